Source: an optimization exercise on an open RTL-to-GDS flow (aim: small area, a short achievable clock period and few clock cycles). Production flows keep margins and buffers that such runs may drop. Where RTL was checked, it was by simulation tests only, not by an equivalence proof against the original. Order is by start time. A run may have started before the one above it ended, and the first run may already hold edits. Not every run is shown, and edits may drop behaviour that the tests do not exercise. Function not checked in runs 5 to 7 and 17: the RTL went through the layout flow alone. No activity file was given, so power comes from the tool's default toggle rates.

==> flow/design.v <==
module elf_cu (
    input  wire        clk,
    input  wire        rst,
    input  wire        in_valid,
    output wire        in_ready,
    input  wire [1:0]  in_op,
    input  wire [63:0] in_data,
    input  wire [6:0]  in_nbits,
    output wire        out_valid,
    input  wire        out_ready,
    output wire [63:0] out_data,
    output wire        out_last,
    output wire [3:0]  out_bytes
);
    localparam [63:0] END_SIGN = 64'h7FF8000000000000;
    localparam [1:0] OP_ADD     = 2'd0;
    localparam [1:0] OP_CLOSE   = 2'd1;
    localparam [1:0] OP_PUTBITS = 2'd2;
    localparam [1:0] OP_REFRESH = 2'd3;
    localparam [1:0] K_DATA  = 2'd0;
    localparam [1:0] K_CLOSE = 2'd1;
    localparam [1:0] K_DROP  = 2'd2;
    localparam [1:0] M_NORMAL = 2'd0;
    localparam [1:0] M_FLUSH  = 2'd1;
    localparam [1:0] M_DROP   = 2'd2;
    localparam BUFW = 160;
    function [6:0] clz64;
        input [63:0] x;
        reg [63:0] y;
        reg [5:0]  n;
        begin
            y = x;
            n = 6'd0;
            if (y[63:32] == 32'd0) begin n = n + 6'd32; y = y << 32; end
            if (y[63:48] == 16'd0) begin n = n + 6'd16; y = y << 16; end
            if (y[63:56] == 8'd0)  begin n = n + 6'd8;  y = y << 8;  end
            if (y[63:60] == 4'd0)  begin n = n + 6'd4;  y = y << 4;  end
            if (y[63:62] == 2'd0)  begin n = n + 6'd2;  y = y << 2;  end
            if (y[63] == 1'b0)     begin n = n + 6'd1;               end
            clz64 = (x == 64'd0) ? 7'd64 : {1'b0, n};
        end
    endfunction
    function [6:0] ctz64;
        input [63:0] x;
        reg [63:0] y;
        reg [5:0]  n;
        begin
            y = x;
            n = 6'd0;
            if (y[31:0] == 32'd0) begin n = n + 6'd32; y = y >> 32; end
            if (y[15:0] == 16'd0) begin n = n + 6'd16; y = y >> 16; end
            if (y[7:0] == 8'd0)   begin n = n + 6'd8;  y = y >> 8;  end
            if (y[3:0] == 4'd0)   begin n = n + 6'd4;  y = y >> 4;  end
            if (y[1:0] == 2'd0)   begin n = n + 6'd2;  y = y >> 2;  end
            if (y[0] == 1'b0)     begin n = n + 6'd1;               end
            ctz64 = (x == 64'd0) ? 7'd64 : {1'b0, n};
        end
    endfunction
    function [4:0] lround;
        input [6:0] n;
        begin
            if (n >= 7'd24)      lround = 5'd24;
            else if (n >= 7'd22) lround = 5'd22;
            else if (n >= 7'd20) lround = 5'd20;
            else if (n >= 7'd18) lround = 5'd18;
            else if (n >= 7'd16) lround = 5'd16;
            else if (n >= 7'd12) lround = 5'd12;
            else if (n >= 7'd8)  lround = 5'd8;
            else                 lround = 5'd0;
        end
    endfunction
    function [2:0] lcode;
        input [4:0] b;
        begin
            case (b)
                5'd0:    lcode = 3'd0;
                5'd8:    lcode = 3'd1;
                5'd12:   lcode = 3'd2;
                5'd16:   lcode = 3'd3;
                5'd18:   lcode = 3'd4;
                5'd20:   lcode = 3'd5;
                5'd22:   lcode = 3'd6;
                default: lcode = 3'd7;
            endcase
        end
    endfunction
    reg        first;
    reg [63:0] stored_val;
    reg        win_valid;      
    reg [4:0]  stored_lz;      
    reg [5:0]  stored_tz;      
    reg        tok_valid;
    reg [74:0] tok_code;       
    reg [6:0]  tok_len;        
    reg [1:0]  tok_kind;
    reg [BUFW-1:0] pbuf;       
    reg [7:0]      fill;       
    reg [1:0]      mode;
    reg [63:0] v;
    reg [63:0] x;
    reg [6:0]  lzc_raw;
    reg [6:0]  tzc;
    reg [4:0]  lzb;
    reg [6:0]  cb;
    reg [10:0] hdr;
    reg [3:0]  hdr_len;
    reg [6:0]  pay_len;
    reg [6:0]  sh;
    reg [63:0] pay;
    reg        reuse;
    reg [74:0] enc_code;
    reg [6:0]  enc_len;
    reg [63:0] mask;
    always @* begin
        v = (in_op == OP_CLOSE) ? END_SIGN : in_data;
        x = first ? v : (stored_val ^ v);
        lzc_raw = clz64(x);
        tzc = ctz64(x);
        lzb = lround(lzc_raw);
        cb = 7'd64 - {2'b00, lzb} - tzc;
        reuse = win_valid && (lzb == stored_lz) && (tzc >= {1'b0, stored_tz});
        hdr = 11'd0;
        hdr_len = 4'd0;
        pay_len = 7'd0;
        sh = 7'd0;
        if (first) begin
            hdr = {4'd0, tzc};
            hdr_len = 4'd7;
            sh = tzc;
            pay_len = 7'd64 - tzc;
        end else if (x == 64'd0) begin
            hdr = 11'b01;
            hdr_len = 4'd2;
            pay_len = 7'd0;
        end else if (reuse) begin
            hdr = 11'b00;
            hdr_len = 4'd2;
            sh = {1'b0, stored_tz};
            pay_len = 7'd64 - {2'b00, stored_lz} - {1'b0, stored_tz};
        end else if (cb <= 7'd16) begin
            hdr = {2'b00, 2'b10, lcode(lzb), cb[3:0]};
            hdr_len = 4'd9;
            sh = tzc;
            pay_len = cb;
        end else begin
            hdr = {2'b11, lcode(lzb), cb[5:0]};
            hdr_len = 4'd11;
            sh = tzc;
            pay_len = cb;
        end
        pay = x >> sh;
        mask = (in_nbits >= 7'd64) ? {64{1'b1}} : ~({64{1'b1}} << in_nbits);
        case (in_op)
            OP_PUTBITS: begin
                enc_code = {11'd0, in_data & mask};
                enc_len = (in_nbits > 7'd64) ? 7'd64 : in_nbits;
            end
            OP_REFRESH: begin
                enc_code = 75'd0;
                enc_len = 7'd0;
            end
            default: begin
                enc_code = ({64'd0, hdr} << pay_len) | {11'd0, pay};
                enc_len = {3'b000, hdr_len} + pay_len;
            end
        endcase
    end
    wire tok_take = tok_valid && (mode == M_NORMAL) &&
                    ({1'b0, fill} + {2'b00, tok_len} <= BUFW);
    assign in_ready = !tok_valid || tok_take;
    wire in_fire = in_valid && in_ready;
    assign out_valid = (fill >= 8'd64) || ((mode == M_FLUSH) && (fill != 8'd0));
    assign out_data  = pbuf[BUFW-1 -: 64];
    assign out_last  = (mode == M_FLUSH) && (fill <= 8'd64);
    assign out_bytes = out_last ? ((fill[6:0] + 7'd7) >> 3) : 4'd8;
    wire out_fire = out_valid && out_ready;
    always @(posedge clk) begin
        if (rst) begin
            first      <= 1'b1;
            stored_val <= 64'd0;
            win_valid  <= 1'b0;
            stored_lz  <= 5'd0;
            stored_tz  <= 6'd0;
            tok_valid  <= 1'b0;
            tok_code   <= 75'd0;
            tok_len    <= 7'd0;
            tok_kind   <= K_DATA;
        end else begin
            if (tok_take)
                tok_valid <= 1'b0;
            if (in_fire) begin
                tok_valid <= 1'b1;
                tok_code  <= enc_code;
                tok_len   <= enc_len;
                case (in_op)
                    OP_CLOSE:   tok_kind <= K_CLOSE;
                    OP_REFRESH: tok_kind <= K_DROP;
                    default:    tok_kind <= K_DATA;
                endcase
                if (in_op == OP_ADD) begin
                    first      <= 1'b0;
                    stored_val <= v;
                    if (!first && x != 64'd0 && !reuse) begin
                        win_valid <= 1'b1;
                        stored_lz <= lzb;
                        stored_tz <= tzc[5:0];
                    end
                end else if (in_op == OP_CLOSE || in_op == OP_REFRESH) begin
                    first      <= 1'b1;
                    stored_val <= 64'd0;
                    win_valid  <= 1'b0;
                    stored_lz  <= 5'd0;
                    stored_tz  <= 6'd0;
                end
            end
        end
    end
    reg [BUFW-1:0] b1;
    reg [7:0]      f1;
    reg [7:0]      place;
    always @* begin
        b1 = out_fire ? (pbuf << 64) : pbuf;
        f1 = out_fire ? ((fill > 8'd64) ? (fill - 8'd64) : 8'd0) : fill;
        place = BUFW[7:0] - f1 - {1'b0, tok_len};
    end
    always @(posedge clk) begin
        if (rst) begin
            pbuf <= {BUFW{1'b0}};
            fill <= 8'd0;
            mode <= M_NORMAL;
        end else if (mode == M_DROP && fill < 8'd64) begin
            pbuf <= {BUFW{1'b0}};
            fill <= 8'd0;
            mode <= M_NORMAL;
        end else begin
            if (tok_take) begin
                pbuf <= b1 | ({{(BUFW-75){1'b0}}, tok_code} << place);
                fill <= f1 + {1'b0, tok_len};
                if (tok_kind == K_CLOSE)
                    mode <= M_FLUSH;
                else if (tok_kind == K_DROP)
                    mode <= M_DROP;
            end else begin
                pbuf <= b1;
                fill <= f1;
            end
            if (mode == M_FLUSH && out_fire && out_last)
                mode <= M_NORMAL;
        end
    end
endmodule
==> flow/run.sh <==
#!/bin/bash
# synth_recipe.tcl (not shown) runs the flow's synth.tcl, then flattens the netlist and writes it again
# the make line also repeats each setting of config.mk as NAME=value (left out here)
make -C /OpenROAD-flow-scripts/flow DESIGN_CONFIG=/design/flow/config.mk WORK_HOME=/design/flow/orfs CLKGATE_MAP_FILE= SYNTH_SCRIPT=/design/flow/synth_recipe.tcl finish
==> flow/config.mk <==
export PLATFORM = sky130hd
export DESIGN_NAME = elf_cu
export DESIGN_NICKNAME = elf_cu
export VERILOG_FILES = /design/flow/design.v
export SDC_FILE = /design/flow/constraint.sdc
export NUM_CORES = 4
export LEC_CHECK = 0
export CAP_MARGIN = 20
export CORE_MARGIN = 2
export CORE_UTILIZATION = 40
export SLEW_MARGIN = 20
==> flow/constraint.sdc <==
create_clock -name core_clock -period 11.0 [get_ports {clk}]
set_input_delay 2.2000 -clock core_clock [delete_from_list [all_inputs] [get_ports {clk}]]
set_output_delay 2.2000 -clock core_clock [all_outputs]
set_load 0.01 [all_outputs]
==> results of run 1 <==
==> cell usage after synthesis, types with 45 or more instances <==
library cell    n
nor2_1        513
a22oi_1       115
and3_1         52
a211oi_1       45
buf_4          81
o21ai_0       258
nand3_1       113
a31oi_1       137
clkbuf_1      248
nor3_1        109
mux2_2         45
mux2i_1       227
nand2_1       703
ha_1           55
nand2b_1       60
o22ai_1        63
inv_1          84
dfxtp_1       331
a21oi_1       324
mux4_2         63
==> cell families (layout without fill, tap and decap cells) <==
logic type                 count (synthesis)  after routing  share of synthesized area (%)
other                                      0              6                              0
AOI/OAI and AO/OA                       1313           1313                           27.3
buffers and inverters                    510            623                           7.66
xor gates and xnor gates                  56             56                           1.57
adders and majority gates                 64             64                           2.74
muxes                                    339            339                           13.6
and+or+nand+nor                         1792           1792                           25.9
DFF                                      331            331                           21.1
==> flip-flops by register name, indices dropped and copies added, names as in the netlist <==
| signal | count |
|---|---|
| tok_valid | 1 |
| tok_code | 75 |
| win_valid | 1 |
| first | 1 |
| mode | 2 |
| fill | 8 |
| tok_kind | 2 |
| stored_lz | 4 |
| pbuf | 160 |
| stored_val | 64 |
| stored_tz | 6 |
| tok_len | 7 |
==> metrics by stage <==
stage,instances,hold WS [ns],util [%],total power [uW]
2_1_floorplan,4405,0.432,-,3750
3_3_place_gp,5481,0.442,44.8,5260
3_5_place_dp,5481,0.456,44.8,5250
4_1_cts,5557,0.463,46.6,6670
5_1_grt,5563,0.483,46.6,7030
6_report,5564,0.459,46.6,6800
==> power groups by stage <==
stage / registers [uW] / logic (uW) / clock network, uW
after floorplan: 1360 / 2390 / 0
after global placement: 1400 / 3860 / 0
after detailed placement: 1410 / 3840 / 0
after CTS: 1380 / 3850 / 1440
after global routing: 1390 / 4160 / 1480
final: 1390 / 3980 / 1430
==> worst min-delay path by stage <==
stage	startpoint	slack [ns]	cells after the start	to
global placement	tok_kind[1]	0.44	2	tok_kind[1]
detailed placement	tok_kind[1]	0.46	2	tok_kind[1]
finish	tok_kind[1]	0.46	2	tok_kind[1]
global route	tok_kind[1]	0.48	2	tok_kind[1]
floorplan	tok_kind[1]	0.43	2	tok_kind[1]
CTS	tok_kind[1]	0.46	2	tok_kind[1]
==> final cells by class <==
| cell class | instances | area, um2 | area share (%) |
|---|---|---|---|
| flip-flops and latches | 331 | 6630 | 18.3 |
| inverters | 91 | 342 | 0.946 |
| clock inverters | 16 | 179 | 0.495 |
| clock buffers | 60 | 1210 | 3.35 |
| well taps | 1040 | 1300 | 3.60 |
| multi-input cells | 3564 | 22500 | 62.3 |
| diodes | 6 | 15.0 | 0.0416 |
| repair buffers | 456 | 3940 | 10.9 |
==> critical path, delay by kind of cell <==
family	cells	cell delay, ns
and+or+nand+nor	9	2.49
AOI/OAI and AO/OA	18	4.41
muxes	2	0.37
buffers and inverters	4	1.18
adders and majority gates	1	0.27
==> layer usage <==
metal | vias up | part of all wire (%) | global-route usage (%) | wire length [um]
li1 | 16155 | - | - | -
met1 | 17240 | 39 | 51.3 | 67600
met2 | 2057 | 44 | 64.9 | 76600
met3 | 515 | 8.4 | 7.32 | 14700
met4 | 4 | 8.7 | 30.3 | 15200
met5 | - | 0.015 | 0 | 26
==> qor.yml, run 1 <==
timing:
  final_hold_viol_count: 0
  layout_min_cycle_time_ns: 10.42
  finalWorstSetupSlack_ns: 0.579
  worstMarginPinSlew_ns: 1.25
  skew_ns: 0.0423
  setup_viol: 0
  timing.final.crit_share_pct: 94.7
  slew_viol_final: 0
  slew_headroom_pct: 16.2
  rsz0062_at_grt: "false"
  tns_ns: 0
  fmax_ghz: 0.0960
finish:
  drive_gt1_share_pct: 13.6
  num-fill-cells: 8117
  final_common_cell: "nand2_1"
  area_growth_pct: 15.3
  design_area_um2: 36100
  nets: 4626
  layout_common_cells: "698 x nand2_1, 510 x nor2_1, 330 x dfxtp_1"
die:
  std_cell_rows: 102
  fp.dieArea_um2: 80600
  ioPinCount: 148
  core-area_um2: 77500
  initial_core_util_pct: 40.4
  die_y_um: 284
  die_w_um: 284
setup_path:
  critical_path_class: "in2reg"
  timing.rr.start: "first"
  reg2reg_slack_ns: 2.01
  endpoint_kind: "flop"
  cp_common_cell: "a21oi_1"
  cp-endpoint: "tok_code[15]"
  cp.required_ns: 11.55
  worstReg2RegEnd: "tok_code[15]"
  cp_data_arrival_time_ns: 10.97
  max_stage_delay_ns: 0.56
  cp_max_fo: 17
  startpoint_type: "input pin"
  crit_slowest_cell: "a2111oi_4"
  reg2reg_depth: 35
  cp-startpoint: "in_op[1]"
power_and_ir_drop:
  p_int_uw: 3320
  p_sw_uw: 3480
  pwr-share-seq_pct: 20.4
  vdd_ir_drop_max_v: 0.000170
  clock_power_share_pct: 21.0
  switching_share_pct: 51.1
  power_density_nw_per_um2: 188
  p_leak_uw: 0.0137
  comb_power_share_pct: 58.6
synthesis:
  synth_nets: 4545
  synthTopCellsByArea: "dfxtp_1 21%, nand2_1 8.4%, mux2i_1 7.3%, nor2_1 6.1%, a21oi_1 5.2%"
  async_reset_ff_share_pct: 0
  synth_ff_type: "dfxtp_1"
  synth_area_um2: 31300
  yosysWarnings: 1
  synth_top_area_cell: "dfxtp_1"
  synth.distinct_cells: 121
  synth_enable_flop_cells: 0
  syn_area_per_cell_um2: 7.11
  ys_ff_latch: 331
  synth_cells: 4405
  synth_top_area_share_pct: 21.1
  ys_seq_area_share_pct: 21.1
grt:
  groute.usage.overall_pct: 41.5
  grt_pass1_wl_um: 245000
  grt_max_degree: 119
  antenna_found_initial: 11
  overflow: 0
  grt_pass1_vias: 33234
routing:
  drt-pass1-iter-count: 6
  wl_per_cell_um: 31.3
  initialDrtViolationCount: 4195
  routed_wl_um: 174000
  via_per_inst: 6.46
  remaining_drc_errors: 0
  antenna_left: 0
  vias: 35971
cts:
  htreeDepth: 2
  cts_setup_buffers: 0
  postCtsHoldBufs: 0
  cts.path.max_buffers: 3
  clk_latency_ns: 0.62
  root_buffer: "clkbuf_16"
  clk_pin_slew_worst_paths_ns: 0.07
  post_cts_resized: 0
  cts_tree: "built"
  cts_made_buffers: 42
  clock-sinks: 331
place:
  place_congestion: 1.05
  pre_cts_ws_ns: 0.222
  place_area_um2: 34700
  io_buffers: 147
  hpwl_um: 137000
run_status:
  status: "no timing/DRC/antenna violations"
worst_hold_path:
  hp-class: "reg2reg"
job:
  maxCapViolCount: 0
Testbench counts, summed over its fixed seeds: cycles 39,566.
==> run 2: changes to the inputs <==
==> flow/design.v (replaced) <==
module elf_cu (
    input  wire        clk,
    input  wire        rst,
    input  wire        in_valid,
    output wire        in_ready,
    input  wire [1:0]  in_op,
    input  wire [63:0] in_data,
    input  wire [6:0]  in_nbits,
    output wire        out_valid,
    input  wire        out_ready,
    output wire [63:0] out_data,
    output wire        out_last,
    output wire [3:0]  out_bytes
);
    localparam [63:0] END_SIGN = 64'h7FF8000000000000;
    localparam [1:0] OP_ADD     = 2'd0;
    localparam [1:0] OP_CLOSE   = 2'd1;
    localparam [1:0] OP_PUTBITS = 2'd2;
    localparam [1:0] OP_REFRESH = 2'd3;
    function [6:0] ctz64;
        input [63:0] a;
        reg [63:0] y;
        reg [5:0]  n;
        begin
            y = a;
            n = 6'd0;
            if (y[31:0] == 32'd0) begin n = n + 6'd32; y = y >> 32; end
            if (y[15:0] == 16'd0) begin n = n + 6'd16; y = y >> 16; end
            if (y[7:0] == 8'd0)   begin n = n + 6'd8;  y = y >> 8;  end
            if (y[3:0] == 4'd0)   begin n = n + 6'd4;  y = y >> 4;  end
            if (y[1:0] == 2'd0)   begin n = n + 6'd2;  y = y >> 2;  end
            if (y[0] == 1'b0)     begin n = n + 6'd1;               end
            ctz64 = (a == 64'd0) ? 7'd64 : {1'b0, n};
        end
    endfunction
    function [2:0] lzcode;
        input [63:0] a;
        begin
            if (a[63:40] == 24'd0)      lzcode = 3'd7;
            else if (a[63:42] == 22'd0) lzcode = 3'd6;
            else if (a[63:44] == 20'd0) lzcode = 3'd5;
            else if (a[63:46] == 18'd0) lzcode = 3'd4;
            else if (a[63:48] == 16'd0) lzcode = 3'd3;
            else if (a[63:52] == 12'd0) lzcode = 3'd2;
            else if (a[63:56] == 8'd0)  lzcode = 3'd1;
            else                        lzcode = 3'd0;
        end
    endfunction
    function [4:0] lzbucket;
        input [2:0] c;
        begin
            case (c)
                3'd0:    lzbucket = 5'd0;
                3'd1:    lzbucket = 5'd8;
                3'd2:    lzbucket = 5'd12;
                3'd3:    lzbucket = 5'd16;
                3'd4:    lzbucket = 5'd18;
                3'd5:    lzbucket = 5'd20;
                3'd6:    lzbucket = 5'd22;
                default: lzbucket = 5'd24;
            endcase
        end
    endfunction
    reg  adv;         
    reg  in_rdy;      
    wire adv_n;
    wire s0_v_n;
    assign in_ready = in_rdy;
    wire in_fire = in_valid && in_rdy;
    reg        s0_v;
    reg [1:0]  s0_op;
    reg [63:0] s0_d;
    reg [6:0]  s0_n;
    assign s0_v_n = in_fire || (s0_v && !adv);
    always @(posedge clk) begin
        if (in_rdy) begin
            s0_op <= in_op;
            s0_d  <= in_data;
            s0_n  <= in_nbits;
        end
    end
    reg        first;
    reg [63:0] stored_val;
    wire [63:0] v1c = (s0_op == OP_CLOSE) ? END_SIGN : s0_d;
    wire [63:0] x1c = first ? v1c : (stored_val ^ v1c);
    wire        val1c = (s0_op == OP_ADD) || (s0_op == OP_CLOSE);
    reg        s1_v;
    reg [1:0]  s1_op;
    reg [63:0] s1_x;       
    reg [2:0]  s1_lc;
    reg [6:0]  s1_tz;
    reg        s1_xz;
    reg        s1_first;
    reg [6:0]  s1_n;
    always @(posedge clk) begin
        if (adv) begin
            s1_op    <= s0_op;
            s1_x     <= val1c ? x1c : s0_d;
            s1_lc    <= lzcode(x1c);
            s1_tz    <= ctz64(x1c);
            s1_xz    <= (x1c == 64'd0);
            s1_first <= first;
            s1_n     <= (s0_n > 7'd64) ? 7'd64 : s0_n;
        end
    end
    always @(posedge clk) begin
        if (rst) begin
            first <= 1'b1;
        end else if (adv && s0_v) begin
            if (s0_op == OP_ADD) begin
                first      <= 1'b0;
                stored_val <= v1c;
            end else if (s0_op == OP_CLOSE || s0_op == OP_REFRESH) begin
                first <= 1'b1;
            end
        end
    end
    reg        win_v;
    reg [2:0]  w_lc;
    reg [5:0]  w_tz;
    wire [4:0] lz2   = lzbucket(s1_lc);
    wire [4:0] wlz2  = lzbucket(w_lc);
    wire [6:0] cb2   = 7'd64 - {2'b00, lz2} - s1_tz;
    wire       reuse = win_v && (s1_lc == w_lc) && (s1_tz[5:0] >= w_tz);
    reg [10:0] hdr2c;
    reg [6:0]  len2c;
    reg [6:0]  m2c;
    always @* begin
        hdr2c = 11'd0;
        len2c = 7'd0;
        m2c   = 7'd0;
        case (s1_op)
            OP_PUTBITS: begin
                len2c = s1_n;
                m2c   = s1_n;
            end
            OP_REFRESH: begin
                len2c = 7'd0;
                m2c   = 7'd0;
            end
            default: begin
                if (s1_first) begin
                    hdr2c = {s1_tz, 4'd0};
                    len2c = 7'd71 - s1_tz;
                    m2c   = 7'd71;
                end else if (s1_xz) begin
                    hdr2c = {2'b01, 9'd0};
                    len2c = 7'd2;
                    m2c   = 7'd0;
                end else if (reuse) begin
                    hdr2c = 11'd0;
                    len2c = 7'd66 - {2'b00, wlz2} - {1'b0, w_tz};
                    m2c   = 7'd66 - {2'b00, wlz2};
                end else if (cb2 <= 7'd16) begin
                    hdr2c = {2'b10, s1_lc, cb2[3:0], 2'b00};
                    len2c = 7'd9 + cb2;
                    m2c   = 7'd73 - {2'b00, lz2};
                end else begin
                    hdr2c = {2'b11, s1_lc, cb2[5:0]};
                    len2c = 7'd11 + cb2;
                    m2c   = 7'd75 - {2'b00, lz2};
                end
            end
        endcase
    end
    reg        s2_v;
    reg [1:0]  s2_op;
    reg [63:0] s2_x;
    reg [10:0] s2_hdr;
    reg [6:0]  s2_len;
    reg [6:0]  s2_m;
    always @(posedge clk) begin
        if (adv) begin
            s2_op  <= s1_op;
            s2_x   <= s1_x;
            s2_hdr <= hdr2c;
            s2_len <= len2c;
            s2_m   <= m2c;
        end
    end
    always @(posedge clk) begin
        if (rst) begin
            win_v <= 1'b0;
        end else if (adv && s1_v) begin
            if (s1_op == OP_CLOSE || s1_op == OP_REFRESH) begin
                win_v <= 1'b0;
            end else if (s1_op == OP_ADD && !s1_first && !s1_xz && !reuse) begin
                win_v <= 1'b1;
                w_lc  <= s1_lc;
                w_tz  <= s1_tz[5:0];
            end
        end
    end
    wire [138:0] sh3 = {s2_x, 75'd0} >> s2_m;
    wire [74:0]  code3c = {s2_hdr, 64'd0} | sh3[74:0];
    reg        s3_v;
    reg [1:0]  s3_op;
    reg [74:0] s3_code;
    reg [6:0]  s3_len;
    always @(posedge clk) begin
        if (adv) begin
            s3_op   <= s2_op;
            s3_code <= code3c;
            s3_len  <= s2_len;
        end
    end
    always @(posedge clk) begin
        if (rst) begin
            s1_v <= 1'b0;
            s2_v <= 1'b0;
            s3_v <= 1'b0;
        end else if (adv) begin
            s1_v <= s0_v;
            s2_v <= s1_v;
            s3_v <= s2_v;
        end
    end
    reg [5:0]  p;          
    reg [63:0] cur;        
    reg [10:0] ext;        
    reg        st_full;    
    reg        st_flush;   
    reg        st_close;   
    wire [138:0] w4    = {s3_code, 64'd0} >> p;
    wire [7:0]   tot4  = {2'b00, p} + {1'b0, s3_len};
    wire [63:0]  word0 = cur | w4[138:75];
    wire take4 = adv && s3_v;
    wire busy4 = st_full || st_flush;
    reg        q0_v, q1_v;
    reg [63:0] q0_d, q1_d;
    reg        q0_l, q1_l;
    reg [3:0]  q0_b, q1_b;
    reg        push;
    reg [63:0] push_d;
    reg        push_l;
    reg [3:0]  push_b;
    reg [5:0]  p_n;
    reg [63:0] cur_n;
    reg [10:0] ext_n;
    reg        st_full_n, st_flush_n, st_close_n;
    always @* begin
        push   = 1'b0;
        push_d = word0;
        push_l = 1'b0;
        push_b = 4'd8;
        p_n    = p;
        cur_n  = cur;
        ext_n  = ext;
        st_full_n  = st_full;
        st_flush_n = st_flush;
        st_close_n = st_close;
        if (busy4) begin
            if (!q1_v) begin
                push   = 1'b1;
                push_d = cur;
                if (st_full) begin
                    push_l = st_close && (p == 6'd0);
                    push_b = 4'd8;
                    cur_n  = {ext, 53'd0};
                    st_full_n = 1'b0;
                    if (st_close) begin
                        if (p == 6'd0) begin
                            cur_n = 64'd0;
                            st_close_n = 1'b0;
                        end else begin
                            st_flush_n = 1'b1;
                        end
                    end
                end else begin
                    push_l = 1'b1;
                    push_b = {1'b0, 3'd0} + (({1'b0, p[5:0]} + 7'd7) >> 3);
                    cur_n  = 64'd0;
                    p_n    = 6'd0;
                    st_flush_n = 1'b0;
                    st_close_n = 1'b0;
                end
            end
        end else if (take4) begin
            if (s3_op == OP_REFRESH) begin
                cur_n = 64'd0;
                p_n   = 6'd0;
            end else if (tot4 < 8'd64) begin
                if (s3_op == OP_CLOSE) begin
                    push   = 1'b1;
                    push_l = 1'b1;
                    push_b = (tot4[6:0] + 7'd7) >> 3;
                    cur_n  = 64'd0;
                    p_n    = 6'd0;
                end else begin
                    cur_n = word0;
                    p_n   = tot4[5:0];
                end
            end else begin
                push   = 1'b1;
                push_l = (s3_op == OP_CLOSE) && (tot4 == 8'd64);
                cur_n  = w4[74:11];
                p_n    = tot4[5:0];
                if (tot4 < 8'd128) begin
                    if (s3_op == OP_CLOSE) begin
                        if (tot4 == 8'd64) begin
                            cur_n = 64'd0;
                        end else begin
                            st_flush_n = 1'b1;
                            st_close_n = 1'b1;
                        end
                    end
                end else begin
                    ext_n      = w4[10:0];
                    st_full_n  = 1'b1;
                    st_close_n = (s3_op == OP_CLOSE);
                end
            end
        end
    end
    always @(posedge clk) begin
        if (rst) begin
            p        <= 6'd0;
            cur      <= 64'd0;
            st_full  <= 1'b0;
            st_flush <= 1'b0;
            st_close <= 1'b0;
        end else begin
            p        <= p_n;
            cur      <= cur_n;
            st_full  <= st_full_n;
            st_flush <= st_flush_n;
            st_close <= st_close_n;
        end
        ext <= ext_n;
    end
    wire pop = q0_v && out_ready;
    reg  q0_v_n, q1_v_n;
    always @* begin
        q0_v_n = q0_v;
        q1_v_n = q1_v;
        if (q1_v) begin
            if (pop) q1_v_n = 1'b0;
        end else if (!q0_v || pop) begin
            q0_v_n = push;
        end else if (push) begin
            q1_v_n = 1'b1;
        end
    end
    always @(posedge clk) begin
        if (q1_v) begin
            if (pop) begin
                q0_d <= q1_d;
                q0_l <= q1_l;
                q0_b <= q1_b;
            end
        end else if (!q0_v || pop) begin
            q0_d <= push_d;
            q0_l <= push_l;
            q0_b <= push_b;
        end else if (push) begin
            q1_d <= push_d;
            q1_l <= push_l;
            q1_b <= push_b;
        end
    end
    always @(posedge clk) begin
        if (rst) begin
            q0_v <= 1'b0;
            q1_v <= 1'b0;
        end else begin
            q0_v <= q0_v_n;
            q1_v <= q1_v_n;
        end
    end
    assign out_valid = q0_v;
    assign out_data  = q0_d;
    assign out_last  = q0_l;
    assign out_bytes = q0_b;
    assign adv_n = !st_full_n && !st_flush_n && !q1_v_n;
    always @(posedge clk) begin
        if (rst) begin
            adv    <= 1'b1;
            in_rdy <= 1'b1;
            s0_v   <= 1'b0;
        end else begin
            adv    <= adv_n;
            in_rdy <= !s0_v_n || adv_n;
            s0_v   <= s0_v_n;
        end
    end
endmodule
==> qor.yml, run 2 <==
synthesis:
  synth_top_area_cell: "edfxtp_1"
  async_reset_ff_share_pct: 0
  synth_nets: 3673
  ys_ff_latch: 636
  yosys-top-cells-count: "553 x edfxtp_1, 437 x nor2_1, 378 x nand2_1"
  synth_area_um2: 37600
  synth_enable_flop_cells: 553
  synth_top_area_share_pct: 44.2
  synth_cells: 3564
  synth.distinct_cells: 79
  synth_ff_type: "edfxtp_1"
  synth.most_common_cell: "edfxtp_1"
  ys_seq_area_share_pct: 48.6
  yosysWarnings: 1
  synthTopCellsByArea: "edfxtp_1 44%, mux4_2 6.7%, mux2_2 5.0%, mux2i_1 5.0%, dfxtp_1 4.4%"
  syn_area_per_cell_um2: 10.5
setup_path:
  startpoint_type: "flop"
  endpoint_kind: "flop"
  timing.rr.start: "s0_op[1]"
  worstPathCellList: "buf_4, nand2b_2, buf_4, and2_1, xnor2_1, or4_4, nor4_2, nand2_1, a2111oi_0, nor2_1, a41oi_2, nor4_2, a221oi_1"
  cp.required_ns: 11.44
  cp_max_fo: 66
  critical_path_class: "reg2reg"
  crit_slowest_cell: "nor4_2"
  cp-startpoint: "s0_op[1]"
  max_stage_delay_ns: 0.89
  cp_data_arrival_time_ns: 6.24
power_and_ir_drop:
  switching_share_pct: 29.8
  pwr-share-seq_pct: 43.7
  vdd_ir_drop_max_v: 0.000159
  p_sw_uw: 2070
  power_density_nw_per_um2: 164
  p_int_uw: 4870
  p_leak_uw: 0.0159
  comb_power_share_pct: 22.6
  clock_power_share_pct: 33.6
cts:
  postCtsHoldBufs: 0
  post_cts_resized: 0
  clk_latency_ns: 0.64
  cts_setup_buffers: 0
  cts_made_buffers: 72
  htreeDepth: 3
  clock-sinks: 636
  clk_pin_slew_worst_paths_ns: 0.06
  cts_tree: "built"
  root_buffer: "clkbuf_16"
  cts.path.max_buffers: 3
routing:
  initialDrtViolationCount: 2901
  routed_wl_um: 113000
  drt-pass1-iter-count: 6
  antenna_left: 0
  vias: 28589
  wl_per_cell_um: 23.1
  via_per_inst: 5.84
  remaining_drc_errors: 0
worst_hold_path:
  hp-start: "s2_op[1]"
  hp-class: "reg2reg"
finish:
  antenna_cells: 0
  design_area_um2: 42400
  area_growth_pct: 12.8
  final_common_cell: "edfxtp_1"
  num-fill-cells: 8682
  drive_gt1_share_pct: 13.7
  layout_common_cells: "553 x edfxtp_1, 434 x nor2_1, 378 x nand2_1"
  top_register: "s3_code"
  final-instance-count-excl-fill: 4894
  nets: 3693
  largest_reg_flops: 75
place:
  place_area_um2: 40100
  place_congestion: 0.942
  io_buffers: 147
  placed_cells: 4764
  hpwl_um: 82300
run_status:
  status: "no timing/DRC/antenna violations"
job:
  maxCapViolCount: 0
die:
  initial_core_util_pct: 40.3
  die_w_um: 310
  ioPinCount: 148
  die_y_um: 310
  fp.dieArea_um2: 96300
  std_cell_rows: 112
  core-area_um2: 93200
timing:
  timing.final.crit_share_pct: 52.7
  setup_viol: 0
  tns_ns: 0
  slew_viol_final: 0
  fmax_ghz: 0.172
  slew_headroom_pct: 23.6
  rsz0062_at_grt: "false"
  final_hold_viol_count: 0
  layout_min_cycle_time_ns: 5.80
  worstMarginPinSlew_ns: 1.14
  skew_ns: 0.0292
grt:
  overflow: 0
  groute.usage.overall_pct: 23.3
  antenna_found_initial: 2
  grt_pass1_vias: 26723
  grt_pass1_wl_um: 170000
  grt_max_degree: 80
==> run 2: changes by cell type in the layout (fill, tap and decap cells not counted), sizes merged, moves of 46 or more <==
cell	change
mux2	+122
nand3	-88
edfxtp	+553
nor2	-80
o21ai	-46
a31oi	-97
a21oi	-150
nand2	-329
mux4	+48
a22oi	-47
nor3	-51
dfxtp	-248
buf	-260
==> run 2: layout make-up <==
| type | instances | area [um2] | share of cell area, % |
|---|---|---|---|
| Sequential cell | 636 | 18300 | 43.2 |
| Clock inverter | 46 | 392 | 0.924 |
| Clock buffer | 84 | 1860 | 4.38 |
| Tap cell | 1254 | 1570 | 3.70 |
| Multi-Input combinational cell | 2575 | 18000 | 42.6 |
| Timing Repair Buffer | 196 | 1830 | 4.33 |
| Inverter | 103 | 387 | 0.913 |
==> run 2: per-stage QoR <==
step | hold WS [ns] | total power, uW | utilization, % | setup slack [ns]
floorplan | 0.400 | 4000 | - | 1.09
global placement | 0.401 | 4620 | 43.0 | 5.30
detailed placement | 0.405 | 4630 | 43.0 | 5.27
CTS | 0.410 | 6980 | 45.5 | 5.25
global route | 0.414 | 7230 | 45.5 | 4.79
finish | 0.398 | 6940 | 45.5 | 5.20
==> run 2: critical path: cells and delay by family (launching register included) <==
family                    cells  cell delay, ns
buffers and inverters         2            1.02
and+or+nand+nor               7            3.00
DFF                           1            0.32
xor gates and xnor gates      1            0.12
AOI/OAI and AO/OA             3            1.09
==> run 2: cells by family after synthesis <==
| group | synth area share [%] |
|---|---|
| multiplexers | 16.7 |
| XOR/XNOR | 1.82 |
| AO/OA/AOI/OAI | 14.9 |
| adder cells (fa/ha/maj) | 1.15 |
| flip-flops | 48.6 |
| buffers and inverters | 3.57 |
| AND/OR/NAND/NOR | 13.3 |
==> run 2: worst paths after layout <==
path	slack, ns	to	cells past startpoint
max	5.20	s1_tz[0]	13
min	0.40	s3_op[1]	0
min reg2reg	0.40	s3_op[1]	0
max reg2reg	5.20	s1_tz[0]	13
==> run 2: power groups by stage <==
stage	registers (uW)	clock network [uW]	logic (uW)
after detailed placement	3090	0	1540
after floorplan	3040	0	956
after CTS	3040	2390	1550
after global routing	3060	2480	1690
after global placement	3080	0	1540
final	3040	2330	1570
==> run 2: per-layer routing <==
metal | up-vias | share of wire [%] | global-route usage [%] | wire length (um)
met2 | 1069 | 47 | 38.1 | 53300
met1 | 13972 | 44 | 32.2 | 49900
met5 | - | 0.011 | 0 | 13
met4 | 2 | 2.7 | 6.74 | 3050
li1 | 13370 | - | - | -
met3 | 176 | 6.1 | 3.24 | 6860
Testbench counts for the RTL of run 2, summed over its fixed seeds: cycles 39,282.
==> run 3: changes to the inputs <==
--- a/flow/design.v
+++ b/flow/design.v
@@ -83,13 +83,18 @@
     reg [63:0] stored_val;
-    wire [63:0] v1c = (s0_op == OP_CLOSE) ? END_SIGN : s0_d;
-    wire [63:0] x1c = first ? v1c : (stored_val ^ v1c);
-    wire        val1c = (s0_op == OP_ADD) || (s0_op == OP_CLOSE);
+    wire [63:0] v1c   = (s0_op == OP_CLOSE) ? END_SIGN : s0_d;
+    wire        val1c = !s0_op[1];
+    wire        put1c = (s0_op == OP_PUTBITS);
+    wire [63:0] x1c   = first ? v1c : (stored_val ^ v1c);
+    wire [63:0] src1c = val1c ? x1c : s0_d;
+    wire [6:0]  n1c   = (s0_n > 7'd64) ? 7'd64 : s0_n;
+    wire [2:0]  lc1c  = lzcode(x1c);
+    wire [6:0]  sa1c  = put1c ? (7'd64 - n1c) : (first ? 7'd0 : {2'b00, lzbucket(lc1c)});
+    wire [63:0] y1c   = sa1c[6] ? 64'd0 : (src1c << sa1c[5:0]);
     reg        s1_v;
     reg [1:0]  s1_op;
-    reg [63:0] s1_x;       
+    reg [63:0] s1_y;       
     reg [2:0]  s1_lc;
-    reg [6:0]  s1_tz;
+    reg [6:0]  s1_tz;      
     reg        s1_xz;
     reg        s1_first;
-    reg [6:0]  s1_n;
     always @(posedge clk) begin
@@ -97,8 +102,7 @@
             s1_op    <= s0_op;
-            s1_x     <= val1c ? x1c : s0_d;
-            s1_lc    <= lzcode(x1c);
-            s1_tz    <= ctz64(x1c);
+            s1_y     <= y1c;
+            s1_lc    <= lc1c;
+            s1_tz    <= put1c ? n1c : ctz64(x1c);
             s1_xz    <= (x1c == 64'd0);
             s1_first <= first;
-            s1_n     <= (s0_n > 7'd64) ? 7'd64 : s0_n;
         end
@@ -125,12 +129,11 @@
     reg [10:0] hdr2c;
+    reg [3:0]  hl2c;       
     reg [6:0]  len2c;
-    reg [6:0]  m2c;
     always @* begin
         hdr2c = 11'd0;
+        hl2c  = 4'd0;
         len2c = 7'd0;
-        m2c   = 7'd0;
         case (s1_op)
             OP_PUTBITS: begin
-                len2c = s1_n;
-                m2c   = s1_n;
+                len2c = s1_tz;
             end
@@ -138,3 +141,2 @@
                 len2c = 7'd0;
-                m2c   = 7'd0;
             end
@@ -143,20 +145,20 @@
                     hdr2c = {s1_tz, 4'd0};
+                    hl2c  = 4'd7;
                     len2c = 7'd71 - s1_tz;
-                    m2c   = 7'd71;
                 end else if (s1_xz) begin
                     hdr2c = {2'b01, 9'd0};
+                    hl2c  = 4'd2;
                     len2c = 7'd2;
-                    m2c   = 7'd0;
                 end else if (reuse) begin
                     hdr2c = 11'd0;
+                    hl2c  = 4'd2;
                     len2c = 7'd66 - {2'b00, wlz2} - {1'b0, w_tz};
-                    m2c   = 7'd66 - {2'b00, wlz2};
                 end else if (cb2 <= 7'd16) begin
                     hdr2c = {2'b10, s1_lc, cb2[3:0], 2'b00};
+                    hl2c  = 4'd9;
                     len2c = 7'd9 + cb2;
-                    m2c   = 7'd73 - {2'b00, lz2};
                 end else begin
                     hdr2c = {2'b11, s1_lc, cb2[5:0]};
+                    hl2c  = 4'd11;
                     len2c = 7'd11 + cb2;
-                    m2c   = 7'd75 - {2'b00, lz2};
                 end
@@ -165,15 +167,12 @@
     end
+    wire [74:0] code2c = {hdr2c, 64'd0} | ({s1_y, 11'd0} >> hl2c);
     reg        s2_v;
     reg [1:0]  s2_op;
-    reg [63:0] s2_x;
-    reg [10:0] s2_hdr;
+    reg [74:0] s2_code;
     reg [6:0]  s2_len;
-    reg [6:0]  s2_m;
     always @(posedge clk) begin
         if (adv) begin
-            s2_op  <= s1_op;
-            s2_x   <= s1_x;
-            s2_hdr <= hdr2c;
-            s2_len <= len2c;
-            s2_m   <= m2c;
+            s2_op   <= s1_op;
+            s2_code <= code2c;
+            s2_len  <= len2c;
         end
@@ -193,15 +192,2 @@
     end
-    wire [138:0] sh3 = {s2_x, 75'd0} >> s2_m;
-    wire [74:0]  code3c = {s2_hdr, 64'd0} | sh3[74:0];
-    reg        s3_v;
-    reg [1:0]  s3_op;
-    reg [74:0] s3_code;
-    reg [6:0]  s3_len;
-    always @(posedge clk) begin
-        if (adv) begin
-            s3_op   <= s2_op;
-            s3_code <= code3c;
-            s3_len  <= s2_len;
-        end
-    end
     always @(posedge clk) begin
@@ -210,3 +196,2 @@
             s2_v <= 1'b0;
-            s3_v <= 1'b0;
         end else if (adv) begin
@@ -214,3 +199,2 @@
             s2_v <= s1_v;
-            s3_v <= s2_v;
         end
@@ -223,7 +207,7 @@
     reg        st_close;   
-    wire [138:0] w4    = {s3_code, 64'd0} >> p;
-    wire [7:0]   tot4  = {2'b00, p} + {1'b0, s3_len};
-    wire [63:0]  word0 = cur | w4[138:75];
-    wire take4 = adv && s3_v;
-    wire busy4 = st_full || st_flush;
+    wire [138:0] w3    = {s2_code, 64'd0} >> p;
+    wire [7:0]   tot3  = {2'b00, p} + {1'b0, s2_len};
+    wire [63:0]  word0 = cur | w3[138:75];
+    wire take3 = adv && s2_v;
+    wire busy3 = st_full || st_flush;
     reg        q0_v, q1_v;
@@ -251,3 +235,3 @@
         st_close_n = st_close;
-        if (busy4) begin
+        if (busy3) begin
             if (!q1_v) begin
@@ -277,11 +261,11 @@
             end
-        end else if (take4) begin
-            if (s3_op == OP_REFRESH) begin
+        end else if (take3) begin
+            if (s2_op == OP_REFRESH) begin
                 cur_n = 64'd0;
                 p_n   = 6'd0;
-            end else if (tot4 < 8'd64) begin
-                if (s3_op == OP_CLOSE) begin
+            end else if (tot3 < 8'd64) begin
+                if (s2_op == OP_CLOSE) begin
                     push   = 1'b1;
                     push_l = 1'b1;
-                    push_b = (tot4[6:0] + 7'd7) >> 3;
+                    push_b = (tot3[6:0] + 7'd7) >> 3;
                     cur_n  = 64'd0;
@@ -290,3 +274,3 @@
                     cur_n = word0;
-                    p_n   = tot4[5:0];
+                    p_n   = tot3[5:0];
                 end
@@ -294,8 +278,8 @@
                 push   = 1'b1;
-                push_l = (s3_op == OP_CLOSE) && (tot4 == 8'd64);
-                cur_n  = w4[74:11];
-                p_n    = tot4[5:0];
-                if (tot4 < 8'd128) begin
-                    if (s3_op == OP_CLOSE) begin
-                        if (tot4 == 8'd64) begin
+                push_l = (s2_op == OP_CLOSE) && (tot3 == 8'd64);
+                cur_n  = w3[74:11];
+                p_n    = tot3[5:0];
+                if (tot3 < 8'd128) begin
+                    if (s2_op == OP_CLOSE) begin
+                        if (tot3 == 8'd64) begin
                             cur_n = 64'd0;
@@ -307,5 +291,5 @@
                 end else begin
-                    ext_n      = w4[10:0];
+                    ext_n      = w3[10:0];
                     st_full_n  = 1'b1;
-                    st_close_n = (s3_op == OP_CLOSE);
+                    st_close_n = (s2_op == OP_CLOSE);
                 end
==> qor.yml, run 3 <==
die:
  std_cell_rows: 109
  core-area_um2: 88400
  fp.dieArea_um2: 91600
  die_y_um: 303
  die_w_um: 303
  ioPinCount: 148
  initial_core_util_pct: 40.4
synthesis:
  synthSimpleGateAreaFrac_pct: 14.0
  synth.distinct_cells: 89
  synthTopCellsByArea: "edfxtp_1 38%, mux2i_1 7.9%, mux2_2 5.1%, dfxtp_1 4.6%, mux4_2 4.5%"
  ys_seq_area_share_pct: 43.0
  synth_area_um2: 35700
  synth_top_area_cell: "edfxtp_1"
  syn_area_per_cell_um2: 9.96
  synth_comb_area_leader: "compound AO/OA/AOI/OAI gates"
  synth_top_area_share_pct: 38.4
  yosys-top-cells-count: "456 x edfxtp_1, 393 x nor2_1, 310 x nand2_1"
  synth.most_common_cell: "edfxtp_1"
  synthMuxAreaShare_pct: 17.7
  synth_enable_flop_cells: 456
  ys_ff_latch: 538
  synth-xor-area-share_pct: 1.82
  synth-compound-area-share_pct: 17.9
  synth_nets: 3696
  async_reset_ff_share_pct: 0
  synthAdderAreaFrac_pct: 1.36
  synth_cells: 3582
  yosysWarnings: 1
  synth_ff_type: "edfxtp_1"
finish:
  nets: 3697
  drive_gt1_share_pct: 12.6
  top_register: "s2_code"
  area_growth_pct: 12.6
  final_common_cell: "edfxtp_1"
  final-instance-count-excl-fill: 4797
  layout_common_cells: "456 x edfxtp_1, 389 x nor2_1, 310 x nand2_1"
  antenna_cells: 0
  design_area_um2: 40200
  largest_reg_flops: 75
  num-fill-cells: 8409
grt:
  antenna_found_initial: 0
  overflow: 0
  grt_pass1_wl_um: 182000
  grt_max_degree: 86
  grt_pass1_vias: 27724
  groute.usage.overall_pct: 26.3
cts:
  clk_pin_slew_worst_paths_ns: 0.07
  clk_latency_ns: 0.67
  cts_setup_buffers: 0
  root_buffer: "clkbuf_16"
  cts.path.max_buffers: 3
  clock-sinks: 538
  cts_tree: "built"
  postCtsHoldBufs: 0
  cts_made_buffers: 59
  htreeDepth: 2
  post_cts_resized: 0
routing:
  routed_wl_um: 123000
  antenna_left: 0
  drt-pass1-iter-count: 8
  vias: 29238
  wl_per_cell_um: 25.5
  initialDrtViolationCount: 2840
  remaining_drc_errors: 0
  via_per_inst: 6.10
power_and_ir_drop:
  power_density_nw_per_um2: 168
  vdd_ir_drop_max_v: 0.000151
  p_leak_uw: 0.0151
setup_path:
  cp_max_fo: 75
  critical_path_class: "reg2reg"
  crit_slowest_cell: "buf_4"
  startpoint_type: "flop"
  worstPathCellList: "buf_4, buf_4, nand2b_2, buf_4, nand2b_1, o21ai_0, a2111oi_0, o221ai_1, a21o_2, buf_4, mux2i_1, mux2i_1, a221oi_1, o221ai_1"
  max_stage_delay_ns: 0.71
  endpoint_kind: "flop"
  cp_data_arrival_time_ns: 6.70
  cp_common_cell: "buf_4"
  cp.required_ns: 11.32
timing:
  worstMarginPinSlew_ns: 1.12
  slew_viol_final: 0
  timing.final.crit_share_pct: 58.0
  skew_ns: 0.0538
  setup_viol: 0
  final_hold_viol_count: 0
  fmax_ghz: 0.157
  tns_ns: 0
  slew_headroom_pct: 24.5
  rsz0062_at_grt: "false"
  layout_min_cycle_time_ns: 6.38
job:
  maxCapViolCount: 0
place:
  placed_cells: 4687
  place_congestion: 1.01
  place_area_um2: 38100
  hpwl_um: 91600
  io_buffers: 147
worst_hold_path:
  hp-class: "reg2reg"
run_status:
  status: "no timing/DRC/antenna violations"
## run 3: where the power goes
group	switching [uW]	leakage, uW	total [uW]	internal [uW]
sequential	200	0.00533	2710	2510
clock	883	0.00100	2100	1220
combinational	1130	0.00881	1930	803
## run 3: kinds of logic after synthesis
kind of cell / count (synthesis)
multiplexers: 519
adder cells (fa/ha/maj): 37
XOR/XNOR: 74
AO/OA/AOI/OAI: 969
AND/OR/NAND/NOR: 1081
buffers and inverters: 364
flip-flops: 538
## run 3: through the flow
| stage | hold slack [ns] | setup slack (ns) | util, % | total power, uW |
|---|---|---|---|---|
| after floorplan | 0.416 | 0.527 | - | 3870 |
| after global placement | 0.476 | 4.88 | 43.1 | 4660 |
| after detailed placement | 0.488 | 4.82 | 43.1 | 4660 |
| after CTS | 0.499 | 4.77 | 45.4 | 6770 |
| after global routing | 0.538 | 4.22 | 45.4 | 7020 |
| final | 0.498 | 4.62 | 45.4 | 6750 |
## run 3: final timing paths
check,cells past startpoint,to,startpoint,slack (ns)
max reg2reg,14,s1_y[54],s0_op[1],4.62
min reg2reg,2,s2_v,s2_v,0.50
min,2,s2_v,s2_v,0.50
max,14,s1_y[54],s0_op[1],4.62
## run 3: layout make-up
| cell class | count | area (um2) | share of cell area, % |
|---|---|---|---|
| clock buffers | 75 | 1660 | 4.13 |
| inverters | 99 | 372 | 0.925 |
| well taps | 1165 | 1460 | 3.63 |
| flip-flops and latches | 538 | 15400 | 38.2 |
| repair buffers | 205 | 1900 | 4.74 |
| multi-input cells | 2680 | 19000 | 47.4 |
| clock inverters | 35 | 394 | 0.981 |
## run 3: critical path, delay by kind of cell, from the launching register on
family          cells  cell delay, ns
flops               1            0.33
compound gates      6            1.89
simple gates        2            0.87
buf+inv             4            2.32
mux                 2            0.49
## run 3: per-layer routing
metal  track usage (%)  up-vias  wire (um)
li1                  -    13506          -
met1              34.0    14285      50800
met2              44.1     1181      58500
met3              2.82      266       6660
met4              12.8        0       6610
met5                 0        -          0
Testbench counts for the RTL of run 3, summed over its fixed seeds: cycles 39,274.
==> run 4: changes to the inputs <==
==> flow/flow/run.sh (new file) <==
#!/bin/bash
# Standard layout, with repair_timing aiming for setup slack of SETUP_SLACK_MARGIN ns
# (timing repair works toward a shorter period than the 11 ns clock). Constraints unchanged.
set -euo pipefail
bash standard.sh SETUP_SLACK_MARGIN=7.5 finish > standard_flow.log 2>&1
==> flow/standard.sh (new file) <==
#!/bin/bash
# synth_recipe.tcl (not shown) runs the flow's synth.tcl, then flattens the netlist and writes it again
# the make line also repeats each setting of config.mk as NAME=value (left out here)
make -C /OpenROAD-flow-scripts/flow DESIGN_CONFIG=/design/flow/config.mk WORK_HOME=/design/flow/orfs CLKGATE_MAP_FILE= SYNTH_SCRIPT=/design/flow/synth_recipe.tcl "${@:-finish}"
removed: flow/run.sh
==> qor.yml, run 4 <==
routing:
  antenna_left: 0
  via_per_inst: 6.26
  remaining_drc_errors: 0
  met3WireLength_um: 10300
  vias: 32046
  wl_met2_um: 64800
  top_layer: "met4"
  routed_wl_um: 139000
  drt-pass1-iter-count: 8
  wl_per_cell_um: 27.2
  initialDrtViolationCount: 3518
  wl_met1_um: 53900
worst_hold_path:
  hp-class: "reg2reg"
  hp-start: "s2_v"
  min_to: "s2_v"
  hold_depth: 2
synthesis:
  synth_top_area_share_pct: 38.4
  yosys-top-cells-count: "456 x edfxtp_1, 393 x nor2_1, 310 x nand2_1"
  synth.distinct_cells: 89
  async_reset_ff_share_pct: 0
  ys_seq_area_share_pct: 43.0
  synthTopCellsByArea: "edfxtp_1 38%, mux2i_1 7.9%, mux2_2 5.1%, dfxtp_1 4.6%, mux4_2 4.5%"
  synth_top_area_cell: "edfxtp_1"
  yosysWarnings: 1
  synth_nets: 3696
  syn_area_per_cell_um2: 9.96
  synth_area_um2: 35700
  synth_enable_flop_cells: 456
  synth_cells: 3582
  synth.most_common_cell: "edfxtp_1"
  synth_ff_type: "edfxtp_1"
  ys_ff_latch: 538
die:
  ioPinCount: 148
  core-area_um2: 88400
  die_y_um: 303
  std_cell_rows: 109
  die_w_um: 303
  initial_core_util_pct: 40.4
  fp.dieArea_um2: 91600
timing:
  timing.final.crit_share_pct: 35.8
  final_hold_viol_count: 0
  rsz0062_at_grt: "true"
  slew_headroom_pct: 12.2
  skew_ns: 0.0274
  setup_viol: 0
  tns_ns: 0
  layout_min_cycle_time_ns: 3.94
  worstMarginPinSlew_ns: 1.30
  fmax_ghz: 0.254
  finalWorstSetupSlack_ns: 7.06
  slew_viol_final: 0
grt:
  overflow: 0
  grt_pass1_wl_um: 202000
  grt_max_degree: 77
  grt_pass1_vias: 30555
  antenna_found_initial: 1
  groute.usage.overall_pct: 29.4
place:
  place_area_um2: 38600
  pre_cts_ws_ns: 5.16
  io_buffers: 147
  place_congestion: 0.974
  hpwl_um: 90200
finish:
  num-fill-cells: 7709
  final_common_cell: "edfxtp_1"
  multiInputGateArea_um2: 22400
  design_area_um2: 47200
  largest_reg_flops: 75
  area_growth_pct: 32.3
  nets: 4015
  register_area_um2: 15400
  drive_gt1_share_pct: 30.4
  final_core_util_pct: 53.4
  layout_common_cells: "456 x edfxtp_1, 365 x nor2_1, 296 x nand2_1"
  top_register: "s2_code"
setup_path:
  startpoint_type: "flop"
  endpoint_kind: "flop"
  cp_max_fo: 60
  cp_data_arrival_time_ns: 4.30
  timing.rr.start: "s0_op[1]"
  reg2reg_slack_ns: 7.06
  critical_path_class: "reg2reg"
  reg2reg_depth: 12
  worstReg2RegEnd: "s1_y[59]"
  cp.required_ns: 11.36
job:
  maxCapViolCount: 0
cts:
  htreeDepth: 3
  clk_pin_slew_worst_paths_ns: 0.06
  postCtsHoldBufs: 0
  cts_tree: "built"
  clk_latency_ns: 0.65
  cts_made_buffers: 66
  cts.path.max_buffers: 3
  clock-sinks: 538
  root_buffer: "clkbuf_16"
power_and_ir_drop:
  power_density_nw_per_um2: 157
  p_leak_uw: 0.0178
  vdd_ir_drop_max_v: 0.000172
run_status:
  status: "no timing/DRC/antenna violations"
-- run 4: cell count changes in the layout (fill, tap and decap cells not counted), sizes merged, moves of 5 or more --
| cell | delta |
|---|---|
| buf | +294 |
| nand2b | +5 |
| clkbuf | +31 |
| clkdlybuf4s50 | -71 |
| clkdlybuf4s15 | +40 |
| clkinv | +5 |
| bufbuf | +9 |
-- run 4: layout make-up --
class                      instances  share of cell area, %
inverter                          99                  0.806
clock inverter                    41                  0.851
timing repair buffer             504                   11.5
sequential                       538                   32.6
clock buffer                      79                   3.67
tap                             1165                   3.09
antenna                            1                0.00530
multi-input combinational       2692                   47.5
-- run 4: kinds of logic after synthesis --
kind of cell,share of synthesized area [%]
AO/OA/AOI/OAI,17.9
XOR/XNOR,1.82
adder cells (fa/ha/maj),1.36
buffers and inverters,4.22
flip-flops,43.0
multiplexers,17.7
AND/OR/NAND/NOR,14.0
-- run 4: worst max-delay path by stage --
stage / from / endpoint / slack [ns] / cells past startpoint
final: s0_op[1] / s1_y[59] / 7.06 / 12
after global routing: s0_op[1] / s1_y[59] / 6.97 / 12
after CTS: s1_lc[1] / s2_code[52] / 7.18 / 17
after detailed placement: s0_op[1] / s1_y[33] / 5.16 / 12
after global placement: s0_op[1] / s1_y[35] / 5.18 / 12
after floorplan: rst / stored_val[0] / 6.04 / 3
-- run 4: power breakdown --
group | leakage [uW] | total (uW) | internal (uW) | switching, uW
clock network | 0.00103 | 2180 | 1250 | 930
logic | 0.0114 | 2490 | 1110 | 1380
registers | 0.00533 | 2750 | 2510 | 234
-- run 4: critical path, stage by stage (launching register included) --
cell	delay (ns)
edfxtp_1	0.39
buf_12	0.16
buf_4	0.13
buf_12	0.26
nand2b_2	0.32
nor2_1	0.44
and2_1	0.51
nor2_4	0.18
nand2_2	0.46
nor2_4	0.14
and3_1	0.23
nor3_2	0.25
nand4_1	0.14
-- run 4: per-layer routing --
metal  vias up  global-route usage (%)
li1      14169                       -
met1     15694                    36.6
met2      1657                    48.1
met3       526                    5.09
met4         0                    17.5
met5         -                       0
-- run 4: what timing repair did --
item,CTS,global route
setup buffers,178,88
pin swaps,96,74
cloned,38,8
endpoints found under the setup margin,481,270
resized for setup,646,212
-- run 4: per-stage QoR --
step | power (uW) | std cells | hold slack, ns
floorplan | 3950 | 3582 | 0.416
global placement | 4720 | 4686 | 0.474
detailed placement | 4730 | 4686 | 0.482
CTS | 7240 | 5022 | 0.491
global route | 7670 | 5118 | 0.519
finish | 7420 | 5119 | 0.489
==> run 5: changes to the inputs <==
--- a/flow/design.v
+++ b/flow/design.v
@@ -72,3 +72,7 @@
     reg [63:0] s0_d;
-    reg [6:0]  s0_n;
+    reg        s0_put;     
+    reg        s0_raw;     
+    reg [6:0]  s0_sa;      
+    wire       first_n;
+    wire [6:0] n0c = (in_nbits > 7'd64) ? 7'd64 : in_nbits;
     assign s0_v_n = in_fire || (s0_v && !adv);
@@ -76,5 +80,7 @@
         if (in_rdy) begin
-            s0_op <= in_op;
-            s0_d  <= in_data;
-            s0_n  <= in_nbits;
+            s0_op  <= in_op;
+            s0_d   <= (in_op == OP_CLOSE) ? END_SIGN : in_data;
+            s0_put <= (in_op == OP_PUTBITS);
+            s0_raw <= first_n || (in_op == OP_PUTBITS);
+            s0_sa  <= (in_op == OP_PUTBITS) ? (7'd64 - n0c) : 7'd0;
         end
@@ -83,11 +89,51 @@
     reg [63:0] stored_val;
-    wire [63:0] v1c   = (s0_op == OP_CLOSE) ? END_SIGN : s0_d;
+    wire        put1c = s0_put;
     wire        val1c = !s0_op[1];
-    wire        put1c = (s0_op == OP_PUTBITS);
-    wire [63:0] x1c   = first ? v1c : (stored_val ^ v1c);
-    wire [63:0] src1c = val1c ? x1c : s0_d;
-    wire [6:0]  n1c   = (s0_n > 7'd64) ? 7'd64 : s0_n;
+    wire [63:0] x1c   = s0_raw ? s0_d : (stored_val ^ s0_d);
     wire [2:0]  lc1c  = lzcode(x1c);
-    wire [6:0]  sa1c  = put1c ? (7'd64 - n1c) : (first ? 7'd0 : {2'b00, lzbucket(lc1c)});
-    wire [63:0] y1c   = sa1c[6] ? 64'd0 : (src1c << sa1c[5:0]);
+    wire [4:0]  lz1c  = lzbucket(lc1c);
+    wire [6:0]  tz1c  = ctz64(x1c);
+    wire        xz1c  = (x1c == 64'd0);
+    wire [6:0]  sa1c  = s0_raw ? s0_sa : {2'b00, lz1c};
+    wire [63:0] y1c   = sa1c[6] ? 64'd0 : (x1c << sa1c[5:0]);
+    reg        sm1c;
+    always @* begin
+        case (lc1c)
+            3'd0:    sm1c = (x1c[47:0] == 48'd0);
+            3'd1:    sm1c = (x1c[39:0] == 40'd0);
+            3'd2:    sm1c = (x1c[35:0] == 36'd0);
+            3'd3:    sm1c = (x1c[31:0] == 32'd0);
+            3'd4:    sm1c = (x1c[29:0] == 30'd0);
+            3'd5:    sm1c = (x1c[27:0] == 28'd0);
+            3'd6:    sm1c = (x1c[25:0] == 26'd0);
+            default: sm1c = (x1c[23:0] == 24'd0);
+        endcase
+    end
+    reg [6:0]  k1c;
+    reg        kt1c;
+    reg [1:0]  hs1c;       
+    always @* begin
+        k1c  = 7'd0;
+        kt1c = 1'b0;
+        hs1c = 2'd0;
+        if (put1c) begin
+            k1c = 7'd64 - s0_sa;
+        end else if (val1c) begin
+            if (first) begin
+                k1c  = 7'd71;
+                kt1c = 1'b1;
+                hs1c = 2'd1;
+            end else if (xz1c) begin
+                k1c = 7'd2;
+            end else if (sm1c) begin
+                k1c  = 7'd73 - {2'b00, lz1c};
+                kt1c = 1'b1;
+                hs1c = 2'd2;
+            end else begin
+                k1c  = 7'd75 - {2'b00, lz1c};
+                kt1c = 1'b1;
+                hs1c = 2'd3;
+            end
+        end
+    end
     reg        s1_v;
@@ -95,6 +141,11 @@
     reg [63:0] s1_y;       
+    reg [1:0]  s1_hs;
+    reg [6:0]  s1_k;
+    reg        s1_kt;
     reg [2:0]  s1_lc;
-    reg [6:0]  s1_tz;      
-    reg        s1_xz;
+    reg [6:0]  s1_tz;
+    reg        s1_val;     
     reg        s1_first;
+    reg        s1_xz;
+    reg        s1_cr;      
     always @(posedge clk) begin
@@ -103,8 +154,24 @@
             s1_y     <= y1c;
+            s1_hs    <= hs1c;
+            s1_k     <= k1c;
+            s1_kt    <= kt1c;
             s1_lc    <= lc1c;
-            s1_tz    <= put1c ? n1c : ctz64(x1c);
-            s1_xz    <= (x1c == 64'd0);
+            s1_tz    <= tz1c;
+            s1_val   <= val1c;
             s1_first <= first;
+            s1_xz    <= xz1c;
+            s1_cr    <= val1c && !first && !xz1c;
         end
     end
+    reg first_nr;
+    always @* begin
+        first_nr = first;
+        if (adv && s0_v) begin
+            if (s0_op == OP_ADD)
+                first_nr = 1'b0;
+            else if (s0_op == OP_CLOSE || s0_op == OP_REFRESH)
+                first_nr = 1'b1;
+        end
+    end
+    assign first_n = first_nr;
     always @(posedge clk) begin
@@ -112,10 +179,7 @@
             first <= 1'b1;
-        end else if (adv && s0_v) begin
-            if (s0_op == OP_ADD) begin
-                first      <= 1'b0;
-                stored_val <= v1c;
-            end else if (s0_op == OP_CLOSE || s0_op == OP_REFRESH) begin
-                first <= 1'b1;
-            end
+        end else begin
+            first <= first_nr;
         end
+        if (adv && s0_v && s0_op == OP_ADD)
+            stored_val <= s0_d;
     end
@@ -124,46 +188,31 @@
     reg [5:0]  w_tz;
-    wire [4:0] lz2   = lzbucket(s1_lc);
-    wire [4:0] wlz2  = lzbucket(w_lc);
-    wire [6:0] cb2   = 7'd64 - {2'b00, lz2} - s1_tz;
-    wire       reuse = win_v && (s1_lc == w_lc) && (s1_tz[5:0] >= w_tz);
-    reg [10:0] hdr2c;
-    reg [3:0]  hl2c;       
-    reg [6:0]  len2c;
+    reg [6:0]  w_len;      
+    wire [4:0]  lz2    = lzbucket(s1_lc);
+    wire [6:0]  cb2    = 7'd64 - {2'b00, lz2} - {1'b0, s1_tz[5:0]};
+    wire [6:0]  nlen2  = s1_k - (s1_kt ? s1_tz : 7'd0);
+    wire        reuse  = s1_cr && win_v && (s1_lc == w_lc) && (s1_tz[5:0] >= w_tz);
+    reg [10:0] hdr2c;      
     always @* begin
         hdr2c = 11'd0;
-        hl2c  = 4'd0;
-        len2c = 7'd0;
-        case (s1_op)
-            OP_PUTBITS: begin
-                len2c = s1_tz;
-            end
-            OP_REFRESH: begin
-                len2c = 7'd0;
-            end
-            default: begin
-                if (s1_first) begin
-                    hdr2c = {s1_tz, 4'd0};
-                    hl2c  = 4'd7;
-                    len2c = 7'd71 - s1_tz;
-                end else if (s1_xz) begin
-                    hdr2c = {2'b01, 9'd0};
-                    hl2c  = 4'd2;
-                    len2c = 7'd2;
-                end else if (reuse) begin
-                    hdr2c = 11'd0;
-                    hl2c  = 4'd2;
-                    len2c = 7'd66 - {2'b00, wlz2} - {1'b0, w_tz};
-                end else if (cb2 <= 7'd16) begin
-                    hdr2c = {2'b10, s1_lc, cb2[3:0], 2'b00};
-                    hl2c  = 4'd9;
-                    len2c = 7'd9 + cb2;
-                end else begin
-                    hdr2c = {2'b11, s1_lc, cb2[5:0]};
-                    hl2c  = 4'd11;
-                    len2c = 7'd11 + cb2;
-                end
-            end
+        if (s1_val) begin
+            case (s1_hs)
+                2'd1:    hdr2c = {s1_tz, 4'd0};
+                2'd2:    hdr2c = {2'b10, s1_lc, cb2[3:0], 2'b00};
+                2'd3:    hdr2c = {2'b11, s1_lc, cb2[5:0]};
+                default: hdr2c = s1_xz ? {2'b01, 9'd0} : 11'd0;
+            endcase
+        end
+    end
+    wire [74:0] ypad2  = {s1_y, 11'd0};
+    reg  [74:0] pnew2;
+    always @* begin
+        case (s1_hs)
+            2'd0:    pnew2 = ypad2;
+            2'd1:    pnew2 = ypad2 >> 7;
+            2'd2:    pnew2 = ypad2 >> 9;
+            default: pnew2 = ypad2 >> 11;
         endcase
     end
-    wire [74:0] code2c = {hdr2c, 64'd0} | ({s1_y, 11'd0} >> hl2c);
+    wire [74:0] code2c = reuse ? (ypad2 >> 2) : ({hdr2c, 64'd0} | pnew2);
+    wire [6:0]  len2c  = reuse ? w_len : nlen2;
     reg        s2_v;
@@ -185,3 +234,3 @@
                 win_v <= 1'b0;
-            end else if (s1_op == OP_ADD && !s1_first && !s1_xz && !reuse) begin
+            end else if (s1_cr && !reuse) begin
                 win_v <= 1'b1;
@@ -189,2 +238,3 @@
                 w_tz  <= s1_tz[5:0];
+                w_len <= 7'd66 - {2'b00, lz2} - {1'b0, s1_tz[5:0]};
             end
==> qor.yml, run 5 <==
grt:
  met3_usage_pct: 4.23
  grt_pass1_wl_um: 185000
  use_met1_pct: 33.8
  grt_max_degree: 91
  groute.usage.overall_pct: 24.8
  busiest_layer: "met2"
  grt_pass1_vias: 28815
  met2_usage_pct: 39.5
  overflow: 0
  antenna_found_initial: 2
finish:
  nets: 3899
  num-fill-cells: 8541
  final_common_cell: "edfxtp_1"
  drive_gt1_share_pct: 25.2
  final-instance-count-excl-fill: 5085
  largest_reg_flops: 75
  area_growth_pct: 22.0
  top_register: "s2_code"
  layout_common_cells: "474 x edfxtp_1, 372 x nor2_1, 318 x nand2_1"
timing:
  worstMarginPinSlew_ns: 1.33
  slew_headroom_pct: 10.6
  tns_ns: 0
  timing.final.crit_share_pct: 35.1
  fmax_ghz: 0.259
  layout_min_cycle_time_ns: 3.86
  setup_viol: 0
  rsz0062_at_grt: "true"
  slew_viol_final: 0
  skew_ns: 0.0401
  final_hold_viol_count: 0
cts:
  cts.path.max_buffers: 3
  postCtsHoldBufs: 0
  htreeDepth: 3
  clk_pin_slew_worst_paths_ns: 0.06
  clk_latency_ns: 0.66
  clock-sinks: 556
  cts_tree: "built"
  cts_made_buffers: 66
  root_buffer: "clkbuf_16"
place:
  io_buffers: 147
  placed_cells: 4791
  hpwl_um: 85700
  place_congestion: 0.973
synthesis:
  ys_ff_latch: 556
  synth_top_area_share_pct: 37.5
  async_reset_ff_share_pct: 0
  synth_cells: 3632
  synth_nets: 3750
  synth_enable_flop_cells: 474
  ys_seq_area_share_pct: 41.9
  synthTopCellsByArea: "edfxtp_1 38%, mux4_2 8.3%, mux2i_1 7.9%, mux2_2 6.1%, dfxtp_1 4.3%"
  yosysWarnings: 1
  syn_area_per_cell_um2: 10.4
  synth_area_um2: 37900
  synth.most_common_cell: "edfxtp_1"
  synth_top_area_cell: "edfxtp_1"
  synth.distinct_cells: 83
  synth_ff_type: "edfxtp_1"
  yosys-top-cells-count: "474 x edfxtp_1, 396 x nor2_1, 327 x nand2_1"
run_status:
  status: "no timing/DRC/antenna violations"
setup_path:
  cp.required_ns: 11.40
  cp_data_arrival_time_ns: 4.26
  worstPathCellList: "buf_6, buf_12, clkinv_8, buf_4, buf_4, o21ai_2, a22o_1, and4_4, nand2_2, o31ai_2, buf_4, nor2_2, buf_4, nand2_1, o32ai_1, a221oi_2, nand2_1"
  max_stage_delay_ns: 0.39
  cp_max_fo: 25
  endpoint_kind: "flop"
  startpoint_type: "flop"
  critical_path_class: "reg2reg"
  path_buf_inv: 7
  crit_slowest_cell: "edfxtp_1"
  cp_top_family: "buffers and inverters"
  cp_common_cell: "buf_4"
job:
  maxCapViolCount: 0
routing:
  antenna_left: 0
  remaining_drc_errors: 0
  via_per_inst: 6.02
  drt-pass1-iter-count: 6
  wl_per_cell_um: 24.6
  routed_wl_um: 125000
  vias: 30598
  initialDrtViolationCount: 3410
die:
  fp.dieArea_um2: 97300
  core-area_um2: 93600
  ioPinCount: 148
  initial_core_util_pct: 40.5
  die_y_um: 312
  die_w_um: 312
  std_cell_rows: 112
worst_hold_path:
  hp-class: "reg2reg"
power_and_ir_drop:
  power_density_nw_per_um2: 166
  p_leak_uw: 0.0173
  vdd_ir_drop_max_v: 0.000113
run 5: logic make-up after synthesis:
family,Yosys count,synth area share [%]
flip-flops,556,41.9
adder cells (fa/ha/maj),41,1.43
AO/OA/AOI/OAI,837,14.6
buffers and inverters,352,3.65
AND/OR/NAND/NOR,1064,13.0
XOR/XNOR,137,3.16
multiplexers,645,22.3
run 5: power breakdown:
group / switching [uW] / internal (uW)
clock: 933 / 1400
sequential: 281 / 2650
combinational: 1280 / 1120
total: 2490 / 5170
run 5: worst paths after layout:
| kind | from | end | slack [ns] | cells after the start |
|---|---|---|---|---|
| max reg2reg | s0_raw | s1_y[60] | 7.14 | 17 |
| max | s0_raw | s1_y[60] | 7.14 | 17 |
| min | s1_op[1] | s2_op[1] | 0.42 | 0 |
| min reg2reg | s1_op[1] | s2_op[1] | 0.42 | 0 |
run 5: final cells by class:
cell class / instances / area (um2) / share of cell area, %
multi-input combinational: 2724 / 22200 / 47.9
sequential: 556 / 15900 / 34.4
timing repair buffer: 375 / 4070 / 8.80
clock buffer: 72 / 1680 / 3.64
tap: 1254 / 1570 / 3.39
clock inverter: 45 / 598 / 1.29
inverter: 55 / 235 / 0.509
timing repair inverter: 3 / 40.0 / 0.0866
antenna: 1 / 2.50 / 0.00541
run 5: metrics by stage:
step                total power (uW)  hold slack [ns]  cell area [um2]  util [%]  setup slack (ns)
floorplan                       4220            0.400            38000         -              6.50
global placement                5030            0.403            40400      43.1              5.58
detailed placement              5040            0.405            40400      43.1              5.57
CTS                             7560            0.421            44800      47.9              7.21
global route                    7960            0.436            46300      49.4              7.04
finish                          7660            0.422            46300      49.4              7.14
run 5: metal layers:
| metal | part of all wire [%] | vias to the layer above |
|---|---|---|
| met5 | 0 | - |
| met4 | 4.2 | 0 |
| met3 | 7.9 | 288 |
| met2 | 46 | 1413 |
| met1 | 42 | 14887 |
| li1 | - | 14010 |
run 5: worst reg2reg max path, stage by stage, from the launching register on:
cell,delay [ns]
edfxtp_1,0.39
buf_6,0.18
buf_12,0.16
clkinv_8,0.07
buf_4,0.12
buf_4,0.15
o21ai_2,0.06
a22o_1,0.16
and4_4,0.32
nand2_2,0.18
o31ai_2,0.24
buf_4,0.39
nor2_2,0.10
buf_4,0.26
nand2_1,0.37
o32ai_1,0.19
a221oi_2,0.21
nand2_1,0.07
run 5: timing repair:
action,CTS,global route
setup buffers,81,68
pin swaps,44,72
gates cloned,23,4
hold endpoints to repair,0,0
gates resized for setup,388,221
endpoints found under the setup margin,515,269
==> run 6: changes to the inputs <==
--- a/flow/config.mk
+++ b/flow/config.mk
@@ -9,3 +9,3 @@
 export CORE_MARGIN = 2
-export CORE_UTILIZATION = 40
+export CORE_UTILIZATION = 60
 export SLEW_MARGIN = 20
==> qor.yml, run 6 <==
synthesis:
  synth.distinct_cells: 83
  synth_cells: 3632
  syn_area_per_cell_um2: 10.4
  synth.most_common_cell: "edfxtp_1"
  ys_seq_area_share_pct: 41.9
  synth_nets: 3750
  async_reset_ff_share_pct: 0
  synthTopCellsByArea: "edfxtp_1 38%, mux4_2 8.3%, mux2i_1 7.9%, mux2_2 6.1%, dfxtp_1 4.3%"
  synth_top_area_share_pct: 37.5
  yosys-top-cells-count: "474 x edfxtp_1, 396 x nor2_1, 327 x nand2_1"
  synth_enable_flop_cells: 474
  synth_ff_type: "edfxtp_1"
  synth_top_area_cell: "edfxtp_1"
  yosysWarnings: 1
  ys_ff_latch: 556
  synth_area_um2: 37900
setup_path:
  reg2reg_slack_ns: 7.14
  cp_max_fo: 18
  critical_path_class: "reg2reg"
  cp-endpoint: "s1_tz[1]"
  cp.required_ns: 11.55
  endpoint_kind: "flop"
  startpoint_type: "flop"
  worstReg2RegEnd: "s1_tz[1]"
  cp-startpoint: "s0_raw"
  reg2reg_depth: 14
  cp_data_arrival_time_ns: 4.41
  timing.rr.start: "s0_raw"
power_and_ir_drop:
  pwr-share-seq_pct: 40.0
  switching_share_pct: 36.5
  vdd_ir_drop_max_v: 0.000175
  p_sw_uw: 2730
  p_int_uw: 4750
  total_power_uw: 7480
  p_leak_uw: 0.0169
  power_density_nw_per_um2: 168
  clock_power_share_pct: 27.0
  comb_power_share_pct: 33.0
place:
  io_buffers: 147
  pre_cts_ws_ns: 5.33
  place_area_um2: 39900
  hpwl_um: 98800
  place_congestion: 1.01
die:
  std_cell_rows: 92
  initial_core_util_pct: 60.4
  die_y_um: 255
  die_w_um: 255
  ioPinCount: 148
  fp.dieArea_um2: 65200
  core-area_um2: 62700
worst_hold_path:
  hp-class: "reg2reg"
routing:
  routed_wl_um: 144000
  antenna_left: 0
  via_per_inst: 7.10
  remaining_drc_errors: 0
  drt-pass1-iter-count: 8
  vias: 32923
  initialDrtViolationCount: 4521
  wl_per_cell_um: 31.0
finish:
  final_core_util_pct: 70.8
  area_growth_pct: 17.2
  top_register: "s2_code"
  nets: 3860
  design_area_um2: 44400
  layout_common_cells: "474 x edfxtp_1, 388 x nor2_1, 319 x nand2_1"
  final_common_cell: "edfxtp_1"
  drive_gt1_share_pct: 24.3
  largest_reg_flops: 75
timing:
  finalWorstSetupSlack_ns: 7.14
  final_hold_viol_count: 0
  skew_ns: 0.0890
  tns_ns: 0
  worstMarginPinSlew_ns: 1.23
  slew_viol_final: 0
  layout_min_cycle_time_ns: 3.86
  slew_headroom_pct: 17.6
  fmax_ghz: 0.259
  setup_viol: 0
  timing.final.crit_share_pct: 35.1
  rsz0062_at_grt: "true"
run_status:
  status: "no timing/DRC/antenna violations"
cts:
  htreeDepth: 2
  clk_latency_ns: 0.71
  cts_tree: "built"
  clock-sinks: 556
  root_buffer: "clkbuf_16"
  cts_made_buffers: 58
  cts.path.max_buffers: 3
  clk_pin_slew_worst_paths_ns: 0.07
grt:
  grt_max_degree: 92
  overflow: 0
  grt_pass1_vias: 31668
  grt_pass1_wl_um: 209000
  antenna_found_initial: 4
  groute.usage.overall_pct: 42.8
job:
  maxCapViolCount: 0
## run 6: cell counts after synthesis
Identical to the previous run, type by type.
## run 6: layout make-up
| class | instances | area (um2) |
|---|---|---|
| multi-input combinational | 2728 | 21900 |
| fill | 4374 | 18300 |
| timing repair buffer | 341 | 3410 |
| antenna | 2 | 5.00 |
| clock inverter | 47 | 467 |
| tap | 846 | 1060 |
| inverter | 55 | 239 |
| timing repair inverter | 2 | 25.0 |
| sequential | 556 | 15900 |
| clock buffer | 63 | 1470 |
## run 6: what timing repair did
item,4_1_cts,5_1_grt
pin swaps,32,13
endpoints found under the setup margin,500,208
gates cloned,20,5
setup buffers,89,30
hold endpoints to repair,0,0
resized for setup,448,128
hold buffers,0,0
## run 6: worst max-delay path, stage by stage, from the launching register on
cell and delay [ns]:
edfxtp_1 0.41, buf_12 0.18, buf_16 0.16, nand4bb_1 0.18
o22a_1 0.26, a222oi_1 0.28, buf_4 0.19, o2111ai_4 0.16
or2_4 0.31, a22oi_4 0.20, mux4_2 0.53, a2bb2oi_2 0.18
o221ai_1 0.13, a311o_1 0.30, and3b_1 0.21
## run 6: per-stage QoR
stage	hold slack (ns)	std cells
detailed placement	0.408	4384
floorplan	0.400	3632
global route	0.396	4638
finish	0.392	4640
CTS	0.401	4603
global placement	0.409	4383
## run 6: cell families after synthesis
logic type | synth area share (%)
AO/OA/AOI/OAI | 14.6
adder cells (fa/ha/maj) | 1.43
XOR/XNOR | 3.16
flip-flops | 41.9
AND/OR/NAND/NOR | 13.0
buffers and inverters | 3.65
multiplexers | 22.3
## run 6: how the worst min path moves through the flow
stage | startpoint | end | cells after the start
detailed placement | s1_op[1] | s2_op[1] | 0
global route | s1_op[1] | s2_op[1] | 0
global placement | s1_op[1] | s2_op[1] | 0
finish | s1_op[1] | s2_op[1] | 0
floorplan | s1_op[1] | s2_op[1] | 0
CTS | s1_op[1] | s2_op[1] | 0
## run 6: per-layer routing
metal / vias to the layer above / GRT usage (%) / wire, um
li1: 13966 / - / -
met1: 15845 / 50.6 / 48600
met2: 2457 / 69.4 / 67000
met3: 649 / 8.83 / 14500
met4: 6 / 31.5 / 13600
met5: - / 0 / 45
## run 6: power groups by stage
stage | Clock (uW) | Sequential (uW) | Combinational [uW]
after floorplan | 0 | 2880 | 1340
after global placement | 0 | 2990 | 2130
after detailed placement | 0 | 3020 | 2170
after CTS | 2020 | 2970 | 2290
after global routing | 2100 | 3010 | 2560
final | 2020 | 2990 | 2470
==> run 7: changes to the inputs <==
--- a/flow/design.v
+++ b/flow/design.v
@@ -21,14 +21,21 @@
         input [63:0] a;
-        reg [63:0] y;
+        reg [63:0] pre;    
+        reg [63:0] oh;     
         reg [5:0]  n;
         begin
-            y = a;
-            n = 6'd0;
-            if (y[31:0] == 32'd0) begin n = n + 6'd32; y = y >> 32; end
-            if (y[15:0] == 16'd0) begin n = n + 6'd16; y = y >> 16; end
-            if (y[7:0] == 8'd0)   begin n = n + 6'd8;  y = y >> 8;  end
-            if (y[3:0] == 4'd0)   begin n = n + 6'd4;  y = y >> 4;  end
-            if (y[1:0] == 2'd0)   begin n = n + 6'd2;  y = y >> 2;  end
-            if (y[0] == 1'b0)     begin n = n + 6'd1;               end
-            ctz64 = (a == 64'd0) ? 7'd64 : {1'b0, n};
+            pre = a;
+            pre = pre | (pre << 1);
+            pre = pre | (pre << 2);
+            pre = pre | (pre << 4);
+            pre = pre | (pre << 8);
+            pre = pre | (pre << 16);
+            pre = pre | (pre << 32);
+            oh = a & ~(pre << 1);
+            n[0] = |(oh & 64'hAAAAAAAAAAAAAAAA);
+            n[1] = |(oh & 64'hCCCCCCCCCCCCCCCC);
+            n[2] = |(oh & 64'hF0F0F0F0F0F0F0F0);
+            n[3] = |(oh & 64'hFF00FF00FF00FF00);
+            n[4] = |(oh & 64'hFFFF0000FFFF0000);
+            n[5] = |(oh & 64'hFFFFFFFF00000000);
+            ctz64 = pre[63] ? {1'b0, n} : 7'd64;
         end
@@ -63,2 +70,18 @@
     endfunction
+    function [6:0] cminus;
+        input [6:0] c;
+        input [2:0] lc;
+        begin
+            case (lc)
+                3'd0:    cminus = c;
+                3'd1:    cminus = c - 7'd8;
+                3'd2:    cminus = c - 7'd12;
+                3'd3:    cminus = c - 7'd16;
+                3'd4:    cminus = c - 7'd18;
+                3'd5:    cminus = c - 7'd20;
+                3'd6:    cminus = c - 7'd22;
+                default: cminus = c - 7'd24;
+            endcase
+        end
+    endfunction
     reg  adv;         
@@ -69,10 +92,14 @@
     wire in_fire = in_valid && in_rdy;
+    reg        first;
+    reg [63:0] stored_val;
     reg        s0_v;
     reg [1:0]  s0_op;
-    reg [63:0] s0_d;
+    reg [63:0] s0_x;
     reg        s0_put;     
-    reg        s0_raw;     
+    reg        s0_first;   
     reg [6:0]  s0_sa;      
-    wire       first_n;
-    wire [6:0] n0c = (in_nbits > 7'd64) ? 7'd64 : in_nbits;
+    reg [6:0]  s0_n;       
+    wire [6:0]  n0c = (in_nbits > 7'd64) ? 7'd64 : in_nbits;
+    wire [63:0] v0c = (in_op == OP_CLOSE) ? END_SIGN : in_data;
+    wire [63:0] x0c = stored_val ^ v0c;
     assign s0_v_n = in_fire || (s0_v && !adv);
@@ -80,14 +107,27 @@
         if (in_rdy) begin
-            s0_op  <= in_op;
-            s0_d   <= (in_op == OP_CLOSE) ? END_SIGN : in_data;
-            s0_put <= (in_op == OP_PUTBITS);
-            s0_raw <= first_n || (in_op == OP_PUTBITS);
-            s0_sa  <= (in_op == OP_PUTBITS) ? (7'd64 - n0c) : 7'd0;
+            s0_op    <= in_op;
+            s0_x     <= x0c;
+            s0_put   <= (in_op == OP_PUTBITS);
+            s0_first <= first;
+            s0_sa    <= (in_op == OP_PUTBITS) ? (7'd64 - n0c) : 7'd0;
+            s0_n     <= n0c;
+        end
+    end
+    always @(posedge clk) begin
+        if (rst) begin
+            first      <= 1'b1;
+            stored_val <= 64'd0;
+        end else if (in_fire) begin
+            if (in_op == OP_ADD) begin
+                first      <= 1'b0;
+                stored_val <= in_data;
+            end else if (in_op == OP_CLOSE || in_op == OP_REFRESH) begin
+                first      <= 1'b1;
+                stored_val <= 64'd0;
+            end
         end
     end
-    reg        first;
-    reg [63:0] stored_val;
     wire        put1c = s0_put;
     wire        val1c = !s0_op[1];
-    wire [63:0] x1c   = s0_raw ? s0_d : (stored_val ^ s0_d);
+    wire [63:0] x1c   = s0_x;
     wire [2:0]  lc1c  = lzcode(x1c);
@@ -96,4 +136,5 @@
     wire        xz1c  = (x1c == 64'd0);
-    wire [6:0]  sa1c  = s0_raw ? s0_sa : {2'b00, lz1c};
-    wire [63:0] y1c   = sa1c[6] ? 64'd0 : (x1c << sa1c[5:0]);
+    wire [6:0]  sa1c  = (put1c || s0_first) ? s0_sa : {2'b00, lz1c};
+    wire [63:0] src1c = put1c ? (x1c ^ stored_val) : x1c;
+    wire [63:0] y1c   = sa1c[6] ? 64'd0 : (src1c << sa1c[5:0]);
     reg        sm1c;
@@ -119,5 +160,5 @@
         if (put1c) begin
-            k1c = 7'd64 - s0_sa;
+            k1c = s0_n;
         end else if (val1c) begin
-            if (first) begin
+            if (s0_first) begin
                 k1c  = 7'd71;
@@ -128,3 +169,3 @@
             end else if (sm1c) begin
-                k1c  = 7'd73 - {2'b00, lz1c};
+                k1c  = cminus(7'd73, lc1c);
                 kt1c = 1'b1;
@@ -132,3 +173,3 @@
             end else begin
-                k1c  = 7'd75 - {2'b00, lz1c};
+                k1c  = cminus(7'd75, lc1c);
                 kt1c = 1'b1;
@@ -160,26 +201,6 @@
             s1_val   <= val1c;
-            s1_first <= first;
+            s1_first <= s0_first;
             s1_xz    <= xz1c;
-            s1_cr    <= val1c && !first && !xz1c;
-        end
-    end
-    reg first_nr;
-    always @* begin
-        first_nr = first;
-        if (adv && s0_v) begin
-            if (s0_op == OP_ADD)
-                first_nr = 1'b0;
-            else if (s0_op == OP_CLOSE || s0_op == OP_REFRESH)
-                first_nr = 1'b1;
-        end
-    end
-    assign first_n = first_nr;
-    always @(posedge clk) begin
-        if (rst) begin
-            first <= 1'b1;
-        end else begin
-            first <= first_nr;
+            s1_cr    <= val1c && !s0_first && !xz1c;
         end
-        if (adv && s0_v && s0_op == OP_ADD)
-            stored_val <= s0_d;
     end
@@ -189,4 +210,3 @@
     reg [6:0]  w_len;      
-    wire [4:0]  lz2    = lzbucket(s1_lc);
-    wire [6:0]  cb2    = 7'd64 - {2'b00, lz2} - {1'b0, s1_tz[5:0]};
+    wire [6:0]  cb2    = cminus(7'd64, s1_lc) - {1'b0, s1_tz[5:0]};
     wire [6:0]  nlen2  = s1_k - (s1_kt ? s1_tz : 7'd0);
@@ -238,3 +258,3 @@
                 w_tz  <= s1_tz[5:0];
-                w_len <= 7'd66 - {2'b00, lz2} - {1'b0, s1_tz[5:0]};
+                w_len <= cminus(7'd66, s1_lc) - {1'b0, s1_tz[5:0]};
             end
--- a/flow/config.mk
+++ b/flow/config.mk
@@ -9,3 +9,3 @@
 export CORE_MARGIN = 2
-export CORE_UTILIZATION = 60
+export CORE_UTILIZATION = 50
 export SLEW_MARGIN = 20
==> qor.yml, run 7 <==
synthesis:
  synth_top_area_cell: "edfxtp_1"
  synth_cells: 3638
  syn_area_per_cell_um2: 10.1
  ys_seq_area_share_pct: 42.2
  synth_top_area_share_pct: 34.2
  synth_ff_type: "edfxtp_1"
  synth_enable_flop_cells: 417
  synth_area_um2: 36600
  yosys-top-cells-count: "503 x nand2_1, 417 x edfxtp_1, 362 x nor2_1"
  yosysWarnings: 1
  synth.distinct_cells: 97
  synth.most_common_cell: "nand2_1"
  synthTopCellsByArea: "edfxtp_1 34%, dfxtp_1 8.0%, mux4_2 7.6%, mux2i_1 6.3%, mux2_2 5.4%"
  async_reset_ff_share_pct: 0
  ys_ff_latch: 563
  synth_nets: 3748
cts:
  clock-sinks: 563
  root_buffer: "clkbuf_16"
  postCtsHoldBufs: 0
  cts.path.max_buffers: 3
  clk_latency_ns: 0.62
  htreeDepth: 3
  cts_tree: "built"
  cts_made_buffers: 66
  clk_pin_slew_worst_paths_ns: 0.06
finish:
  layout_common_cells: "495 x nand2_1, 417 x edfxtp_1, 349 x nor2_1"
  multiInputGateArea_um2: 21200
  drive_gt1_share_pct: 21.7
  design_area_um2: 43800
  largest_reg_flops: 75
  area_growth_pct: 19.6
  register_area_um2: 15500
  antenna_cells: 0
  num-fill-cells: 6079
  top_register: "s2_code"
  nets: 3894
  final_common_cell: "nand2_1"
  final_core_util_pct: 60.2
setup_path:
  worstPathCellList: "buf_6, nor4_4, buf_4, nand3_2, or3_4, a21oi_4, buf_12, mux2_2, mux2_2, o21ai_0, o21ba_2, a221o_1"
  endpoint_kind: "flop"
  crit_slowest_cell: "edfxtp_1"
  worstReg2RegEnd: "s1_y[54]"
  reg2reg_slack_ns: 7.43
  max_stage_delay_ns: 0.47
  cp_data_arrival_time_ns: 3.94
  timing.rr.start: "s0_x[48]"
  startpoint_type: "flop"
  cp_max_fo: 13
  cp_common_cell: "mux2_2"
  cp.required_ns: 11.36
  reg2reg_depth: 12
  critical_path_class: "reg2reg"
timing:
  setup_viol: 0
  layout_min_cycle_time_ns: 3.57
  timing.final.crit_share_pct: 32.5
  worstMarginPinSlew_ns: 1.13
  rsz0062_at_grt: "true"
  final_hold_viol_count: 0
  slew_headroom_pct: 23.6
  skew_ns: 0.0219
  finalWorstSetupSlack_ns: 7.43
  tns_ns: 0
  slew_viol_final: 0
  fmax_ghz: 0.280
  fin_hold_ws_ns: 0.423
routing:
  routed_wl_um: 133000
  vias: 31359
  remaining_drc_errors: 0
  via_per_inst: 6.54
  antenna_left: 0
  drt-pass1-iter-count: 7
  initialDrtViolationCount: 3576
  wl_per_cell_um: 27.7
die:
  ioPinCount: 148
  std_cell_rows: 99
  fp.dieArea_um2: 75400
  core-area_um2: 72700
  die_y_um: 275
  initial_core_util_pct: 50.3
  die_w_um: 275
run_status:
  status: "no timing/DRC/antenna violations"
place:
  hpwl_um: 94200
  pre_cts_ws_ns: 6.16
  place_area_um2: 38800
  io_buffers: 147
  place_congestion: 1.01
power_and_ir_drop:
  vdd_ir_drop_max_v: 0.000144
  pwr-share-seq_pct: 38.9
  switching_share_pct: 33.7
  comb_power_share_pct: 30.7
  p_leak_uw: 0.0167
  clock_power_share_pct: 30.4
  p_int_uw: 5060
  power_density_nw_per_um2: 175
  p_sw_uw: 2580
job:
  maxCapViolCount: 0
worst_hold_path:
  hp-class: "reg2reg"
  hold_depth: 0
  min_to: "s2_op[1]"
  hp-start: "s1_op[1]"
grt:
  met2_usage_pct: 55.6
  groute.usage.overall_pct: 34.0
  overflow: 0
  busiest_layer: "met2"
  grt_pass1_wl_um: 192000
  grt_pass1_vias: 29661
  met3_usage_pct: 5.31
  use_met1_pct: 43.9
  antenna_found_initial: 0
  grt_max_degree: 88
## run 7: cell families (layout without fill, tap and decap cells)
group / count (synthesis) / in the layout / share of synthesized area, %
compound gates: 863 / 863 / 15.9
mux: 529 / 529 / 19.3
xor+xnor: 144 / 144 / 3.45
simple gates: 1188 / 1189 / 14.4
buf+inv: 318 / 513 / 3.55
fa+ha+maj: 33 / 33 / 1.23
flops: 563 / 563 / 42.2
## run 7: cell type report
type	instances	share of cell area, %
clock buffer	82	4.00
clock inverter	36	1.21
inverter	61	0.532
multi-input combinational	2758	48.4
sequential	563	35.3
tap	959	2.74
timing repair buffer	334	7.80
## run 7: what timing repair did
action / 4_1_cts / 5_1_grt
endpoints found under the hold margin: 0 / 0
gates resized for setup: 230 / 188
setup buffers: 58 / 60
cloned: 5 / 8
pin swaps: 21 / 35
endpoints found under the setup margin: 573 / 350
## run 7: per-layer routing
| metal | up-vias | share of wire (%) |
|---|---|---|
| li1 | 13906 | - |
| met1 | 15505 | 40 |
| met2 | 1561 | 47 |
| met3 | 387 | 7.2 |
| met4 | 0 | 5.9 |
| met5 | - | 0 |
## run 7: worst max-delay path by stage
stage	cells after the start	end	start	slack, ns
floorplan	7	q1_b[0]	adv	6.31
global placement	10	s1_y[43]	s0_x[52]	6.22
detailed placement	10	s1_y[43]	s0_x[52]	6.16
CTS	13	s1_y[58]	s0_x[48]	7.42
global route	12	s1_y[54]	s0_x[48]	7.33
finish	12	s1_y[54]	s0_x[48]	7.43
## run 7: power groups by stage
stage	clock (uW)	combinational [uW]	sequential (uW)
after floorplan	0	1320	2910
after global placement	0	2140	2990
after detailed placement	0	2150	3010
after CTS	2350	2180	2960
after global routing	2430	2480	3000
final	2320	2340	2970
## run 7: metrics by stage
stage          total power, uW  instances
6_report                  7640       4793
5_1_grt                   7910       4793
4_1_cts                   7490       4725
3_5_place_dp              5160       4544
3_3_place_gp              5130       4542
2_1_floorplan             4240       3638
## run 7: critical path, delay by kind of cell (launching register included)
kind            cells  cell delay [ns]
compound gates      4             0.84
simple gates        3             0.79
mux                 2             0.68
buf+inv             3             0.53
flops               1             0.47
==> run 8: changes to the inputs <==
--- a/flow/design.v
+++ b/flow/design.v
@@ -70,18 +70,2 @@
     endfunction
-    function [6:0] cminus;
-        input [6:0] c;
-        input [2:0] lc;
-        begin
-            case (lc)
-                3'd0:    cminus = c;
-                3'd1:    cminus = c - 7'd8;
-                3'd2:    cminus = c - 7'd12;
-                3'd3:    cminus = c - 7'd16;
-                3'd4:    cminus = c - 7'd18;
-                3'd5:    cminus = c - 7'd20;
-                3'd6:    cminus = c - 7'd22;
-                default: cminus = c - 7'd24;
-            endcase
-        end
-    endfunction
     reg  adv;         
@@ -100,6 +84,5 @@
     reg [6:0]  s0_sa;      
-    reg [6:0]  s0_n;       
     wire [6:0]  n0c = (in_nbits > 7'd64) ? 7'd64 : in_nbits;
     wire [63:0] v0c = (in_op == OP_CLOSE) ? END_SIGN : in_data;
-    wire [63:0] x0c = stored_val ^ v0c;
+    wire [63:0] x0c = in_op[1] ? in_data : (stored_val ^ v0c);
     assign s0_v_n = in_fire || (s0_v && !adv);
@@ -112,3 +95,2 @@
             s0_sa    <= (in_op == OP_PUTBITS) ? (7'd64 - n0c) : 7'd0;
-            s0_n     <= n0c;
         end
@@ -137,4 +119,3 @@
     wire [6:0]  sa1c  = (put1c || s0_first) ? s0_sa : {2'b00, lz1c};
-    wire [63:0] src1c = put1c ? (x1c ^ stored_val) : x1c;
-    wire [63:0] y1c   = sa1c[6] ? 64'd0 : (src1c << sa1c[5:0]);
+    wire [63:0] y1c   = sa1c[6] ? 64'd0 : (x1c << sa1c[5:0]);
     reg        sm1c;
@@ -160,3 +141,3 @@
         if (put1c) begin
-            k1c = s0_n;
+            k1c = 7'd64 - s0_sa;
         end else if (val1c) begin
@@ -169,3 +150,3 @@
             end else if (sm1c) begin
-                k1c  = cminus(7'd73, lc1c);
+                k1c  = 7'd73 - {2'b00, lz1c};
                 kt1c = 1'b1;
@@ -173,3 +154,3 @@
             end else begin
-                k1c  = cminus(7'd75, lc1c);
+                k1c  = 7'd75 - {2'b00, lz1c};
                 kt1c = 1'b1;
@@ -210,3 +191,4 @@
     reg [6:0]  w_len;      
-    wire [6:0]  cb2    = cminus(7'd64, s1_lc) - {1'b0, s1_tz[5:0]};
+    wire [4:0]  lz2    = lzbucket(s1_lc);
+    wire [6:0]  cb2    = 7'd64 - {2'b00, lz2} - {1'b0, s1_tz[5:0]};
     wire [6:0]  nlen2  = s1_k - (s1_kt ? s1_tz : 7'd0);
@@ -258,3 +240,3 @@
                 w_tz  <= s1_tz[5:0];
-                w_len <= cminus(7'd66, s1_lc) - {1'b0, s1_tz[5:0]};
+                w_len <= 7'd66 - {2'b00, lz2} - {1'b0, s1_tz[5:0]};
             end
--- a/flow/config.mk
+++ b/flow/config.mk
@@ -9,3 +9,3 @@
 export CORE_MARGIN = 2
-export CORE_UTILIZATION = 50
+export CORE_UTILIZATION = 40
 export SLEW_MARGIN = 20
==> qor.yml, run 8 <==
routing:
  drt-pass1-iter-count: 6
  initialDrtViolationCount: 2622
  antenna_left: 0
  routed_wl_um: 111000
  via_per_inst: 6.04
  wl_per_cell_um: 23.5
  vias: 28431
  remaining_drc_errors: 0
place:
  io_buffers: 147
  place_area_um2: 37800
  place_congestion: 0.984
  hpwl_um: 77800
  pre_cts_ws_ns: 6.36
cts:
  root_buffer: "clkbuf_16"
  clk_latency_ns: 0.64
  postCtsHoldBufs: 0
  clock-sinks: 556
  htreeDepth: 3
  clk_pin_slew_worst_paths_ns: 0.06
  cts_made_buffers: 66
  cts_tree: "built"
  cts.path.max_buffers: 3
run_status:
  status: "no timing/DRC/antenna violations"
power_and_ir_drop:
  p_int_uw: 4720
  vdd_ir_drop_max_v: 0.000121
  power_density_nw_per_um2: 167
  comb_power_share_pct: 27.3
  p_leak_uw: 0.0156
  clock_power_share_pct: 31.8
  switching_share_pct: 31.8
  pwr-share-seq_pct: 40.8
  p_sw_uw: 2200
  total_power_uw: 6920
die:
  die_y_um: 302
  die_w_um: 302
  core-area_um2: 88100
  initial_core_util_pct: 40.3
  ioPinCount: 148
  fp.dieArea_um2: 91100
  std_cell_rows: 109
finish:
  antenna_cells: 0
  area_growth_pct: 16.6
  final_core_util_pct: 47.0
  layout_common_cells: "410 x edfxtp_1, 398 x nand2_1, 372 x nor2_1"
  largest_reg_flops: 75
  nets: 3610
  num-fill-cells: 8225
  drive_gt1_share_pct: 19.5
  register_area_um2: 15300
  multiInputGateArea_um2: 19500
  design_area_um2: 41400
  final_common_cell: "edfxtp_1"
  top_register: "s2_code"
synthesis:
  synth_cells: 3391
  ys_ff_latch: 556
  synth_enable_flop_cells: 410
  synth_ff_type: "edfxtp_1"
  synthTopCellsByArea: "edfxtp_1 35%, mux4_2 10%, dfxtp_1 8.2%, mux2i_1 5.8%, mux2_2 4.8%"
  synth_top_area_cell: "edfxtp_1"
  ys_seq_area_share_pct: 42.9
  synth_nets: 3508
  syn_area_per_cell_um2: 10.5
  yosysWarnings: 1
  async_reset_ff_share_pct: 0
  yosys-top-cells-count: "410 x edfxtp_1, 402 x nand2_1, 383 x nor2_1"
  synth_area_um2: 35500
  synth.most_common_cell: "edfxtp_1"
  synth_top_area_share_pct: 34.7
  synth.distinct_cells: 88
timing:
  timing.final.crit_share_pct: 32.0
  fmax_ghz: 0.284
  layout_min_cycle_time_ns: 3.52
  finalWorstSetupSlack_ns: 7.48
  setup_viol: 0
  skew_ns: 0.0377
  final_hold_viol_count: 0
  slew_headroom_pct: 21.6
  slew_viol_final: 0
  tns_ns: 0
  rsz0062_at_grt: "true"
  worstMarginPinSlew_ns: 1.16
grt:
  grt_max_degree: 81
  antenna_found_initial: 1
  grt_pass1_vias: 27050
  groute.usage.overall_pct: 23.7
  overflow: 0
  grt_pass1_wl_um: 167000
setup_path:
  startpoint_type: "flop"
  cp_data_arrival_time_ns: 3.84
  cp_max_fo: 29
  endpoint_kind: "flop"
  reg2reg_slack_ns: 7.48
  cp.required_ns: 11.32
  critical_path_class: "reg2reg"
worst_hold_path:
  hp-class: "reg2reg"
job:
  maxCapViolCount: 0
-- run 8: worst max-delay path, cell delays in order (launching register included) --
cell and delay, ns:
edfxtp_1 0.42, buf_4 0.18, nor4_4 0.42, nand4_4 0.23, o31ai_4 0.30, nor3_4 0.10, or2_2 0.37, buf_12 0.20
mux2i_2 0.27, mux2i_1 0.19, a221oi_1 0.33, o211ai_1 0.17
-- run 8: power groups by stage --
| stage | sequential (uW) | clock (uW) | combinational, uW |
|---|---|---|---|
| floorplan | 2820 | 0 | 1130 |
| global placement | 2870 | 0 | 1810 |
| detailed placement | 2880 | 0 | 1820 |
| CTS | 2830 | 2250 | 1820 |
| global route | 2860 | 2330 | 2030 |
| finish | 2820 | 2200 | 1890 |
-- run 8: final cells by class --
cell class,count,share of cell area (%)
Clock buffer,75,4.20
Clock inverter,44,1.03
Inverter,63,0.578
Multi-Input combinational cell,2529,47.1
Sequential cell,556,36.9
Tap cell,1165,3.52
Timing Repair Buffer,277,6.71
-- run 8: per-layer routing --
metal	up-vias	share of wire, %	GRT usage (%)
li1	13173	-	-
met1	13903	41	30.6
met2	1075	48	39.1
met3	278	5.4	3.05
met4	2	6.0	12.4
met5	-	0.011	0
-- run 8: kinds of logic after synthesis --
logic type | share of synthesized area, %
and+or+nand+nor | 13.1
AOI/OAI and AO/OA | 16.1
DFF | 42.9
muxes | 21.9
buffers and inverters | 3.65
adders and majority gates | 1.49
xor gates and xnor gates | 0.839
-- run 8: worst paths after layout --
path / from / end / cells past startpoint
worst max-delay path: s0_x[49] / s1_y[57] / 11
worst min-delay path: s1_op[1] / s2_op[1] / 0
worst max register to register: s0_x[49] / s1_y[57] / 11
worst min register to register: s1_op[1] / s2_op[1] / 0
-- run 8: through the flow --
step / instances / hold WS (ns)
after floorplan: 3391 / 0.400
after global placement: 4507 / 0.401
after detailed placement: 4507 / 0.421
after CTS: 4665 / 0.431
after global routing: 4709 / 0.446
final: 4709 / 0.429
-- run 8: repair_timing --
item / 4_1_cts / 5_1_grt
gates cloned: 5 / 7
gates resized for setup: 173 / 121
pin swaps: 7 / 10
setup endpoints to repair: 551 / 367
setup buffers: 34 / 37
Testbench counts for the RTL of run 8, summed over its fixed seeds: cycles 39,274.
==> run 9: changes to the inputs <==
==> flow/flow/run.sh (replaced) <==
#!/bin/bash
# Standard layout with: timing repair aiming for SETUP_SLACK_MARGIN ns of setup slack (a
# shorter period than the 11 ns clock; constraints unchanged), buf_2 as the port buffers,
# and a clock tree without dummy loads, clustered into larger leaf groups.
set -euo pipefail
bash standard.sh SETUP_SLACK_MARGIN=7.5 \
  "BUFFER_PORTS_ARGS=-buffer_cell sky130_fd_sc_hd__buf_2" \
  "CTS_ARGS=-sink_clustering_enable -repair_clock_nets -dont_use_dummy_load -sink_clustering_size 24 -sink_clustering_max_diameter 80" \
  finish > standard_flow.log 2>&1
==> qor.yml, run 9 <==
grt:
  grt_pass1_wl_um: 163000
  overflow: 0
  groute.usage.overall_pct: 23.1
  grt_max_degree: 102
  antenna_found_initial: 2
  grt_pass1_vias: 26371
die:
  core-area_um2: 88100
  std_cell_rows: 109
  die_y_um: 302
  fp.dieArea_um2: 91100
  initial_core_util_pct: 40.3
  die_w_um: 302
  ioPinCount: 148
cts:
  cts.path.max_buffers: 3
  cts_tree: "built"
  clock-sinks: 556
  cts_made_buffers: 34
  clk_latency_ns: 0.59
  htreeDepth: 2
  root_buffer: "clkbuf_16"
  postCtsHoldBufs: 0
  clk_pin_slew_worst_paths_ns: 0.09
job:
  maxCapViolCount: 0
routing:
  initialDrtViolationCount: 2612
  remaining_drc_errors: 0
  routed_wl_um: 108000
  via_per_inst: 6.09
  vias: 28042
  drt-pass1-iter-count: 6
  antenna_left: 0
  wl_per_cell_um: 23.4
finish:
  final_common_cell: "edfxtp_1"
  drive_gt1_share_pct: 20.9
  final-instance-count-excl-fill: 4603
  top_register: "s2_code"
  nets: 3557
  multiInputGateArea_um2: 19400
  register_area_um2: 15300
  antenna_cells: 0
  layout_common_cells: "410 x edfxtp_1, 398 x nand2_1, 372 x nor2_1"
  largest_reg_flops: 75
  area_growth_pct: 9.96
  num-fill-cells: 8451
worst_hold_path:
  hp-class: "reg2reg"
timing:
  worstMarginPinSlew_ns: 1.17
  slew_headroom_pct: 21.1
  layout_min_cycle_time_ns: 3.48
  tns_ns: 0
  final_hold_viol_count: 0
  fmax_ghz: 0.287
  slew_viol_final: 0
  finalWorstSetupSlack_ns: 7.52
  timing.final.crit_share_pct: 31.6
  setup_viol: 0
  skew_ns: 0.0580
  rsz0062_at_grt: "true"
synthesis:
  synthTopCellsByArea: "edfxtp_1 35%, mux4_2 10%, dfxtp_1 8.2%, mux2i_1 5.8%, mux2_2 4.8%"
  ys_seq_area_share_pct: 42.9
  yosysWarnings: 1
  syn_area_per_cell_um2: 10.5
  yosys-top-cells-count: "410 x edfxtp_1, 402 x nand2_1, 383 x nor2_1"
  synth_enable_flop_cells: 410
  synth_ff_type: "edfxtp_1"
  synth_area_um2: 35500
  synth.most_common_cell: "edfxtp_1"
  ys_ff_latch: 556
  synth_nets: 3508
  synth.distinct_cells: 88
  synth_top_area_share_pct: 34.7
  async_reset_ff_share_pct: 0
  synth_top_area_cell: "edfxtp_1"
  synth_cells: 3391
place:
  place_congestion: 1.01
  hpwl_um: 77300
  pre_cts_ws_ns: 6.42
  io_buffers: 147
  placed_cells: 4505
setup_path:
  startpoint_type: "flop"
  cp.required_ns: 11.34
  cp_max_fo: 7
  cp_data_arrival_time_ns: 3.81
  critical_path_class: "reg2reg"
  endpoint_kind: "flop"
power_and_ir_drop:
  vdd_ir_drop_max_v: 0.000164
  power_density_nw_per_um2: 150
  p_leak_uw: 0.0148
  total_power_uw: 5860
run_status:
  status: "no timing/DRC/antenna violations"
## run 9: cell count changes in the layout (fill, tap and decap cells not counted), moves of 6 or more
| cell | delta |
|---|---|
| buf_2 | +143 |
| clkdlybuf4s50_1 | -73 |
| clkdlybuf4s15_1 | -41 |
| clkbuf_16 | -37 |
| dlygate4sd2_1 | -19 |
| buf_4 | -13 |
| clkinv_2 | -13 |
| clkinv_1 | -12 |
| mux2i_1 | +10 |
| clkbuf_2 | -8 |
| bufinv_16 | -6 |
| clkbuf_1 | -6 |
| mux2i_2 | -6 |
## run 9: report_power, final
group          total [uW]  switching [uW]  internal [uW]
clock                1220             671            551
combinational        1810            1040            775
sequential           2830             238           2590
## run 9: worst max-delay path: stages, from the launching register on
cell and delay, ns:
edfxtp_1 0.53, or4_1 0.63, and4bb_4 0.44, nand2_1 0.10
nor2_1 0.37, o21ai_0 0.25, o41ai_2 0.13, a21oi_2 0.17
mux2_1 0.37, a22o_1 0.24
## run 9: stage by stage
| stage | hold WS (ns) | area (um2) | util, % |
|---|---|---|---|
| after floorplan | 0.400 | 35500 | - |
| after detailed placement | 0.418 | 37100 | 42.1 |
| final | 0.438 | 39000 | 44.3 |
| after CTS | 0.441 | 38500 | 43.7 |
| after global placement | 0.406 | 37100 | 42.1 |
| after global routing | 0.447 | 39000 | 44.3 |
## run 9: layout make-up
| type | instances | area share [%] |
|---|---|---|
| repair buffers | 256 | 4.70 |
| well taps | 1165 | 3.74 |
| flip-flops and latches | 556 | 39.1 |
| inverters | 63 | 0.606 |
| clock buffers | 34 | 2.18 |
| multi-input cells | 2529 | 49.7 |
## run 9: layer usage
layer / share of wire [%] / global-route usage (%) / routed length [um] / up-vias
met5: 0.025 / 0 / 27 / -
li1: - / - / - / 12996
met2: 48 / 38.1 / 51200 / 1026
met4: 5.8 / 11.4 / 6240 / 4
met3: 5.3 / 2.65 / 5670 / 294
met1: 41 / 30.2 / 44500 / 13722
## run 9: cell families (layout without fill, tap and decap cells)
kind of cell / after synthesis / in the layout / synth area share (%)
AO/OA/AOI/OAI: 866 / 866 / 16.1
XOR/XNOR: 34 / 34 / 0.839
adder cells (fa/ha/maj): 40 / 40 / 1.49
buffers and inverters: 307 / 353 / 3.65
flip-flops: 556 / 556 / 42.9
multiplexers: 532 / 532 / 21.9
AND/OR/NAND/NOR: 1056 / 1057 / 13.1
## run 9: worst paths after layout
path                                 end     start  cells past startpoint  slack (ns)
worst max register to register   s1_k[4]   s0_x[5]                      9        7.52
worst min register to register  s2_op[1]  s1_op[1]                      0        0.44
worst max-delay path             s1_k[4]   s0_x[5]                      9        7.52
worst min-delay path            s2_op[1]  s1_op[1]                      0        0.44
## run 9: repair_timing
item                                    in CTS  in global routing
endpoints found under the setup margin     414                258
gates cloned                                 4                  4
resized for setup                           48                 71
setup buffers                               28                 28
pin swaps                                    7                  7
==> run 10: changes to the inputs <==
--- a/flow/config.mk
+++ b/flow/config.mk
@@ -9,3 +9,3 @@
 export CORE_MARGIN = 2
-export CORE_UTILIZATION = 40
+export CORE_UTILIZATION = 60
 export SLEW_MARGIN = 20
==> qor.yml, run 10 <==
place:
  io_buffers: 147
  place_congestion: 1.05
  placed_cells: 4114
  hpwl_um: 82100
synthesis:
  synth_enable_flop_cells: 410
  synth_cells: 3391
  ys_ff_latch: 556
  yosys-top-cells-count: "410 x edfxtp_1, 402 x nand2_1, 383 x nor2_1"
  synth.most_common_cell: "edfxtp_1"
  synth_top_area_share_pct: 34.7
  ys_seq_area_share_pct: 42.9
  synthTopCellsByArea: "edfxtp_1 35%, mux4_2 10%, dfxtp_1 8.2%, mux2i_1 5.8%, mux2_2 4.8%"
  synth_top_area_cell: "edfxtp_1"
  synth.distinct_cells: 88
  yosysWarnings: 1
  synth_ff_type: "edfxtp_1"
  async_reset_ff_share_pct: 0
  synth_nets: 3508
  synth_area_um2: 35500
  syn_area_per_cell_um2: 10.5
cts:
  clock-sinks: 556
  cts_tree: "built"
  clk_latency_ns: 0.64
  cts_made_buffers: 31
  cts.path.max_buffers: 3
  htreeDepth: 1
  root_buffer: "clkbuf_16"
  clk_pin_slew_worst_paths_ns: 0.10
timing:
  timing.final.crit_share_pct: 31.6
  setup_viol: 0
  final_hold_viol_count: 0
  tns_ns: 0
  slew_viol_final: 0
  layout_min_cycle_time_ns: 3.48
  rsz0062_at_grt: "true"
  worstMarginPinSlew_ns: 1.13
  fin_hold_ws_ns: 0.436
  slew_headroom_pct: 24.6
  skew_ns: 0.0595
  fmax_ghz: 0.287
setup_path:
  critical_path_class: "reg2reg"
  worstPathCellList: "buf_8, inv_2, buf_8, mux2i_1, nor2_1, a31oi_2, nor2_1, nor2_1, a21oi_1, a21o_1, mux2_2"
  path_buf_inv: 3
  reg2reg_slack_ns: 7.52
  cp_top_family: "compound AO/OA/AOI/OAI gates"
  endpoint_kind: "flop"
  cp.required_ns: 11.39
  crit_slowest_cell: "a31oi_2"
  cp_common_cell: "nor2_1"
  max_stage_delay_ns: 0.43
  startpoint_type: "flop"
  cp_data_arrival_time_ns: 3.87
  cp_max_fo: 77
grt:
  groute.usage.overall_pct: 36.2
  grt_pass1_wl_um: 169000
  grt_pass1_vias: 27815
  overflow: 0
  grt_max_degree: 89
  antenna_found_initial: 1
die:
  initial_core_util_pct: 60.4
  die_y_um: 247
  fp.dieArea_um2: 61100
  std_cell_rows: 89
  die_w_um: 247
  ioPinCount: 148
  core-area_um2: 58800
power_and_ir_drop:
  power_density_nw_per_um2: 151
  vdd_ir_drop_max_v: 0.000162
  p_leak_uw: 0.0149
worst_hold_path:
  hp-class: "reg2reg"
finish:
  area_growth_pct: 8.88
  num-fill-cells: 4540
  layout_common_cells: "410 x edfxtp_1, 398 x nand2_1, 371 x nor2_1"
  antenna_cells: 0
  nets: 3563
  drive_gt1_share_pct: 21.0
  largest_reg_flops: 75
  final_common_cell: "edfxtp_1"
  top_register: "s2_code"
  final-instance-count-excl-fill: 4217
routing:
  via_per_inst: 6.92
  remaining_drc_errors: 0
  antenna_left: 0
  wl_per_cell_um: 27.0
  initialDrtViolationCount: 3011
  drt-pass1-iter-count: 6
  vias: 29186
  routed_wl_um: 114000
job:
  maxCapViolCount: 0
run_status:
  status: "no timing/DRC/antenna violations"
==> run 10: cell counts after synthesis <==
Identical to the previous run, type by type.
==> run 10: area by class of cell <==
type,count,area [um2],area share (%)
Clock buffer,31,776,2.01
Inverter,63,236,0.612
Tap cell,773,967,2.50
Multi-Input combinational cell,2529,19400,50.2
Sequential cell,556,15300,39.5
Timing Repair Buffer,265,1990,5.16
==> run 10: worst paths after layout <==
kind	start	end	cells after the start
setup / recovery	p[2]	q0_d[6]	11
hold / removal	s1_op[1]	s2_op[1]	0
hold reg to reg	s1_op[1]	s2_op[1]	0
setup reg to reg	p[2]	q0_d[6]	11
==> run 10: routing by layer <==
metal | routed length (um) | vias up | share of wire (%) | track usage (%)
li1 | - | 12993 | - | -
met1 | 41300 | 14230 | 36 | 43.4
met2 | 57600 | 1572 | 51 | 64.4
met3 | 7290 | 389 | 6.4 | 3.82
met4 | 7660 | 2 | 6.7 | 18.7
met5 | 11 | - | 0.0097 | 0
==> run 10: power by group <==
part,total [uW],internal [uW],switching (uW),leakage (uW)
combinational,1860,781,1080,0.00885
clock,1140,496,647,0.000382
sequential,2840,2590,253,0.00563
==> run 10: cells by family after synthesis <==
| family | count (synthesis) | synth area share [%] |
|---|---|---|
| and+or+nand+nor | 1056 | 13.1 |
| AOI/OAI and AO/OA | 866 | 16.1 |
| DFF | 556 | 42.9 |
| muxes | 532 | 21.9 |
| buffers and inverters | 307 | 3.65 |
| adders and majority gates | 40 | 1.49 |
| xor gates and xnor gates | 34 | 0.839 |
==> run 10: what timing repair did <==
item                       CTS  global route
gates cloned                 3             7
hold endpoints to repair     0             0
hold buffers                 0             0
setup endpoints to repair  437           290
gates resized for setup     62            63
pin swaps                   12            15
setup buffers               26            36
==> run 10: metrics by stage <==
stage | worst slack [ns] | util, % | instance area [um2] | power, uW
final | 7.52 | 65.7 | 38600 | 5850
after global routing | 7.45 | 65.7 | 38600 | 6070
after CTS | 7.46 | 64.6 | 38000 | 5770
after detailed placement | 6.12 | 62.3 | 36600 | 4610
after global placement | 6.38 | 62.2 | 36600 | 4560
after floorplan | 6.42 | - | 35500 | 3940
==> run 10: worst reg2reg max path, delay by kind of cell (launching register included) <==
kind	cells	cell delay, ns
flops	1	0.33
simple gates	3	0.50
mux	2	0.70
buf+inv	3	0.72
compound gates	3	1.00
==> run 11: changes to the inputs <==
--- a/flow/design.v
+++ b/flow/design.v
@@ -70,2 +70,20 @@
     endfunction
+    function [6:0] kconst;
+        input [1:0] c;
+        input [2:0] lc;
+        reg   [6:0] b;
+        begin
+            case (lc)
+                3'd0:    b = 7'd73;
+                3'd1:    b = 7'd65;
+                3'd2:    b = 7'd61;
+                3'd3:    b = 7'd57;
+                3'd4:    b = 7'd55;
+                3'd5:    b = 7'd53;
+                3'd6:    b = 7'd51;
+                default: b = 7'd49;
+            endcase
+            kconst = c[1] ? b + 7'd2 : b;
+        end
+    endfunction
     reg  adv;         
@@ -115,7 +133,21 @@
     wire [2:0]  lc1c  = lzcode(x1c);
-    wire [4:0]  lz1c  = lzbucket(lc1c);
     wire [6:0]  tz1c  = ctz64(x1c);
     wire        xz1c  = (x1c == 64'd0);
-    wire [6:0]  sa1c  = (put1c || s0_first) ? s0_sa : {2'b00, lz1c};
-    wire [63:0] y1c   = sa1c[6] ? 64'd0 : (x1c << sa1c[5:0]);
+    wire        z56 = (x1c[63:56] == 8'd0);
+    wire        z52 = (x1c[63:52] == 12'd0);
+    wire        z48 = (x1c[63:48] == 16'd0);
+    wire        z46 = (x1c[63:46] == 18'd0);
+    wire        z44 = (x1c[63:44] == 20'd0);
+    wire        z42 = (x1c[63:42] == 22'd0);
+    wire        z40 = (x1c[63:40] == 24'd0);
+    wire        raw1c = put1c || s0_first;
+    wire [4:1]  bsh = {z48, z40 | (z56 & ~z48), (z52 & ~z48) | (z44 & ~z40),
+                       (z46 & ~z44) | (z42 & ~z40)};
+    wire [6:0]  sa1c  = raw1c ? s0_sa : {2'b00, bsh, 1'b0};
+    wire [63:0] ya1c  = s0_sa[6] ? 64'd0 : (s0_sa[5] ? (x1c << 32) : x1c);
+    wire [63:0] yb1c  = s0_sa[0] ? (ya1c << 1) : ya1c;
+    wire [63:0] yc1c  = sa1c[4] ? (yb1c << 16) : yb1c;
+    wire [63:0] yd1c  = sa1c[3] ? (yc1c << 8) : yc1c;
+    wire [63:0] ye1c  = sa1c[2] ? (yd1c << 4) : yd1c;
+    wire [63:0] y1c   = sa1c[1] ? (ye1c << 2) : ye1c;
     reg        sm1c;
@@ -150,3 +182,3 @@
             end else if (sm1c) begin
-                k1c  = 7'd73 - {2'b00, lz1c};
+                k1c  = kconst(2'd1, lc1c);
                 kt1c = 1'b1;
@@ -154,3 +186,3 @@
             end else begin
-                k1c  = 7'd75 - {2'b00, lz1c};
+                k1c  = kconst(2'd2, lc1c);
                 kt1c = 1'b1;
--- a/flow/config.mk
+++ b/flow/config.mk
@@ -9,3 +9,3 @@
 export CORE_MARGIN = 2
-export CORE_UTILIZATION = 60
+export CORE_UTILIZATION = 40
 export SLEW_MARGIN = 20
==> qor.yml, run 11 <==
place:
  place_area_um2: 37200
  place_congestion: 0.972
  hpwl_um: 78200
  placed_cells: 4615
  pre_cts_ws_ns: 6.49
  io_buffers: 147
timing:
  finalWorstSetupSlack_ns: 7.52
  setup_viol: 0
  rsz0062_at_grt: "true"
  slew_viol_final: 0
  tns_ns: 0
  slew_headroom_pct: 25.2
  final_hold_viol_count: 0
  layout_min_cycle_time_ns: 3.48
  skew_ns: 0.105
  timing.final.crit_share_pct: 31.6
  worstMarginPinSlew_ns: 1.12
  fmax_ghz: 0.288
setup_path:
  path_buf_inv: 2
  cp_data_arrival_time_ns: 3.93
  cp-startpoint: "p[4]"
  reg2reg_slack_ns: 7.52
  worstPathCellList: "inv_2, buf_4, nand2_1, nor2_1, a21o_1, mux2_2"
  endpoint_kind: "flop"
  startpoint_type: "flop"
  critical_path_class: "reg2reg"
  cp_max_fo: 42
  cp_top_family: "simple AND/OR/NAND/NOR gates"
  max_stage_delay_ns: 0.91
  cp.required_ns: 11.45
  worstReg2RegEnd: "q0_d[56]"
  crit_slowest_cell: "nor2_1"
  timing.rr.start: "p[4]"
  reg2reg_depth: 6
die:
  std_cell_rows: 109
  ioPinCount: 148
  core-area_um2: 88200
  die_y_um: 302
  die_w_um: 302
  initial_core_util_pct: 40.3
  fp.dieArea_um2: 91200
cts:
  clk_latency_ns: 0.61
  clk_pin_slew_worst_paths_ns: 0.07
  root_buffer: "clkbuf_16"
  cts_made_buffers: 35
  cts.path.max_buffers: 3
  cts_tree: "built"
  clock-sinks: 556
  htreeDepth: 2
finish:
  layout_common_cells: "444 x nor2_1, 410 x edfxtp_1, 316 x nand2_1"
  largest_reg_flops: 75
  area_growth_pct: 9.87
  final-instance-count-excl-fill: 4711
  register_area_um2: 15300
  num-fill-cells: 8411
  final_common_cell: "nor2_1"
  nets: 3665
  multiInputGateArea_um2: 19300
  drive_gt1_share_pct: 20.3
  top_register: "s2_code"
  design_area_um2: 39000
  antenna_cells: 0
synthesis:
  synthSimpleGateAreaFrac_pct: 13.4
  syn_area_per_cell_um2: 10.1
  synth-xor-area-share_pct: 0.764
  yosys-top-cells-count: "452 x nor2_1, 410 x edfxtp_1, 318 x nand2_1"
  synth_comb_area_leader: "multiplexers"
  synth.distinct_cells: 86
  synth_nets: 3630
  synth.most_common_cell: "nor2_1"
  synthAdderAreaFrac_pct: 1.49
  synthMuxAreaShare_pct: 21.4
  synthTopCellsByArea: "edfxtp_1 35%, dfxtp_1 8.2%, mux4_2 7.7%, mux2_2 7.0%, mux2i_1 6.7%"
  synth-compound-area-share_pct: 16.3
  synth_cells: 3513
  synth_ff_type: "edfxtp_1"
  synth_area_um2: 35500
  synth_top_area_share_pct: 34.7
  yosysWarnings: 1
  async_reset_ff_share_pct: 0
  ys_ff_latch: 556
  synth_enable_flop_cells: 410
  ys_seq_area_share_pct: 42.9
  synth_top_area_cell: "edfxtp_1"
power_and_ir_drop:
  vdd_ir_drop_max_v: 0.000160
  switching_share_pct: 33.4
  comb_power_share_pct: 30.9
  p_sw_uw: 1970
  power_density_nw_per_um2: 151
  total_power_uw: 5900
  pwr-share-seq_pct: 48.0
  clock_power_share_pct: 21.2
  p_int_uw: 3930
  p_leak_uw: 0.0143
routing:
  top_layer: "met4"
  wl_per_cell_um: 23.4
  wl_met2_um: 53300
  remaining_drc_errors: 0
  drt-pass1-iter-count: 6
  via_per_inst: 6.05
  wl_met1_um: 47100
  met3WireLength_um: 5240
  initialDrtViolationCount: 2706
  antenna_left: 0
  vias: 28487
  routed_wl_um: 110000
worst_hold_path:
  hp-start: "s1_op[1]"
  hp-class: "reg2reg"
  hold_depth: 0
  min_to: "s2_op[1]"
grt:
  overflow: 0
  antenna_found_initial: 0
  grt_pass1_vias: 26767
  grt_pass1_wl_um: 166000
  groute.usage.overall_pct: 23.3
  grt_max_degree: 77
run_status:
  status: "no timing/DRC/antenna violations"
job:
  maxCapViolCount: 0
run 11: cell count changes after synthesis, sizes merged, moves of 20 or more:
| cell | delta |
|---|---|
| nor3 | +24 |
| a211oi | +20 |
| mux2i | +31 |
| mux4 | -53 |
| nand2 | -83 |
| o21ai | +35 |
| mux2 | +69 |
| o21a | -37 |
| nor2 | +69 |
run 11: layout make-up:
class / count / area share, %
multi-input cells: 2627 / 49.6
flip-flops and latches: 556 / 39.1
repair buffers: 253 / 4.63
well taps: 1165 / 3.74
clock buffers: 35 / 2.24
inverters: 75 / 0.731
run 11: how the worst max path moves through the flow:
stage                                end  slack [ns]  depth (start not counted)
final                           q0_d[56]        7.52                          6
after global routing             s1_y[1]        7.37                          6
after floorplan                  q1_b[0]        6.54                          5
after global placement           s0_x[6]        6.45                          5
after detailed placement  stored_val[39]        6.49                          7
after CTS                        cur[41]        7.39                         11
run 11: timing repair:
item,in CTS,in global routing
pin swaps,3,7
hold buffers,0,0
setup buffers,8,44
setup endpoints to repair,431,277
gates cloned,2,6
resized for setup,54,46
run 11: cell families (layout without fill, tap and decap cells):
group | Yosys count | after routing
adders and majority gates | 40 | 40
buffers and inverters | 332 | 363
xor gates and xnor gates | 31 | 31
AOI/OAI and AO/OA | 902 | 902
DFF | 556 | 556
muxes | 579 | 580
and+or+nand+nor | 1073 | 1074
run 11: per-stage QoR:
stage                     hold slack, ns  utilization (%)
after floorplan                    0.400                -
after global placement             0.406             42.1
after detailed placement           0.413             42.1
after CTS                          0.443             43.5
after global routing               0.458             44.2
final                              0.437             44.2
run 11: power groups by stage:
stage / Sequential, uW / Combinational [uW] / Clock, uW
detailed placement: 2880 / 1720 / 0
CTS: 2840 / 1740 / 1280
finish: 2830 / 1820 / 1250
floorplan: 2810 / 1140 / 0
global placement: 2880 / 1710 / 0
global route: 2860 / 1970 / 1350
run 11: per-layer routing:
metal | track usage, % | up-vias
met5 | 0 | -
met4 | 8.51 | 0
met3 | 2.68 | 208
met2 | 39.1 | 921
met1 | 31.0 | 14045
li1 | - | 13313
Testbench counts for the RTL of run 11, summed over its fixed seeds: cycles 39,274.
==> run 12: changes to the inputs <==
==> flow/flow/run.sh (replaced) <==
#!/bin/bash
# Standard layout with: timing repair aiming for SETUP_SLACK_MARGIN ns of setup slack (a
# shorter period than the 11 ns clock; constraints unchanged), buf_2 as the port buffers,
# and a clock tree of clkbuf_8 without dummy loads.
set -euo pipefail
bash standard.sh SETUP_SLACK_MARGIN=7.5 \
  "BUFFER_PORTS_ARGS=-buffer_cell sky130_fd_sc_hd__buf_2" \
  "CTS_ARGS=-sink_clustering_enable -repair_clock_nets -dont_use_dummy_load -buf_list sky130_fd_sc_hd__clkbuf_8 -sink_clustering_size 16 -sink_clustering_max_diameter 60" \
  finish > standard_flow.log 2>&1
==> qor.yml, run 12 <==
run_status:
  status: "no timing/DRC/antenna violations"
place:
  hpwl_um: 78200
  placed_cells: 4615
  place_area_um2: 37200
  io_buffers: 147
  place_congestion: 0.972
grt:
  overflow: 0
  grt_max_degree: 77
  antenna_found_initial: 1
  grt_pass1_wl_um: 166000
  grt_pass1_vias: 27027
  groute.usage.overall_pct: 23.3
synthesis:
  synth.most_common_cell: "nor2_1"
  synth_ff_type: "edfxtp_1"
  synthMuxAreaShare_pct: 21.4
  synth-xor-area-share_pct: 0.764
  synthSimpleGateAreaFrac_pct: 13.4
  synthAdderAreaFrac_pct: 1.49
  syn_area_per_cell_um2: 10.1
  synth_top_area_share_pct: 34.7
  yosysWarnings: 1
  ys_seq_area_share_pct: 42.9
  async_reset_ff_share_pct: 0
  yosys-top-cells-count: "452 x nor2_1, 410 x edfxtp_1, 318 x nand2_1"
  synth-compound-area-share_pct: 16.3
  synth_area_um2: 35500
  synth_cells: 3513
  synth_nets: 3630
  ys_ff_latch: 556
  synthTopCellsByArea: "edfxtp_1 35%, dfxtp_1 8.2%, mux4_2 7.7%, mux2_2 7.0%, mux2i_1 6.7%"
  synth_comb_area_leader: "multiplexers"
  synth.distinct_cells: 86
  synth_enable_flop_cells: 410
  synth_top_area_cell: "edfxtp_1"
setup_path:
  worstReg2RegEnd: "q0_d[56]"
  cp.required_ns: 8.80
  crit_slowest_cell: "edfxtp_1"
  path_buf_inv: 1
  cp_max_fo: 1
  max_stage_delay_ns: 0.44
  reg2reg_slack_ns: 7.56
  cp_data_arrival_time_ns: 1.28
  startpoint_type: "flop"
  worstPathCellList: "buf_2"
  endpoint_kind: "primary output"
  reg2reg_depth: 6
  timing.rr.start: "p[4]"
  cp_top_family: "flip-flops"
  critical_path_class: "reg2out"
routing:
  routed_wl_um: 110000
  initialDrtViolationCount: 2684
  antenna_left: 0
  vias: 28485
  drt-pass1-iter-count: 6
  remaining_drc_errors: 0
  wl_per_cell_um: 23.3
  via_per_inst: 6.03
worst_hold_path:
  hp-start: "s1_op[1]"
  min_to: "s2_op[1]"
  hold_depth: 0
  hp-class: "reg2reg"
timing:
  fmax_ghz: 0.287
  layout_min_cycle_time_ns: 3.48
  timing.final.crit_share_pct: 31.6
  tns_ns: 0
  final_hold_viol_count: 0
  slew_viol_final: 0
  worstMarginPinSlew_ns: 1.09
  slew_headroom_pct: 27.2
  rsz0062_at_grt: "true"
  skew_ns: 0.0858
  setup_viol: 0
die:
  initial_core_util_pct: 40.3
  core-area_um2: 88200
  die_y_um: 302
  die_w_um: 302
  std_cell_rows: 109
  ioPinCount: 148
  fp.dieArea_um2: 91200
finish:
  final_common_cell: "nor2_1"
  design_area_um2: 38800
  nets: 3672
  register_area_um2: 15300
  drive_gt1_share_pct: 20.5
  area_growth_pct: 9.15
  num-fill-cells: 8461
  largest_reg_flops: 75
  layout_common_cells: "443 x nor2_1, 410 x edfxtp_1, 316 x nand2_1"
  final-instance-count-excl-fill: 4720
  multiInputGateArea_um2: 19300
  top_register: "s2_code"
cts:
  cts.path.max_buffers: 3
  postCtsHoldBufs: 0
  cts_tree: "built"
  htreeDepth: 2
  clk_latency_ns: 0.69
  clk_pin_slew_worst_paths_ns: 0.09
  cts_made_buffers: 51
  root_buffer: "clkbuf_8"
  clock-sinks: 556
power_and_ir_drop:
  vdd_ir_drop_max_v: 0.000116
  p_leak_uw: 0.0142
  power_density_nw_per_um2: 148
job:
  maxCapViolCount: 0
## run 12: changes by cell type in the layout (fill, tap and decap cells not counted), moves of 2 or more
cell and change:
clkbuf_8 +53, clkbuf_16 -36, buf_4 -6, buf_12 -3, a211oi_1 +2, a211oi_2 -2
a21oi_2 +2, buf_6 -2, diode_2 +2, nor3_4 +2
## run 12: logic make-up (layout without fill, tap and decap cells)
group / after synthesis / after routing
AND/OR/NAND/NOR: 1073 / 1074
AO/OA/AOI/OAI: 902 / 902
multiplexers: 579 / 580
flip-flops: 556 / 556
buffers and inverters: 332 / 370
adder cells (fa/ha/maj): 40 / 40
XOR/XNOR: 31 / 31
other: 0 / 2
## run 12: stage by stage
stage	power (uW)	setup slack [ns]	hold WS, ns	util [%]
after CTS	5700	7.43	0.412	43.3
after detailed placement	4600	6.49	0.413	42.1
after global routing	6010	7.37	0.418	43.9
after floorplan	3950	6.54	0.400	-
final	5730	7.52	0.408	43.9
after global placement	4590	6.45	0.406	42.1
## run 12: final cells by class
type,instances,area share (%)
inverters,75,0.736
flip-flops and latches,556,39.4
well taps,1165,3.76
multi-input cells,2627,49.9
diodes,2,0.0129
clock buffers,51,1.81
repair buffers,244,4.44
## run 12: per-layer routing
layer	part of all wire [%]	global-route usage (%)
met1	43	31.0
met3	5.0	2.92
met4	4.4	8.47
met2	48	39.0
met5	0	0
## run 12: timing repair
item / in CTS / in global routing
gates cloned: 2 / 5
resized for setup: 56 / 49
setup buffers: 8 / 36
pin swaps: 3 / 6
hold endpoints to repair: 0 / 0
endpoints found under the setup margin: 441 / 303
## run 12: worst max-delay path by stage
stage	startpoint	endpoint	slack, ns	cells after the start
after floorplan	adv	q1_b[0]	6.54	5
after global placement	in_op[1]	s0_x[6]	6.45	5
after detailed placement	in_op[1]	stored_val[39]	6.49	7
after CTS	q0_d[6]	out_data[6]	7.43	1
after global routing	s0_put	s1_y[1]	7.37	6
final	q0_d[42]	out_data[42]	7.52	1
## run 12: power breakdown
group	internal, uW	total (uW)	leakage (uW)	switching [uW]
registers	2580	2830	0.00561	247
logic	775	1820	0.00823	1040
clock network	411	1080	0.000367	668
## run 12: worst reg2reg max path, stage by stage, from the launching register on
cell	delay [ns]
dfxtp_2	0.44
inv_2	0.46
buf_4	0.57
nand2_1	0.50
nor2_1	0.88
a21o_1	0.30
mux2_2	0.18
==> run 13: changes to the inputs <==
--- a/flow/flow/run.sh
+++ b/flow/flow/run.sh
@@ -5,3 +5,3 @@
 set -euo pipefail
-bash standard.sh SETUP_SLACK_MARGIN=7.5 \
+bash standard.sh SETUP_SLACK_MARGIN=7.42 \
   "BUFFER_PORTS_ARGS=-buffer_cell sky130_fd_sc_hd__buf_2" \
==> qor.yml, run 13 <==
synthesis:
  yosys-top-cells-count: "452 x nor2_1, 410 x edfxtp_1, 318 x nand2_1"
  synthTopCellsByArea: "edfxtp_1 35%, dfxtp_1 8.2%, mux4_2 7.7%, mux2_2 7.0%, mux2i_1 6.7%"
  syn_area_per_cell_um2: 10.1
  synth_cells: 3513
  ys_seq_area_share_pct: 42.9
  synth_enable_flop_cells: 410
  synth_ff_type: "edfxtp_1"
  synth_top_area_cell: "edfxtp_1"
  synth_nets: 3630
  yosysWarnings: 1
  synth.distinct_cells: 86
  ys_ff_latch: 556
  synth_top_area_share_pct: 34.7
  synth.most_common_cell: "nor2_1"
  async_reset_ff_share_pct: 0
  synth_area_um2: 35500
die:
  fp.dieArea_um2: 91200
  std_cell_rows: 109
  initial_core_util_pct: 40.3
  ioPinCount: 148
  die_y_um: 302
  core-area_um2: 88200
  die_w_um: 302
timing:
  tns_ns: 0
  fmax_ghz: 0.283
  slew_viol_final: 0
  setup_viol: 0
  rsz0062_at_grt: "true"
  worstMarginPinSlew_ns: 1.14
  timing.final.crit_share_pct: 32.1
  layout_min_cycle_time_ns: 3.53
  slew_headroom_pct: 23.4
  final_hold_viol_count: 0
  skew_ns: 0.110
place:
  io_buffers: 147
  placed_cells: 4617
  place_congestion: 0.976
  hpwl_um: 76400
grt:
  use_met1_pct: 30.6
  met3_usage_pct: 2.67
  grt_pass1_wl_um: 163000
  overflow: 0
  met2_usage_pct: 38.0
  grt_pass1_vias: 26491
  antenna_found_initial: 1
  grt_max_degree: 74
  groute.usage.overall_pct: 22.7
  busiest_layer: "met2"
setup_path:
  worstReg2RegEnd: "s1_y[1]"
  cp_top_family: "simple AND/OR/NAND/NOR gates"
  critical_path_class: "reg2reg"
  worstPathCellList: "or4_1, nor2_1, a21oi_2, mux2_2, bufbuf_16, nor2_1, nand2_1, nor4_1"
  reg2reg_depth: 8
  path_buf_inv: 1
  cp_data_arrival_time_ns: 3.88
  crit_slowest_cell: "or4_1"
  reg2reg_slack_ns: 7.47
  cp_common_cell: "nor2_1"
  max_stage_delay_ns: 0.61
  timing.rr.start: "s0_x[53]"
  endpoint_kind: "flop"
  cp.required_ns: 11.35
  cp_max_fo: 32
  startpoint_type: "flop"
cts:
  root_buffer: "clkbuf_8"
  clk_latency_ns: 0.69
  clock-sinks: 556
  clk_pin_slew_worst_paths_ns: 0.10
  htreeDepth: 2
  postCtsHoldBufs: 0
  cts.path.max_buffers: 3
  cts_tree: "built"
  cts_made_buffers: 54
power_and_ir_drop:
  switching_share_pct: 33.7
  p_leak_uw: 0.0141
  p_sw_uw: 1920
  pwr-share-seq_pct: 49.7
  power_density_nw_per_um2: 148
  comb_power_share_pct: 30.9
  clock_power_share_pct: 19.4
  p_int_uw: 3770
  vdd_ir_drop_max_v: 0.000117
routing:
  via_per_inst: 6.02
  initialDrtViolationCount: 2611
  antenna_left: 0
  routed_wl_um: 106000
  vias: 28324
  wl_per_cell_um: 22.6
  drt-pass1-iter-count: 8
  remaining_drc_errors: 0
finish:
  final-instance-count-excl-fill: 4702
  area_growth_pct: 8.44
  layout_common_cells: "446 x nor2_1, 410 x edfxtp_1, 316 x nand2_1"
  largest_reg_flops: 75
  drive_gt1_share_pct: 19.8
  top_register: "s2_code"
  final_common_cell: "nor2_1"
  nets: 3655
  num-fill-cells: 8471
worst_hold_path:
  hp-class: "reg2reg"
  hp-start: "first"
  min_to: "s0_first"
  hold_depth: 0
run_status:
  status: "no timing/DRC/antenna violations"
job:
  maxCapViolCount: 0
==> run 13: cell counts after synthesis <==
No cell type changed its count.
==> run 13: cell families (layout without fill, tap and decap cells) <==
group                    count (synthesis)  after routing  synth area share [%]
buffers and inverters                  332            354                  3.78
adder cells (fa/ha/maj)                 40             40                  1.49
XOR/XNOR                                31             31                 0.764
AND/OR/NAND/NOR                       1073           1074                  13.4
multiplexers                           579            579                  21.4
flip-flops                             556            556                  42.9
other                                    0              1                     0
AO/OA/AOI/OAI                          902            902                  16.3
==> run 13: power by group through the flow <==
| stage | logic, uW | registers [uW] | clock network (uW) |
|---|---|---|---|
| 6_report | 1760 | 2830 | 1100 |
| 5_1_grt | 1910 | 2860 | 1210 |
| 4_1_cts | 1720 | 2830 | 1150 |
| 3_5_place_dp | 1700 | 2880 | 0 |
| 3_3_place_gp | 1690 | 2870 | 0 |
| 2_1_floorplan | 1140 | 2810 | 0 |
==> run 13: routing by layer <==
metal | wire [um] | vias up
met5 | 0 | -
met3 | 6250 | 206
met1 | 45500 | 13730
met4 | 4030 | 0
li1 | - | 13289
met2 | 50700 | 1099
==> run 13: repair_timing <==
| item | CTS | global route |
|---|---|---|
| gates resized for setup | 44 | 31 |
| pin swaps | 2 | 3 |
| cloned | 1 | 3 |
| setup endpoints to repair | 446 | 320 |
| setup buffers | 5 | 21 |
==> run 13: worst max path at each step <==
stage / slack, ns / cells past startpoint / to / start
floorplan: 6.54 / 5 / q1_b[0] / adv
global placement: 6.47 / 5 / s0_x[10] / in_op[1]
detailed placement: 6.39 / 5 / s0_x[22] / in_op[1]
CTS: 7.31 / 11 / cur[19] / p[2]
global route: 7.40 / 11 / cur[44] / s2_len[0]
finish: 7.47 / 8 / s1_y[1] / s0_x[53]
==> run 13: stage by stage <==
stage	setup WS, ns	total power (uW)	hold WS (ns)	area [um2]	util, %
6_report	7.47	5690	0.399	38500	43.6
4_1_cts	7.31	5700	0.393	38200	43.3
2_1_floorplan	6.54	3950	0.400	35600	-
5_1_grt	7.40	5980	0.402	38500	43.6
3_3_place_gp	6.47	4570	0.409	37100	42.1
3_5_place_dp	6.39	4580	0.410	37200	42.1
==> run 13: worst register-to-register path: stages (launching register included) <==
cell	delay, ns
edfxtp_1	0.59
or4_1	0.61
nor2_1	0.28
a21oi_2	0.13
mux2_2	0.35
bufbuf_16	0.34
nor2_1	0.26
nand2_1	0.16
nor4_1	0.51
==> run 13: layout make-up <==
cell class,count,area [um2],area share [%]
antenna,1,2.50,0.00650
clock buffer,54,743,1.93
inverter,75,284,0.737
multi-input combinational,2626,19200,49.9
sequential,556,15300,39.6
tap,1165,1460,3.78
timing repair buffer,225,1540,4.00
==> run 14: changes to the inputs <==
--- a/flow/flow/run.sh
+++ b/flow/flow/run.sh
@@ -5,3 +5,3 @@
 set -euo pipefail
-bash standard.sh SETUP_SLACK_MARGIN=7.42 \
+bash standard.sh SETUP_SLACK_MARGIN=7.58 \
   "BUFFER_PORTS_ARGS=-buffer_cell sky130_fd_sc_hd__buf_2" \
==> qor.yml, run 14 <==
routing:
  via_per_inst: 6.16
  vias: 29173
  antenna_left: 0
  initialDrtViolationCount: 3277
  drt-pass1-iter-count: 5
  remaining_drc_errors: 0
  routed_wl_um: 113000
  wl_per_cell_um: 23.9
power_and_ir_drop:
  comb_power_share_pct: 31.7
  switching_share_pct: 34.8
  pwr-share-seq_pct: 48.8
  power_density_nw_per_um2: 150
  p_int_uw: 3820
  vdd_ir_drop_max_v: 0.000110
  p_leak_uw: 0.0144
  total_power_uw: 5850
  clock_power_share_pct: 19.5
  p_sw_uw: 2030
grt:
  groute.usage.overall_pct: 23.9
  grt_pass1_vias: 26722
  grt_pass1_wl_um: 169000
  overflow: 0
  grt_max_degree: 87
  antenna_found_initial: 2
finish:
  layout_common_cells: "438 x nor2_1, 410 x edfxtp_1, 315 x nand2_1"
  drive_gt1_share_pct: 21.5
  top_register: "s2_code"
  num-fill-cells: 8409
  largest_reg_flops: 75
  final_common_cell: "nor2_1"
  design_area_um2: 39100
  nets: 3688
  area_growth_pct: 10.1
  final_core_util_pct: 44.3
synthesis:
  yosysWarnings: 1
  synth_top_area_share_pct: 34.7
  syn_area_per_cell_um2: 10.1
  synth_nets: 3630
  synth_ff_type: "edfxtp_1"
  synth_cells: 3513
  yosys-top-cells-count: "452 x nor2_1, 410 x edfxtp_1, 318 x nand2_1"
  synth.most_common_cell: "nor2_1"
  synth_area_um2: 35500
  synth_top_area_cell: "edfxtp_1"
  synth.distinct_cells: 86
  ys_seq_area_share_pct: 42.9
  ys_ff_latch: 556
  async_reset_ff_share_pct: 0
  synth_enable_flop_cells: 410
  synthTopCellsByArea: "edfxtp_1 35%, dfxtp_1 8.2%, mux4_2 7.7%, mux2_2 7.0%, mux2i_1 6.7%"
timing:
  worstMarginPinSlew_ns: 1.10
  slew_headroom_pct: 26.3
  setup_viol: 0
  fin_hold_ws_ns: 0.437
  rsz0062_at_grt: "true"
  fmax_ghz: 0.289
  skew_ns: 0.104
  tns_ns: 0
  layout_min_cycle_time_ns: 3.46
  timing.final.crit_share_pct: 31.4
  slew_viol_final: 0
  final_hold_viol_count: 0
die:
  initial_core_util_pct: 40.3
  core-area_um2: 88200
  std_cell_rows: 109
  die_w_um: 302
  ioPinCount: 148
  die_y_um: 302
  fp.dieArea_um2: 91200
setup_path:
  startpoint_type: "flop"
  cp_top_family: "flip-flops"
  cp.depth: 1
  endpoint_kind: "primary output"
  timing.rr.start: "s0_x[47]"
  cp_data_arrival_time_ns: 1.26
  critical_path_class: "reg2out"
  max_stage_delay_ns: 0.39
  crit_slowest_cell: "edfxtp_1"
  path_buf_inv: 1
  cp_max_fo: 1
  cp-startpoint: "q0_d[38]"
  reg2reg_depth: 8
  worstPathCellList: "buf_2"
  cp.required_ns: 8.80
cts:
  cts.path.max_buffers: 3
  postCtsHoldBufs: 0
  root_buffer: "clkbuf_8"
  cts_tree: "built"
  cts_made_buffers: 55
  clk_latency_ns: 0.71
  htreeDepth: 2
  clk_pin_slew_worst_paths_ns: 0.10
  clock-sinks: 556
worst_hold_path:
  hold_depth: 0
  hp-start: "s1_op[1]"
  hp-class: "reg2reg"
run_status:
  status: "no timing/DRC/antenna violations"
place:
  place_area_um2: 37100
  io_buffers: 147
  place_congestion: 1.01
  hpwl_um: 79300
job:
  maxCapViolCount: 0
## run 14: cell counts after synthesis
No cell type changed its count.
## run 14: area by class of cell
| class | count | area, um2 | share of cell area (%) |
|---|---|---|---|
| multi-input combinational | 2626 | 19400 | 49.7 |
| sequential | 556 | 15300 | 39.0 |
| timing repair buffer | 257 | 1910 | 4.88 |
| tap | 1165 | 1460 | 3.73 |
| clock buffer | 55 | 757 | 1.94 |
| inverter | 75 | 284 | 0.727 |
| antenna | 1 | 2.50 | 0.00640 |
## run 14: per-layer routing
layer,routed length [um],global-route usage (%),vias to the layer above,part of all wire (%)
met1,51600,35.5,14390,46
li1,-,-,13360,-
met5,0,0,-,0
met3,8800,3.79,163,7.8
met2,49800,36.4,1260,44
met4,2820,5.95,0,2.5
## run 14: kinds of logic after synthesis
family | count (synthesis) | synth area share [%]
flops | 556 | 42.9
compound gates | 902 | 16.3
xor+xnor | 31 | 0.764
fa+ha+maj | 40 | 1.49
buf+inv | 332 | 3.78
mux | 579 | 21.4
simple gates | 1073 | 13.4
## run 14: worst register-to-register path: cells and delay by family, from the launching register on
| kind | cells | cell delay (ns) |
|---|---|---|
| buf+inv | 1 | 0.26 |
| mux | 3 | 0.59 |
| compound gates | 2 | 0.66 |
| flops | 1 | 0.57 |
| simple gates | 2 | 1.04 |
## run 14: through the flow
step | setup slack [ns] | cells
CTS | 7.49 | 4691
floorplan | 6.54 | 3513
detailed placement | 6.51 | 4613
global route | 7.47 | 4735
finish | 7.54 | 4735
global placement | 6.56 | 4613
## run 14: repair_timing
action                     CTS  global route
gates resized for setup     62            77
pin swaps                    7            10
setup endpoints to repair  543           441
cloned                       4             5
setup buffers               19            38
## run 14: power groups by stage
stage          combinational (uW)  clock [uW]  sequential [uW]
6_report                     1860        1140             2850
3_3_place_gp                 1710           0             2890
2_1_floorplan                1140           0             2810
3_5_place_dp                 1720           0             2900
4_1_cts                      1750        1170             2850
5_1_grt                      2000        1240             2890
## run 14: worst paths after layout
path | to | slack (ns)
setup reg to reg | s1_y[20] | 7.66
hold / removal | s2_op[1] | 0.44
setup / recovery | out_data[38] | 7.54
hold reg to reg | s2_op[1] | 0.44
==> run 15: changes to the inputs <==
--- a/flow/config.mk
+++ b/flow/config.mk
@@ -10,2 +10,3 @@
 export CORE_UTILIZATION = 40
+export PLACE_DENSITY = 0.7
 export SLEW_MARGIN = 20
==> qor.yml, run 15 <==
synthesis:
  synthAdderAreaFrac_pct: 1.49
  ys_ff_latch: 556
  synth_top_area_share_pct: 34.7
  synth_top_area_cell: "edfxtp_1"
  yosys-top-cells-count: "452 x nor2_1, 410 x edfxtp_1, 318 x nand2_1"
  synth-compound-area-share_pct: 16.3
  synth.most_common_cell: "nor2_1"
  syn_area_per_cell_um2: 10.1
  synth-xor-area-share_pct: 0.764
  synth_ff_type: "edfxtp_1"
  async_reset_ff_share_pct: 0
  ys_seq_area_share_pct: 42.9
  synthTopCellsByArea: "edfxtp_1 35%, dfxtp_1 8.2%, mux4_2 7.7%, mux2_2 7.0%, mux2i_1 6.7%"
  yosysWarnings: 1
  synthMuxAreaShare_pct: 21.4
  synth_enable_flop_cells: 410
  synth_comb_area_leader: "multiplexers"
  synthSimpleGateAreaFrac_pct: 13.4
  synth_nets: 3630
  synth_cells: 3513
  synth_area_um2: 35500
  synth.distinct_cells: 86
die:
  die_y_um: 302
  fp.dieArea_um2: 91200
  die_w_um: 302
  std_cell_rows: 109
  core-area_um2: 88200
  ioPinCount: 148
  initial_core_util_pct: 40.3
setup_path:
  reg2reg_depth: 11
  endpoint_kind: "primary output"
  worstReg2RegEnd: "cur[42]"
  cp.depth: 1
  cp_data_arrival_time_ns: 1.29
  max_stage_delay_ns: 0.41
  cp_top_family: "flip-flops"
  reg2reg_slack_ns: 7.65
  worstPathCellList: "buf_2"
  path_buf_inv: 1
  timing.rr.start: "p[0]"
  critical_path_class: "reg2out"
  crit_slowest_cell: "edfxtp_1"
  cp_max_fo: 1
  startpoint_type: "flop"
  cp.required_ns: 8.80
cts:
  clock-sinks: 556
  postCtsHoldBufs: 0
  root_buffer: "clkbuf_8"
  htreeDepth: 2
  cts_tree: "built"
  cts_made_buffers: 52
  clk_latency_ns: 0.73
  cts.path.max_buffers: 3
  clk_pin_slew_worst_paths_ns: 0.09
grt:
  groute.usage.overall_pct: 22.1
  grt_max_degree: 78
  overflow: 0
  antenna_found_initial: 2
  grt_pass1_vias: 26727
  grt_pass1_wl_um: 159000
power_and_ir_drop:
  pwr-share-seq_pct: 49.3
  comb_power_share_pct: 31.7
  p_int_uw: 3770
  p_leak_uw: 0.0142
  vdd_ir_drop_max_v: 0.000114
  p_sw_uw: 1950
  clock_power_share_pct: 19.0
  power_density_nw_per_um2: 148
  switching_share_pct: 34.1
place:
  hpwl_um: 75700
  pre_cts_ws_ns: 6.44
  place_congestion: 0.987
  io_buffers: 147
finish:
  area_growth_pct: 9.13
  layout_common_cells: "441 x nor2_1, 410 x edfxtp_1, 316 x nand2_1"
  multiInputGateArea_um2: 19300
  final_common_cell: "nor2_1"
  nets: 3671
  num-fill-cells: 8391
  largest_reg_flops: 75
  drive_gt1_share_pct: 20.7
  top_register: "s2_code"
  register_area_um2: 15300
job:
  maxCapViolCount: 0
timing:
  finalWorstSetupSlack_ns: 7.51
  layout_min_cycle_time_ns: 3.49
  fmax_ghz: 0.286
  tns_ns: 0
  rsz0062_at_grt: "true"
  skew_ns: 0.145
  setup_viol: 0
  slew_headroom_pct: 23.6
  slew_viol_final: 0
  worstMarginPinSlew_ns: 1.13
  timing.final.crit_share_pct: 31.7
  final_hold_viol_count: 0
run_status:
  status: "no timing/DRC/antenna violations"
worst_hold_path:
  hp-start: "s1_op[1]"
  hold_depth: 0
  min_to: "s2_op[1]"
  hp-class: "reg2reg"
routing:
  via_per_inst: 6.09
  antenna_left: 0
  initialDrtViolationCount: 2626
  wl_per_cell_um: 22.2
  remaining_drc_errors: 0
  vias: 28745
  routed_wl_um: 105000
  drt-pass1-iter-count: 6
run 15: changes by cell type in the layout (fill, tap and decap cells not counted), sizes merged:
cell	delta
buf	-11
clkbuf	-7
clkinvlp	+2
inv	-2
bufbuf	-1
nand2b	+1
or3	+1
run 15: what timing repair did:
item,in CTS,in global routing
gates cloned,2,6
resized for setup,52,51
setup buffers,14,31
endpoints found under the setup margin,538,324
pin swaps,5,4
run 15: power by group through the flow:
stage | Combinational (uW) | Clock, uW | Sequential, uW
2_1_floorplan | 1140 | 0 | 2810
3_3_place_gp | 1690 | 0 | 2860
3_5_place_dp | 1710 | 0 | 2870
4_1_cts | 1740 | 1110 | 2820
5_1_grt | 1950 | 1180 | 2860
6_report | 1820 | 1090 | 2830
run 15: area by class of cell:
cell class / instances / share of cell area (%)
Antenna cell: 1 / 0.00646
Clock buffer: 52 / 1.85
Inverter: 75 / 0.752
Multi-Input combinational cell: 2628 / 49.9
Sequential cell: 556 / 39.4
Tap cell: 1165 / 3.76
Timing Repair Buffer: 241 / 4.37
run 15: through the flow:
stage | hold slack (ns) | area (um2) | total power [uW] | util [%] | instances
floorplan | 0.400 | 35600 | 3950 | - | 3513
global placement | 0.404 | 37100 | 4550 | 42.1 | 4612
detailed placement | 0.410 | 37100 | 4580 | 42.1 | 4612
CTS | 0.405 | 38200 | 5670 | 43.3 | 4680
global route | 0.425 | 38800 | 5990 | 43.9 | 4718
finish | 0.407 | 38800 | 5730 | 43.9 | 4718
run 15: worst max path at each step:
stage | from | endpoint | slack, ns
floorplan | adv | q1_b[0] | 6.54
global placement | in_op[1] | s0_x[5] | 6.54
detailed placement | in_op[1] | s0_x[4] | 6.44
CTS | q0_d[15] | out_data[15] | 7.46
global route | q0_d[27] | out_data[27] | 7.48
finish | q0_d[27] | out_data[27] | 7.51
run 15: metal layers:
metal | wire, um | part of all wire [%] | GRT usage [%] | up-vias
met3 | 7250 | 6.9 | 3.15 | 242
met4 | 4300 | 4.1 | 7.99 | 2
met5 | 11 | 0.010 | 0 | -
met2 | 50000 | 48 | 37.1 | 1217
li1 | - | - | - | 13344
met1 | 43300 | 41 | 29.1 | 13940
run 15: cell families (layout without fill, tap and decap cells):
logic type | after synthesis | in the layout
simple gates | 1073 | 1076
compound gates | 902 | 902
mux | 579 | 579
flops | 556 | 556
buf+inv | 332 | 368
fa+ha+maj | 40 | 40
xor+xnor | 31 | 31
other cells | 0 | 1
==> run 16: changes to the inputs <==
--- a/flow/flow/run.sh
+++ b/flow/flow/run.sh
@@ -5,3 +5,3 @@
 set -euo pipefail
-bash standard.sh SETUP_SLACK_MARGIN=7.58 \
+bash standard.sh SETUP_SLACK_MARGIN=7.66 \
   "BUFFER_PORTS_ARGS=-buffer_cell sky130_fd_sc_hd__buf_2" \
--- a/flow/config.mk
+++ b/flow/config.mk
@@ -10,3 +10,2 @@
 export CORE_UTILIZATION = 40
-export PLACE_DENSITY = 0.7
 export SLEW_MARGIN = 20
==> qor.yml, run 16 <==
cts:
  cts.path.max_buffers: 3
  clk_pin_slew_worst_paths_ns: 0.10
  clock-sinks: 556
  htreeDepth: 2
  cts_made_buffers: 55
  root_buffer: "clkbuf_8"
  cts_tree: "built"
  clk_latency_ns: 0.73
setup_path:
  startpoint_type: "flop"
  endpoint_kind: "primary output"
  reg2reg_slack_ns: 7.67
  cp.required_ns: 8.80
  max_stage_delay_ns: 0.47
  timing.rr.start: "s0_x[41]"
  critical_path_class: "reg2out"
  reg2reg_depth: 11
  worstReg2RegEnd: "s1_y[63]"
  cp.depth: 1
  crit_slowest_cell: "edfxtp_1"
  cp_data_arrival_time_ns: 1.35
  cp_top_family: "flip-flops"
  path_buf_inv: 1
  worstPathCellList: "buf_6"
  cp_max_fo: 1
worst_hold_path:
  hp-start: "s0_op[0]"
  hp-class: "reg2reg"
  hold_depth: 0
  min_to: "s1_op[0]"
synthesis:
  synth_top_area_cell: "edfxtp_1"
  synth_nets: 3630
  synthTopCellsByArea: "edfxtp_1 35%, dfxtp_1 8.2%, mux4_2 7.7%, mux2_2 7.0%, mux2i_1 6.7%"
  yosys-top-cells-count: "452 x nor2_1, 410 x edfxtp_1, 318 x nand2_1"
  async_reset_ff_share_pct: 0
  ys_seq_area_share_pct: 42.9
  synth.distinct_cells: 86
  synth_enable_flop_cells: 410
  synth_area_um2: 35500
  synth_ff_type: "edfxtp_1"
  synth_cells: 3513
  yosysWarnings: 1
  syn_area_per_cell_um2: 10.1
  synth_top_area_share_pct: 34.7
  ys_ff_latch: 556
  synth.most_common_cell: "nor2_1"
timing:
  skew_ns: 0.142
  slew_viol_final: 0
  layout_min_cycle_time_ns: 3.55
  timing.final.crit_share_pct: 32.3
  fmax_ghz: 0.281
  setup_viol: 0
  worstMarginPinSlew_ns: 1.01
  tns_ns: 0
  final_hold_viol_count: 0
  rsz0062_at_grt: "true"
  slew_headroom_pct: 32.0
power_and_ir_drop:
  vdd_ir_drop_max_v: 0.000110
  power_density_nw_per_um2: 148
  p_leak_uw: 0.0146
grt:
  grt_pass1_vias: 27176
  overflow: 0
  antenna_found_initial: 1
  groute.usage.overall_pct: 24.4
  grt_pass1_wl_um: 172000
  grt_max_degree: 76
finish:
  multiInputGateArea_um2: 19500
  top_register: "s2_code"
  nets: 3727
  area_growth_pct: 11.5
  drive_gt1_share_pct: 22.9
  final_common_cell: "nor2_1"
  layout_common_cells: "438 x nor2_1, 410 x edfxtp_1, 313 x nand2_1"
  largest_reg_flops: 75
  register_area_um2: 15300
  final_core_util_pct: 44.9
  num-fill-cells: 8342
die:
  die_y_um: 302
  die_w_um: 302
  initial_core_util_pct: 40.3
  fp.dieArea_um2: 91200
  std_cell_rows: 109
  core-area_um2: 88200
  ioPinCount: 148
routing:
  initialDrtViolationCount: 3605
  drt-pass1-iter-count: 6
  remaining_drc_errors: 0
  via_per_inst: 6.13
  antenna_left: 0
  vias: 29279
  routed_wl_um: 115000
  wl_per_cell_um: 24.0
run_status:
  status: "no timing/DRC/antenna violations"
place:
  hpwl_um: 81100
  io_buffers: 147
  place_congestion: 0.975
job:
  maxCapViolCount: 0
[run 16: cell counts after synthesis]
No cell type changed its count.
[run 16: final cells by class]
| type | count | share of cell area (%) |
|---|---|---|
| multi-input combinational | 2625 | 49.3 |
| sequential | 556 | 38.5 |
| timing repair buffer | 296 | 5.78 |
| tap | 1165 | 3.68 |
| clock buffer | 55 | 1.91 |
| inverter | 75 | 0.746 |
| timing repair inverter | 1 | 0.0190 |
| antenna | 1 | 0.00632 |
[run 16: power breakdown]
part	switching (uW)	internal (uW)
Clock	684	441
Combinational	1070	813
Sequential	268	2580
[run 16: routing by layer]
layer,wire (um),track usage [%],share of wire (%),up-vias
met3,8950,3.71,7.8,182
li1,-,-,-,13444
met4,3290,6.48,2.9,0
met1,52000,35.9,45,14456
met2,50600,37.4,44,1197
met5,0,0,0,-
[run 16: worst max path at each step]
stage,startpoint,end
after floorplan,adv,q1_b[0]
after global placement,in_op[1],stored_val[3]
after detailed placement,in_op[1],stored_val[24]
after CTS,q0_d[22],out_data[22]
after global routing,q0_d[22],out_data[22]
final,q0_d[22],out_data[22]
[run 16: kinds of logic after synthesis]
| logic type | synth area share, % |
|---|---|
| buffers and inverters | 3.78 |
| AND/OR/NAND/NOR | 13.4 |
| XOR/XNOR | 0.764 |
| flip-flops | 42.9 |
| multiplexers | 21.4 |
| adder cells (fa/ha/maj) | 1.49 |
| AO/OA/AOI/OAI | 16.3 |
[run 16: per-stage QoR]
step	total power, uW	instance area (um2)	setup slack, ns	std cells	hold slack (ns)
4_1_cts	5790	38700	7.40	4712	0.423
5_1_grt	6140	39600	7.39	4774	0.424
2_1_floorplan	3950	35600	6.54	3513	0.400
6_report	5870	39600	7.45	4774	0.415
3_3_place_gp	4610	37200	6.57	4616	0.415
3_5_place_dp	4620	37200	6.48	4616	0.425
[run 16: what timing repair did]
item | CTS | global route
resized for setup | 75 | 91
hold buffers | 0 | 0
setup buffers | 36 | 56
setup endpoints to repair | 527 | 397
pin swaps | 9 | 13
gates cloned | 5 | 5
==> run 17: changes to the inputs <==
--- a/flow/design.v
+++ b/flow/design.v
@@ -104,3 +104,4 @@
     wire [63:0] v0c = (in_op == OP_CLOSE) ? END_SIGN : in_data;
-    wire [63:0] x0c = in_op[1] ? in_data : (stored_val ^ v0c);
+    wire [63:0] d0c = (n0c <= 7'd32) ? {in_data[31:0], 32'd0} : in_data;
+    wire [63:0] x0c = in_op[1] ? d0c : (stored_val ^ v0c);
     assign s0_v_n = in_fire || (s0_v && !adv);
@@ -146,3 +147,3 @@
     wire [6:0]  sa1c  = raw1c ? s0_sa : {2'b00, bsh, 1'b0};
-    wire [63:0] ya1c  = s0_sa[6] ? 64'd0 : (s0_sa[5] ? (x1c << 32) : x1c);
+    wire [63:0] ya1c  = s0_sa[6] ? 64'd0 : x1c;
     wire [63:0] yb1c  = s0_sa[0] ? (ya1c << 1) : ya1c;
--- a/flow/flow/run.sh
+++ b/flow/flow/run.sh
@@ -5,3 +5,3 @@
 set -euo pipefail
-bash standard.sh SETUP_SLACK_MARGIN=7.66 \
+bash standard.sh SETUP_SLACK_MARGIN=7.58 \
   "BUFFER_PORTS_ARGS=-buffer_cell sky130_fd_sc_hd__buf_2" \
==> qor.yml, run 17 <==
run_status:
  status: "no timing/DRC/antenna violations"
routing:
  remaining_drc_errors: 0
  antenna_left: 0
  via_per_inst: 6.18
  vias: 29747
  wl_per_cell_um: 24.8
  drt-pass1-iter-count: 5
  initialDrtViolationCount: 3158
  routed_wl_um: 119000
die:
  die_y_um: 306
  std_cell_rows: 110
  core-area_um2: 90100
  fp.dieArea_um2: 93500
  initial_core_util_pct: 40.4
  die_w_um: 306
  ioPinCount: 148
timing:
  finalWorstSetupSlack_ns: 7.47
  layout_min_cycle_time_ns: 3.53
  fmax_ghz: 0.283
  setup_viol: 0
  tns_ns: 0
  rsz0062_at_grt: "true"
  slew_headroom_pct: 29.6
  slew_viol_final: 0
  final_hold_viol_count: 0
  skew_ns: 0.168
  worstMarginPinSlew_ns: 1.05
  fin_hold_ws_ns: 0.265
  timing.final.crit_share_pct: 32.1
cts:
  cts_tree: "built"
  clk_pin_slew_worst_paths_ns: 0.09
  cts.path.max_buffers: 3
  root_buffer: "clkbuf_8"
  htreeDepth: 2
  postCtsHoldBufs: 0
  cts_made_buffers: 57
  clock-sinks: 556
  clk_latency_ns: 0.75
place:
  hpwl_um: 83300
  placed_cells: 4675
  pre_cts_ws_ns: 6.07
  place_congestion: 0.998
  io_buffers: 147
synthesis:
  synth_cells: 3567
  synth_area_um2: 36400
  synth_top_area_cell: "edfxtp_1"
  ys_ff_latch: 556
  async_reset_ff_share_pct: 0
  synthTopCellsByArea: "edfxtp_1 34%, mux4_2 8.6%, dfxtp_1 8.0%, mux2_2 7.0%, mux2i_1 6.2%"
  synth_nets: 3684
  synth_ff_type: "edfxtp_1"
  synth.most_common_cell: "edfxtp_1"
  synth_enable_flop_cells: 410
  synth_top_area_share_pct: 33.8
  yosysWarnings: 1
  yosys-top-cells-count: "410 x edfxtp_1, 383 x nor2_1, 340 x nand2_1"
  synth.distinct_cells: 86
  syn_area_per_cell_um2: 10.2
  ys_seq_area_share_pct: 41.8
setup_path:
  path_buf_inv: 1
  startpoint_type: "flop"
  worstPathCellList: "buf_2"
  endpoint_kind: "primary output"
  cp_top_family: "flip-flops"
  cp_max_fo: 1
  critical_path_class: "reg2out"
  crit_slowest_cell: "edfxtp_1"
  cp.required_ns: 8.80
  max_stage_delay_ns: 0.44
  cp_data_arrival_time_ns: 1.33
finish:
  drive_gt1_share_pct: 22.5
  final_common_cell: "edfxtp_1"
  layout_common_cells: "410 x edfxtp_1, 374 x nor2_1, 332 x nand2_1"
  largest_reg_flops: 75
  area_growth_pct: 10.8
  final-instance-count-excl-fill: 4813
  nets: 3754
  top_register: "s2_code"
power_and_ir_drop:
  p_int_uw: 4010
  vdd_ir_drop_max_v: 0.0000917
  comb_power_share_pct: 34.5
  clock_power_share_pct: 18.7
  total_power_uw: 6200
  switching_share_pct: 35.3
  p_sw_uw: 2190
  power_density_nw_per_um2: 154
  p_leak_uw: 0.0147
  pwr-share-seq_pct: 46.8
grt:
  groute.usage.overall_pct: 24.4
  overflow: 0
  grt_pass1_vias: 28025
  antenna_found_initial: 2
  grt_pass1_wl_um: 178000
  grt_max_degree: 95
worst_hold_path:
  hp-class: "reg2reg"
job:
  maxCapViolCount: 0
run 17: cell types whose count changed after synthesis, sizes merged, moves of 18 or more:
cell	before	now
o21a	3	23
mux4	121	139
nor2	453	383
nor2b	69	47
o21ai	211	161
o22ai	40	69
a311oi	57	5
xnor2	21	73
a31oi	21	51
nand2	319	340
run 17: power by group through the flow:
stage / Sequential (uW) / Clock (uW) / Combinational (uW)
final: 2900 / 1160 / 2140
after floorplan: 2860 / 0 / 1320
after detailed placement: 2950 / 0 / 1950
after global placement: 2950 / 0 / 1950
after global routing: 2930 / 1260 / 2290
after CTS: 2900 / 1190 / 2040
run 17: logic make-up after synthesis:
family	Yosys count	synth area share [%]
multiplexers	596	21.9
XOR/XNOR	84	2.02
adder cells (fa/ha/maj)	40	1.46
AND/OR/NAND/NOR	1067	13.1
flip-flops	556	41.8
AO/OA/AOI/OAI	892	15.9
buffers and inverters	332	3.71
run 17: layout make-up:
type	instances	area (um2)
fillers	8496	49800
multi-input cells	2682	20400
flip-flops and latches	556	15300
repair buffers	272	2140
well taps	1176	1470
clock buffers	57	785
inverters	68	265
diodes	2	5.00
run 17: repair_timing:
| item | in CTS | in global routing |
|---|---|---|
| setup buffers | 40 | 26 |
| hold endpoints to repair | 0 | 0 |
| setup endpoints to repair | 501 | 327 |
| gates cloned | 5 | 8 |
| resized for setup | 94 | 57 |
| pin swaps | 14 | 19 |
run 17: through the flow:
step                instance area [um2]  utilization, %
finish                            40400            44.8
global route                      40400            44.8
CTS                               39700            44.1
detailed placement                38100            42.2
global placement                  38100            42.2
floorplan                         36600               -
run 17: path summary, 6_finish.rpt:
kind / slack (ns) / cells after the start / from / endpoint
setup / recovery: 7.47 / 1 / q0_d[33] / out_data[33]
hold / removal: 0.26 / 0 / s1_op[1] / s2_op[1]
setup reg to reg: 7.61 / 8 / s0_x[60] / s1_y[30]
hold reg to reg: 0.26 / 0 / s1_op[1] / s2_op[1]
run 17: routing by layer:
metal	up-vias	GRT usage, %	share of wire [%]
met2	1217	39.9	47
met1	14626	32.1	42
met3	268	3.21	6.1
li1	13636	-	-
met5	-	0	0
met4	0	11.9	5.4

what the ideal ports hide:
The results above use ideal ports. As a check the final layouts listed here were re-extracted and re-timed, cells and wires unchanged.
Step 1 (the two cells are an assumption about what drives the block):
set clk [get_ports {clk}]
set_driving_cell -lib_cell sky130_fd_sc_hd__clkbuf_16 $clk
set_driving_cell -lib_cell sky130_fd_sc_hd__buf_2 [delete_from_list [all_inputs] $clk]
Step 2 adds t to the input delays and takes it off the output delays; t is the mean of the earliest and latest rising clock arrival at the registers after step 1. Input paths then give back, and output paths get back, about the clock's delay inside the block.
a / b / c = ideal / step 1 / step 2; a / b = the first two.
run | t (ns) | setup slack, ns | latest minus earliest clock arrival (ns)
run 1 | 0.661 | 0.579 / 0.617 / -0.045 | 0.043 / 0.043
run 2 | 0.690 | 5.202 / 5.202 / 5.202 | 0.032 / 0.031
run 3 | 0.708 | 4.620 / 4.620 / 4.620 | 0.056 / 0.056
run 4 | 0.703 | 7.059 / 7.059 / 6.980 | 0.028 / 0.028
run 5 | 0.701 | 7.139 / 7.139 / 6.968 | 0.040 / 0.040
run 6 | 0.732 | 7.142 / 7.142 / 6.943 | 0.090 / 0.090
run 7 | 0.679 | 7.425 / 7.425 / 6.934 | 0.026 / 0.026
run 8 | 0.684 | 7.478 / 7.467 / 6.982 | 0.038 / 0.038
run 9 | 0.630 | 7.521 / 7.519 / 7.043 | 0.071 / 0.070
run 10 | 0.678 | 7.520 / 7.474 / 6.932 | 0.060 / 0.060
run 11 | 0.620 | 7.523 / 7.491 / 7.077 | 0.105 / 0.106
run 12 | 0.703 | 7.521 / 7.463 / 6.946 | 0.086 / 0.085
run 13 | 0.692 | 7.466 / 7.463 / 6.938 | 0.119 / 0.119
run 14 | 0.720 | 7.542 / 7.484 / 7.065 | 0.104 / 0.105
run 15 | 0.712 | 7.508 / 7.452 / 6.948 | 0.146 / 0.146
run 16 | 0.721 | 7.446 / 7.386 / 7.067 | 0.141 / 0.142
run 17 | 0.728 | 7.470 / 7.410 / 6.848 | 0.173 / 0.173
Met with ideal ports but missed after step 2: setup timing in run 1. The setup slack of run 1, which loses most, moves by +0.038 ns with the drivers and by -0.624 ns with both steps.
